This design comes from an exercise in tuning for small area, a short achievable clock period and few clock cycles on the open sky130 flow, not from production work.
Only simulation tests tie the RTL to the original design; equivalence was not proved.
Runs are listed by start time; runs that overlapped did not see each other's results, and the first one shown may already differ from the original design.
Not every run is shown, and edits may drop behaviour that the tests do not exercise.
No activity file was given, so power comes from the tool's default toggle rates.

File: flow/run.sh
#!/bin/bash
# synth_recipe.tcl (not shown) runs the flow's synth.tcl, then flattens the netlist and writes it again
# the make line also repeats each setting of config.mk as NAME=value (left out here)
make -C /OpenROAD-flow-scripts/flow DESIGN_CONFIG=/design/flow/config.mk WORK_HOME=/design/flow/orfs CLKGATE_MAP_FILE= SYNTH_SCRIPT=/design/flow/synth_recipe.tcl finish
File: flow/config.mk
export PLATFORM = sky130hd
export DESIGN_NAME = gfr6_engine
export DESIGN_NICKNAME = gfr6_engine
export VERILOG_FILES = /design/flow/design.v
export SDC_FILE = /design/flow/constraint.sdc
export NUM_CORES = 4
export LEC_CHECK = 0
export CAP_MARGIN = 20
export CORE_MARGIN = 2
export CORE_UTILIZATION = 40
export PLACE_DENSITY = 0.6
export SLEW_MARGIN = 20
File: flow/constraint.sdc
create_clock -name core_clock -period 14.0 [get_ports {clk}]
set_input_delay 2.8000 -clock core_clock [delete_from_list [all_inputs] [get_ports {clk}]]
set_output_delay 2.8000 -clock core_clock [all_outputs]
set_load 0.01 [all_outputs]
File: flow/design.v
module gfr6_pmul (
    input  wire [7:0] a,
    input  wire [7:0] b,
    input  wire [7:0] poly_lo,
    output wire [7:0] p
);
    reg [7:0]  rd [0:6];
    reg [14:0] r;
    reg [7:0]  q;
    integer i;
    always @* begin
        rd[0] = poly_lo;
        for (i = 1; i < 7; i = i + 1)
            rd[i] = {rd[i-1][6:0], 1'b0} ^ (rd[i-1][7] ? poly_lo : 8'd0);
        r = 15'd0;
        for (i = 0; i < 8; i = i + 1)
            if (b[i]) r = r ^ ({7'd0, a} << i);
        q = r[7:0];
        for (i = 0; i < 7; i = i + 1)
            if (r[8+i]) q = q ^ rd[i];
    end
    assign p = q;
endmodule
module gfr6_mul255 (
    input  wire [7:0] a,
    input  wire [7:0] b,
    output wire [7:0] p
);
    reg [10:0] s;
    reg [8:0]  t;
    integer i;
    always @* begin
        s = 11'd0;
        for (i = 0; i < 8; i = i + 1)
            if (b[i]) s = s + {3'd0, ((a << i) | (a >> (8 - i)))};
        t = {1'b0, s[7:0]} + {6'd0, s[10:8]};
    end
    assign p = t[7:0] + {7'd0, t[8]};
endmodule
module gfr6_phi (
    input  wire [7:0] poly_lo,
    input  wire [7:0] x,
    output wire [7:0] y
);
    reg [63:0] m;
    always @* begin
        case (poly_lo)
            8'h1b: m = 64'hff5533110f050301;
            8'h1d: m = 64'h8040201008040201;
            8'h2b: m = 64'h62e42e0d78140601;
            8'h2d: m = 64'hc7f1f4c07f540e01;
            8'h39: m = 64'h26643bc124550f01;
            8'h3f: m = 64'hcefc240c6b150701;
            8'h4d: m = 64'hf3502e530c884b01;
            8'h5f: m = 64'h108a3752ce894a01;
            8'h63: m = 64'h06fca08d6b481f01;
            8'h65: m = 64'hea38338c3d491e01;
            8'h69: m = 64'h942f115cbf191201;
            8'h71: m = 64'hc0a1e2cc73410901;
            8'h77: m = 64'h752d26cd3a400801;
            8'h7b: m = 64'h08350fce29c45601;
            8'h87: m = 64'hf8a1747973342801;
            8'h8b: m = 64'h38a196b573752101;
            8'h8d: m = 64'h7a7f1c69b3302a01;
            8'h9f: m = 64'h672c7ce93b6c3301;
            8'ha3: m = 64'h0cd991fb46ed6e01;
            8'ha9: m = 64'h890ceba515712301;
            8'hb1: m = 64'hb4dfe6f4c17c3701;
            8'hbd: m = 64'hadc396a8d0652501;
            8'hc3: m = 64'h8dd96ca446702201;
            8'hcf: m = 64'h7bce05fac4ec6f01;
            8'hd7: m = 64'hc10f1aa991642401;
            8'hdd: m = 64'hf25624f58b7d3601;
            8'he7: m = 64'hbba8a7e8656d3201;
            8'hf3: m = 64'h9c6003b426742001;
            8'hf5: m = 64'hd8275e68a8312b01;
            8'hf9: m = 64'h3aed24786e352901;
            default: m = 64'h0;
        endcase
    end
    assign y = (x[0] ? m[7:0] : 8'd0) ^ (x[1] ? m[15:8] : 8'd0) ^
               (x[2] ? m[23:16] : 8'd0) ^ (x[3] ? m[31:24] : 8'd0) ^
               (x[4] ? m[39:32] : 8'd0) ^ (x[5] ? m[47:40] : 8'd0) ^
               (x[6] ? m[55:48] : 8'd0) ^ (x[7] ? m[63:56] : 8'd0);
endmodule
module gfr6_psi (
    input  wire [7:0] poly_lo,
    input  wire [7:0] x,
    output wire [7:0] y
);
    reg [63:0] m;
    always @* begin
        case (poly_lo)
            8'h1b: m = 64'hff5533110f050301;
            8'h1d: m = 64'h8040201008040201;
            8'h2b: m = 64'hc2b1ac9b8e9f9d01;
            8'h2d: m = 64'h4a5a6e3f9361f001;
            8'h39: m = 64'h59486f2aec678801;
            8'h3f: m = 64'ha9dcc6e3f6e6e501;
            8'h4d: m = 64'he9bf79ffede55101;
            8'h5f: m = 64'h97d57980929d4501;
            8'h63: m = 64'hf6b8d63fbc5bdb01;
            8'h65: m = 64'h8ed2bd2ad749b601;
            8'h69: m = 64'h69dd8e2124c82301;
            8'h71: m = 64'h8505c4ac03936401;
            8'h77: m = 64'hfb04afc602ec6301;
            8'h7b: m = 64'h6f5e89fd80359401;
            8'h87: m = 64'h9124d037d2e3ca01;
            8'h8b: m = 64'h4256036eed3e3201;
            8'h8d: m = 64'heaf4727697c1e701;
            8'h9f: m = 64'hf744a8240ae28f01;
            8'ha3: m = 64'hefd2b8ceb232e801;
            8'ha9: m = 64'hbea3d0763f7fd301;
            8'hb1: m = 64'h9990c62a8df51a01;
            8'hbd: m = 64'hf80692f67a91bf01;
            8'hc3: m = 64'hd4cebb712a7fb901;
            8'hcf: m = 64'h91b8d2a3de219601;
            8'hd7: m = 64'h8706ed8e7befd501;
            8'hdd: m = 64'he0eeac3ff48c1d01;
            8'he7: m = 64'h8f50c3360c9af701;
            8'hf3: m = 64'h5642026f922b2101;
            8'hf5: m = 64'h958d7471e9ab9e01;
            8'hf9: m = 64'hef36bb25b89ba601;
            default: m = 64'h0;
        endcase
    end
    assign y = (x[0] ? m[7:0] : 8'd0) ^ (x[1] ? m[15:8] : 8'd0) ^
               (x[2] ? m[23:16] : 8'd0) ^ (x[3] ? m[31:24] : 8'd0) ^
               (x[4] ? m[39:32] : 8'd0) ^ (x[5] ? m[47:40] : 8'd0) ^
               (x[6] ? m[55:48] : 8'd0) ^ (x[7] ? m[63:56] : 8'd0);
endmodule
module gfr6_logk (
    input  wire [7:0] i,
    output reg  [7:0] o
);
    always @* begin
        case (i)
            8'h00: o = 8'hff;
            8'h01: o = 8'h00;
            8'h02: o = 8'h01;
            8'h03: o = 8'h19;
            8'h04: o = 8'h02;
            8'h05: o = 8'h32;
            8'h06: o = 8'h1a;
            8'h07: o = 8'hc6;
            8'h08: o = 8'h03;
            8'h09: o = 8'hdf;
            8'h0a: o = 8'h33;
            8'h0b: o = 8'hee;
            8'h0c: o = 8'h1b;
            8'h0d: o = 8'h68;
            8'h0e: o = 8'hc7;
            8'h0f: o = 8'h4b;
            8'h10: o = 8'h04;
            8'h11: o = 8'h64;
            8'h12: o = 8'he0;
            8'h13: o = 8'h0e;
            8'h14: o = 8'h34;
            8'h15: o = 8'h8d;
            8'h16: o = 8'hef;
            8'h17: o = 8'h81;
            8'h18: o = 8'h1c;
            8'h19: o = 8'hc1;
            8'h1a: o = 8'h69;
            8'h1b: o = 8'hf8;
            8'h1c: o = 8'hc8;
            8'h1d: o = 8'h08;
            8'h1e: o = 8'h4c;
            8'h1f: o = 8'h71;
            8'h20: o = 8'h05;
            8'h21: o = 8'h8a;
            8'h22: o = 8'h65;
            8'h23: o = 8'h2f;
            8'h24: o = 8'he1;
            8'h25: o = 8'h24;
            8'h26: o = 8'h0f;
            8'h27: o = 8'h21;
            8'h28: o = 8'h35;
            8'h29: o = 8'h93;
            8'h2a: o = 8'h8e;
            8'h2b: o = 8'hda;
            8'h2c: o = 8'hf0;
            8'h2d: o = 8'h12;
            8'h2e: o = 8'h82;
            8'h2f: o = 8'h45;
            8'h30: o = 8'h1d;
            8'h31: o = 8'hb5;
            8'h32: o = 8'hc2;
            8'h33: o = 8'h7d;
            8'h34: o = 8'h6a;
            8'h35: o = 8'h27;
            8'h36: o = 8'hf9;
            8'h37: o = 8'hb9;
            8'h38: o = 8'hc9;
            8'h39: o = 8'h9a;
            8'h3a: o = 8'h09;
            8'h3b: o = 8'h78;
            8'h3c: o = 8'h4d;
            8'h3d: o = 8'he4;
            8'h3e: o = 8'h72;
            8'h3f: o = 8'ha6;
            8'h40: o = 8'h06;
            8'h41: o = 8'hbf;
            8'h42: o = 8'h8b;
            8'h43: o = 8'h62;
            8'h44: o = 8'h66;
            8'h45: o = 8'hdd;
            8'h46: o = 8'h30;
            8'h47: o = 8'hfd;
            8'h48: o = 8'he2;
            8'h49: o = 8'h98;
            8'h4a: o = 8'h25;
            8'h4b: o = 8'hb3;
            8'h4c: o = 8'h10;
            8'h4d: o = 8'h91;
            8'h4e: o = 8'h22;
            8'h4f: o = 8'h88;
            8'h50: o = 8'h36;
            8'h51: o = 8'hd0;
            8'h52: o = 8'h94;
            8'h53: o = 8'hce;
            8'h54: o = 8'h8f;
            8'h55: o = 8'h96;
            8'h56: o = 8'hdb;
            8'h57: o = 8'hbd;
            8'h58: o = 8'hf1;
            8'h59: o = 8'hd2;
            8'h5a: o = 8'h13;
            8'h5b: o = 8'h5c;
            8'h5c: o = 8'h83;
            8'h5d: o = 8'h38;
            8'h5e: o = 8'h46;
            8'h5f: o = 8'h40;
            8'h60: o = 8'h1e;
            8'h61: o = 8'h42;
            8'h62: o = 8'hb6;
            8'h63: o = 8'ha3;
            8'h64: o = 8'hc3;
            8'h65: o = 8'h48;
            8'h66: o = 8'h7e;
            8'h67: o = 8'h6e;
            8'h68: o = 8'h6b;
            8'h69: o = 8'h3a;
            8'h6a: o = 8'h28;
            8'h6b: o = 8'h54;
            8'h6c: o = 8'hfa;
            8'h6d: o = 8'h85;
            8'h6e: o = 8'hba;
            8'h6f: o = 8'h3d;
            8'h70: o = 8'hca;
            8'h71: o = 8'h5e;
            8'h72: o = 8'h9b;
            8'h73: o = 8'h9f;
            8'h74: o = 8'h0a;
            8'h75: o = 8'h15;
            8'h76: o = 8'h79;
            8'h77: o = 8'h2b;
            8'h78: o = 8'h4e;
            8'h79: o = 8'hd4;
            8'h7a: o = 8'he5;
            8'h7b: o = 8'hac;
            8'h7c: o = 8'h73;
            8'h7d: o = 8'hf3;
            8'h7e: o = 8'ha7;
            8'h7f: o = 8'h57;
            8'h80: o = 8'h07;
            8'h81: o = 8'h70;
            8'h82: o = 8'hc0;
            8'h83: o = 8'hf7;
            8'h84: o = 8'h8c;
            8'h85: o = 8'h80;
            8'h86: o = 8'h63;
            8'h87: o = 8'h0d;
            8'h88: o = 8'h67;
            8'h89: o = 8'h4a;
            8'h8a: o = 8'hde;
            8'h8b: o = 8'hed;
            8'h8c: o = 8'h31;
            8'h8d: o = 8'hc5;
            8'h8e: o = 8'hfe;
            8'h8f: o = 8'h18;
            8'h90: o = 8'he3;
            8'h91: o = 8'ha5;
            8'h92: o = 8'h99;
            8'h93: o = 8'h77;
            8'h94: o = 8'h26;
            8'h95: o = 8'hb8;
            8'h96: o = 8'hb4;
            8'h97: o = 8'h7c;
            8'h98: o = 8'h11;
            8'h99: o = 8'h44;
            8'h9a: o = 8'h92;
            8'h9b: o = 8'hd9;
            8'h9c: o = 8'h23;
            8'h9d: o = 8'h20;
            8'h9e: o = 8'h89;
            8'h9f: o = 8'h2e;
            8'ha0: o = 8'h37;
            8'ha1: o = 8'h3f;
            8'ha2: o = 8'hd1;
            8'ha3: o = 8'h5b;
            8'ha4: o = 8'h95;
            8'ha5: o = 8'hbc;
            8'ha6: o = 8'hcf;
            8'ha7: o = 8'hcd;
            8'ha8: o = 8'h90;
            8'ha9: o = 8'h87;
            8'haa: o = 8'h97;
            8'hab: o = 8'hb2;
            8'hac: o = 8'hdc;
            8'had: o = 8'hfc;
            8'hae: o = 8'hbe;
            8'haf: o = 8'h61;
            8'hb0: o = 8'hf2;
            8'hb1: o = 8'h56;
            8'hb2: o = 8'hd3;
            8'hb3: o = 8'hab;
            8'hb4: o = 8'h14;
            8'hb5: o = 8'h2a;
            8'hb6: o = 8'h5d;
            8'hb7: o = 8'h9e;
            8'hb8: o = 8'h84;
            8'hb9: o = 8'h3c;
            8'hba: o = 8'h39;
            8'hbb: o = 8'h53;
            8'hbc: o = 8'h47;
            8'hbd: o = 8'h6d;
            8'hbe: o = 8'h41;
            8'hbf: o = 8'ha2;
            8'hc0: o = 8'h1f;
            8'hc1: o = 8'h2d;
            8'hc2: o = 8'h43;
            8'hc3: o = 8'hd8;
            8'hc4: o = 8'hb7;
            8'hc5: o = 8'h7b;
            8'hc6: o = 8'ha4;
            8'hc7: o = 8'h76;
            8'hc8: o = 8'hc4;
            8'hc9: o = 8'h17;
            8'hca: o = 8'h49;
            8'hcb: o = 8'hec;
            8'hcc: o = 8'h7f;
            8'hcd: o = 8'h0c;
            8'hce: o = 8'h6f;
            8'hcf: o = 8'hf6;
            8'hd0: o = 8'h6c;
            8'hd1: o = 8'ha1;
            8'hd2: o = 8'h3b;
            8'hd3: o = 8'h52;
            8'hd4: o = 8'h29;
            8'hd5: o = 8'h9d;
            8'hd6: o = 8'h55;
            8'hd7: o = 8'haa;
            8'hd8: o = 8'hfb;
            8'hd9: o = 8'h60;
            8'hda: o = 8'h86;
            8'hdb: o = 8'hb1;
            8'hdc: o = 8'hbb;
            8'hdd: o = 8'hcc;
            8'hde: o = 8'h3e;
            8'hdf: o = 8'h5a;
            8'he0: o = 8'hcb;
            8'he1: o = 8'h59;
            8'he2: o = 8'h5f;
            8'he3: o = 8'hb0;
            8'he4: o = 8'h9c;
            8'he5: o = 8'ha9;
            8'he6: o = 8'ha0;
            8'he7: o = 8'h51;
            8'he8: o = 8'h0b;
            8'he9: o = 8'hf5;
            8'hea: o = 8'h16;
            8'heb: o = 8'heb;
            8'hec: o = 8'h7a;
            8'hed: o = 8'h75;
            8'hee: o = 8'h2c;
            8'hef: o = 8'hd7;
            8'hf0: o = 8'h4f;
            8'hf1: o = 8'hae;
            8'hf2: o = 8'hd5;
            8'hf3: o = 8'he9;
            8'hf4: o = 8'he6;
            8'hf5: o = 8'he7;
            8'hf6: o = 8'had;
            8'hf7: o = 8'he8;
            8'hf8: o = 8'h74;
            8'hf9: o = 8'hd6;
            8'hfa: o = 8'hf4;
            8'hfb: o = 8'hea;
            8'hfc: o = 8'ha8;
            8'hfd: o = 8'h50;
            8'hfe: o = 8'h58;
            8'hff: o = 8'haf;
            default: o = 8'h00;
        endcase
    end
endmodule
module gfr6_expk (
    input  wire [7:0] i,
    output reg  [7:0] o
);
    always @* begin
        case (i)
            8'h00: o = 8'h01;
            8'h01: o = 8'h02;
            8'h02: o = 8'h04;
            8'h03: o = 8'h08;
            8'h04: o = 8'h10;
            8'h05: o = 8'h20;
            8'h06: o = 8'h40;
            8'h07: o = 8'h80;
            8'h08: o = 8'h1d;
            8'h09: o = 8'h3a;
            8'h0a: o = 8'h74;
            8'h0b: o = 8'he8;
            8'h0c: o = 8'hcd;
            8'h0d: o = 8'h87;
            8'h0e: o = 8'h13;
            8'h0f: o = 8'h26;
            8'h10: o = 8'h4c;
            8'h11: o = 8'h98;
            8'h12: o = 8'h2d;
            8'h13: o = 8'h5a;
            8'h14: o = 8'hb4;
            8'h15: o = 8'h75;
            8'h16: o = 8'hea;
            8'h17: o = 8'hc9;
            8'h18: o = 8'h8f;
            8'h19: o = 8'h03;
            8'h1a: o = 8'h06;
            8'h1b: o = 8'h0c;
            8'h1c: o = 8'h18;
            8'h1d: o = 8'h30;
            8'h1e: o = 8'h60;
            8'h1f: o = 8'hc0;
            8'h20: o = 8'h9d;
            8'h21: o = 8'h27;
            8'h22: o = 8'h4e;
            8'h23: o = 8'h9c;
            8'h24: o = 8'h25;
            8'h25: o = 8'h4a;
            8'h26: o = 8'h94;
            8'h27: o = 8'h35;
            8'h28: o = 8'h6a;
            8'h29: o = 8'hd4;
            8'h2a: o = 8'hb5;
            8'h2b: o = 8'h77;
            8'h2c: o = 8'hee;
            8'h2d: o = 8'hc1;
            8'h2e: o = 8'h9f;
            8'h2f: o = 8'h23;
            8'h30: o = 8'h46;
            8'h31: o = 8'h8c;
            8'h32: o = 8'h05;
            8'h33: o = 8'h0a;
            8'h34: o = 8'h14;
            8'h35: o = 8'h28;
            8'h36: o = 8'h50;
            8'h37: o = 8'ha0;
            8'h38: o = 8'h5d;
            8'h39: o = 8'hba;
            8'h3a: o = 8'h69;
            8'h3b: o = 8'hd2;
            8'h3c: o = 8'hb9;
            8'h3d: o = 8'h6f;
            8'h3e: o = 8'hde;
            8'h3f: o = 8'ha1;
            8'h40: o = 8'h5f;
            8'h41: o = 8'hbe;
            8'h42: o = 8'h61;
            8'h43: o = 8'hc2;
            8'h44: o = 8'h99;
            8'h45: o = 8'h2f;
            8'h46: o = 8'h5e;
            8'h47: o = 8'hbc;
            8'h48: o = 8'h65;
            8'h49: o = 8'hca;
            8'h4a: o = 8'h89;
            8'h4b: o = 8'h0f;
            8'h4c: o = 8'h1e;
            8'h4d: o = 8'h3c;
            8'h4e: o = 8'h78;
            8'h4f: o = 8'hf0;
            8'h50: o = 8'hfd;
            8'h51: o = 8'he7;
            8'h52: o = 8'hd3;
            8'h53: o = 8'hbb;
            8'h54: o = 8'h6b;
            8'h55: o = 8'hd6;
            8'h56: o = 8'hb1;
            8'h57: o = 8'h7f;
            8'h58: o = 8'hfe;
            8'h59: o = 8'he1;
            8'h5a: o = 8'hdf;
            8'h5b: o = 8'ha3;
            8'h5c: o = 8'h5b;
            8'h5d: o = 8'hb6;
            8'h5e: o = 8'h71;
            8'h5f: o = 8'he2;
            8'h60: o = 8'hd9;
            8'h61: o = 8'haf;
            8'h62: o = 8'h43;
            8'h63: o = 8'h86;
            8'h64: o = 8'h11;
            8'h65: o = 8'h22;
            8'h66: o = 8'h44;
            8'h67: o = 8'h88;
            8'h68: o = 8'h0d;
            8'h69: o = 8'h1a;
            8'h6a: o = 8'h34;
            8'h6b: o = 8'h68;
            8'h6c: o = 8'hd0;
            8'h6d: o = 8'hbd;
            8'h6e: o = 8'h67;
            8'h6f: o = 8'hce;
            8'h70: o = 8'h81;
            8'h71: o = 8'h1f;
            8'h72: o = 8'h3e;
            8'h73: o = 8'h7c;
            8'h74: o = 8'hf8;
            8'h75: o = 8'hed;
            8'h76: o = 8'hc7;
            8'h77: o = 8'h93;
            8'h78: o = 8'h3b;
            8'h79: o = 8'h76;
            8'h7a: o = 8'hec;
            8'h7b: o = 8'hc5;
            8'h7c: o = 8'h97;
            8'h7d: o = 8'h33;
            8'h7e: o = 8'h66;
            8'h7f: o = 8'hcc;
            8'h80: o = 8'h85;
            8'h81: o = 8'h17;
            8'h82: o = 8'h2e;
            8'h83: o = 8'h5c;
            8'h84: o = 8'hb8;
            8'h85: o = 8'h6d;
            8'h86: o = 8'hda;
            8'h87: o = 8'ha9;
            8'h88: o = 8'h4f;
            8'h89: o = 8'h9e;
            8'h8a: o = 8'h21;
            8'h8b: o = 8'h42;
            8'h8c: o = 8'h84;
            8'h8d: o = 8'h15;
            8'h8e: o = 8'h2a;
            8'h8f: o = 8'h54;
            8'h90: o = 8'ha8;
            8'h91: o = 8'h4d;
            8'h92: o = 8'h9a;
            8'h93: o = 8'h29;
            8'h94: o = 8'h52;
            8'h95: o = 8'ha4;
            8'h96: o = 8'h55;
            8'h97: o = 8'haa;
            8'h98: o = 8'h49;
            8'h99: o = 8'h92;
            8'h9a: o = 8'h39;
            8'h9b: o = 8'h72;
            8'h9c: o = 8'he4;
            8'h9d: o = 8'hd5;
            8'h9e: o = 8'hb7;
            8'h9f: o = 8'h73;
            8'ha0: o = 8'he6;
            8'ha1: o = 8'hd1;
            8'ha2: o = 8'hbf;
            8'ha3: o = 8'h63;
            8'ha4: o = 8'hc6;
            8'ha5: o = 8'h91;
            8'ha6: o = 8'h3f;
            8'ha7: o = 8'h7e;
            8'ha8: o = 8'hfc;
            8'ha9: o = 8'he5;
            8'haa: o = 8'hd7;
            8'hab: o = 8'hb3;
            8'hac: o = 8'h7b;
            8'had: o = 8'hf6;
            8'hae: o = 8'hf1;
            8'haf: o = 8'hff;
            8'hb0: o = 8'he3;
            8'hb1: o = 8'hdb;
            8'hb2: o = 8'hab;
            8'hb3: o = 8'h4b;
            8'hb4: o = 8'h96;
            8'hb5: o = 8'h31;
            8'hb6: o = 8'h62;
            8'hb7: o = 8'hc4;
            8'hb8: o = 8'h95;
            8'hb9: o = 8'h37;
            8'hba: o = 8'h6e;
            8'hbb: o = 8'hdc;
            8'hbc: o = 8'ha5;
            8'hbd: o = 8'h57;
            8'hbe: o = 8'hae;
            8'hbf: o = 8'h41;
            8'hc0: o = 8'h82;
            8'hc1: o = 8'h19;
            8'hc2: o = 8'h32;
            8'hc3: o = 8'h64;
            8'hc4: o = 8'hc8;
            8'hc5: o = 8'h8d;
            8'hc6: o = 8'h07;
            8'hc7: o = 8'h0e;
            8'hc8: o = 8'h1c;
            8'hc9: o = 8'h38;
            8'hca: o = 8'h70;
            8'hcb: o = 8'he0;
            8'hcc: o = 8'hdd;
            8'hcd: o = 8'ha7;
            8'hce: o = 8'h53;
            8'hcf: o = 8'ha6;
            8'hd0: o = 8'h51;
            8'hd1: o = 8'ha2;
            8'hd2: o = 8'h59;
            8'hd3: o = 8'hb2;
            8'hd4: o = 8'h79;
            8'hd5: o = 8'hf2;
            8'hd6: o = 8'hf9;
            8'hd7: o = 8'hef;
            8'hd8: o = 8'hc3;
            8'hd9: o = 8'h9b;
            8'hda: o = 8'h2b;
            8'hdb: o = 8'h56;
            8'hdc: o = 8'hac;
            8'hdd: o = 8'h45;
            8'hde: o = 8'h8a;
            8'hdf: o = 8'h09;
            8'he0: o = 8'h12;
            8'he1: o = 8'h24;
            8'he2: o = 8'h48;
            8'he3: o = 8'h90;
            8'he4: o = 8'h3d;
            8'he5: o = 8'h7a;
            8'he6: o = 8'hf4;
            8'he7: o = 8'hf5;
            8'he8: o = 8'hf7;
            8'he9: o = 8'hf3;
            8'hea: o = 8'hfb;
            8'heb: o = 8'heb;
            8'hec: o = 8'hcb;
            8'hed: o = 8'h8b;
            8'hee: o = 8'h0b;
            8'hef: o = 8'h16;
            8'hf0: o = 8'h2c;
            8'hf1: o = 8'h58;
            8'hf2: o = 8'hb0;
            8'hf3: o = 8'h7d;
            8'hf4: o = 8'hfa;
            8'hf5: o = 8'he9;
            8'hf6: o = 8'hcf;
            8'hf7: o = 8'h83;
            8'hf8: o = 8'h1b;
            8'hf9: o = 8'h36;
            8'hfa: o = 8'h6c;
            8'hfb: o = 8'hd8;
            8'hfc: o = 8'had;
            8'hfd: o = 8'h47;
            8'hfe: o = 8'h8e;
            8'hff: o = 8'h01;
            default: o = 8'h00;
        endcase
    end
endmodule
module gfr6_engine (
    input  wire        clk,
    input  wire        rst_n,
    input  wire        cmd_valid,
    output wire        cmd_ready,
    input  wire [31:0] cmd_data,
    output wire        rsp_valid,
    input  wire        rsp_ready,
    output wire [31:0] rsp_data
);
    localparam [2:0] ST_OK       = 3'b000;
    localparam [2:0] ST_INVGEN   = 3'b001;
    localparam [2:0] ST_DIVZERO  = 3'b010;
    localparam [2:0] ST_NOTREADY = 3'b100;
    localparam [2:0] ST_LOCKED   = 3'b101;
    localparam [2:0] ST_ILLEGAL  = 3'b111;
    localparam [5:0] OP_NOP     = 6'h01;
    localparam [5:0] OP_RDREG   = 6'h02;
    localparam [5:0] OP_CLRERR  = 6'h03;
    localparam [5:0] OP_SETPOLY = 6'h04;
    localparam [5:0] OP_SETGEN  = 6'h05;
    localparam [5:0] OP_BUILD   = 6'h06;
    localparam [5:0] OP_GFADD   = 6'h08;
    localparam [5:0] OP_GFMUL   = 6'h09;
    localparam [5:0] OP_GFINV   = 6'h0A;
    localparam [5:0] OP_GFPOW   = 6'h0B;
    localparam [5:0] OP_RDLOG   = 6'h0C;
    localparam [5:0] OP_RDEXP   = 6'h0D;
    reg  [7:0]  poly_lo;
    reg  [7:0]  gen;
    reg         tblv;
    reg         err;
    reg  [2:0]  ecode;       
    reg  [7:0]  ep;          
    reg  [7:0]  eg;
    reg  [31:0] ecmd;        
    reg  [7:0]  cinv;        
    reg         rdy_q;
    reg         c_v;
    reg  [31:0] c_q;
    reg         v1, l1, m1, e1, b1, r01, b161;
    reg  [2:0]  st1;
    reg  [7:0]  x1, k1;
    reg         v2, m2, e2, b2, r02, b162;
    reg  [2:0]  st2;
    reg  [2:0]  step;
    reg  [7:0]  l2, k2;
    reg         v3, e3, r03, b163;
    reg  [2:0]  st3;
    reg  [7:0]  t3, h3;
    reg         o_v, k_v;
    reg  [2:0]  o_st, k_st;
    reg         o_r0, k_r0, o_b16, k_b16;
    reg  [7:0]  o_hi, k_hi, o_lo, k_lo;
    reg         busy;        
    wire adv = !k_v;
    assign cmd_ready = rdy_q;
    assign rsp_valid = o_v;
    assign rsp_data  = {o_st[2], 1'b0, o_st[1:0], 2'b00, o_r0, 2'b00, o_r0, 1'b0,
                        o_r0, 1'b0, o_r0, o_r0, o_b16, o_hi, o_lo};
    wire [5:0]  op    = c_q[31:26];
    wire [7:0]  fa    = c_q[15:8];
    wire [7:0]  fb    = c_q[7:0];
    wire [15:0] fe    = c_q[23:8];
    wire [3:0]  fr    = c_q[3:0];
    reg illegal;
    always @* begin
        case (op)
            OP_NOP, OP_CLRERR, OP_BUILD: illegal = (c_q[25:0] != 26'd0);
            OP_RDREG:                    illegal = (c_q[25:4] != 22'd0) || (fr > 4'd10);
            OP_SETPOLY, OP_SETGEN, OP_GFINV, OP_RDLOG, OP_RDEXP:
                                         illegal = (c_q[25:8] != 18'd0);
            OP_GFADD, OP_GFMUL:          illegal = (c_q[25:16] != 10'd0);
            OP_GFPOW:                    illegal = (c_q[25:24] != 2'd0);
            default:                     illegal = 1'b1;
        endcase
    end
    wire [7:0] mulab;
    gfr6_pmul u_pmul (.a(fa), .b(fb), .poly_lo(poly_lo), .p(mulab));
    wire       use_gen = (op == OP_RDEXP) || (op == OP_BUILD);
    wire [7:0] phix;
    gfr6_phi u_phi (.poly_lo(poly_lo), .x(use_gen ? gen : fb), .y(phix));
    wire [8:0] es   = {1'b0, fe[15:8]} + {1'b0, fe[7:0]};
    wire [7:0] emod = es[7:0] + {7'd0, es[8]};
    reg  [7:0] rd_lo, rd_hi;
    reg        rd_r0, rd_b16;
    always @* begin
        rd_lo = 8'd0;
        rd_hi = 8'd0;
        rd_r0 = 1'b0;
        rd_b16 = 1'b0;
        case (fr)
            4'd0:  begin rd_lo = 8'h01; rd_r0 = 1'b1; end
            4'd1:  rd_lo = {6'd0, err, tblv};
            4'd2:  begin rd_lo = poly_lo; rd_hi = 8'h01; end
            4'd3:  rd_lo = gen;
            4'd5:  rd_lo = err ? {ecode[2], 1'b0, ecode[1:0]} : 8'd0;
            4'd6:  if (err && ecode == ST_INVGEN) begin
                       rd_lo = eg; rd_hi = ep; rd_b16 = 1'b1;
                   end
            4'd7:  if (err) begin rd_lo = ecmd[7:0];   rd_hi = ecmd[15:8];  end
            4'd8:  if (err) begin rd_lo = ecmd[23:16]; rd_hi = ecmd[31:24]; end
            4'd9:  rd_hi = 8'h02;
            4'd10: begin rd_lo = 8'h01; rd_hi = 8'h01; end
            default: ;
        endcase
    end
    reg [2:0] d_st;
    reg       d_l, d_m, d_e, d_b, d_r0, d_b16, d_clr, d_spoly, d_sgen;
    reg [7:0] d_x, d_k;
    always @* begin
        d_st = ST_OK;
        d_l = 1'b0; d_m = 1'b0; d_e = 1'b0; d_b = 1'b0;
        d_r0 = 1'b0; d_b16 = 1'b0;
        d_clr = 1'b0; d_spoly = 1'b0; d_sgen = 1'b0;
        d_x = 8'd0;
        d_k = 8'd0;
        if (illegal) begin
            d_st = ST_ILLEGAL;
        end else begin
            case (op)
                OP_RDREG: begin
                    d_x = rd_lo; d_k = rd_hi; d_r0 = rd_r0; d_b16 = rd_b16;
                end
                OP_CLRERR: d_clr = 1'b1;
                OP_SETPOLY:
                    if (tblv) d_st = ST_LOCKED;
                    else      d_spoly = 1'b1;
                OP_SETGEN:
                    if (tblv) d_st = ST_LOCKED;
                    else      d_sgen = 1'b1;
                OP_BUILD:
                    if (tblv) d_st = ST_LOCKED;
                    else begin
                        d_b = 1'b1; d_l = 1'b1; d_x = phix;
                    end
                OP_GFADD: d_x = fa ^ fb;
                OP_GFMUL:
                    if (!tblv) d_st = ST_NOTREADY;
                    else d_x = mulab;
                OP_GFINV:
                    if (!tblv) d_st = ST_NOTREADY;
                    else if (fb == 8'd0) d_st = ST_DIVZERO;
                    else begin
                        d_l = 1'b1; d_m = 1'b1; d_e = 1'b1; d_x = phix; d_k = 8'hFE;
                    end
                OP_GFPOW:
                    if (!tblv) d_st = ST_NOTREADY;
                    else if (fe == 16'd0) d_x = 8'd1;
                    else if (fb == 8'd0) d_x = 8'd0;
                    else begin
                        d_l = 1'b1; d_m = 1'b1; d_e = 1'b1; d_x = phix; d_k = emod;
                    end
                OP_RDLOG:
                    if (!tblv) d_st = ST_NOTREADY;
                    else if (fb == 8'd0) d_x = 8'hFF;
                    else begin
                        d_l = 1'b1; d_m = 1'b1; d_x = phix; d_k = cinv;
                    end
                OP_RDEXP:
                    if (!tblv) d_st = ST_NOTREADY;
                    else begin
                        d_l = 1'b1; d_m = 1'b1; d_e = 1'b1; d_x = phix; d_k = fb;
                    end
                default: ;
            endcase
        end
    end
    wire consume = c_v && adv && !busy;
    wire [7:0] logx;
    gfr6_logk u_log (.i(x1), .o(logx));
    wire [7:0] prod;
    gfr6_mul255 u_mul (.a(l2), .b(k2), .p(prod));
    wire bact   = b2 && v2;
    wire b_iter = bact && (step != 3'd6);
    wire b_done = bact && (step == 3'd6);
    wire b_ok   = (prod == 8'd1);
    wire [7:0] expt, psit;
    gfr6_expk u_exp (.i(t3), .o(expt));
    gfr6_psi  u_psi (.poly_lo(poly_lo), .x(expt), .y(psit));
    wire [7:0] f_lo = e3 ? psit : t3;
    wire taken = o_v && rsp_ready;
    wire inc   = adv && v3;
    wire o_load = !o_v || taken;
    wire c_v_n  = (cmd_valid && rdy_q) || (c_v && !consume);
    wire k_v_n  = o_load ? 1'b0 : (k_v || inc);
    wire busy_n = (busy && !(adv && b_done)) || (consume && d_b);
    always @(posedge clk) begin
        if (!rst_n) begin
            rdy_q   <= 1'b1;
            c_v     <= 1'b0;
            v1      <= 1'b0;
            v2      <= 1'b0;
            v3      <= 1'b0;
            o_v     <= 1'b0;
            k_v     <= 1'b0;
            busy    <= 1'b0;
            poly_lo <= 8'h1D;
            gen     <= 8'h02;
            tblv    <= 1'b0;
            err     <= 1'b0;
        end else begin
            rdy_q <= !c_v_n || (!busy_n && !k_v_n);
            c_v   <= c_v_n;
            busy  <= busy_n;
            if (o_load) begin
                o_v <= k_v || inc;
                k_v <= 1'b0;
            end else if (inc) begin
                k_v <= 1'b1;
            end
            if (adv) begin
                if (b_iter) begin
                    v3 <= 1'b0;
                end else begin
                    v3 <= v2;
                end
                if (!b_iter) begin
                    v2 <= v1;
                end
                v1 <= consume;
                if (b_done) begin
                    tblv <= b_ok;
                    if (!b_ok && !err) begin
                        err   <= 1'b1;
                        ecode <= ST_INVGEN;
                        ep    <= poly_lo;
                        eg    <= gen;
                        ecmd  <= {OP_BUILD, 26'd0};
                    end
                end
            end
            if (consume) begin
                if (d_spoly) poly_lo <= fb;
                if (d_sgen)  gen     <= fb;
                if (d_clr) begin
                    err <= 1'b0;
                end else if (d_st != ST_OK && !err) begin
                    err   <= 1'b1;
                    ecode <= d_st;
                    ecmd  <= c_q;
                end
            end
        end
        if (rdy_q)
            c_q <= cmd_data;
        if (adv) begin
            st1  <= d_st;
            l1   <= d_l;
            m1   <= d_m;
            e1   <= d_e;
            b1   <= d_b;
            r01  <= d_r0;
            b161 <= d_b16;
            x1   <= d_x;
            k1   <= d_k;
            if (b_iter) begin
                l2   <= prod;
                k2   <= (step == 3'd1 || step == 3'd3) ? prod : cinv;
                if (step == 3'd5)
                    cinv <= prod;
                step <= step + 3'd1;
            end else begin
                st2  <= st1;
                m2   <= m1;
                e2   <= e1;
                b2   <= b1 && v1;
                r02  <= r01;
                b162 <= b161;
                l2   <= l1 ? logx : x1;
                k2   <= b1 ? logx : k1;
                step <= 3'd0;
                if (b1 && v1)
                    cinv <= logx;
            end
            if (b_done) begin
                st3  <= b_ok ? ST_OK : ST_INVGEN;
                e3   <= 1'b0;
                r03  <= 1'b0;
                b163 <= !b_ok;
                t3   <= b_ok ? 8'd0 : gen;
                h3   <= b_ok ? 8'd0 : poly_lo;
            end else begin
                st3  <= st2;
                e3   <= e2;
                r03  <= r02;
                b163 <= b162;
                t3   <= m2 ? prod : l2;
                h3   <= m2 ? 8'd0 : k2;
            end
        end
        if (o_load) begin
            o_st  <= k_v ? k_st  : st3;
            o_r0  <= k_v ? k_r0  : r03;
            o_b16 <= k_v ? k_b16 : b163;
            o_hi  <= k_v ? k_hi  : h3;
            o_lo  <= k_v ? k_lo  : f_lo;
        end else if (inc) begin
            k_st  <= st3;
            k_r0  <= r03;
            k_b16 <= b163;
            k_hi  <= h3;
            k_lo  <= f_lo;
        end
    end
endmodule
==> results of run 1 <==
==> flip-flops by register name (all words and copies together), names as in the netlist, 8 cells and up <==
signal / flops
c_q: 32
ecmd: 32
cinv: 8
eg: 8
ep: 8
gen: 8
h3: 8
k1: 8
k2: 8
k_hi: 8
k_lo: 8
l2: 8
logx: 8
o_hi: 8
o_lo: 8
poly_lo: 8
t3: 8
u_psi.x: 8
x1: 8
==> layout make-up <==
type | instances | share of cell area, %
repair buffers | 226 | 5.80
clock inverters | 25 | 0.847
diodes | 1 | 0.00760
multi-input cells | 3189 | 64.8
inverters | 88 | 1.02
well taps | 959 | 3.64
flip-flops and latches | 249 | 21.5
clock buffers | 33 | 2.38
==> routing by layer <==
metal	wire (µm)	track usage (%)	part of all wire [%]	up-vias
li1	-	-	-	14300
met1	52700	45.2	39	15100
met2	58000	51.9	43	2312
met3	15000	7.20	11	545
met4	8670	18.2	6.5	0
met5	0	0	0	-
==> repair_timing <==
| action | 4_1_cts | 5_1_grt |
|---|---|---|
| gates resized for setup | 7 | 74 |
| pin swaps | 0 | 16 |
| hold buffers | 0 | 0 |
| setup buffers | 0 | 13 |
| setup endpoints to repair | 3 | 31 |
==> how the worst max path moves through the flow <==
stage / startpoint / end / slack [ps] / depth (start not counted)
2_1_floorplan: k2[0] / u_psi.x[4] / 860 / 66
3_3_place_gp: k2[0] / u_psi.x[0] / 10 / 61
3_5_place_dp: k2[0] / u_psi.x[0] / -130 / 61
4_1_cts: k2[0] / u_psi.x[0] / 80 / 63
5_1_grt: k2[0] / u_psi.x[6] / -90 / 63
6_report: k2[0] / u_psi.x[6] / 650 / 60
==> kinds of logic after synthesis <==
kind of cell,share of synthesized area (%)
buf+inv,5.47
xor+xnor,9.70
mux,4.08
simple gates,23.8
other cells,0.0127
compound gates,27.4
fa+ha+maj,5.53
flops,23.9
==> worst max-delay path: cells and delay by family (launching register included) <==
kind / cells / cell delay (ps)
AOI/OAI and AO/OA: 23 / 4800
DFF: 1 / 360
buffers and inverters: 1 / 70
muxes: 2 / 520
xor gates and xnor gates: 4 / 770
and+or+nand+nor: 19 / 3390
adders and majority gates: 11 / 3360
==> Yosys cell counts, types with 16 or more instances <==
master	n
dfxtp_1	42
a21o_1	35
o311ai_0	16
xnor2_1	172
a21oi_1	256
nor2b_1	42
a221o_1	17
o21a_1	21
xor2_1	80
a41oi_1	22
o32ai_1	17
o31ai_1	30
and3_1	30
and2_1	31
o21ai_0	244
nand2b_1	43
a211oi_1	41
or3_1	22
nor3_1	101
nor2_1	365
o22ai_1	39
a221oi_1	40
nand4_1	38
o211ai_1	68
nor4_1	38
edfxtp_1	207
buf_2	65
o41ai_1	22
nand2_1	490
or2_2	22
a31oi_1	63
mux2_2	43
mux2i_1	72
xnor3_1	25
clkbuf_1	186
a22oi_1	27
ha_1	116
o221ai_1	22
nand3_1	141
inv_1	79
buf_1	29
buf_4	18
==> power groups by stage <==
stage | clock network [mW] | logic (mW) | registers (mW)
3_5_place_dp | 0 | 0.306 | 0.853
5_1_grt | 0.889 | 0.335 | 0.840
2_1_floorplan | 0 | 0.231 | 0.841
6_report | 0.850 | 0.313 | 0.838
3_3_place_gp | 0 | 0.307 | 0.853
4_1_cts | 0.862 | 0.309 | 0.837
==> qor.csv, run 1 <==
metric,value,unit
outcome,timing/DRC/antenna clean,
worstHoldPathCells,0,
syn_avg_cell_area,7.73,µm²
dieWidth,276,µm
fin_crit,13350,ps
io_buffers,62,
die_area,76000,µm²
io_pins,70,
grt_start_max_net_pins,76,
p_seq_share,41.9,%
start_kind,flop,
drive_gt1_share,10.9,%
grt_overflow_total,0,
path_common_cell,ha_1,
p_per_area,60.8,nW/µm²
postPlaceCellArea,31400,µm²
r2r_setup_slack,650,ps
tritoncts,done,
hold-worst-slack,411,ps
synth_cells,3820,
yosysSeqAreaShare,23.9,%
max_freq,0.0749,GHz
critical_path.max_stage_delay,490,ps
p_int,1.45,mW
hold_start,e1,
grt_pass1_vias,29600,
wirelength,134,mm
crit_slowest_cell,a21o_1,
worst-endpoint-required,14530,ps
regArea,7070,µm²
skew,17.1,ps
multi_input_comb_area,21300,µm²
cts_inserted_buffers,31,
arrival,13880,ps
critPathMaxFanout,12,
die_h,276,µm
p_sw,555,µW
grt_pass1_wl,196,mm
critPathCaptureType,flop,
wl_per_cell,28.2,µm
yosys-top-cells-area,"edfxtp_1 (21%), nand2_1 (6.2%), xnor2_1 (5.1%)",
vias,32200,
ys_seq_elements,249,
slew_viol_final,0,
stdcell_count,4770,
final-hold-violation-count,0,
cts.clk_slew.worst_paths,60,ps
yosysWarnings,8,
async_flop_share,0,%
p_comb_share,15.6,%
antenna_found_initial,1,
rows,99,
cts-root-buf,clkbuf_16,
setup_ws,651,ps
syn-cell-area,29500,µm²
vias_per_cell,6.76,
p_clk_share,42.5,%
rr_startpoint,k2[0],
rr_worst_depth,60,
synth_top_area_share,21.1,%
synth_cell_type_count,112,
max_cap_violations,0,
grtUsageTotal,34.1,%
drcViolationCount,0,
sw_frac_of_total,27.7,%
htree_levels,1,
totalPowerFinal,2.00,mW
reg2reg_to,u_psi.x[6],
clk_path_buf_depth,3,
p_leak,12.6,nW
hold_class,flop to flop,
layout_commonest_cell,nand2_1,
synth_edf_count,207,
dp.cells,4698,
place_congestion,1.08,
syn_to_final_growth,11.6,%
fill_cells,7267,
dp.final_hpwl,96.2,mm
postRouteAntennaNets,0,
synthFlopType,edfxtp_1,
clock_sinks,249,
holdPathEnd,e2,
worst-setup-path-type,flop to flop,
fin_area,32900,µm²
core-area,73000,µm²
place_ws,-132,ps
clk_latency,620,ps
setup_tns,0,ps
drtIter0Drc,5188,
fin_nets,3946,
tightest_slew,1130,ps
dr.pass1.iters,8,
start_util,40.4,%
report.final.setup_viol,0,
relSlewSlack,24.7,%
layout_common_cells,"nand2_1 (489), nor2_1 (354), a21oi_1 (248), o21ai_0 (241), edfxtp_1 (207)",
post-route-period-util,95.4,%
final_util,45.1,%
ir_worst_vdd,0.111,mV
synth_largest_area_cell,edfxtp_1,
Testbench counts, summed over its fixed seeds: cycles 13,312.
==> inputs of run 2 (changes only) <==
==> flow/design.v (replaced) <==
module gfr6_pmul (
    input  wire [7:0] a,
    input  wire [7:0] b,
    input  wire [7:0] poly_lo,
    output wire [7:0] p
);
    reg [7:0]  rd [0:6];
    reg [14:0] r;
    reg [7:0]  q;
    integer i;
    always @* begin
        rd[0] = poly_lo;
        for (i = 1; i < 7; i = i + 1)
            rd[i] = {rd[i-1][6:0], 1'b0} ^ (rd[i-1][7] ? poly_lo : 8'd0);
        r = 15'd0;
        for (i = 0; i < 8; i = i + 1)
            if (b[i]) r = r ^ ({7'd0, a} << i);
        q = r[7:0];
        for (i = 0; i < 7; i = i + 1)
            if (r[8+i]) q = q ^ rd[i];
    end
    assign p = q;
endmodule
module gfr6_mul255 (
    input  wire [7:0] a,
    input  wire [7:0] b,
    output wire [7:0] p
);
    function [7:0] rotl(input [7:0] x, input integer n);
        rotl = (x << n) | (x >> (8 - n));
    endfunction
    function [15:0] csa(input [7:0] x, input [7:0] y, input [7:0] z);
        reg [7:0] c;
        begin
            c = (x & y) | (x & z) | (y & z);
            csa = {x ^ y ^ z, c[6:0], c[7]};
        end
    endfunction
    wire [7:0] pp0 = b[0] ? a          : 8'd0;
    wire [7:0] pp1 = b[1] ? rotl(a, 1) : 8'd0;
    wire [7:0] pp2 = b[2] ? rotl(a, 2) : 8'd0;
    wire [7:0] pp3 = b[3] ? rotl(a, 3) : 8'd0;
    wire [7:0] pp4 = b[4] ? rotl(a, 4) : 8'd0;
    wire [7:0] pp5 = b[5] ? rotl(a, 5) : 8'd0;
    wire [7:0] pp6 = b[6] ? rotl(a, 6) : 8'd0;
    wire [7:0] pp7 = b[7] ? rotl(a, 7) : 8'd0;
    wire [15:0] c1 = csa(pp0, pp1, pp2);
    wire [15:0] c2 = csa(pp3, pp4, pp5);
    wire [15:0] c3 = csa(c1[15:8], c1[7:0], c2[15:8]);
    wire [15:0] c4 = csa(c2[7:0], pp6, pp7);
    wire [15:0] c5 = csa(c3[15:8], c3[7:0], c4[15:8]);
    wire [15:0] c6 = csa(c5[15:8], c5[7:0], c4[7:0]);
    wire [8:0] s0 = {1'b0, c6[15:8]} + {1'b0, c6[7:0]};
    wire [8:0] s1 = {1'b0, c6[15:8]} + {1'b0, c6[7:0]} + 9'd1;
    assign p = s0[8] ? s1[7:0] : s0[7:0];
endmodule
module gfr6_phi (
    input  wire [7:0] poly_lo,
    input  wire [7:0] x,
    output wire [7:0] y
);
    localparam [16383:0] T = 16384'h0000000000000000000000000000000000000000000000000000000000000000000000000000000000000000000000003aed24786e352901000000000000000000000000000000000000000000000000d8275e68a8312b0100000000000000009c6003b42674200100000000000000000000000000000000000000000000000000000000000000000000000000000000000000000000000000000000000000000000000000000000000000000000000000000000000000000000000000000000bba8a7e8656d3201000000000000000000000000000000000000000000000000000000000000000000000000000000000000000000000000000000000000000000000000000000000000000000000000f25624f58b7d360100000000000000000000000000000000000000000000000000000000000000000000000000000000c10f1aa99164240100000000000000000000000000000000000000000000000000000000000000000000000000000000000000000000000000000000000000007bce05fac4ec6f01000000000000000000000000000000000000000000000000000000000000000000000000000000000000000000000000000000000000000000000000000000000000000000000000000000000000000000000000000000008dd96ca44670220100000000000000000000000000000000000000000000000000000000000000000000000000000000adc396a8d065250100000000000000000000000000000000000000000000000000000000000000000000000000000000000000000000000000000000000000000000000000000000000000000000000000000000000000000000000000000000b4dfe6f4c17c37010000000000000000000000000000000000000000000000000000000000000000000000000000000000000000000000000000000000000000890ceba515712301000000000000000000000000000000000000000000000000000000000000000000000000000000000cd991fb46ed6e01000000000000000000000000000000000000000000000000672c7ce93b6c3301000000000000000000000000000000000000000000000000000000000000000000000000000000000000000000000000000000000000000000000000000000000000000000000000000000000000000000000000000000000000000000000000000000000000000000000000000000000000000000000000000000000000000000000000000000007a7f1c69b3302a01000000000000000038a196b573752101000000000000000000000000000000000000000000000000f8a17479733428010000000000000000000000000000000000000000000000000000000000000000000000000000000000000000000000000000000000000000000000000000000000000000000000000000000000000000000000000000000008350fce29c45601000000000000000000000000000000000000000000000000752d26cd3a40080100000000000000000000000000000000000000000000000000000000000000000000000000000000c0a1e2cc734109010000000000000000000000000000000000000000000000000000000000000000000000000000000000000000000000000000000000000000942f115cbf191201000000000000000000000000000000000000000000000000ea38338c3d491e01000000000000000006fca08d6b481f01000000000000000000000000000000000000000000000000108a3752ce894a0100000000000000000000000000000000000000000000000000000000000000000000000000000000000000000000000000000000000000000000000000000000000000000000000000000000000000000000000000000000000000000000000000000000000000000000000000000000000000000000000000000000000000000000000000000000f3502e530c884b010000000000000000000000000000000000000000000000000000000000000000000000000000000000000000000000000000000000000000000000000000000000000000000000000000000000000000000000000000000000000000000000000000000000000000cefc240c6b1507010000000000000000000000000000000000000000000000000000000000000000000000000000000026643bc124550f0100000000000000000000000000000000000000000000000000000000000000000000000000000000000000000000000000000000000000000000000000000000000000000000000000000000000000000000000000000000c7f1f4c07f540e01000000000000000062e42e0d78140601000000000000000000000000000000000000000000000000000000000000000000000000000000000000000000000000000000000000000000000000000000000000000000000000000000000000000000000000000000000000000000000000000000000000000080402010080402010000000000000000ff5533110f050301000000000000000000000000000000000000000000000000000000000000000000000000000000000000000000000000000000000000000000000000000000000000000000000000000000000000000000000000000000000000000000000000000000000000000000000000000000000000000000000000000000000000000000000000000000000000000000000000000000000000000000000000000000000000000000000000000000000000000000000000000000000000000000000000000000000000000000000000000000000000000000000000;
    wire [63:0] m = T[{poly_lo, 6'd0} +: 64];
    assign y = (x[0] ? m[7:0] : 8'd0) ^ (x[1] ? m[15:8] : 8'd0) ^
               (x[2] ? m[23:16] : 8'd0) ^ (x[3] ? m[31:24] : 8'd0) ^
               (x[4] ? m[39:32] : 8'd0) ^ (x[5] ? m[47:40] : 8'd0) ^
               (x[6] ? m[55:48] : 8'd0) ^ (x[7] ? m[63:56] : 8'd0);
endmodule
module gfr6_psi (
    input  wire [7:0] poly_lo,
    input  wire [7:0] x,
    output wire [7:0] y
);
    localparam [16383:0] T = 16384'h000000000000000000000000000000000000000000000000000000000000000000000000000000000000000000000000ef36bb25b89ba601000000000000000000000000000000000000000000000000958d7471e9ab9e0100000000000000005642026f922b2101000000000000000000000000000000000000000000000000000000000000000000000000000000000000000000000000000000000000000000000000000000000000000000000000000000000000000000000000000000008f50c3360c9af701000000000000000000000000000000000000000000000000000000000000000000000000000000000000000000000000000000000000000000000000000000000000000000000000e0eeac3ff48c1d01000000000000000000000000000000000000000000000000000000000000000000000000000000008706ed8e7befd501000000000000000000000000000000000000000000000000000000000000000000000000000000000000000000000000000000000000000091b8d2a3de21960100000000000000000000000000000000000000000000000000000000000000000000000000000000000000000000000000000000000000000000000000000000000000000000000000000000000000000000000000000000d4cebb712a7fb90100000000000000000000000000000000000000000000000000000000000000000000000000000000f80692f67a91bf01000000000000000000000000000000000000000000000000000000000000000000000000000000000000000000000000000000000000000000000000000000000000000000000000000000000000000000000000000000009990c62a8df51a010000000000000000000000000000000000000000000000000000000000000000000000000000000000000000000000000000000000000000bea3d0763f7fd30100000000000000000000000000000000000000000000000000000000000000000000000000000000efd2b8ceb232e801000000000000000000000000000000000000000000000000f744a8240ae28f0100000000000000000000000000000000000000000000000000000000000000000000000000000000000000000000000000000000000000000000000000000000000000000000000000000000000000000000000000000000000000000000000000000000000000000000000000000000000000000000000000000000000000000000000000000000eaf4727697c1e70100000000000000004256036eed3e32010000000000000000000000000000000000000000000000009124d037d2e3ca01000000000000000000000000000000000000000000000000000000000000000000000000000000000000000000000000000000000000000000000000000000000000000000000000000000000000000000000000000000006f5e89fd80359401000000000000000000000000000000000000000000000000fb04afc602ec6301000000000000000000000000000000000000000000000000000000000000000000000000000000008505c4ac03936401000000000000000000000000000000000000000000000000000000000000000000000000000000000000000000000000000000000000000069dd8e2124c823010000000000000000000000000000000000000000000000008ed2bd2ad749b6010000000000000000f6b8d63fbc5bdb0100000000000000000000000000000000000000000000000097d57980929d450100000000000000000000000000000000000000000000000000000000000000000000000000000000000000000000000000000000000000000000000000000000000000000000000000000000000000000000000000000000000000000000000000000000000000000000000000000000000000000000000000000000000000000000000000000000e9bf79ffede551010000000000000000000000000000000000000000000000000000000000000000000000000000000000000000000000000000000000000000000000000000000000000000000000000000000000000000000000000000000000000000000000000000000000000000a9dcc6e3f6e6e5010000000000000000000000000000000000000000000000000000000000000000000000000000000059486f2aec678801000000000000000000000000000000000000000000000000000000000000000000000000000000000000000000000000000000000000000000000000000000000000000000000000000000000000000000000000000000004a5a6e3f9361f0010000000000000000c2b1ac9b8e9f9d01000000000000000000000000000000000000000000000000000000000000000000000000000000000000000000000000000000000000000000000000000000000000000000000000000000000000000000000000000000000000000000000000000000000000000080402010080402010000000000000000ff5533110f050301000000000000000000000000000000000000000000000000000000000000000000000000000000000000000000000000000000000000000000000000000000000000000000000000000000000000000000000000000000000000000000000000000000000000000000000000000000000000000000000000000000000000000000000000000000000000000000000000000000000000000000000000000000000000000000000000000000000000000000000000000000000000000000000000000000000000000000000000000000000000000000000000;
    wire [63:0] m = T[{poly_lo, 6'd0} +: 64];
    assign y = (x[0] ? m[7:0] : 8'd0) ^ (x[1] ? m[15:8] : 8'd0) ^
               (x[2] ? m[23:16] : 8'd0) ^ (x[3] ? m[31:24] : 8'd0) ^
               (x[4] ? m[39:32] : 8'd0) ^ (x[5] ? m[47:40] : 8'd0) ^
               (x[6] ? m[55:48] : 8'd0) ^ (x[7] ? m[63:56] : 8'd0);
endmodule
module gfr6_logk (
    input  wire [7:0] i,
    output wire [7:0] o
);
    localparam [2047:0] T = 2048'haf5850a8eaf4d674e8ade7e6e9d5ae4fd72c757aeb16f50b51a0a99cb05f59cb5a3eccbbb18660fbaa559d29523ba16cf66f0c7fec4917c476a47bb7d8432d1fa2416d4753393c849e5d2a14abd356f261befcdcb2978790cdcfbc955bd13f372e892023d99244117cb4b8267799a5e318fec531edde4a670d63808cf7c0700757a7f373ace5d44e2b79150a9f9b5eca3dba85fa54283a6b6e7e48c3a3b6421e404638835c13d2f1bddb968fce94d03688229110b32598e2fd30dd66628bbf06a672e44d78099ac9b9f9276a7dc2b51d458212f0da8e9335210f24e12f658a05714c08c8f869c11c81ef8d340ee064044bc7681bee33df03c61a3202190100ff;
    assign o = T[{i, 3'd0} +: 8];
endmodule
module gfr6_expk (
    input  wire [7:0] i,
    output wire [7:0] o
);
    localparam [2047:0] T = 2048'h018e47add86c361b83cfe9fa7db0582c160b8bcbebfbf3f7f5f47a3d90482412098a45ac562b9bc3eff9f279b259a251a653a7dde070381c0e078dc86432198241ae57a5dc6e3795c46231964babdbe3fff1f67bb3d7e5fc7e3f91c663bfd1e673b7d5e472399249aa55a452299a4da8542a158442219e4fa9da6db85c2e1785cc663397c5ec763b93c7edf87c3e1f81ce67bdd068341a0d884422118643afd9e271b65ba3dfe1fe7fb1d66bbbd3e7fdf0783c1e0f89ca65bc5e2f99c261be5fa1de6fb9d269ba5da05028140a058c46239fc1ee77b5d46a35944a259c4e279dc06030180c06038fc9ea75b45a2d984c261387cde8743a1d8040201008040201;
    assign o = T[{i, 3'd0} +: 8];
endmodule
module gfr6_engine (
    input  wire        clk,
    input  wire        rst_n,
    input  wire        cmd_valid,
    output wire        cmd_ready,
    input  wire [31:0] cmd_data,
    output wire        rsp_valid,
    input  wire        rsp_ready,
    output wire [31:0] rsp_data
);
    localparam [2:0] ST_OK       = 3'b000;
    localparam [2:0] ST_INVGEN   = 3'b001;
    localparam [2:0] ST_DIVZERO  = 3'b010;
    localparam [2:0] ST_NOTREADY = 3'b100;
    localparam [2:0] ST_LOCKED   = 3'b101;
    localparam [2:0] ST_ILLEGAL  = 3'b111;
    localparam [5:0] OP_NOP     = 6'h01;
    localparam [5:0] OP_RDREG   = 6'h02;
    localparam [5:0] OP_CLRERR  = 6'h03;
    localparam [5:0] OP_SETPOLY = 6'h04;
    localparam [5:0] OP_SETGEN  = 6'h05;
    localparam [5:0] OP_BUILD   = 6'h06;
    localparam [5:0] OP_GFADD   = 6'h08;
    localparam [5:0] OP_GFMUL   = 6'h09;
    localparam [5:0] OP_GFINV   = 6'h0A;
    localparam [5:0] OP_GFPOW   = 6'h0B;
    localparam [5:0] OP_RDLOG   = 6'h0C;
    localparam [5:0] OP_RDEXP   = 6'h0D;
    reg  [7:0]  poly_lo;
    reg  [7:0]  gen;
    reg         tblv;
    reg         err;
    reg  [2:0]  ecode;       
    reg  [7:0]  ep;          
    reg  [7:0]  eg;
    reg  [31:0] ecmd;        
    reg  [7:0]  cinv;        
    reg         rdy_q;
    reg         c_v;
    reg  [31:0] c_q;
    reg         v1, l1, m1, e1, b1, r01, b161;
    reg  [2:0]  st1;
    reg  [7:0]  x1, k1;
    reg         v2, m2, e2, b2, r02, b162;
    reg  [2:0]  st2;
    reg  [2:0]  step;
    reg  [7:0]  l2, k2;
    reg         v3, e3, r03, b163;
    reg  [2:0]  st3;
    reg  [7:0]  t3, h3;
    reg         o_v, k_v;
    reg  [2:0]  o_st, k_st;
    reg         o_r0, k_r0, o_b16, k_b16;
    reg  [7:0]  o_hi, k_hi, o_lo, k_lo;
    reg         busy;        
    wire adv = !k_v;
    assign cmd_ready = rdy_q;
    assign rsp_valid = o_v;
    assign rsp_data  = {o_st[2], 1'b0, o_st[1:0], 2'b00, o_r0, 2'b00, o_r0, 1'b0,
                        o_r0, 1'b0, o_r0, o_r0, o_b16, o_hi, o_lo};
    wire [5:0]  op    = c_q[31:26];
    wire [7:0]  fa    = c_q[15:8];
    wire [7:0]  fb    = c_q[7:0];
    wire [15:0] fe    = c_q[23:8];
    wire [3:0]  fr    = c_q[3:0];
    reg illegal;
    always @* begin
        case (op)
            OP_NOP, OP_CLRERR, OP_BUILD: illegal = (c_q[25:0] != 26'd0);
            OP_RDREG:                    illegal = (c_q[25:4] != 22'd0) || (fr > 4'd10);
            OP_SETPOLY, OP_SETGEN, OP_GFINV, OP_RDLOG, OP_RDEXP:
                                         illegal = (c_q[25:8] != 18'd0);
            OP_GFADD, OP_GFMUL:          illegal = (c_q[25:16] != 10'd0);
            OP_GFPOW:                    illegal = (c_q[25:24] != 2'd0);
            default:                     illegal = 1'b1;
        endcase
    end
    wire [7:0] mulab;
    gfr6_pmul u_pmul (.a(fa), .b(fb), .poly_lo(poly_lo), .p(mulab));
    wire       use_gen = (op == OP_RDEXP) || (op == OP_BUILD);
    wire [7:0] phix;
    gfr6_phi u_phi (.poly_lo(poly_lo), .x(use_gen ? gen : fb), .y(phix));
    wire [8:0] es   = {1'b0, fe[15:8]} + {1'b0, fe[7:0]};
    wire [7:0] emod = es[7:0] + {7'd0, es[8]};
    reg  [7:0] rd_lo, rd_hi;
    reg        rd_r0, rd_b16;
    always @* begin
        rd_lo = 8'd0;
        rd_hi = 8'd0;
        rd_r0 = 1'b0;
        rd_b16 = 1'b0;
        case (fr)
            4'd0:  begin rd_lo = 8'h01; rd_r0 = 1'b1; end
            4'd1:  rd_lo = {6'd0, err, tblv};
            4'd2:  begin rd_lo = poly_lo; rd_hi = 8'h01; end
            4'd3:  rd_lo = gen;
            4'd5:  rd_lo = err ? {ecode[2], 1'b0, ecode[1:0]} : 8'd0;
            4'd6:  if (err && ecode == ST_INVGEN) begin
                       rd_lo = eg; rd_hi = ep; rd_b16 = 1'b1;
                   end
            4'd7:  if (err) begin rd_lo = ecmd[7:0];   rd_hi = ecmd[15:8];  end
            4'd8:  if (err) begin rd_lo = ecmd[23:16]; rd_hi = ecmd[31:24]; end
            4'd9:  rd_hi = 8'h02;
            4'd10: begin rd_lo = 8'h01; rd_hi = 8'h01; end
            default: ;
        endcase
    end
    reg [2:0] d_st;
    reg       d_l, d_m, d_e, d_b, d_r0, d_b16, d_clr, d_spoly, d_sgen;
    reg [7:0] d_x, d_k;
    always @* begin
        d_st = ST_OK;
        d_l = 1'b0; d_m = 1'b0; d_e = 1'b0; d_b = 1'b0;
        d_r0 = 1'b0; d_b16 = 1'b0;
        d_clr = 1'b0; d_spoly = 1'b0; d_sgen = 1'b0;
        d_x = 8'd0;
        d_k = 8'd0;
        if (illegal) begin
            d_st = ST_ILLEGAL;
        end else begin
            case (op)
                OP_RDREG: begin
                    d_x = rd_lo; d_k = rd_hi; d_r0 = rd_r0; d_b16 = rd_b16;
                end
                OP_CLRERR: d_clr = 1'b1;
                OP_SETPOLY:
                    if (tblv) d_st = ST_LOCKED;
                    else      d_spoly = 1'b1;
                OP_SETGEN:
                    if (tblv) d_st = ST_LOCKED;
                    else      d_sgen = 1'b1;
                OP_BUILD:
                    if (tblv) d_st = ST_LOCKED;
                    else begin
                        d_b = 1'b1; d_l = 1'b1; d_x = phix;
                    end
                OP_GFADD: d_x = fa ^ fb;
                OP_GFMUL:
                    if (!tblv) d_st = ST_NOTREADY;
                    else d_x = mulab;
                OP_GFINV:
                    if (!tblv) d_st = ST_NOTREADY;
                    else if (fb == 8'd0) d_st = ST_DIVZERO;
                    else begin
                        d_l = 1'b1; d_m = 1'b1; d_e = 1'b1; d_x = phix; d_k = 8'hFE;
                    end
                OP_GFPOW:
                    if (!tblv) d_st = ST_NOTREADY;
                    else if (fe == 16'd0) d_x = 8'd1;
                    else if (fb == 8'd0) d_x = 8'd0;
                    else begin
                        d_l = 1'b1; d_m = 1'b1; d_e = 1'b1; d_x = phix; d_k = emod;
                    end
                OP_RDLOG:
                    if (!tblv) d_st = ST_NOTREADY;
                    else if (fb == 8'd0) d_x = 8'hFF;
                    else begin
                        d_l = 1'b1; d_m = 1'b1; d_x = phix; d_k = cinv;
                    end
                OP_RDEXP:
                    if (!tblv) d_st = ST_NOTREADY;
                    else begin
                        d_l = 1'b1; d_m = 1'b1; d_e = 1'b1; d_x = phix; d_k = fb;
                    end
                default: ;
            endcase
        end
    end
    wire consume = c_v && adv && !busy;
    wire [7:0] logx;
    gfr6_logk u_log (.i(x1), .o(logx));
    wire [7:0] prod;
    gfr6_mul255 u_mul (.a(l2), .b(k2), .p(prod));
    wire bact   = b2 && v2;
    wire b_iter = bact && (step != 3'd7);
    wire b_done = bact && (step == 3'd7);
    wire b_ok   = (l2 == 8'd1);
    wire [7:0] expt, psit;
    gfr6_expk u_exp (.i(t3), .o(expt));
    gfr6_psi  u_psi (.poly_lo(poly_lo), .x(expt), .y(psit));
    wire [7:0] f_lo = e3 ? psit : t3;
    wire taken = o_v && rsp_ready;
    wire inc   = adv && v3;
    wire o_load = !o_v || taken;
    wire c_v_n  = (cmd_valid && rdy_q) || (c_v && !consume);
    wire k_v_n  = o_load ? 1'b0 : (k_v || inc);
    wire busy_n = (busy && !(adv && b_done)) || (consume && d_b);
    always @(posedge clk) begin
        if (!rst_n) begin
            rdy_q   <= 1'b1;
            c_v     <= 1'b0;
            v1      <= 1'b0;
            v2      <= 1'b0;
            v3      <= 1'b0;
            o_v     <= 1'b0;
            k_v     <= 1'b0;
            busy    <= 1'b0;
            poly_lo <= 8'h1D;
            gen     <= 8'h02;
            tblv    <= 1'b0;
            err     <= 1'b0;
        end else begin
            rdy_q <= !c_v_n || (!busy_n && !k_v_n);
            c_v   <= c_v_n;
            busy  <= busy_n;
            if (o_load) begin
                o_v <= k_v || inc;
                k_v <= 1'b0;
            end else if (inc) begin
                k_v <= 1'b1;
            end
            if (adv) begin
                if (b_iter) begin
                    v3 <= 1'b0;
                end else begin
                    v3 <= v2;
                end
                if (!b_iter) begin
                    v2 <= v1;
                end
                v1 <= consume;
                if (b_done) begin
                    tblv <= b_ok;
                    if (!b_ok && !err) begin
                        err   <= 1'b1;
                        ecode <= ST_INVGEN;
                        ep    <= poly_lo;
                        eg    <= gen;
                        ecmd  <= {OP_BUILD, 26'd0};
                    end
                end
            end
            if (consume) begin
                if (d_spoly) poly_lo <= fb;
                if (d_sgen)  gen     <= fb;
                if (d_clr) begin
                    err <= 1'b0;
                end else if (d_st != ST_OK && !err) begin
                    err   <= 1'b1;
                    ecode <= d_st;
                    ecmd  <= c_q;
                end
            end
        end
        if (rdy_q)
            c_q <= cmd_data;
        if (adv) begin
            st1  <= d_st;
            l1   <= d_l;
            m1   <= d_m;
            e1   <= d_e;
            b1   <= d_b;
            r01  <= d_r0;
            b161 <= d_b16;
            x1   <= d_x;
            k1   <= d_k;
            if (b_iter) begin
                l2   <= prod;
                k2   <= (step == 3'd1 || step == 3'd3) ? prod : cinv;
                if (step == 3'd5)
                    cinv <= prod;
                step <= step + 3'd1;
            end else begin
                st2  <= st1;
                m2   <= m1;
                e2   <= e1;
                b2   <= b1 && v1;
                r02  <= r01;
                b162 <= b161;
                l2   <= l1 ? logx : x1;
                k2   <= b1 ? logx : k1;
                step <= 3'd0;
                if (b1 && v1)
                    cinv <= logx;
            end
            if (b_done) begin
                st3  <= b_ok ? ST_OK : ST_INVGEN;
                e3   <= 1'b0;
                r03  <= 1'b0;
                b163 <= !b_ok;
                t3   <= b_ok ? 8'd0 : gen;
                h3   <= b_ok ? 8'd0 : poly_lo;
            end else begin
                st3  <= st2;
                e3   <= e2;
                r03  <= r02;
                b163 <= b162;
                t3   <= m2 ? prod : l2;
                h3   <= m2 ? 8'd0 : k2;
            end
        end
        if (o_load) begin
            o_st  <= k_v ? k_st  : st3;
            o_r0  <= k_v ? k_r0  : r03;
            o_b16 <= k_v ? k_b16 : b163;
            o_hi  <= k_v ? k_hi  : h3;
            o_lo  <= k_v ? k_lo  : f_lo;
        end
        if (!k_v) begin
            k_st  <= st3;
            k_r0  <= r03;
            k_b16 <= b163;
            k_hi  <= h3;
            k_lo  <= f_lo;
        end
    end
endmodule
--- a/flow/config.mk
+++ b/flow/config.mk
@@ -5,6 +5,7 @@
 export SDC_FILE = /design/flow/constraint.sdc
 export NUM_CORES = 4
 export LEC_CHECK = 0
+export ABC_CLOCK_PERIOD_IN_PS = 3000
 export CAP_MARGIN = 20
 export CORE_MARGIN = 2
 export CORE_UTILIZATION = 40
==> run 2 against run 1 <==
  * Worst setup slack better by 7200 ps
  * Synthesized cell count down 2.9%
  * Die area down 3.2%
  * Non-clock buffer count down 72
  * Global-route usage up 1.1 points
  * Cell count down 5.3%
  * Combinational power up 1%
  * Critical path depth down 40
  * Fmax up 120%
  * Count of clock-buffer cells in the layout up 7
  * Critical path type unchanged
  * Largest cell class unchanged
==> qor.csv, run 2 <==
metric,value,unit
drtIter0Drc,5479,
synth_xor_area_share,9.41,%
hold-worst-slack,435,ps
regArea,6550,µm²
start_kind,flop,
report.final.setup_viol,0,
multi_input_comb_area,20000,µm²
dieWidth,271,µm
p_leak,10.9,nW
crit_slowest_cell,edfxtp_1,
layout_common_cells,"nand2_1 (475), nor2_1 (304), a21oi_1 (292), o21ai_0 (246), edfxtp_1 (186)",
start_util,40.6,%
arrival,6460,ps
outcome,timing/DRC/antenna clean,
cts_inserted_buffers,29,
grtUsageTotal,35.2,%
vias,30300,
post_cts_resized,0,
htree_levels,1,
io_pins,70,
synth_cell_type_count,112,
hold_class,flop to flop,
critPathMaxFanout,10,
grt_pass1_vias,28100,
cts.clk_slew.worst_paths,60,ps
fill_cells,7182,
clock_sinks,233,
path_common_cell,fa_1,
critPathCaptureType,flop,
core-area,70400,µm²
crit_buf_inv,2,
drcViolationCount,0,
die_area,73500,µm²
vias_per_cell,6.71,
worst-endpoint-required,14320,ps
ys_seq_elements,233,
tritoncts,done,
max_freq,0.163,GHz
rows,97,
synth_edf_count,186,
postRouteAntennaNets,0,
synth.area.mux_share,4.04,%
clk_path_buf_depth,3,
clk_latency,600,ps
post-cts-setup-buffers,0,
max_cap_violations,0,
worstPathCellList,"and2_1, fa_1, inv_1, fa_1, fa_1, inv_1, fa_1, ha_1, fa_1, a21o_1, a21oi_1, o21bai_1, a21oi_1, o21bai_1, a21oi_1, nand4b_1, nor2_1, xnor2_1, a21oi_1, a21o_1",
place_congestion,1.08,
syn-cell-area,28500,µm²
synth_most_common_cell,nand2_1,
yosysWarnings,4,
fin_nets,3720,
grt_start_max_net_pins,174,
fin_crit,6140,ps
dp.final_hpwl,96.1,mm
die_h,271,µm
ys_top_cells_by_count,"nand2_1 (475), nor2_1 (305), a21oi_1 (292)",
ir_worst_vdd,0.0893,mV
synth_largest_area_cell,edfxtp_1,
grt_pass1_wl,197,mm
rsz0062_at_grt,no,
reg_top3,"c_q x32, ecmd x32",
relSlewSlack,17.0,%
synth_cells,3709,
yosys-top-cells-area,"edfxtp_1 (20%), nand2_1 (6.2%), xnor2_1 (5.7%)",
post-route-period-util,43.8,%
layout_commonest_cell,nand2_1,
yosysSeqAreaShare,22.9,%
grt_overflow_total,0,
cts-root-buf,clkbuf_16,
setup_tns,0,ps
cp_top_family,adder cells,
synth_compound_area_share,27.5,%
wirelength,134,mm
syn_avg_cell_area,7.70,µm²
synth_top_area_share,19.6,%
dr.pass1.iters,8,
synthFlopType,edfxtp_1,
synth_comb_area_leader,compound AO/OA/AOI/OAI gates,
worst-setup-path-type,flop to flop,
holdBufCountCts,0,
io_buffers,62,
wl_per_cell,29.7,µm
drive_gt1_share,7.64,%
synth_simple_gate_area_share,21.8,%
p_per_area,61.1,nW/µm²
slew_viol_final,0,
skew,50.4,ps
synth_fa_ha_area_share,7.10,%
tightest_slew,1240,ps
antenna_found_initial,3,
critical_path.max_stage_delay,570,ps
final-hold-violation-count,0,
async_flop_share,0,%
syn_to_final_growth,7.00,%
## run 2: cells by family after synthesis
family                   count (synthesis)
AND/OR/NAND/NOR                       1329
AO/OA/AOI/OAI                         1183
buffers and inverters                  464
XOR/XNOR                               276
flip-flops                             233
adder cells (fa/ha/maj)                132
multiplexers                            91
other                                    1
## run 2: final cells by class
class	instances	area share [%]
multi-input combinational	3018	65.6
sequential	233	21.5
timing repair buffer	154	4.32
tap	940	3.85
clock buffer	40	2.92
inverter	116	1.43
clock inverter	14	0.397
antenna	2	0.0164
## run 2: path summary, 6_finish.rpt
kind / start / end / slack, ps / depth (start not counted)
max: l2[7] / t3[5] / 7860 / 20
min: st1[1] / st2[1] / 440 / 0
max reg2reg: l2[7] / t3[5] / 7860 / 20
min reg2reg: st1[1] / st2[1] / 440 / 0
## run 2: through the flow
step	utilization, %	std cells	total power [mW]	setup WS [ps]	instance area, µm²
global route	43.4	4515	1.94	7530	30500
floorplan	-	3715	1.02	8580	28600
global placement	41.9	4460	1.10	8050	29500
detailed placement	41.9	4460	1.10	7930	29500
CTS	43.4	4514	1.87	7870	30500
finish	43.4	4517	1.87	7860	30500
## run 2: power breakdown
group | internal [mW] | switching (mW)
logic | 0.136 | 0.181
registers | 0.760 | 0.0170
clock network | 0.453 | 0.320
total | 1.35 | 0.518
## run 2: metal layers
metal  wire (µm)  global-route usage (%)  up-vias
met2       56100                    51.8     2137
met5          25                       0        -
met4        7950                    16.5        4
li1            -                       -    13300
met3       15500                    7.52      460
met1       54400                    49.1    14400
Testbench counts for the RTL of run 2, summed over its fixed seeds: cycles 13,344.
==> inputs of run 3 (changes only) <==
==> flow/design.v (replaced) <==
module gfr6_pmul (
    input  wire [7:0] a,
    input  wire [7:0] b,
    input  wire [7:0] poly_lo,
    output wire [7:0] p
);
    reg [7:0]  rd [0:6];
    reg [14:0] r;
    reg [7:0]  q;
    integer i;
    always @* begin
        rd[0] = poly_lo;
        for (i = 1; i < 7; i = i + 1)
            rd[i] = {rd[i-1][6:0], 1'b0} ^ (rd[i-1][7] ? poly_lo : 8'd0);
        r = 15'd0;
        for (i = 0; i < 8; i = i + 1)
            if (b[i]) r = r ^ ({7'd0, a} << i);
        q = r[7:0];
        for (i = 0; i < 7; i = i + 1)
            if (r[8+i]) q = q ^ rd[i];
    end
    assign p = q;
endmodule
module gfr6_mulcsa (
    input  wire [7:0] a,
    input  wire [7:0] b,
    output wire [7:0] u,
    output wire [7:0] w
);
    function [7:0] rotl(input [7:0] x, input integer n);
        rotl = (x << n) | (x >> (8 - n));
    endfunction
    function [15:0] csa(input [7:0] x, input [7:0] y, input [7:0] z);
        reg [7:0] c;
        begin
            c = (x & y) | (x & z) | (y & z);
            csa = {x ^ y ^ z, c[6:0], c[7]};
        end
    endfunction
    wire [7:0] pp0 = b[0] ? a          : 8'd0;
    wire [7:0] pp1 = b[1] ? rotl(a, 1) : 8'd0;
    wire [7:0] pp2 = b[2] ? rotl(a, 2) : 8'd0;
    wire [7:0] pp3 = b[3] ? rotl(a, 3) : 8'd0;
    wire [7:0] pp4 = b[4] ? rotl(a, 4) : 8'd0;
    wire [7:0] pp5 = b[5] ? rotl(a, 5) : 8'd0;
    wire [7:0] pp6 = b[6] ? rotl(a, 6) : 8'd0;
    wire [7:0] pp7 = b[7] ? rotl(a, 7) : 8'd0;
    wire [15:0] c1 = csa(pp0, pp1, pp2);
    wire [15:0] c2 = csa(pp3, pp4, pp5);
    wire [15:0] c3 = csa(c1[15:8], c1[7:0], c2[15:8]);
    wire [15:0] c4 = csa(c2[7:0], pp6, pp7);
    wire [15:0] c5 = csa(c3[15:8], c3[7:0], c4[15:8]);
    wire [15:0] c6 = csa(c5[15:8], c5[7:0], c4[7:0]);
    assign u = c6[15:8];
    assign w = c6[7:0];
endmodule
module gfr6_mul255 (
    input  wire [7:0] a,
    input  wire [7:0] b,
    output wire [7:0] p
);
    wire [7:0] u, w;
    gfr6_mulcsa u_csa (.a(a), .b(b), .u(u), .w(w));
    gfr6_eac    u_eac (.u(u), .w(w), .s(p));
endmodule
module gfr6_eac (
    input  wire [7:0] u,
    input  wire [7:0] w,
    output wire [7:0] s
);
    wire [7:0] p  = u ^ w;
    wire [7:0] g0 = u & w;
    wire [7:0] t0 = u | w;
    wire [7:0] g1 = g0 | (t0 & {g0[6:0], g0[7]});
    wire [7:0] t1 = t0 & {t0[6:0], t0[7]};
    wire [7:0] g2 = g1 | (t1 & {g1[5:0], g1[7:6]});
    wire [7:0] t2 = t1 & {t1[5:0], t1[7:6]};
    wire [7:0] g3 = g2 | (t2 & {g2[3:0], g2[7:4]});
    assign s = p ^ {g3[6:0], g3[7]};
endmodule
module gfr6_phi (
    input  wire [7:0] poly_lo,
    input  wire [7:0] x,
    output wire [7:0] y
);
    localparam [4095:0] T = 4096'h002c264c2a000201b84704688835210108350fce29c456013aed24786e352901752d26cd3a400801d8275e68a8312b019c6003b426742001c0a1e2cc734109013b8805e8446c2201c23030403d080a010024000c29001601942f115cbf191201bba8a7e8656d3201ea38338c3d491e0106fca08d6b481f018028208c3b491a01108a3752ce894a01f25624f58b7d3601181537520f854201324424700a352001c10f1aa991642401d0071ee9897526018d490aa406742001c0a1e2cc734109017bce05fac4ec6f01f3502e530c884b0139c904b446742301900000500c080201f98924e845642201e21022000c080a018dd96ca4467022018dd96ca446702201cefc240c6b150701adc396a8d06525016e742f0d2915070126643bc124550f01442c240c2a000001bcc7d6e8c07527019cd983f4467c2601b4dfe6f4c17c3701c6f4240c7b140601c7f1f4c07f540e0162e42e0d78140601890ceba515712301b8a9b5f9676d2a01c23030803d400e010cd991fb46ed6e018cdde3f5457d2701672c7ce93b6c33018040201008040201ff5533110f050301a64433110c050301e12d7ce9336420018040201008040201ff5533110f050301b4dfe6f4c17c37017aad14f973742b017a7f1c69b3302a0138a196b573752101382d9ea533712301f8a17479733428017821146933302801088114b142742001b8d9f4f553742201;
    wire [63:0] m = T[{poly_lo[6:1], 6'd0} +: 64];
    assign y = (x[0] ? m[7:0] : 8'd0) ^ (x[1] ? m[15:8] : 8'd0) ^
               (x[2] ? m[23:16] : 8'd0) ^ (x[3] ? m[31:24] : 8'd0) ^
               (x[4] ? m[39:32] : 8'd0) ^ (x[5] ? m[47:40] : 8'd0) ^
               (x[6] ? m[55:48] : 8'd0) ^ (x[7] ? m[63:56] : 8'd0);
endmodule
module gfr6_psi (
    input  wire [7:0] poly_lo,
    input  wire [7:0] x,
    output wire [7:0] y
);
    localparam [4095:0] T = 4096'hab5489c082a44501e006b035f8899e016f5e89fd80359401ef36bb25b89ba601fb04afc602ec6301958d7471e9ab9e015642026f922b21018505c4ac039364018110c2220c00960148da2c2b8541300162988c398419910169dd8e2124c823018f50c3360c9af7018ed2bd2ad749b601f6b8d63fbc5bdb01849084280449220197d57980929d4501e0eeac3ff48c1d01ff55399182150501e026a825b08804018706ed8e7befd501858eec3ff9af9d01d646ab6f3a6fb1018505c4ac0393640191b8d2a3de219601e9bf79ffede55101d0de9363ee3fb201699d082124c001019504d3375aebd7018892392ac5411001d4cebb712a7fb901d4cebb712a7fb901a9dcc6e3f6e6e501f80692f67a91bf01eb5cafbb8e27850159486f2aec678801a90486c202e461019984d672e9b19e01dfd2826e923328019990c62a8df51a01cad8eebb96e7f5014a5a6e3f9361f001c2b1ac9b8e9f9d01bea3d0763f7fd3018f50d03692b2ea010a522c2a9341b001efd2b8ceb232e801bf92d06ebf77da01f744a8240ae28f018040201008040201ff5533110f050301d94023100c0502019704e8265ae3cf018040201008040201ff5533110f0503019990c62a8df51a01d374d226dee38601eaf4727697c1e7014256036eed3e3201eaf65276bf7ff3019124d037d2e3ca018024503692c1c201c0469066a232a801dad6d276bf77fa01;
    wire [63:0] m = T[{poly_lo[6:1], 6'd0} +: 64];
    assign y = (x[0] ? m[7:0] : 8'd0) ^ (x[1] ? m[15:8] : 8'd0) ^
               (x[2] ? m[23:16] : 8'd0) ^ (x[3] ? m[31:24] : 8'd0) ^
               (x[4] ? m[39:32] : 8'd0) ^ (x[5] ? m[47:40] : 8'd0) ^
               (x[6] ? m[55:48] : 8'd0) ^ (x[7] ? m[63:56] : 8'd0);
endmodule
module gfr6_irr_t (
    input  wire [7:0] i,
    output wire [0:0] o
);
    localparam [255:0] T = 256'h0228008020808008200202088000288008820228800020008200280028000000;
    assign o = T[i];
endmodule
module gfr6_unit (
    input  wire [7:0] i,
    output wire [0:0] o
);
    localparam [255:0] T = 256'h6996932d865b4cb6916d32da65b4ca6996532da65b4cb6896d32da61b4c96996;
    assign o = T[i];
endmodule
module gfr6_irr (
    input  wire [7:0] poly_lo,
    output wire       irr
);
    gfr6_irr_t u_t (.i(poly_lo), .o(irr));
endmodule
module gfr6_logk (
    input  wire [7:0] i,
    output wire [7:0] o
);
    localparam [2047:0] T = 2048'haf5850a8eaf4d674e8ade7e6e9d5ae4fd72c757aeb16f50b51a0a99cb05f59cb5a3eccbbb18660fbaa559d29523ba16cf66f0c7fec4917c476a47bb7d8432d1fa2416d4753393c849e5d2a14abd356f261befcdcb2978790cdcfbc955bd13f372e892023d99244117cb4b8267799a5e318fec531edde4a670d63808cf7c0700757a7f373ace5d44e2b79150a9f9b5eca3dba85fa54283a6b6e7e48c3a3b6421e404638835c13d2f1bddb968fce94d03688229110b32598e2fd30dd66628bbf06a672e44d78099ac9b9f9276a7dc2b51d458212f0da8e9335210f24e12f658a05714c08c8f869c11c81ef8d340ee064044bc7681bee33df03c61a3202190100ff;
    assign o = T[{i, 3'd0} +: 8];
endmodule
module gfr6_expk (
    input  wire [7:0] i,
    output wire [7:0] o
);
    localparam [2047:0] T = 2048'h018e47add86c361b83cfe9fa7db0582c160b8bcbebfbf3f7f5f47a3d90482412098a45ac562b9bc3eff9f279b259a251a653a7dde070381c0e078dc86432198241ae57a5dc6e3795c46231964babdbe3fff1f67bb3d7e5fc7e3f91c663bfd1e673b7d5e472399249aa55a452299a4da8542a158442219e4fa9da6db85c2e1785cc663397c5ec763b93c7edf87c3e1f81ce67bdd068341a0d884422118643afd9e271b65ba3dfe1fe7fb1d66bbbd3e7fdf0783c1e0f89ca65bc5e2f99c261be5fa1de6fb9d269ba5da05028140a058c46239fc1ee77b5d46a35944a259c4e279dc06030180c06038fc9ea75b45a2d984c261387cde8743a1d8040201008040201;
    assign o = T[{i, 3'd0} +: 8];
endmodule
module gfr6_engine (
    input  wire        clk,
    input  wire        rst_n,
    input  wire        cmd_valid,
    output wire        cmd_ready,
    input  wire [31:0] cmd_data,
    output wire        rsp_valid,
    input  wire        rsp_ready,
    output wire [31:0] rsp_data
);
    localparam [2:0] ST_OK       = 3'b000;
    localparam [2:0] ST_INVGEN   = 3'b001;
    localparam [2:0] ST_DIVZERO  = 3'b010;
    localparam [2:0] ST_NOTREADY = 3'b100;
    localparam [2:0] ST_LOCKED   = 3'b101;
    localparam [2:0] ST_ILLEGAL  = 3'b111;
    localparam [5:0] OP_NOP     = 6'h01;
    localparam [5:0] OP_RDREG   = 6'h02;
    localparam [5:0] OP_CLRERR  = 6'h03;
    localparam [5:0] OP_SETPOLY = 6'h04;
    localparam [5:0] OP_SETGEN  = 6'h05;
    localparam [5:0] OP_BUILD   = 6'h06;
    localparam [5:0] OP_GFADD   = 6'h08;
    localparam [5:0] OP_GFMUL   = 6'h09;
    localparam [5:0] OP_GFINV   = 6'h0A;
    localparam [5:0] OP_GFPOW   = 6'h0B;
    localparam [5:0] OP_RDLOG   = 6'h0C;
    localparam [5:0] OP_RDEXP   = 6'h0D;
    reg  [7:0]  poly_lo;
    reg  [7:0]  gen;
    reg         tblv;
    reg         err;
    reg  [2:0]  ecode;       
    reg  [7:0]  ep;          
    reg  [7:0]  eg;
    reg  [31:0] ecmd;        
    reg  [7:0]  cinv;        
    reg         rdy_q;
    reg         c_v;
    reg  [31:0] c_q;
    reg         v1, l1, g1, m1, e1, b1, r01, b161;
    reg  [2:0]  st1;
    reg  [7:0]  x1, k1;
    reg         v2, m2, e2, b2, r02, b162;
    reg  [2:0]  st2;
    reg  [7:0]  l2, k2;
    reg  [2:0]  step;        
    reg         bval;        
    reg         v3, e3, r03, b163;
    reg  [2:0]  st3;
    reg  [7:0]  t3, h3;
    reg         v4, e4, r04, b164;
    reg  [2:0]  st4;
    reg  [7:0]  t4, h4;
    reg         o_v, k_v;
    reg  [2:0]  o_st, k_st;
    reg         o_r0, k_r0, o_b16, k_b16;
    reg  [7:0]  o_hi, k_hi, o_lo, k_lo;
    reg         busy;        
    wire adv = !k_v;
    assign cmd_ready = rdy_q;
    assign rsp_valid = o_v;
    assign rsp_data  = {o_st[2], 1'b0, o_st[1:0], 2'b00, o_r0, 2'b00, o_r0, 1'b0,
                        o_r0, 1'b0, o_r0, o_r0, o_b16, o_hi, o_lo};
    wire [5:0]  op    = c_q[31:26];
    wire [7:0]  fa    = c_q[15:8];
    wire [7:0]  fb    = c_q[7:0];
    wire [15:0] fe    = c_q[23:8];
    wire [3:0]  fr    = c_q[3:0];
    reg illegal;
    always @* begin
        case (op)
            OP_NOP, OP_CLRERR, OP_BUILD: illegal = (c_q[25:0] != 26'd0);
            OP_RDREG:                    illegal = (c_q[25:4] != 22'd0) || (fr > 4'd10);
            OP_SETPOLY, OP_SETGEN, OP_GFINV, OP_RDLOG, OP_RDEXP:
                                         illegal = (c_q[25:8] != 18'd0);
            OP_GFADD, OP_GFMUL:          illegal = (c_q[25:16] != 10'd0);
            OP_GFPOW:                    illegal = (c_q[25:24] != 2'd0);
            default:                     illegal = 1'b1;
        endcase
    end
    wire       use_gen = (op == OP_RDEXP) || (op == OP_BUILD);
    wire [7:0] phix;
    gfr6_phi u_phi (.poly_lo(poly_lo), .x(use_gen ? gen : fb), .y(phix));
    wire [7:0] emod;
    gfr6_eac u_emod (.u(fe[15:8]), .w(fe[7:0]), .s(emod));
    reg  [7:0] rd_lo, rd_hi;
    reg        rd_r0, rd_b16;
    always @* begin
        rd_lo = 8'd0;
        rd_hi = 8'd0;
        rd_r0 = 1'b0;
        rd_b16 = 1'b0;
        case (fr)
            4'd0:  begin rd_lo = 8'h01; rd_r0 = 1'b1; end
            4'd1:  rd_lo = {6'd0, err, tblv};
            4'd2:  begin rd_lo = poly_lo; rd_hi = 8'h01; end
            4'd3:  rd_lo = gen;
            4'd5:  rd_lo = err ? {4'd0, ecode[2], 1'b0, ecode[1:0]} : 8'd0;
            4'd6:  if (err && ecode == ST_INVGEN) begin
                       rd_lo = eg; rd_hi = ep; rd_b16 = 1'b1;
                   end
            4'd7:  if (err) begin rd_lo = ecmd[7:0];   rd_hi = ecmd[15:8];  end
            4'd8:  if (err) begin rd_lo = ecmd[23:16]; rd_hi = ecmd[31:24]; end
            4'd9:  rd_hi = 8'h02;
            4'd10: begin rd_lo = 8'h01; rd_hi = 8'h01; end
            default: ;
        endcase
    end
    reg [2:0] d_st;
    reg       d_l, d_g, d_m, d_e, d_b, d_r0, d_b16, d_clr, d_spoly, d_sgen;
    reg [7:0] d_x, d_k;
    always @* begin
        d_st = ST_OK;
        d_l = 1'b0; d_g = 1'b0; d_m = 1'b0; d_e = 1'b0; d_b = 1'b0;
        d_r0 = 1'b0; d_b16 = 1'b0;
        d_clr = 1'b0; d_spoly = 1'b0; d_sgen = 1'b0;
        d_x = 8'd0;
        d_k = 8'd0;
        if (illegal) begin
            d_st = ST_ILLEGAL;
        end else begin
            case (op)
                OP_RDREG: begin
                    d_x = rd_lo; d_k = rd_hi; d_r0 = rd_r0; d_b16 = rd_b16;
                end
                OP_CLRERR: d_clr = 1'b1;
                OP_SETPOLY:
                    if (tblv) d_st = ST_LOCKED;
                    else      d_spoly = 1'b1;
                OP_SETGEN:
                    if (tblv) d_st = ST_LOCKED;
                    else      d_sgen = 1'b1;
                OP_BUILD:
                    if (tblv) d_st = ST_LOCKED;
                    else begin
                        d_b = 1'b1; d_l = 1'b1; d_x = phix;
                    end
                OP_GFADD: d_x = fa ^ fb;
                OP_GFMUL:
                    if (!tblv) d_st = ST_NOTREADY;
                    else begin
                        d_g = 1'b1; d_x = fa; d_k = fb;
                    end
                OP_GFINV:
                    if (!tblv) d_st = ST_NOTREADY;
                    else if (fb == 8'd0) d_st = ST_DIVZERO;
                    else begin
                        d_l = 1'b1; d_m = 1'b1; d_e = 1'b1; d_x = phix; d_k = 8'hFE;
                    end
                OP_GFPOW:
                    if (!tblv) d_st = ST_NOTREADY;
                    else if (fe == 16'd0) d_x = 8'd1;
                    else if (fb == 8'd0) d_x = 8'd0;
                    else begin
                        d_l = 1'b1; d_m = 1'b1; d_e = 1'b1; d_x = phix; d_k = emod;
                    end
                OP_RDLOG:
                    if (!tblv) d_st = ST_NOTREADY;
                    else if (fb == 8'd0) d_x = 8'hFF;
                    else begin
                        d_l = 1'b1; d_m = 1'b1; d_x = phix; d_k = cinv;
                    end
                OP_RDEXP:
                    if (!tblv) d_st = ST_NOTREADY;
                    else begin
                        d_l = 1'b1; d_m = 1'b1; d_e = 1'b1; d_x = phix; d_k = fb;
                    end
                default: ;
            endcase
        end
    end
    wire consume = c_v && adv && !busy;
    wire [7:0] logx, mulxk;
    gfr6_logk u_log  (.i(x1), .o(logx));
    gfr6_pmul u_pmul (.a(x1), .b(k1), .poly_lo(poly_lo), .p(mulxk));
    wire [7:0] prod;
    gfr6_mul255 u_mul (.a(l2), .b(k2), .p(prod));
    wire pirr, lunit;
    gfr6_irr  u_irr  (.poly_lo(poly_lo), .irr(pirr));
    gfr6_unit u_unit (.i(l2), .o(lunit));
    wire bact   = b2 && v2;
    wire b_done = bact && (step == 3'd6);
    wire b_iter = bact && !b_done;
    wire [7:0] expt;
    gfr6_expk u_exp (.i(t3), .o(expt));
    wire [7:0] psit;
    gfr6_psi  u_psi (.poly_lo(poly_lo), .x(t4), .y(psit));
    wire [7:0] f_lo = e4 ? psit : t4;
    wire taken = o_v && rsp_ready;
    wire inc   = adv && v4;
    wire o_load = !o_v || taken;
    wire c_v_n  = (cmd_valid && rdy_q) || (c_v && !consume);
    wire k_v_n  = o_load ? 1'b0 : (k_v || inc);
    wire busy_n = (busy && !(adv && b_done)) || (consume && d_b);
    always @(posedge clk) begin
        if (!rst_n) begin
            rdy_q   <= 1'b1;
            c_v     <= 1'b0;
            v1      <= 1'b0;
            v2      <= 1'b0;
            v3      <= 1'b0;
            v4      <= 1'b0;
            o_v     <= 1'b0;
            k_v     <= 1'b0;
            busy    <= 1'b0;
            poly_lo <= 8'h1D;
            gen     <= 8'h02;
            tblv    <= 1'b0;
            err     <= 1'b0;
        end else begin
            rdy_q <= !c_v_n || (!busy_n && !k_v_n);
            c_v   <= c_v_n;
            busy  <= busy_n;
            if (o_load) begin
                o_v <= k_v || inc;
                k_v <= 1'b0;
            end else if (inc) begin
                k_v <= 1'b1;
            end
            if (adv) begin
                v4 <= v3;
                v3 <= (v2 && !bact) || b_done;
                if (!b_iter)
                    v2 <= v1;
                v1 <= consume;
                if (b_done) begin
                    tblv <= bval;
                    if (!bval && !err) begin
                        err   <= 1'b1;
                        ecode <= ST_INVGEN;
                        ep    <= poly_lo;
                        eg    <= gen;
                        ecmd  <= {OP_BUILD, 26'd0};
                    end
                end
            end
            if (consume) begin
                if (d_spoly) poly_lo <= fb;
                if (d_sgen)  gen     <= fb;
                if (d_clr) begin
                    err <= 1'b0;
                end else if (d_st != ST_OK && !err) begin
                    err   <= 1'b1;
                    ecode <= d_st;
                    ecmd  <= c_q;
                end
            end
        end
        if (rdy_q)
            c_q <= cmd_data;
        if (adv) begin
            st1  <= d_st;
            l1   <= d_l;
            g1   <= d_g;
            m1   <= d_m;
            e1   <= d_e;
            b1   <= d_b;
            r01  <= d_r0;
            b161 <= d_b16;
            x1   <= d_x;
            k1   <= d_k;
            if (b_iter) begin
                l2   <= prod;
                k2   <= (step == 3'd1 || step == 3'd3) ? prod : cinv;
                if (step == 3'd5)
                    cinv <= prod;
                if (step == 3'd0)
                    bval <= lunit && pirr;
                step <= step + 3'd1;
            end else begin
                st2  <= st1;
                m2   <= m1;
                e2   <= e1;
                b2   <= b1;
                r02  <= r01;
                b162 <= b161;
                l2   <= l1 ? logx : (g1 ? mulxk : x1);
                k2   <= b1 ? logx : (g1 ? 8'd0 : k1);
                step <= 3'd0;
                if (b1 && v1)
                    cinv <= logx;
            end
            if (b_done) begin
                st3  <= bval ? ST_OK : ST_INVGEN;
                e3   <= 1'b0;
                r03  <= 1'b0;
                b163 <= !bval;
                t3   <= bval ? 8'd0 : gen;
                h3   <= bval ? 8'd0 : poly_lo;
            end else begin
                st3  <= st2;
                e3   <= e2;
                r03  <= r02;
                b163 <= b162;
                t3   <= m2 ? prod : l2;
                h3   <= m2 ? 8'd0 : k2;
            end
            st4  <= st3;
            e4   <= e3;
            r04  <= r03;
            b164 <= b163;
            t4   <= e3 ? expt : t3;
            h4   <= h3;
        end
        if (o_load) begin
            o_st  <= k_v ? k_st  : st4;
            o_r0  <= k_v ? k_r0  : r04;
            o_b16 <= k_v ? k_b16 : b164;
            o_hi  <= k_v ? k_hi  : h4;
            o_lo  <= k_v ? k_lo  : f_lo;
        end
        if (!k_v) begin
            k_st  <= st4;
            k_r0  <= r04;
            k_b16 <= b164;
            k_hi  <= h4;
            k_lo  <= f_lo;
        end
    end
endmodule
--- a/flow/config.mk
+++ b/flow/config.mk
@@ -5,7 +5,7 @@
 export SDC_FILE = /design/flow/constraint.sdc
 export NUM_CORES = 4
 export LEC_CHECK = 0
-export ABC_CLOCK_PERIOD_IN_PS = 3000
+export ABC_CLOCK_PERIOD_IN_PS = 3500
 export CAP_MARGIN = 20
 export CORE_MARGIN = 2
 export CORE_UTILIZATION = 40
==> run 3 against run 2 <==
  * Still clean
  * Clock power up about 10%
  * Total power down 1.7%
  * Wire length is 5.4% higher
  * Worst setup slack improved by 860 ps
  * Die area is 9.1% higher
  * First-iteration DRC count about the same
  * Flip-flop and latch count rose by 25
  * Combinational power is 63% lower
  * Critical endpoint is now o_lo[0]
  * Largest cell class unchanged
==> qor.csv, run 3 <==
metric,value,unit
final-hold-violation-count,0,
cts-root-buf,clkbuf_16,
place_congestion,1.08,
arrival,5570,ps
start_kind,flop,
report.final.setup_viol,0,
grt.met1_usage,44.9,%
grt.busiest_layer,met2,
htree_levels,1,
layout_common_cells,"nand2_1 (492), a21oi_1 (382), o21ai_0 (346), nor2_1 (317), edfxtp_1 (210)",
fin_area,33300,µm²
skew,63.5,ps
yosysSeqAreaShare,23.3,%
post-cts-setup-buffers,0,
critical_path.max_stage_delay,870,ps
tightest_slew,1350,ps
clock_sinks,258,
rsz0062_at_grt,no,
synth_most_common_cell,nand2_1,
synthFlopType,edfxtp_1,
layout_commonest_cell,nand2_1,
antenna_found_initial,7,
die_h,283,µm
postPlaceCellArea,32100,µm²
met3_usage,7.99,%
cts.clk_slew.worst_paths,60,ps
post_cts_resized,0,
grtUsageTotal,33.7,%
multi_input_comb_area,21700,µm²
synth_largest_area_cell,edfxtp_1,
critPathMaxFanout,42,
fin_nets,4049,
outcome,timing/DRC/antenna clean,
clk_path_buf_depth,3,
synth_top_area_share,20.2,%
grt_pass1_vias,30600,
reg_top3,"c_q x32, ecmd x32",
ys_seq_elements,258,
ys_top_cells_by_count,"nand2_1 (492), a21oi_1 (383), o21ai_0 (346)",
synth_edf_count,210,
drcViolationCount,0,
cts_inserted_buffers,30,
yosysWarnings,4,
place_ws,8790,ps
max_freq,0.190,GHz
totalPowerFinal,1.84,mW
wl_per_cell,28.6,µm
critPathCaptureType,flop,
tritoncts,done,
clk_latency,620,ps
max_cap_violations,0,
dp.final_hpwl,98.6,mm
postRouteAntennaNets,0,
setup_ws,8720,ps
hold_class,flop to flop,
die_area,80200,µm²
syn-cell-area,31200,µm²
worstPathCellList,"buf_4, ha_1, ha_1, buf_4, nor2b_1, nor3_1, nor3_1, mux2_2, o22ai_1, a21oi_1, xnor3_1, nand2_1, xor2_1, o21ai_1",
holdBufCountCts,0,
cp_top_family,simple AND/OR/NAND/NOR gates,
gr-usage-met2,50.7,%
syn_to_final_growth,6.66,%
post-route-period-util,37.7,%
drive_gt1_share,7.09,%
wirelength,141,mm
vias,33100,
regArea,7290,µm²
fin_crit,5280,ps
core-area,77300,µm²
p_leak,11.9,nW
dieWidth,283,µm
start_util,40.3,%
syn_avg_cell_area,7.61,µm²
io_pins,70,
drtIter0Drc,5476,
vias_per_cell,6.69,
worst-setup-path-type,flop to flop,
synth_cell_type_count,94,
grt_overflow_total,0,
final_util,43.0,%
yosys-top-cells-area,"edfxtp_1 (20%), a21oi_1 (6.1%), nand2_1 (5.9%)",
rows,102,
relSlewSlack,10.0,%
grt_start_max_net_pins,155,
io_buffers,62,
grt_pass1_wl,208,mm
worst-endpoint-required,14290,ps
fill_cells,8055,
crit_slowest_cell,nor2b_1,
setup_tns,0,ps
p_per_area,55.2,nW/µm²
slew_viol_final,0,
dr.pass1.iters,10,
synth_cells,4098,
ir_worst_vdd,0.0928,mV
crit_buf_inv,2,
async_flop_share,0,%
run 3: stage by stage:
step | std cells | hold slack, ps
2_1_floorplan | 4104 | 400
3_5_place_dp | 4877 | 405
4_1_cts | 4933 | 418
3_3_place_gp | 4877 | 401
6_report | 4938 | 418
5_1_grt | 4935 | 427
run 3: final cells by class:
cell class | count | share of cell area (%)
Multi-Input combinational cell | 3276 | 65.2
Sequential cell | 258 | 21.9
Timing Repair Buffer | 157 | 4.03
Tap cell | 1040 | 3.91
Clock buffer | 36 | 2.36
Inverter | 147 | 1.67
Clock inverter | 20 | 0.895
Antenna cell | 4 | 0.0301
run 3: where the power goes:
part / total, mW / internal, mW / switching [mW]
combinational: 0.117 / 0.0468 / 0.0705
sequential: 0.867 / 0.846 / 0.0211
clock: 0.852 / 0.515 / 0.337
total: 1.84 / 1.41 / 0.428
run 3: path summary, 6_finish.rpt:
kind              depth (start not counted)        from  slack [ps]  endpoint
setup / recovery                         14  poly_lo[1]        8720   o_lo[0]
hold / removal                            0         r01         420       r02
setup reg to reg                         14  poly_lo[1]        8720   o_lo[0]
hold reg to reg                           0         r01         420       r02
run 3: cell families (layout without fill, tap and decap cells):
group	after synthesis	count (layout)	share of synthesized area, %
other	1	11	0.0120
flip-flops	258	258	23.3
XOR/XNOR	225	225	7.59
buffers and inverters	570	360	7.39
AO/OA/AOI/OAI	1375	1375	28.1
AND/OR/NAND/NOR	1388	1388	20.9
multiplexers	138	138	5.83
adder cells (fa/ha/maj)	143	143	6.89
run 3: layer usage:
layer | up-vias | wire length [µm]
li1 | 14500 | -
met1 | 15800 | 55900
met2 | 2269 | 60400
met3 | 546 | 15600
met4 | 4 | 9200
met5 | - | 28
Testbench counts for the RTL of run 3, summed over its fixed seeds: cycles 13,344.
==> inputs of run 4 (changes only) <==
==> flow/flow/run.sh (new file) <==
#!/bin/bash
# The standard layout (standard.sh, unchanged synthesis and steps),
# with ORFS's timing repair aiming for more setup slack than the default.
set -euo pipefail
bash standard.sh SETUP_SLACK_MARGIN=9.5 finish > standard.log 2>&1
==> flow/standard.sh (new file) <==
#!/bin/bash
# synth_recipe.tcl (not shown) runs the flow's synth.tcl, then flattens the netlist and writes it again
# the make line also repeats each setting of config.mk as NAME=value (left out here)
make -C /OpenROAD-flow-scripts/flow DESIGN_CONFIG=/design/flow/config.mk WORK_HOME=/design/flow/orfs CLKGATE_MAP_FILE= SYNTH_SCRIPT=/design/flow/synth_recipe.tcl "${@:-finish}"
removed: flow/run.sh
==> run 4 against run 3 <==
  * Still clean on timing, DRC and antenna
  * Cell count up 1.7%
  * Combinational power is 3% higher
  * Cell area increased by 4.7%
  * Fmax grew 12%
  * Count of clock-buffer cells in the layout up 5
  * Largest cell class unchanged
  * Largest power group is now the clock network
==> qor.csv, run 4 <==
metric,value,unit
crit_slowest_cell,edfxtp_1,
fin_crit,4720,ps
wirelength,145,mm
p_leak,12.7,nW
arrival,4990,ps
tritoncts,done,
clk_path_buf_depth,3,
final-hold-violation-count,0,
synth_edf_count,210,
outcome,timing/DRC/antenna clean,
path_common_cell,fa_1,
start_kind,flop,
cts-root-buf,clkbuf_16,
yosysSeqAreaShare,23.3,%
fin_area,34800,µm²
critPathMaxFanout,5,
hold_class,flop to flop,
synth_most_common_cell,nand2_1,
grt_overflow_total,0,
drtIter0Drc,5699,
tightest_slew,1300,ps
skew,43.3,ps
core-area,77300,µm²
reg_top3,"c_q x32, ecmd x32",
synth_top_area_share,20.2,%
worst-endpoint-required,14270,ps
drive_gt1_share,12.1,%
cts.clk_slew.worst_paths,60,ps
grt_pass1_wl,212,mm
clk_latency,570,ps
crit_buf_inv,5,
htree_levels,2,
rows,102,
drcViolationCount,0,
place_ws,8540,ps
cts_inserted_buffers,34,
dieWidth,283,µm
yosysWarnings,4,
setup_tns,0,ps
syn-cell-area,31200,µm²
synthFlopType,edfxtp_1,
fin_nets,4131,
grt_pass1_vias,31000,
ys_seq_elements,258,
setup_ws,9280,ps
vias,33600,
layout_commonest_cell,nand2_1,
syn_avg_cell_area,7.61,µm²
cp_top_family,adder cells,
max_freq,0.212,GHz
die_area,80200,µm²
grtUsageTotal,34.5,%
grt_start_max_net_pins,187,
critical_path.max_stage_delay,510,ps
io_buffers,62,
ys_top_cells_by_count,"nand2_1 (492), a21oi_1 (383), o21ai_0 (346)",
synth_cell_type_count,94,
place_congestion,1.07,
report.final.setup_viol,0,
clock_sinks,258,
syn_to_final_growth,11.7,%
dp.cells,4872,
wl_per_cell,28.9,µm
vias_per_cell,6.69,
p_per_area,54.6,nW/µm²
die_h,283,µm
synth_largest_area_cell,edfxtp_1,
slew_viol_final,0,
critPathCaptureType,flop,
layout_common_cells,"nand2_1 (491), a21oi_1 (366), o21ai_0 (340), nor2_1 (309), edfxtp_1 (210)",
antenna_found_initial,3,
start_util,40.3,%
yosys-top-cells-area,"edfxtp_1 (20%), a21oi_1 (6.1%), nand2_1 (5.9%)",
rsz0062_at_grt,yes,
worstPathCellList,"buf_4, and2_1, fa_1, inv_1, fa_1, fa_1, inv_1, fa_1, inv_2, ha_4, inv_1, a21oi_4, o21bai_1, a21oi_1, o21ai_1, xor2_1, mux2_2, nor2_1, a21oi_1",
async_flop_share,0,%
postRouteAntennaNets,0,
dr.pass1.iters,8,
synth_cells,4098,
relSlewSlack,12.5,%
postPlaceCellArea,32200,µm²
worst-setup-path-type,flop to flop,
hold-worst-slack,418,ps
stdcell_count,5024,
fill_cells,7797,
ir_worst_vdd,0.103,mV
holdBufCountCts,0,
max_cap_violations,0,
post-route-period-util,33.7,%
dp.final_hpwl,98.2,mm
io_pins,70,
run 4: cell counts after synthesis:
No cell type changed its count.
run 4: through the flow:
| step | total power [mW] | util (%) |
|---|---|---|
| after floorplan | 0.949 | - |
| after global placement | 0.997 | 41.5 |
| after detailed placement | 0.999 | 41.6 |
| after CTS | 1.91 | 44.3 |
| after global routing | 1.96 | 45.0 |
| final | 1.90 | 45.0 |
run 4: layer usage:
metal  vias to the layer above  wire, µm  GRT usage [%]  share of wire, %
li1                      14600         -              -                 -
met1                     15900     57500           46.4                40
met2                      2466     62300           51.6                43
met3                       565     16200           7.64                11
met4                         2      9450           18.4               6.5
met5                         -        11              0            0.0076
run 4: path summary, 6_finish.rpt:
path / start / endpoint / slack (ps) / depth (start not counted)
min: h3[1] / h4[1] / 420 / 0
max reg2reg: k2[0] / l2[4] / 9280 / 19
max: k2[0] / l2[4] / 9280 / 19
min reg2reg: h3[1] / h4[1] / 420 / 0
run 4: logic make-up (layout without fill, tap and decap cells):
kind of cell             Yosys count  after routing  synth area share (%)
AO/OA/AOI/OAI                   1375           1375                  28.1
XOR/XNOR                         225            225                  7.59
adder cells (fa/ha/maj)          143            143                  6.89
buffers and inverters            570            444                  7.39
flip-flops                       258            258                  23.3
multiplexers                     138            138                  5.83
other                              1             13                0.0120
AND/OR/NAND/NOR                 1388           1388                  20.9
run 4: layout make-up:
class | instances | area, µm² | share of cell area (%)
multi-input cells | 3276 | 22400 | 64.2
flip-flops and latches | 258 | 7290 | 20.9
repair buffers | 235 | 2110 | 6.07
well taps | 1040 | 1300 | 3.74
clock buffers | 41 | 907 | 2.60
inverters | 147 | 568 | 1.63
clock inverters | 21 | 269 | 0.772
diodes | 6 | 15.0 | 0.0431
run 4: timing repair:
item,4_1_cts,5_1_grt
setup buffers,63,18
cloned,1,1
gates resized for setup,100,84
pin swaps,47,36
endpoints found under the setup margin,69,50
run 4: where the power goes:
part           internal (mW)  switching (mW)  leakage [nW]  total, mW
clock network          0.547           0.369         0.578      0.916
registers              0.846          0.0207          2.69      0.867
logic                 0.0487          0.0726          9.39      0.121
==> inputs of run 5 (changes only) <==
--- a/flow/design.v
+++ b/flow/design.v
@@ -54,14 +54,45 @@
     assign u = c6[15:8];
     assign w = c6[7:0];
 endmodule
+module gfr6_booth (
+    input  wire [7:0]  b,
+    output wire [11:0] d
+);
+    function [2:0] dig(input hi, input mid, input lo);
+        begin
+            dig[2] = hi & ~(mid & lo);
+            dig[1] = (hi & ~mid & ~lo) | (~hi & mid & lo);
+            dig[0] = mid ^ lo;
+        end
+    endfunction
+    assign d = {dig(b[7], b[6], b[5]), dig(b[5], b[4], b[3]),
+                dig(b[3], b[2], b[1]), dig(b[1], b[0], b[7])};
+endmodule
 module gfr6_mul255 (
-    input  wire [7:0] a,
-    input  wire [7:0] b,
-    output wire [7:0] p
-);
-    wire [7:0] u, w;
-    gfr6_mulcsa u_csa (.a(a), .b(b), .u(u), .w(w));
-    gfr6_eac    u_eac (.u(u), .w(w), .s(p));
+    input  wire [7:0]  a,
+    input  wire [11:0] d,
+    output wire [7:0]  p
+);
+    function [7:0] rotl(input [7:0] x, input integer n);
+        rotl = (x << n) | (x >> (8 - n));
+    endfunction
+    function [15:0] csa(input [7:0] x, input [7:0] y, input [7:0] z);
+        reg [7:0] c;
+        begin
+            c = (x & y) | (x & z) | (y & z);
+            csa = {x ^ y ^ z, c[6:0], c[7]};
+        end
+    endfunction
+    function [7:0] pp(input [2:0] g, input [7:0] r1, input [7:0] r2);
+        pp = ((g[0] ? r1 : 8'd0) | (g[1] ? r2 : 8'd0)) ^ {8{g[2]}};
+    endfunction
+    wire [7:0] pp0 = pp(d[2:0],   a,          rotl(a, 1));
+    wire [7:0] pp1 = pp(d[5:3],   rotl(a, 2), rotl(a, 3));
+    wire [7:0] pp2 = pp(d[8:6],   rotl(a, 4), rotl(a, 5));
+    wire [7:0] pp3 = pp(d[11:9],  rotl(a, 6), rotl(a, 7));
+    wire [15:0] c1 = csa(pp0, pp1, pp2);
+    wire [15:0] c2 = csa(c1[15:8], c1[7:0], pp3);
+    gfr6_eac u_eac (.u(c2[15:8]), .w(c2[7:0]), .s(p));
 endmodule
 module gfr6_eac (
     input  wire [7:0] u,
@@ -181,10 +212,11 @@
     reg  [7:0]  x1, k1;
     reg         v2, m2, e2, b2, r02, b162;
     reg  [2:0]  st2;
-    reg  [7:0]  l2, k2;
+    reg  [7:0]  l2;
+    reg  [11:0] k2;          
     reg  [2:0]  step;        
     reg         bval;        
-    reg         v3, e3, r03, b163;
+    reg         v3, e3, n3, r03, b163;
     reg  [2:0]  st3;
     reg  [7:0]  t3, h3;
     reg         v4, e4, r04, b164;
@@ -312,8 +344,12 @@
     wire [7:0] logx, mulxk;
     gfr6_logk u_log  (.i(x1), .o(logx));
     gfr6_pmul u_pmul (.a(x1), .b(k1), .poly_lo(poly_lo), .p(mulxk));
+    wire [11:0] kbx, kbp, kbc;
+    gfr6_booth  u_bx (.b(b1 ? logx : k1), .d(kbx));
+    gfr6_booth  u_bp (.b(prod), .d(kbp));
+    gfr6_booth  u_bc (.b(cinv), .d(kbc));
     wire [7:0] prod;
-    gfr6_mul255 u_mul (.a(l2), .b(k2), .p(prod));
+    gfr6_mul255 u_mul (.a(l2), .d(k2), .p(prod));
     wire pirr, lunit;
     gfr6_irr  u_irr  (.poly_lo(poly_lo), .irr(pirr));
     gfr6_unit u_unit (.i(l2), .o(lunit));
@@ -400,7 +436,7 @@
             k1   <= d_k;
             if (b_iter) begin
                 l2   <= prod;
-                k2   <= (step == 3'd1 || step == 3'd3) ? prod : cinv;
+                k2   <= (step == 3'd1 || step == 3'd3) ? kbp : kbc;
                 if (step == 3'd5)
                     cinv <= prod;
                 if (step == 3'd0)
@@ -414,7 +450,7 @@
                 r02  <= r01;
                 b162 <= b161;
                 l2   <= l1 ? logx : (g1 ? mulxk : x1);
-                k2   <= b1 ? logx : (g1 ? 8'd0 : k1);
+                k2   <= (m1 || b1) ? kbx : {4'd0, (g1 ? 8'd0 : k1)};
                 step <= 3'd0;
                 if (b1 && v1)
                     cinv <= logx;
@@ -422,6 +458,7 @@
             if (b_done) begin
                 st3  <= bval ? ST_OK : ST_INVGEN;
                 e3   <= 1'b0;
+                n3   <= 1'b0;
                 r03  <= 1'b0;
                 b163 <= !bval;
                 t3   <= bval ? 8'd0 : gen;
@@ -429,16 +466,17 @@
             end else begin
                 st3  <= st2;
                 e3   <= e2;
+                n3   <= m2 && !e2;
                 r03  <= r02;
                 b163 <= b162;
                 t3   <= m2 ? prod : l2;
-                h3   <= m2 ? 8'd0 : k2;
+                h3   <= m2 ? 8'd0 : k2[7:0];
             end
             st4  <= st3;
             e4   <= e3;
             r04  <= r03;
             b164 <= b163;
-            t4   <= e3 ? expt : t3;
+            t4   <= e3 ? expt : ((n3 && t3 == 8'hFF) ? 8'h00 : t3);
             h4   <= h3;
         end
         if (o_load) begin
==> run 5 against run 4 <==
  * Clock power decreased by 11%
  * Count of clock-buffer cells in the layout up 3
  * Synthesized cell count shrank 1.1%
  * Critical path depth fell by 7
  * Register-to-register slack barely moved
  * Total power fell by 3.9%
  * Global-route usage is 1.6 points higher
  * First-iteration DRC count is 1.5% lower
  * Cell area fell by 4.0%
  * Utilization is 1.0 points lower
  * Critical path type unchanged
==> qor.csv, run 5 <==
metric,value,unit
outcome,timing/DRC/antenna clean,
grt_pass1_vias,30500,
syn_avg_cell_area,7.57,µm²
dp.final_hpwl,102,mm
worst-endpoint-required,14350,ps
grt_pass1_wl,214,mm
p_per_area,54.7,nW/µm²
path_common_cell,ha_1,
rows,101,
fin_area,33400,µm²
slew_viol_final,0,
tritoncts,done,
cp_top_family,compound AO/OA/AOI/OAI gates,
critPathMaxFanout,47,
vias,33800,
place_congestion,1.05,
ys_top_cells_by_count,"nand2_1 (482), nor2_1 (362), o21ai_0 (352)",
max_cap_violations,0,
synthFlopType,edfxtp_1,
clk_path_buf_depth,3,
reg_top3,"c_q x32, ecmd x32, k2 x12",
final_util,44.0,%
postPlaceCellArea,31700,µm²
async_flop_share,0,%
postRouteAntennaNets,0,
fin_crit,4710,ps
drcViolationCount,0,
grt_overflow_total,0,
io_pins,70,
regArea,7440,µm²
clock_sinks,263,
synth_cells,4051,
max_freq,0.212,GHz
rsz0062_at_grt,yes,
fill_cells,7716,
hold_start,e1,
syn_to_final_growth,8.99,%
critPathCaptureType,flop,
tightest_slew,1130,ps
dr.pass1.iters,12,
crit_buf_inv,2,
synth_most_common_cell,nand2_1,
hold_class,flop to flop,
fin_nets,4062,
holdBufCountCts,0,
grtUsageTotal,36.2,%
worstPathCellList,"buf_6, ha_1, buf_4, ha_1, o21ai_1, a21oi_1, o21ai_0, xnor2_1, xnor3_1, mux2i_1, a211oi_1, a21o_1",
crit_slowest_cell,ha_1,
synth_largest_area_cell,edfxtp_1,
critical_path.max_stage_delay,760,ps
drtIter0Drc,5612,
worst-setup-path-type,flop to flop,
cts.clk_slew.worst_paths,60,ps
ir_worst_vdd,0.102,mV
startpoint,poly_lo[2],
wirelength,150,mm
post-route-period-util,33.6,%
die_h,281,µm
die_area,78900,µm²
arrival,5060,ps
io_buffers,62,
cts-root-buf,clkbuf_16,
cts_inserted_buffers,30,
skew,40.6,ps
synth_cell_type_count,90,
grt_start_max_net_pins,186,
htree_levels,1,
setup_ws,9290,ps
start_util,40.4,%
dp.cells,4840,
drive_gt1_share,8.93,%
yosysWarnings,5,
rr_startpoint,poly_lo[2],
layout_common_cells,"nand2_1 (479), nor2_1 (357), o21ai_0 (343), a21oi_1 (329), edfxtp_1 (215)",
vias_per_cell,6.84,
p_leak,11.9,nW
start_kind,flop,
yosysSeqAreaShare,24.2,%
place_ws,8750,ps
relSlewSlack,24.5,%
syn-cell-area,30700,µm²
ys_seq_elements,263,
dieWidth,281,µm
core-area,75900,µm²
wl_per_cell,30.3,µm
setup_tns,0,ps
report.final.setup_viol,0,
synth_edf_count,215,
yosys-top-cells-area,"edfxtp_1 (21%), nand2_1 (5.9%), o21ai_0 (5.7%)",
final-hold-violation-count,0,
multi_input_comb_area,21500,µm²
synth_top_area_share,21.1,%
stdcell_count,4943,
layout_commonest_cell,nand2_1,
clk_latency,630,ps
antenna_found_initial,4,
-- run 5: final timing paths --
| kind | endpoint | slack, ps | depth (start not counted) |
|---|---|---|---|
| worst min-delay path | e2 | 420 | 0 |
| worst max register to register | o_lo[4] | 9290 | 12 |
| worst max-delay path | o_lo[4] | 9290 | 12 |
| worst min register to register | e2 | 420 | 0 |
-- run 5: cells by family (layout without fill, tap and decap cells) --
| family | Yosys count | in the layout | share of synthesized area (%) |
|---|---|---|---|
| mux | 128 | 128 | 5.16 |
| xor+xnor | 264 | 264 | 8.36 |
| buf+inv | 508 | 360 | 6.74 |
| other cells | 1 | 11 | 0.0122 |
| fa+ha+maj | 141 | 141 | 6.14 |
| compound gates | 1381 | 1381 | 29.0 |
| flops | 263 | 263 | 24.2 |
| simple gates | 1365 | 1365 | 20.4 |
-- run 5: metrics by stage --
stage                     total power, mW  hold slack (ps)
after global placement               1.02              401
after detailed placement             1.02              405
after global routing                 1.88              423
after floorplan                     0.969              400
final                                1.83              417
after CTS                            1.84              419
-- run 5: cell type report --
cell class,count,share of cell area [%]
Clock inverter,12,0.341
Sequential cell,263,22.2
Inverter,117,1.36
Timing Repair Buffer,187,5.15
Antenna cell,4,0.0299
Multi-Input combinational cell,3286,64.3
Clock buffer,44,2.74
Tap cell,1030,3.86
-- run 5: per-layer routing --
metal | vias up | track usage (%) | wire length [µm]
li1 | 14600 | - | -
met1 | 16000 | 48.3 | 59100
met2 | 2626 | 53.5 | 62000
met3 | 611 | 9.65 | 19000
met4 | 4 | 18.1 | 9470
met5 | - | 0.563 | 75
-- run 5: what timing repair did --
action | 4_1_cts | 5_1_grt
cloned | 1 | 2
gates resized for setup | 34 | 53
pin swaps | 0 | 7
endpoints found under the setup margin | 54 | 47
setup buffers | 15 | 24
-- run 5: report_power, final --
group / leakage, nW / internal [mW] / total, mW / switching, mW
logic: 8.61 / 0.0516 / 0.133 / 0.0815
registers: 2.74 / 0.859 / 0.879 / 0.0195
clock network: 0.503 / 0.459 / 0.818 / 0.358
Testbench counts for the RTL of run 5, summed over its fixed seeds: cycles 13,344.
==> inputs of run 6 (changes only) <==
--- a/flow/design.v
+++ b/flow/design.v
@@ -204,6 +204,7 @@
     reg  [7:0]  eg;
     reg  [31:0] ecmd;        
     reg  [7:0]  cinv;        
+    reg  [7:0]  ppoly;       
     reg         rdy_q;
     reg         c_v;
     reg  [31:0] c_q;
@@ -343,7 +344,7 @@
     wire consume = c_v && adv && !busy;
     wire [7:0] logx, mulxk;
     gfr6_logk u_log  (.i(x1), .o(logx));
-    gfr6_pmul u_pmul (.a(x1), .b(k1), .poly_lo(poly_lo), .p(mulxk));
+    gfr6_pmul u_pmul (.a(x1), .b(k1), .poly_lo(ppoly), .p(mulxk));
     wire [11:0] kbx, kbp, kbc;
     gfr6_booth  u_bx (.b(b1 ? logx : k1), .d(kbx));
     gfr6_booth  u_bp (.b(prod), .d(kbp));
@@ -351,7 +352,7 @@
     wire [7:0] prod;
     gfr6_mul255 u_mul (.a(l2), .d(k2), .p(prod));
     wire pirr, lunit;
-    gfr6_irr  u_irr  (.poly_lo(poly_lo), .irr(pirr));
+    gfr6_irr  u_irr  (.poly_lo(ppoly), .irr(pirr));
     gfr6_unit u_unit (.i(l2), .o(lunit));
     wire bact   = b2 && v2;
     wire b_done = bact && (step == 3'd6);
@@ -359,7 +360,7 @@
     wire [7:0] expt;
     gfr6_expk u_exp (.i(t3), .o(expt));
     wire [7:0] psit;
-    gfr6_psi  u_psi (.poly_lo(poly_lo), .x(t4), .y(psit));
+    gfr6_psi  u_psi (.poly_lo(ppoly), .x(t4), .y(psit));
     wire [7:0] f_lo = e4 ? psit : t4;
     wire taken = o_v && rsp_ready;
     wire inc   = adv && v4;
@@ -421,6 +422,7 @@
                 end
             end
         end
+        ppoly <= poly_lo;
         if (rdy_q)
             c_q <= cmd_data;
         if (adv) begin
==> flow/flow/run.sh (replaced) <==
#!/bin/bash
# The standard layout (standard.sh, unchanged synthesis and steps),
# with ORFS's timing repair aiming for more setup slack than the default and
# the port buffers made of plain buffer cells instead of delay buffers.
set -euo pipefail
bash standard.sh SETUP_SLACK_MARGIN=10 "BUFFER_PORTS_ARGS=-buffer_cell sky130_fd_sc_hd__buf_4" finish > standard.log 2>&1
==> run 6 against run 5 <==
  * Still clean
  * Combinational power fell by 26%
  * Cell count increased by 3.5%
  * Global-route usage is 6.1 points lower
  * Count of clock-buffer cells in the layout is the same
  * Flip-flop and latch count is 8 higher
  * Register-to-register slack improved by 630 ps
  * Area after synthesis increased by 5.1%
  * Utilization increased by 1.2 points
  * Worst hold slack better by 1.3 ps
  * Non-clock buffer count rose by 64
  * Largest power group unchanged
==> qor.csv, run 6 <==
metric,value,unit
startpoint,k2[1],
cts-root-buf,clkbuf_16,
rr_startpoint,k2[1],
drcViolationCount,0,
crit_buf_inv,4,
p_leak,13.0,nW
synth_cells,4163,
fill_cells,7985,
wirelength,131,mm
regArea,7610,µm²
start_kind,flop,
max_freq,0.246,GHz
rows,104,
crit_slowest_cell,fa_2,
cp_top_family,adder cells,
antenna_found_initial,1,
layout_commonest_cell,nand2_1,
critPathCaptureType,flop,
setup_ws,9930,ps
place_congestion,1.03,
worst-endpoint-required,14320,ps
htree_levels,1,
p_per_area,49.0,nW/µm²
dp.final_hpwl,86.8,mm
synth_edf_count,215,
tightest_slew,1320,ps
synth_largest_area_cell,edfxtp_1,
clk_latency,610,ps
yosysSeqAreaShare,23.5,%
synthFlopType,edfxtp_1,
drive_gt1_share,16.1,%
syn_to_final_growth,12.4,%
fin_area,36200,µm²
report.final.setup_viol,0,
postRouteAntennaNets,0,
syn_avg_cell_area,7.75,µm²
cts_inserted_buffers,30,
core-area,80200,µm²
io_pins,70,
die_area,82900,µm²
final-hold-violation-count,0,
outcome,timing/DRC/antenna clean,
grt_overflow_total,0,
ys_top_cells_by_count,"nand2_1 (452), a21oi_1 (351), o21ai_0 (351)",
arrival,4390,ps
ir_worst_vdd,0.102,mV
grt_start_max_net_pins,104,
synth_most_common_cell,nand2_1,
n_antenna_cell,0,
drtIter0Drc,5592,
postPlaceCellArea,32900,µm²
max_cap_violations,0,
rsz0062_at_grt,yes,
ys_seq_elements,271,
clk_path_buf_depth,3,
worst-setup-path-type,flop to flop,
start_util,40.2,%
yosys-top-cells-area,"edfxtp_1 (20%), a21oi_1 (5.4%), o21ai_0 (5.4%)",
dr.pass1.iters,12,
grtUsageTotal,30.1,%
layout_common_cells,"nand2_1 (445), o21ai_0 (338), a21oi_1 (334), nor2_1 (292), edfxtp_1 (215)",
clock_sinks,271,
relSlewSlack,11.8,%
syn-cell-area,32200,µm²
place_ws,9080,ps
slew_viol_final,0,
yosysWarnings,5,
skew,34.4,ps
grt_pass1_wl,196,mm
die_h,288,µm
fin_nets,4208,
holdBufCountCts,0,
cts.clk_slew.worst_paths,70,ps
async_flop_share,0,%
grt_pass1_vias,31400,
post-route-period-util,29.1,%
hold_class,flop to flop,
setup_tns,0,ps
worstPathCellList,"buf_4, a22oi_2, xnor2_2, fa_2, fa_1, buf_4, ha_2, a21oi_4, o21bai_1, a21oi_2, o21ai_2, xor2_2, buf_6, buf_6, nor3b_1, o31ai_1, o22ai_1",
wl_per_cell,25.6,µm
synth_top_area_share,20.0,%
final_util,45.2,%
reg_top3,"c_q x32, ecmd x32, k2 x12",
dieWidth,288,µm
tritoncts,done,
vias_per_cell,6.68,
io_buffers,62,
hold_start,b163,
synth_cell_type_count,99,
fin_crit,4070,ps
critical_path.max_stage_delay,580,ps
multi_input_comb_area,23600,µm²
vias,34200,
critPathMaxFanout,9,
==> run 6: routing by layer <==
metal / part of all wire (%) / global-route usage, % / vias up
met1: 40 / 40.6 / 15900
met5: 0.014 / 0 / -
met4: 6.1 / 14.2 / 2
met3: 11 / 5.78 / 611
met2: 43 / 46.3 / 2458
li1: - / - / 15200
==> run 6: what timing repair did <==
item	4_1_cts	5_1_grt
pin swaps	20	95
setup buffers	63	54
endpoints found under the setup margin	83	76
gates cloned	2	0
resized for setup	109	199
==> run 6: cells by family after synthesis <==
logic type	synth area share [%]
compound gates	29.3
xor+xnor	8.27
simple gates	20.3
mux	5.94
flops	23.5
buf+inv	6.88
other cells	0.0116
fa+ha+maj	5.80
==> run 6: final cells by class <==
type                       count  area share (%)
multi-input combinational   3361            65.1
sequential                   271            21.0
timing repair buffer         251            6.29
tap                         1060            3.66
clock buffer                  44            2.35
inverter                     116            1.33
clock inverter                12           0.311
timing repair inverter         1          0.0138
==> run 6: through the flow <==
stage	power (mW)	hold slack (ps)	instances
after floorplan	0.970	372	4169
after global placement	1.01	401	4941
after detailed placement	1.01	405	4941
after CTS	1.79	419	5062
after global routing	1.83	427	5116
final	1.77	418	5116
==> run 6: final timing paths <==
check / end / slack [ps] / cells past startpoint
max reg2reg: k2[10] / 9930 / 17
min: b164 / 420 / 0
max: k2[10] / 9930 / 17
min reg2reg: b164 / 420 / 0
==> run 6: report_power, final <==
group / switching [mW] / internal, mW
Sequential: 0.0190 / 0.879
Combinational: 0.0607 / 0.0381
Clock: 0.349 / 0.428
Total: 0.429 / 1.35
Testbench counts for the RTL of run 6, summed over its fixed seeds: cycles 13,344.
==> inputs of run 7 (changes only) <==
--- a/flow/config.mk
+++ b/flow/config.mk
@@ -5,6 +5,7 @@
 export SDC_FILE = /design/flow/constraint.sdc
 export NUM_CORES = 4
 export LEC_CHECK = 0
+export ABC_AREA = 1
 export ABC_CLOCK_PERIOD_IN_PS = 3500
 export CAP_MARGIN = 20
 export CORE_MARGIN = 2
==> run 7 against run 6 <==
  * Flip-flop and latch count is the same
  * Register-to-register slack worse by 70 ps
  * Sequential power increased by 0.9%
  * Cell count is 17% higher
  * Clock power up 4.6%
  * Synthesized cell count is 19% higher
  * Area after synthesis shrank 4.1%
  * Critical path type unchanged
==> qor.csv, run 7 <==
metric,value,unit
hold_class,flop to flop,
multi_input_comb_area,20800,µm²
die_h,282,µm
postRouteAntennaNets,0,
reg_top3,"c_q x32, ecmd x32, k2 x12",
syn_to_final_growth,11.5,%
wirelength,151,mm
ys_top_cells_by_count,"nand2_1 (1,376), inv_1 (523), nand3_1 (486)",
fin_nets,5118,
die_area,79600,µm²
cp_top_family,adder cells,
worst-setup-path-type,flop to flop,
cts.clk_slew.worst_paths,70,ps
async_flop_share,0,%
p_leak,15.4,nW
fill_cells,8094,
place_congestion,1.07,
crit_buf_inv,4,
crit_slowest_cell,fa_1,
synth_cells,4971,
clk_path_buf_depth,3,
synth_cell_type_count,65,
antenna_found_initial,4,
regArea,7590,µm²
critPathMaxFanout,7,
drcViolationCount,0,
worstPathCellList,"clkinvlp_4, buf_4, o22ai_1, xor2_1, fa_1, fa_1, inv_1, ha_1, nor2_2, inv_1, o41ai_4, xor2_2, ha_4, o21ai_2, o221ai_1",
outcome,timing/DRC/antenna clean,
synth_largest_area_cell,edfxtp_1,
post-route-period-util,29.6,%
synth_most_common_cell,nand2_1,
critical_path.max_stage_delay,530,ps
grt_pass1_vias,34300,
final-hold-violation-count,0,
setup_tns,0,ps
fin_crit,4150,ps
dp.final_hpwl,109,mm
grt_start_max_net_pins,67,
grt_overflow_total,0,
ir_worst_vdd,0.101,mV
synth_edf_count,215,
clk_latency,620,ps
start_kind,flop,
io_buffers,62,
holdBufCountCts,0,
yosysWarnings,5,
rsz0062_at_grt,yes,
grt_pass1_wl,223,mm
synth_top_area_share,20.9,%
core-area,76200,µm²
arrival,4490,ps
r2r_setup_slack,9850,ps
io_pins,70,
critPathCaptureType,flop,
vias,37100,
max_cap_violations,0,
max_freq,0.241,GHz
tightest_slew,1090,ps
worst-endpoint-required,14340,ps
wl_per_cell,25.2,µm
dr.pass1.iters,9,
layout_common_cells,"nand2_1 (1,366), inv_1 (492), nand3_1 (484), nor2_1 (414), o21ai_0 (365)",
yosys-top-cells-area,"edfxtp_1 (21%), nand2_1 (17%), nand3_1 (7.9%)",
drive_gt1_share,9.34,%
htree_levels,1,
cts_inserted_buffers,30,
drtIter0Drc,5560,
report.final.setup_viol,0,
start_util,40.6,%
yosysSeqAreaShare,24.5,%
vias_per_cell,6.19,
cts-root-buf,clkbuf_16,
layout_commonest_cell,nand2_1,
ys_seq_elements,271,
fin_area,34500,µm²
dieWidth,282,µm
rows,101,
clock_sinks,271,
slew_viol_final,0,
skew,47.3,ps
relSlewSlack,26.4,%
syn_avg_cell_area,6.22,µm²
synthFlopType,edfxtp_1,
grtUsageTotal,37.0,%
p_per_area,53.9,nW/µm²
tritoncts,done,
postPlaceCellArea,32000,µm²
syn-cell-area,30900,µm²
==> run 7: cells by family (layout without fill, tap and decap cells) <==
logic type | count (synthesis) | after routing | share of synthesized area (%)
AND/OR/NAND/NOR | 2463 | 2463 | 33.2
AO/OA/AOI/OAI | 1131 | 1131 | 21.5
flip-flops | 271 | 271 | 24.5
XOR/XNOR | 144 | 144 | 4.08
adder cells (fa/ha/maj) | 140 | 140 | 6.05
buffers and inverters | 821 | 810 | 10.6
other | 1 | 8 | 0.0121
==> run 7: cell type report <==
| cell class | instances | area share [%] |
|---|---|---|
| multi-input combinational | 3885 | 60.3 |
| sequential | 271 | 22.0 |
| clock inverter | 19 | 0.573 |
| antenna | 1 | 0.00725 |
| tap | 1030 | 3.74 |
| timing repair buffer | 194 | 4.72 |
| timing repair inverter | 3 | 0.0508 |
| clock buffer | 37 | 2.34 |
| inverter | 557 | 6.31 |
==> run 7: per-layer routing <==
layer  share of wire, %  global-route usage [%]  up-vias
met2                 43                    57.7     2652
met5              0.017                       0        -
met1                 38                    46.9    17100
met4                7.8                    23.5        4
li1                   -                       -    16800
met3                 10                    7.01      650
==> run 7: through the flow <==
step | worst slack (ps) | instances | hold WS, ps | utilization, % | total power, mW
floorplan | 10040 | 4977 | 342 | - | 1.01
global placement | 8930 | 5865 | 358 | 42.0 | 1.06
detailed placement | 8920 | 5865 | 362 | 42.0 | 1.06
CTS | 9850 | 5967 | 371 | 44.3 | 1.87
global route | 9740 | 5996 | 388 | 45.3 | 1.92
finish | 9850 | 5997 | 384 | 45.3 | 1.86
==> run 7: worst paths after layout <==
kind	startpoint	cells after the start	endpoint
max	l2[5]	15	k2[0]
min	poly_lo[7]	0	ppoly[7]
max reg2reg	l2[5]	15	k2[0]
min reg2reg	poly_lo[7]	0	ppoly[7]
==> run 7: what timing repair did <==
item,CTS,global route
cloned,4,0
pin swaps,25,48
gates resized for setup,98,135
setup buffers,42,28
setup endpoints to repair,81,85
hold endpoints to repair,0,0
==> run 7: power breakdown <==
part | switching (mW) | internal [mW] | total (mW) | leakage, nW
Sequential | 0.0174 | 0.888 | 0.906 | 2.83
Combinational | 0.0970 | 0.0454 | 0.142 | 12.1
Clock | 0.360 | 0.453 | 0.813 | 0.487
==> inputs of run 8 (changes only) <==
--- a/flow/design.v
+++ b/flow/design.v
@@ -208,6 +208,30 @@
     reg         rdy_q;
     reg         c_v;
     reg  [31:0] c_q;
+    reg         q_ill;       
+    reg  [11:0] q_oh;        
+    reg         q_zb;        
+    reg         q_ze;        
+    localparam I_NOP = 0, I_RDREG = 1, I_CLRERR = 2, I_SETPOLY = 3, I_SETGEN = 4,
+               I_BUILD = 5, I_GFADD = 6, I_GFMUL = 7, I_GFINV = 8, I_GFPOW = 9,
+               I_RDLOG = 10, I_RDEXP = 11;
+    wire [5:0]  w_op = cmd_data[31:26];
+    wire        w_z0  = (cmd_data[25:0]  == 26'd0);
+    wire        w_z4  = (cmd_data[25:4]  == 22'd0);
+    wire        w_z8  = (cmd_data[25:8]  == 18'd0);
+    wire        w_z16 = (cmd_data[25:16] == 10'd0);
+    wire        w_z24 = (cmd_data[25:24] == 2'd0);
+    wire [11:0] w_oh = {w_op == OP_RDEXP, w_op == OP_RDLOG, w_op == OP_GFPOW,
+                        w_op == OP_GFINV, w_op == OP_GFMUL, w_op == OP_GFADD,
+                        w_op == OP_BUILD, w_op == OP_SETGEN, w_op == OP_SETPOLY,
+                        w_op == OP_CLRERR, w_op == OP_RDREG, w_op == OP_NOP};
+    wire        w_legal =
+        ((w_oh[I_NOP] | w_oh[I_CLRERR] | w_oh[I_BUILD]) & w_z0) |
+        (w_oh[I_RDREG] & w_z4 & (cmd_data[3:0] <= 4'd10)) |
+        ((w_oh[I_SETPOLY] | w_oh[I_SETGEN] | w_oh[I_GFINV] | w_oh[I_RDLOG] |
+          w_oh[I_RDEXP]) & w_z8) |
+        ((w_oh[I_GFADD] | w_oh[I_GFMUL]) & w_z16) |
+        (w_oh[I_GFPOW] & w_z24);
     reg         v1, l1, g1, m1, e1, b1, r01, b161;
     reg  [2:0]  st1;
     reg  [7:0]  x1, k1;
@@ -233,24 +257,11 @@
     assign rsp_valid = o_v;
     assign rsp_data  = {o_st[2], 1'b0, o_st[1:0], 2'b00, o_r0, 2'b00, o_r0, 1'b0,
                         o_r0, 1'b0, o_r0, o_r0, o_b16, o_hi, o_lo};
-    wire [5:0]  op    = c_q[31:26];
     wire [7:0]  fa    = c_q[15:8];
     wire [7:0]  fb    = c_q[7:0];
     wire [15:0] fe    = c_q[23:8];
     wire [3:0]  fr    = c_q[3:0];
-    reg illegal;
-    always @* begin
-        case (op)
-            OP_NOP, OP_CLRERR, OP_BUILD: illegal = (c_q[25:0] != 26'd0);
-            OP_RDREG:                    illegal = (c_q[25:4] != 22'd0) || (fr > 4'd10);
-            OP_SETPOLY, OP_SETGEN, OP_GFINV, OP_RDLOG, OP_RDEXP:
-                                         illegal = (c_q[25:8] != 18'd0);
-            OP_GFADD, OP_GFMUL:          illegal = (c_q[25:16] != 10'd0);
-            OP_GFPOW:                    illegal = (c_q[25:24] != 2'd0);
-            default:                     illegal = 1'b1;
-        endcase
-    end
-    wire       use_gen = (op == OP_RDEXP) || (op == OP_BUILD);
+    wire       use_gen = q_oh[I_RDEXP] || q_oh[I_BUILD];
     wire [7:0] phix;
     gfr6_phi u_phi (.poly_lo(poly_lo), .x(use_gen ? gen : fb), .y(phix));
     wire [7:0] emod;
@@ -278,76 +289,47 @@
             default: ;
         endcase
     end
-    reg [2:0] d_st;
-    reg       d_l, d_g, d_m, d_e, d_b, d_r0, d_b16, d_clr, d_spoly, d_sgen;
-    reg [7:0] d_x, d_k;
-    always @* begin
-        d_st = ST_OK;
-        d_l = 1'b0; d_g = 1'b0; d_m = 1'b0; d_e = 1'b0; d_b = 1'b0;
-        d_r0 = 1'b0; d_b16 = 1'b0;
-        d_clr = 1'b0; d_spoly = 1'b0; d_sgen = 1'b0;
-        d_x = 8'd0;
-        d_k = 8'd0;
-        if (illegal) begin
-            d_st = ST_ILLEGAL;
-        end else begin
-            case (op)
-                OP_RDREG: begin
-                    d_x = rd_lo; d_k = rd_hi; d_r0 = rd_r0; d_b16 = rd_b16;
-                end
-                OP_CLRERR: d_clr = 1'b1;
-                OP_SETPOLY:
-                    if (tblv) d_st = ST_LOCKED;
-                    else      d_spoly = 1'b1;
-                OP_SETGEN:
-                    if (tblv) d_st = ST_LOCKED;
-                    else      d_sgen = 1'b1;
-                OP_BUILD:
-                    if (tblv) d_st = ST_LOCKED;
-                    else begin
-                        d_b = 1'b1; d_l = 1'b1; d_x = phix;
-                    end
-                OP_GFADD: d_x = fa ^ fb;
-                OP_GFMUL:
-                    if (!tblv) d_st = ST_NOTREADY;
-                    else begin
-                        d_g = 1'b1; d_x = fa; d_k = fb;
-                    end
-                OP_GFINV:
-                    if (!tblv) d_st = ST_NOTREADY;
-                    else if (fb == 8'd0) d_st = ST_DIVZERO;
-                    else begin
-                        d_l = 1'b1; d_m = 1'b1; d_e = 1'b1; d_x = phix; d_k = 8'hFE;
-                    end
-                OP_GFPOW:
-                    if (!tblv) d_st = ST_NOTREADY;
-                    else if (fe == 16'd0) d_x = 8'd1;
-                    else if (fb == 8'd0) d_x = 8'd0;
-                    else begin
-                        d_l = 1'b1; d_m = 1'b1; d_e = 1'b1; d_x = phix; d_k = emod;
-                    end
-                OP_RDLOG:
-                    if (!tblv) d_st = ST_NOTREADY;
-                    else if (fb == 8'd0) d_x = 8'hFF;
-                    else begin
-                        d_l = 1'b1; d_m = 1'b1; d_x = phix; d_k = cinv;
-                    end
-                OP_RDEXP:
-                    if (!tblv) d_st = ST_NOTREADY;
-                    else begin
-                        d_l = 1'b1; d_m = 1'b1; d_e = 1'b1; d_x = phix; d_k = fb;
-                    end
-                default: ;
-            endcase
-        end
-    end
+    wire       ok     = !q_ill;
+    wire       t_op   = ok && (q_oh[I_GFMUL] || q_oh[I_GFINV] || q_oh[I_GFPOW] ||
+                               q_oh[I_RDLOG] || q_oh[I_RDEXP]);
+    wire       c_op   = ok && (q_oh[I_SETPOLY] || q_oh[I_SETGEN] || q_oh[I_BUILD]);
+    wire       fld    = t_op && tblv;
+    wire       s_inv  = fld && q_oh[I_GFINV] && !q_zb;
+    wire       s_pow  = fld && q_oh[I_GFPOW] && !q_ze && !q_zb;
+    wire       s_log  = fld && q_oh[I_RDLOG] && !q_zb;
+    wire       s_exp  = fld && q_oh[I_RDEXP];
+    wire       s_rd   = ok && q_oh[I_RDREG];
+    wire       d_notr = t_op && !tblv;
+    wire       d_lock = c_op && tblv;
+    wire       d_divz = fld && q_oh[I_GFINV] && q_zb;
+    wire [2:0] d_st   = {q_ill || d_lock || d_notr, q_ill || d_divz, q_ill || d_lock};
+    wire       d_b    = ok && q_oh[I_BUILD] && !tblv;
+    wire       d_g    = fld && q_oh[I_GFMUL];
+    wire       d_m    = s_inv || s_pow || s_log || s_exp;
+    wire       d_l    = d_m || d_b;
+    wire       d_e    = s_inv || s_pow || s_exp;
+    wire       d_r0   = s_rd && rd_r0;
+    wire       d_b16  = s_rd && rd_b16;
+    wire       d_clr  = ok && q_oh[I_CLRERR];
+    wire       d_spoly = ok && q_oh[I_SETPOLY] && !tblv;
+    wire       d_sgen = ok && q_oh[I_SETGEN] && !tblv;
+    wire [7:0] d_x    = ({8{s_rd}} & rd_lo) |
+                        ({8{ok && q_oh[I_GFADD]}} & (fa ^ fb)) |
+                        ({8{d_g}} & fa) |
+                        ({8{d_l}} & phix) |
+                        {7'd0, fld && q_oh[I_GFPOW] && q_ze} |
+                        {8{fld && q_oh[I_RDLOG] && q_zb}};
+    wire [7:0] d_k    = ({8{s_rd}} & rd_hi) |
+                        ({8{d_g || s_exp}} & fb) |
+                        {{7{s_inv}}, 1'b0} |
+                        ({8{s_pow}} & emod) |
+                        ({8{s_log}} & cinv);
     wire consume = c_v && adv && !busy;
     wire [7:0] logx, mulxk;
     gfr6_logk u_log  (.i(x1), .o(logx));
     gfr6_pmul u_pmul (.a(x1), .b(k1), .poly_lo(ppoly), .p(mulxk));
-    wire [11:0] kbx, kbp, kbc;
+    wire [11:0] kbx, kbc;
     gfr6_booth  u_bx (.b(b1 ? logx : k1), .d(kbx));
-    gfr6_booth  u_bp (.b(prod), .d(kbp));
     gfr6_booth  u_bc (.b(cinv), .d(kbc));
     wire [7:0] prod;
     gfr6_mul255 u_mul (.a(l2), .d(k2), .p(prod));
@@ -355,7 +337,7 @@
     gfr6_irr  u_irr  (.poly_lo(ppoly), .irr(pirr));
     gfr6_unit u_unit (.i(l2), .o(lunit));
     wire bact   = b2 && v2;
-    wire b_done = bact && (step == 3'd6);
+    wire b_done = bact && (step == 3'd7);
     wire b_iter = bact && !b_done;
     wire [7:0] expt;
     gfr6_expk u_exp (.i(t3), .o(expt));
@@ -423,8 +405,13 @@
             end
         end
         ppoly <= poly_lo;
-        if (rdy_q)
-            c_q <= cmd_data;
+        if (!c_v || consume) begin
+            c_q   <= cmd_data;
+            q_ill <= !w_legal;
+            q_oh  <= w_oh;
+            q_zb  <= (cmd_data[7:0] == 8'd0);
+            q_ze  <= (cmd_data[23:8] == 16'd0);
+        end
         if (adv) begin
             st1  <= d_st;
             l1   <= d_l;
@@ -437,9 +424,11 @@
             x1   <= d_x;
             k1   <= d_k;
             if (b_iter) begin
-                l2   <= prod;
-                k2   <= (step == 3'd1 || step == 3'd3) ? kbp : kbc;
-                if (step == 3'd5)
+                if (step != 3'd2)
+                    l2 <= prod;
+                if (step == 3'd0 || step == 3'd2)
+                    k2 <= kbc;
+                if (step == 3'd1 || step == 3'd6)
                     cinv <= prod;
                 if (step == 3'd0)
                     bval <= lunit && pirr;
==> flow/flow/run.sh (replaced) <==
#!/bin/bash
# The standard layout (standard.sh, unchanged synthesis and steps),
# with ORFS's timing repair aiming for more setup slack than the default and
# the port buffers made of plain buffer cells instead of delay buffers.
set -euo pipefail
bash standard.sh SETUP_SLACK_MARGIN=9.7 "BUFFER_PORTS_ARGS=-buffer_cell sky130_fd_sc_hd__buf_4" finish > standard.log 2>&1
--- a/flow/config.mk
+++ b/flow/config.mk
@@ -9,6 +9,6 @@
 export ABC_CLOCK_PERIOD_IN_PS = 3500
 export CAP_MARGIN = 20
 export CORE_MARGIN = 2
-export CORE_UTILIZATION = 40
-export PLACE_DENSITY = 0.6
+export CORE_UTILIZATION = 55
+export PLACE_DENSITY = 0.7
 export SLEW_MARGIN = 20
==> run 8 against run 7 <==
  * Still clean on timing, DRC and antenna
  * Cell count is 8.7% lower
  * Global-route usage is 8.6 points higher
  * Sequential power grew 6.5%
  * Count of clock-buffer cells in the layout shrank 3
  * Non-clock buffer count decreased by 55
  * Die area down 27%
  * Utilization grew 14 points
  * Via count increased by 0.34%
  * Highest routed layer unchanged
  * Fmax shrank 4.4%
  * Largest cell class unchanged
  * Combinational power is 13% higher
==> qor.csv, run 8 <==
metric,value,unit
synthFlopType,edfxtp_1,
relSlewSlack,23.0,%
synth_largest_area_cell,edfxtp_1,
synth_cell_type_count,76,
synth_fa_ha_area_share,5.73,%
die_h,241,µm
synth_most_common_cell,nand2_1,
async_flop_share,0,%
grt_pass1_vias,33900,
clk_latency,610,ps
dp.cells,5387,
final-hold-violation-count,0,
synth_edf_count,229,
arrival,4640,ps
synth_xor_area_share,4.76,%
clock_sinks,285,
synth_cells,4787,
wl_per_cell,25.0,µm
holdBufCountCts,0,
syn_to_final_growth,5.82,%
rsz0062_at_grt,yes,
multi_input_comb_area,19600,µm²
p_per_area,60.3,nW/µm²
regArea,8010,µm²
drcViolationCount,0,
syn_avg_cell_area,6.46,µm²
max_freq,0.231,GHz
cts.clk_slew.worst_paths,60,ps
syn-cell-area,30900,µm²
place_congestion,1.10,
drive_gt1_share,6.56,%
die_area,58200,µm²
start_kind,flop,
tritoncts,done,
p_leak,14.8,nW
synth_comb_area_leader,simple AND/OR/NAND/NOR gates,
vias,37200,
synth_simple_gate_area_share,31.0,%
n_antenna_cell,0,
setup_tns,0,ps
synth_top_area_share,22.2,%
worst-endpoint-required,14310,ps
wirelength,137,mm
max_cap_violations,0,
vias_per_cell,6.81,
io_pins,70,
stdcell_count,5473,
rows,86,
dieWidth,241,µm
antenna_found_initial,3,
ys_seq_elements,285,
dp.final_hpwl,95.9,mm
cts_inserted_buffers,29,
grt_pass1_wl,203,mm
clk_path_buf_depth,3,
htree_levels,1,
outcome,timing/DRC/antenna clean,
core-area,55300,µm²
fin_nets,4870,
io_buffers,62,
dr.pass1.iters,14,
postRouteAntennaNets,0,
post-route-period-util,31.0,%
worst-setup-path-type,flop to flop,
grt_overflow_total,0,
tightest_slew,1150,ps
grtUsageTotal,45.6,%
layout_common_cells,"nand2_1 (1,266), inv_1 (510), nand3_1 (433), nor2_1 (397), o21ai_0 (356)",
slew_viol_final,0,
fill_cells,5248,
yosys-top-cells-area,"edfxtp_1 (22%), nand2_1 (15%), nand3_1 (7.0%)",
critPathMaxFanout,12,
report.final.setup_viol,0,
ys_top_cells_by_count,"nand2_1 (1,269), inv_1 (514), nand3_1 (433)",
reg_top3,"c_q x32, ecmd x32, k2 x12",
yosysWarnings,5,
skew,25.2,ps
fin_crit,4340,ps
ir_worst_vdd,0.114,mV
synth_compound_area_share,21.6,%
synth.area.mux_share,0,%
yosysSeqAreaShare,25.9,%
grt_start_max_net_pins,79,
drtIter0Drc,7323,
cts-root-buf,clkbuf_16,
hold_class,flop to flop,
layout_commonest_cell,nand2_1,
start_util,55.9,%
critPathCaptureType,flop,
==> run 8: cell count changes after synthesis, sizes merged, moves of 16 or more <==
cell     delta
nor2       -23
o211ai     -18
nand3      -53
nand4      -22
clkbuf     -40
o22ai      -27
buf        +37
xor2       +26
o2111ai    +16
o21ai      -29
nand2      -95
==> run 8: final cells by class <==
cell class	count	share of cell area, %
tap	748	2.86
sequential	285	24.5
multi-input combinational	3697	60.0
clock inverter	20	0.791
timing repair buffer	139	3.18
clock buffer	34	2.34
inverter	550	6.41
==> run 8: final timing paths <==
kind / to / startpoint / cells past startpoint / slack [ps]
min reg2reg: h4[0] / h3[0] / 0 / 420
min: h4[0] / h3[0] / 0 / 420
max reg2reg: x1[7] / poly_lo[1] / 13 / 9660
max: x1[7] / poly_lo[1] / 13 / 9660
==> run 8: kinds of logic (layout without fill, tap and decap cells) <==
kind of cell / after synthesis / after routing
AOI/OAI and AO/OA: 1107 / 1107
DFF: 285 / 285
buffers and inverters: 811 / 743
and+or+nand+nor: 2288 / 2288
other: 1 / 7
adders and majority gates: 132 / 132
xor gates and xnor gates: 163 / 163
==> run 8: critical path, stage by stage, from the launching register on <==
cell and delay [ps]:
dfxtp_2 560, inv_1 340, ha_1 510, ha_1 320, nor2_1 390, inv_1 210
o21ai_0 190, nand3_1 90, and3_1 200, nand2_1 80, xnor2_1 240, xor2_1 260
nor2_1 70, o211ai_1 580
==> run 8: what timing repair did <==
| action | in CTS | in global routing |
|---|---|---|
| pin swaps | 0 | 7 |
| cloned | 0 | 0 |
| resized for setup | 4 | 21 |
| setup buffers | 3 | 28 |
| endpoints found under the hold margin | 0 | 0 |
| setup endpoints to repair | 29 | 48 |
==> run 8: metrics by stage <==
stage               hold WS (ps)  setup WS (ps)  utilization [%]  instance area, µm²  power [mW]
floorplan                    342           9860                -               31000        1.06
global placement             402           9020             56.7               31400        1.12
detailed placement           405           8890             56.7               31400        1.13
CTS                          419           9740             58.6               32400        1.96
global route                 425           9500             59.2               32700        2.01
finish                       417           9660             59.2               32700        1.97
==> run 8: power breakdown <==
group	switching, mW	leakage, nW	internal [mW]
clock network	0.361	0.506	0.489
logic	0.113	11.4	0.0478
registers	0.0276	2.96	0.938
total	0.501	14.8	1.47
==> run 8: layer usage <==
| layer | share of wire (%) | up-vias | wire length, µm | track usage (%) |
|---|---|---|---|---|
| li1 | - | 16100 | - | - |
| met1 | 35 | 16600 | 47800 | 57.8 |
| met2 | 42 | 3659 | 57000 | 67.9 |
| met3 | 15 | 925 | 20000 | 11.9 |
| met4 | 8.7 | 4 | 11900 | 31.3 |
| met5 | 0.019 | - | 26 | 0 |
Testbench counts for the RTL of run 8, summed over its fixed seeds: cycles 13,376.
==> inputs of run 9 (changes only) <==
--- a/flow/design.v
+++ b/flow/design.v
@@ -239,7 +239,9 @@
     reg  [2:0]  st2;
     reg  [7:0]  l2;
     reg  [11:0] k2;          
+    reg  [7:0]  h2;          
     reg  [2:0]  step;        
+    reg         ph;          
     reg         bval;        
     reg         v3, e3, n3, r03, b163;
     reg  [2:0]  st3;
@@ -328,16 +330,18 @@
     wire [7:0] logx, mulxk;
     gfr6_logk u_log  (.i(x1), .o(logx));
     gfr6_pmul u_pmul (.a(x1), .b(k1), .poly_lo(ppoly), .p(mulxk));
-    wire [11:0] kbx, kbc;
+    wire [11:0] kbx, kbc, kbt;
     gfr6_booth  u_bx (.b(b1 ? logx : k1), .d(kbx));
     gfr6_booth  u_bc (.b(cinv), .d(kbc));
+    gfr6_booth  u_bt (.b(t3), .d(kbt));
+    localparam [11:0] BOOTH_ONE = 12'b000_000_000_001;
     wire [7:0] prod;
     gfr6_mul255 u_mul (.a(l2), .d(k2), .p(prod));
     wire pirr, lunit;
     gfr6_irr  u_irr  (.poly_lo(ppoly), .irr(pirr));
     gfr6_unit u_unit (.i(l2), .o(lunit));
     wire bact   = b2 && v2;
-    wire b_done = bact && (step == 3'd7);
+    wire b_done = bact && (step == 3'd6);
     wire b_iter = bact && !b_done;
     wire [7:0] expt;
     gfr6_expk u_exp (.i(t3), .o(expt));
@@ -424,15 +428,21 @@
             x1   <= d_x;
             k1   <= d_k;
             if (b_iter) begin
-                if (step != 3'd2)
-                    l2 <= prod;
-                if (step == 3'd0 || step == 3'd2)
-                    k2 <= kbc;
-                if (step == 3'd1 || step == 3'd6)
-                    cinv <= prod;
-                if (step == 3'd0)
-                    bval <= lunit && pirr;
-                step <= step + 3'd1;
+                ph <= !ph;
+                if (ph) begin
+                    step <= step + 3'd1;
+                    if (step == 3'd0)
+                        bval <= lunit && pirr;
+                    if (step == 3'd5) begin
+                        cinv <= t3;
+                        l2   <= bval ? 8'd0 : gen;
+                        h2   <= bval ? 8'd0 : poly_lo;
+                        k2   <= BOOTH_ONE;
+                    end else begin
+                        l2   <= t3;
+                        k2   <= step[0] ? kbt : kbc;
+                    end
+                end
             end else begin
                 st2  <= st1;
                 m2   <= m1;
@@ -441,8 +451,10 @@
                 r02  <= r01;
                 b162 <= b161;
                 l2   <= l1 ? logx : (g1 ? mulxk : x1);
-                k2   <= (m1 || b1) ? kbx : {4'd0, (g1 ? 8'd0 : k1)};
+                k2   <= (m1 || b1) ? kbx : BOOTH_ONE;
+                h2   <= (m1 || g1 || b1) ? 8'd0 : k1;
                 step <= 3'd0;
+                ph   <= 1'b0;
                 if (b1 && v1)
                     cinv <= logx;
             end
@@ -452,17 +464,15 @@
                 n3   <= 1'b0;
                 r03  <= 1'b0;
                 b163 <= !bval;
-                t3   <= bval ? 8'd0 : gen;
-                h3   <= bval ? 8'd0 : poly_lo;
             end else begin
                 st3  <= st2;
                 e3   <= e2;
                 n3   <= m2 && !e2;
                 r03  <= r02;
                 b163 <= b162;
-                t3   <= m2 ? prod : l2;
-                h3   <= m2 ? 8'd0 : k2[7:0];
             end
+            t3   <= prod;
+            h3   <= h2;
             st4  <= st3;
             e4   <= e3;
             r04  <= r03;
==> flow/flow/run.sh (replaced) <==
#!/bin/bash
# The standard layout (standard.sh, unchanged synthesis and steps),
# with ORFS's timing repair aiming for more setup slack than the default and
# the port buffers made of plain buffer cells instead of delay buffers.
set -euo pipefail
bash standard.sh SETUP_SLACK_MARGIN=10 "BUFFER_PORTS_ARGS=-buffer_cell sky130_fd_sc_hd__buf_4" finish > standard.log 2>&1
--- a/flow/config.mk
+++ b/flow/config.mk
@@ -9,6 +9,6 @@
 export ABC_CLOCK_PERIOD_IN_PS = 3500
 export CAP_MARGIN = 20
 export CORE_MARGIN = 2
-export CORE_UTILIZATION = 55
-export PLACE_DENSITY = 0.7
+export CORE_UTILIZATION = 40
+export PLACE_DENSITY = 0.6
 export SLEW_MARGIN = 20
==> run 9 against run 8 <==
  * Cell area up 2.0%
  * Non-clock buffer count up 17
  * Worst setup slack better by 360 ps
  * Utilization down 15 points
  * Worst hold slack worse by 3.4 ps
  * Critical path depth down 12
  * Via count down 5.2%
  * Total power about the same
  * Clock skew up 18 ps
  * First-iteration DRC count down 34%
  * Still clean
  * Register-to-register slack better by 380 ps
  * Critical path type is now flop to output port
  * Synthesized cell count down 2.8%
==> qor.csv, run 9 <==
metric,value,unit
relSlewSlack,27.3,%
fill_cells,8050,
grt_pass1_vias,32600,
reg_top3,"c_q x32, ecmd x32, k2 x12",
rsz0062_at_grt,yes,
grt.met1_usage,47.5,%
drtIter0Drc,4858,
met3_usage,6.30,%
grt_start_max_net_pins,68,
worstHoldPathCells,0,
synth_cells,4652,
final-hold-violation-count,0,
tightest_slew,1090,ps
critPathCaptureType,output port,
crit_buf_inv,1,
crit_slowest_cell,edfxtp_1,
wirelength,147,mm
yosys-top-cells-area,"edfxtp_1 (23%), nand2_1 (14%), inv_1 (6.3%)",
skew,43.6,ps
ir_worst_vdd,0.101,mV
place_congestion,1.06,
outcome,timing/DRC/antenna clean,
vias_per_cell,6.23,
core-area,76200,µm²
critPathMaxFanout,5,
report.final.setup_viol,0,
totalPowerFinal,1.97,mW
n_antenna_cell,0,
cp_top_family,flip-flops,
p_leak,15.0,nW
worstSetupPathDepth,1,
clock_sinks,294,
fin_nets,4793,
cts-root-buf,clkbuf_16,
vias,35300,
grtUsageTotal,36.0,%
cts.clk_slew.worst_paths,70,ps
ys_top_cells_by_count,"nand2_1 (1,143), inv_1 (516), o21ai_0 (386)",
grt.busiest_layer,met2,
wl_per_cell,26.0,µm
synth_most_common_cell,nand2_1,
worst-endpoint-required,11200,ps
synth_cell_type_count,68,
rows,101,
dieWidth,282,µm
syn-cell-area,30900,µm²
yosysSeqAreaShare,26.8,%
slew_viol_final,0,
post-route-period-util,28.4,%
synth_largest_area_cell,edfxtp_1,
dr.pass1.iters,7,
die_h,282,µm
r2r_setup_slack,10040,ps
drcViolationCount,0,
stdcell_count,5665,
postRouteAntennaNets,0,
rr_worst_depth,15,
clk_latency,610,ps
hold_class,flop to flop,
dp.cells,5579,
start_kind,flop,
max_freq,0.252,GHz
layout_common_cells,"nand2_1 (1,139), inv_1 (510), nand3_1 (379), o21ai_0 (377), nor2_1 (373)",
drive_gt1_share,7.59,%
synthFlopType,edfxtp_1,
syn_to_final_growth,8.15,%
critical_path.max_stage_delay,430,ps
yosysWarnings,5,
gr-usage-met2,55.9,%
cts_inserted_buffers,31,
arrival,1170,ps
io_pins,70,
clk_path_buf_depth,3,
setup_tns,0,ps
layout_commonest_cell,nand2_1,
io_buffers,62,
grt_overflow_total,0,
synth_top_area_share,23.1,%
max_cap_violations,0,
die_area,79400,µm²
grt_pass1_wl,215,mm
syn_avg_cell_area,6.64,µm²
ys_seq_elements,294,
antenna_found_initial,2,
tritoncts,done,
fin_crit,3970,ps
dp.final_hpwl,109,mm
worstPathCellList,buf_4,
p_per_area,59.1,nW/µm²
worst-setup-path-type,flop to output port,
async_flop_share,0,%
synth_edf_count,238,
holdBufCountCts,0,
htree_levels,1,
start_util,40.5,%
[run 9: what timing repair did]
item / CTS / global route
setup buffers: 5 / 20
gates resized for setup: 16 / 43
pin swaps: 2 / 1
setup endpoints to repair: 44 / 82
cloned: 0 / 2
hold endpoints to repair: 0 / 0
[run 9: cell families after synthesis]
group,count (synthesis),share of synthesized area [%]
compound gates,1151,22.4
xor+xnor,181,5.18
fa+ha+maj,147,6.42
buf+inv,785,10.5
flops,294,26.8
mux,3,0.0972
other cells,1,0.0121
simple gates,2090,28.6
[run 9: layer usage]
| layer | vias to the layer above | part of all wire, % |
|---|---|---|
| li1 | 15800 | - |
| met1 | 16500 | 40 |
| met2 | 2376 | 44 |
| met3 | 553 | 9.8 |
| met4 | 2 | 6.7 |
| met5 | - | 0.0088 |
[run 9: final cells by class]
type	instances	area [µm²]	share of cell area [%]
Clock buffer	45	900	2.69
Clock inverter	13	118	0.352
Inverter	546	2080	6.24
Multi-Input combinational cell	3579	19500	58.4
Sequential cell	294	8280	24.8
Tap cell	1030	1290	3.86
Timing Repair Buffer	156	1210	3.63
Timing Repair inverter	2	12.5	0.0375
[run 9: through the flow]
stage	hold slack [ps]	setup slack, ps	utilization [%]	cell area (µm²)
global placement	401	9180	42.0	32000
finish	414	10030	43.8	33400
CTS	414	9990	43.4	33100
detailed placement	405	9100	42.0	32000
floorplan	347	10070	-	30900
global route	422	9950	43.8	33400
[run 9: final timing paths]
path | to | startpoint
worst max-delay path | rsp_data[18] | o_r0
worst min-delay path | h3[6] | h2[6]
worst max register to register | o_lo[1] | ppoly[1]
worst min register to register | h3[6] | h2[6]
[run 9: report_power, final]
part / leakage [nW] / switching, mW / internal (mW)
registers: 3.06 / 0.0212 / 0.964
clock network: 0.502 / 0.364 / 0.467
logic: 11.4 / 0.109 / 0.0472
Testbench counts for the RTL of run 9, summed over its fixed seeds: cycles 13,536.
==> inputs of run 10 (changes only) <==
--- a/flow/config.mk
+++ b/flow/config.mk
@@ -9,6 +9,6 @@
 export ABC_CLOCK_PERIOD_IN_PS = 3500
 export CAP_MARGIN = 20
 export CORE_MARGIN = 2
-export CORE_UTILIZATION = 40
-export PLACE_DENSITY = 0.6
+export CORE_UTILIZATION = 55
+export PLACE_DENSITY = 0.7
 export SLEW_MARGIN = 20
==> run 10 against run 9 <==
  * Critical path depth is the same
  * Fmax decreased by 0.84%
  * Still clean on timing, DRC and antenna
  * Utilization up 16 points
==> qor.csv, run 10 <==
metric,value,unit
outcome,timing/DRC/antenna clean,
rr_startpoint,ppoly[5],
p_clk_share,40.4,%
start_kind,flop,
reg_top3,"c_q x32, ecmd x32, k2 x12",
vias,36300,
worstPathCellList,buf_6,
syn_avg_cell_area,6.64,µm²
grt_pass1_wl,200,mm
wirelength,135,mm
final_util,59.4,%
dp.cells,5276,
worst-endpoint-required,11200,ps
synth_most_common_cell,nand2_1,
ir_worst_vdd,0.110,mV
p_comb_share,8.1,%
crit_slowest_cell,edfxtp_1,
wl_per_cell,25.2,µm
tritoncts,done,
max_freq,0.250,GHz
grt_pass1_vias,32800,
max_cap_violations,0,
r2r_setup_slack,10050,ps
regArea,8280,µm²
fin_crit,4010,ps
rows,86,
synth_top_area_share,23.1,%
synth_xor_area_share,5.18,%
synth_cell_type_count,68,
syn_to_final_growth,6.34,%
synth.area.mux_share,0.0972,%
syn-cell-area,30900,µm²
place_congestion,1.14,
drtIter0Drc,6645,
die_area,58100,µm²
report.final.setup_viol,0,
worstSetupPathDepth,1,
arrival,1210,ps
layout_common_cells,"nand2_1 (1,140), inv_1 (508), o21ai_0 (379), nand3_1 (379), nor2_1 (374)",
critPathMaxFanout,1,
clk_path_buf_depth,3,
yosysSeqAreaShare,26.8,%
synth_largest_area_cell,edfxtp_1,
htree_levels,1,
vias_per_cell,6.77,
stdcell_count,5359,
fill_cells,5249,
tightest_slew,1200,ps
fin_area,32800,µm²
multi_input_comb_area,19500,µm²
antenna_found_initial,1,
dieWidth,241,µm
final-hold-violation-count,0,
cp-endpoint,rsp_data[11],
io_pins,70,
synth_compound_area_share,22.4,%
ys_top_cells_by_count,"nand2_1 (1,143), inv_1 (516), o21ai_0 (386)",
dp.final_hpwl,97.5,mm
synthFlopType,edfxtp_1,
holdBufCountCts,0,
synth_edf_count,238,
io_buffers,62,
rr_worst_depth,13,
drive_gt1_share,7.14,%
post-route-period-util,28.6,%
grt_start_max_net_pins,73,
synth_fa_ha_area_share,6.42,%
drcViolationCount,0,
synth_cells,4652,
cts_inserted_buffers,28,
cts.clk_slew.worst_paths,70,ps
layout_commonest_cell,nand2_1,
postRouteAntennaNets,0,
crit_buf_inv,1,
synth_simple_gate_area_share,28.6,%
hold_class,flop to flop,
hold_start,h3[7],
dr.pass1.iters,12,
slew_viol_final,0,
grtUsageTotal,45.1,%
p_int,1.44,mW
reg2reg_to,o_lo[2],
ys_seq_elements,294,
relSlewSlack,19.8,%
p_seq_share,51.5,%
yosysWarnings,5,
async_flop_share,0,%
synth_comb_area_leader,simple AND/OR/NAND/NOR gates,
p_leak,14.8,nW
postPlaceCellArea,31500,µm²
fin_nets,4772,
critPathCaptureType,output port,
clock_sinks,294,
skew,39.8,ps
cts-root-buf,clkbuf_16,
n_antenna_cell,0,
worst-setup-path-type,flop to output port,
startpoint,o_hi[3],
die_h,241,µm
yosys-top-cells-area,"edfxtp_1 (23%), nand2_1 (14%), inv_1 (6.3%)",
clk_latency,600,ps
p_per_area,58.3,nW/µm²
hold-worst-slack,418,ps
setup_tns,0,ps
sw_frac_of_total,24.5,%
p_sw,469,µW
start_util,55.8,%
core-area,55300,µm²
cp_top_family,flip-flops,
rsz0062_at_grt,yes,
critical_path.max_stage_delay,480,ps
grt_overflow_total,0,
[run 10: power groups by stage]
| stage | combinational [mW] | sequential [mW] | clock (mW) |
|---|---|---|---|
| floorplan | 0.0928 | 0.992 | 0 |
| global placement | 0.140 | 1.00 | 0 |
| detailed placement | 0.144 | 1.00 | 0 |
| CTS | 0.145 | 0.984 | 0.772 |
| global route | 0.164 | 0.986 | 0.807 |
| finish | 0.154 | 0.985 | 0.774 |
[run 10: metal layers]
layer  wire length (µm)  vias to the layer above  share of wire, %  GRT usage (%)
li1                   -                    15800                 -              -
met1              47700                    16400                35           57.3
met2              56100                     3307                42           66.6
met3              20200                      823                15           13.8
met4              11200                        0               8.3           28.9
met5                  0                        -                 0              0
[run 10: worst min path at each step]
stage                     endpoint  slack (ps)  cells after the start
after floorplan           ppoly[0]         350                      0
after global placement        b164         400                      0
after detailed placement     h3[4]         400                      0
after CTS                    h3[5]         420                      0
after global routing         h4[3]         430                      0
final                        h4[7]         420                      0
[run 10: cells by family after synthesis]
logic type      count (synthesis)
compound gates               1151
xor+xnor                      181
fa+ha+maj                     147
buf+inv                       785
flops                         294
mux                             3
other cells                     1
simple gates                 2090
[run 10: repair_timing]
item,CTS,global route
resized for setup,15,50
pin swaps,0,3
gates cloned,1,1
setup buffers,11,17
setup endpoints to repair,86,91
[run 10: final cells by class]
class	instances	area share (%)
Inverter	546	6.37
Sequential cell	294	25.2
Tap cell	748	2.85
Timing Repair Buffer	138	3.35
Clock inverter	11	0.377
Clock buffer	41	2.43
Timing Repair inverter	2	0.0457
Multi-Input combinational cell	3579	59.4
[run 10: metrics by stage]
stage,power [mW],setup WS [ps]
5_1_grt,1.96,9950
3_5_place_dp,1.15,9160
4_1_cts,1.90,9980
3_3_place_gp,1.14,9280
6_report,1.91,9990
2_1_floorplan,1.09,10070
==> inputs of run 11 (changes only) <==
--- a/flow/design.v
+++ b/flow/design.v
@@ -21,39 +21,6 @@
     end
     assign p = q;
 endmodule
-module gfr6_mulcsa (
-    input  wire [7:0] a,
-    input  wire [7:0] b,
-    output wire [7:0] u,
-    output wire [7:0] w
-);
-    function [7:0] rotl(input [7:0] x, input integer n);
-        rotl = (x << n) | (x >> (8 - n));
-    endfunction
-    function [15:0] csa(input [7:0] x, input [7:0] y, input [7:0] z);
-        reg [7:0] c;
-        begin
-            c = (x & y) | (x & z) | (y & z);
-            csa = {x ^ y ^ z, c[6:0], c[7]};
-        end
-    endfunction
-    wire [7:0] pp0 = b[0] ? a          : 8'd0;
-    wire [7:0] pp1 = b[1] ? rotl(a, 1) : 8'd0;
-    wire [7:0] pp2 = b[2] ? rotl(a, 2) : 8'd0;
-    wire [7:0] pp3 = b[3] ? rotl(a, 3) : 8'd0;
-    wire [7:0] pp4 = b[4] ? rotl(a, 4) : 8'd0;
-    wire [7:0] pp5 = b[5] ? rotl(a, 5) : 8'd0;
-    wire [7:0] pp6 = b[6] ? rotl(a, 6) : 8'd0;
-    wire [7:0] pp7 = b[7] ? rotl(a, 7) : 8'd0;
-    wire [15:0] c1 = csa(pp0, pp1, pp2);
-    wire [15:0] c2 = csa(pp3, pp4, pp5);
-    wire [15:0] c3 = csa(c1[15:8], c1[7:0], c2[15:8]);
-    wire [15:0] c4 = csa(c2[7:0], pp6, pp7);
-    wire [15:0] c5 = csa(c3[15:8], c3[7:0], c4[15:8]);
-    wire [15:0] c6 = csa(c5[15:8], c5[7:0], c4[7:0]);
-    assign u = c6[15:8];
-    assign w = c6[7:0];
-endmodule
 module gfr6_booth (
     input  wire [7:0]  b,
     output wire [11:0] d
@@ -142,10 +109,22 @@
 endmodule
 module gfr6_unit (
     input  wire [7:0] i,
-    output wire [0:0] o
+    output wire       o
 );
-    localparam [255:0] T = 256'h6996932d865b4cb6916d32da65b4ca6996532da65b4cb6896d32da61b4c96996;
-    assign o = T[i];
+    wire [4:0] s = {1'b0, i[7:4]} + {1'b0, i[3:0]};
+    reg        d3, d5;
+    always @* begin
+        case (s)
+            5'd0, 5'd3, 5'd6, 5'd9, 5'd12, 5'd15, 5'd18, 5'd21, 5'd24, 5'd27, 5'd30:
+                d3 = 1'b1;
+            default: d3 = 1'b0;
+        endcase
+        case (s)
+            5'd0, 5'd5, 5'd10, 5'd15, 5'd20, 5'd25, 5'd30: d5 = 1'b1;
+            default: d5 = 1'b0;
+        endcase
+    end
+    assign o = !d3 && !d5 && (i[7:4] != i[3:0]);
 endmodule
 module gfr6_irr (
     input  wire [7:0] poly_lo,
@@ -183,6 +162,14 @@
     localparam [2:0] ST_NOTREADY = 3'b100;
     localparam [2:0] ST_LOCKED   = 3'b101;
     localparam [2:0] ST_ILLEGAL  = 3'b111;
+    localparam [2:0] F_OK     = 3'd0;
+    localparam [2:0] F_R0     = 3'd1;
+    localparam [2:0] F_B16    = 3'd2;
+    localparam [2:0] F_INVGEN = 3'd3;        
+    localparam [2:0] F_DIVZ   = 3'd4;
+    localparam [2:0] F_NOTR   = 3'd5;
+    localparam [2:0] F_LOCK   = 3'd6;
+    localparam [2:0] F_ILL    = 3'd7;
     localparam [5:0] OP_NOP     = 6'h01;
     localparam [5:0] OP_RDREG   = 6'h02;
     localparam [5:0] OP_CLRERR  = 6'h03;
@@ -232,26 +219,26 @@
           w_oh[I_RDEXP]) & w_z8) |
         ((w_oh[I_GFADD] | w_oh[I_GFMUL]) & w_z16) |
         (w_oh[I_GFPOW] & w_z24);
-    reg         v1, l1, g1, m1, e1, b1, r01, b161;
-    reg  [2:0]  st1;
+    reg         v1, l1, g1, m1, e1, b1;
+    reg  [2:0]  f1;
     reg  [7:0]  x1, k1;
-    reg         v2, m2, e2, b2, r02, b162;
-    reg  [2:0]  st2;
+    reg         v2, m2, e2, b2;
+    reg  [2:0]  f2;
     reg  [7:0]  l2;
     reg  [11:0] k2;          
     reg  [7:0]  h2;          
     reg  [2:0]  step;        
     reg         ph;          
     reg         bval;        
-    reg         v3, e3, n3, r03, b163;
-    reg  [2:0]  st3;
+    reg         v3, e3, n3;
+    reg  [2:0]  f3;
     reg  [7:0]  t3, h3;
-    reg         v4, e4, r04, b164;
-    reg  [2:0]  st4;
+    reg         v4, e4;
+    reg  [2:0]  f4;
     reg  [7:0]  t4, h4;
     reg         o_v, k_v;
-    reg  [2:0]  o_st, k_st;
-    reg         o_r0, k_r0, o_b16, k_b16;
+    reg  [2:0]  o_st, k_f;
+    reg         o_r0, o_b16;
     reg  [7:0]  o_hi, k_hi, o_lo, k_lo;
     reg         busy;        
     wire adv = !k_v;
@@ -310,8 +297,12 @@
     wire       d_m    = s_inv || s_pow || s_log || s_exp;
     wire       d_l    = d_m || d_b;
     wire       d_e    = s_inv || s_pow || s_exp;
-    wire       d_r0   = s_rd && rd_r0;
-    wire       d_b16  = s_rd && rd_b16;
+    wire [2:0] d_f    = q_ill  ? F_ILL  :
+                        d_lock ? F_LOCK :
+                        d_notr ? F_NOTR :
+                        d_divz ? F_DIVZ :
+                        (s_rd && rd_r0)  ? F_R0  :
+                        (s_rd && rd_b16) ? F_B16 : F_OK;
     wire       d_clr  = ok && q_oh[I_CLRERR];
     wire       d_spoly = ok && q_oh[I_SETPOLY] && !tblv;
     wire       d_sgen = ok && q_oh[I_SETGEN] && !tblv;
@@ -348,6 +339,18 @@
     wire [7:0] psit;
     gfr6_psi  u_psi (.poly_lo(ppoly), .x(t4), .y(psit));
     wire [7:0] f_lo = e4 ? psit : t4;
+    wire [2:0] fsel = k_v ? k_f : f4;
+    reg  [2:0] fst;
+    always @* begin
+        case (fsel)
+            F_INVGEN: fst = ST_INVGEN;
+            F_DIVZ:   fst = ST_DIVZERO;
+            F_NOTR:   fst = ST_NOTREADY;
+            F_LOCK:   fst = ST_LOCKED;
+            F_ILL:    fst = ST_ILLEGAL;
+            default:  fst = ST_OK;
+        endcase
+    end
     wire taken = o_v && rsp_ready;
     wire inc   = adv && v4;
     wire o_load = !o_v || taken;
@@ -417,14 +420,12 @@
             q_ze  <= (cmd_data[23:8] == 16'd0);
         end
         if (adv) begin
-            st1  <= d_st;
+            f1   <= d_f;
             l1   <= d_l;
             g1   <= d_g;
             m1   <= d_m;
             e1   <= d_e;
             b1   <= d_b;
-            r01  <= d_r0;
-            b161 <= d_b16;
             x1   <= d_x;
             k1   <= d_k;
             if (b_iter) begin
@@ -444,12 +445,10 @@
                     end
                 end
             end else begin
-                st2  <= st1;
+                f2   <= f1;
                 m2   <= m1;
                 e2   <= e1;
                 b2   <= b1;
-                r02  <= r01;
-                b162 <= b161;
                 l2   <= l1 ? logx : (g1 ? mulxk : x1);
                 k2   <= (m1 || b1) ? kbx : BOOTH_ONE;
                 h2   <= (m1 || g1 || b1) ? 8'd0 : k1;
@@ -459,38 +458,30 @@
                     cinv <= logx;
             end
             if (b_done) begin
-                st3  <= bval ? ST_OK : ST_INVGEN;
+                f3   <= bval ? F_OK : F_INVGEN;
                 e3   <= 1'b0;
                 n3   <= 1'b0;
-                r03  <= 1'b0;
-                b163 <= !bval;
             end else begin
-                st3  <= st2;
+                f3   <= f2;
                 e3   <= e2;
                 n3   <= m2 && !e2;
-                r03  <= r02;
-                b163 <= b162;
             end
             t3   <= prod;
             h3   <= h2;
-            st4  <= st3;
+            f4   <= f3;
             e4   <= e3;
-            r04  <= r03;
-            b164 <= b163;
             t4   <= e3 ? expt : ((n3 && t3 == 8'hFF) ? 8'h00 : t3);
             h4   <= h3;
         end
         if (o_load) begin
-            o_st  <= k_v ? k_st  : st4;
-            o_r0  <= k_v ? k_r0  : r04;
-            o_b16 <= k_v ? k_b16 : b164;
+            o_st  <= fst;
+            o_r0  <= (fsel == F_R0);
+            o_b16 <= (fsel == F_B16) || (fsel == F_INVGEN);
             o_hi  <= k_v ? k_hi  : h4;
             o_lo  <= k_v ? k_lo  : f_lo;
         end
         if (!k_v) begin
-            k_st  <= st4;
-            k_r0  <= r04;
-            k_b16 <= b164;
+            k_f   <= f4;
             k_hi  <= h4;
             k_lo  <= f_lo;
         end
--- a/flow/config.mk
+++ b/flow/config.mk
@@ -9,6 +9,6 @@
 export ABC_CLOCK_PERIOD_IN_PS = 3500
 export CAP_MARGIN = 20
 export CORE_MARGIN = 2
-export CORE_UTILIZATION = 55
-export PLACE_DENSITY = 0.7
+export CORE_UTILIZATION = 40
+export PLACE_DENSITY = 0.6
 export SLEW_MARGIN = 20
==> run 11 against run 10 <==
  * Still clean
  * First-iteration DRC count down 22%
  * Non-clock buffer count up 3
  * Global-route usage down 11 points
  * Combinational power down 5%
  * Critical path depth unchanged
  * Fmax down 0.51%
  * Worst setup slack worse by 21 ps
  * Total power down 1.1%
  * Via count down 4.8%
  * Cell count up 3.5%
  * Wire length up 2.1%
  * Register-to-register slack about the same
  * Critical endpoint is now rsp_data[17]
==> qor.csv, run 11 <==
metric,value,unit
outcome,timing/DRC/antenna clean,
crit_buf_inv,1,
synth_edf_count,230,
fin_nets,4742,
ys_top_cells_by_count,"nand2_1 (1,098), inv_1 (542), nand3_1 (402)",
skew,65.3,ps
max_cap_violations,0,
grt_pass1_wl,205,mm
critPathMaxFanout,5,
n_antenna_cell,0,
clk_latency,620,ps
dp.cells,5471,
synthFlopType,edfxtp_1,
vias,34500,
p_per_area,58.0,nW/µm²
die_area,78100,µm²
antenna_found_initial,1,
regArea,8000,µm²
drive_gt1_share,6.16,%
clk_path_buf_depth,3,
start_util,40.6,%
place_congestion,1.05,
report.final.setup_viol,0,
layout_commonest_cell,nand2_1,
io_pins,70,
cts.clk_slew.worst_paths,60,ps
totalPowerFinal,1.89,mW
p_leak,14.2,nW
critPathCaptureType,output port,
grtUsageTotal,34.2,%
worstPathCellList,buf_4,
setup_ws,9970,ps
worstSetupPathDepth,1,
hold_class,flop to flop,
critical_path.max_stage_delay,440,ps
yosys-top-cells-area,"edfxtp_1 (23%), nand2_1 (14%), inv_1 (6.7%)",
layout_common_cells,"nand2_1 (1,097), inv_1 (536), nand3_1 (401), nor2_1 (385), o21ai_0 (381)",
synth_cell_type_count,66,
setup_tns,0,ps
multi_input_comb_area,19200,µm²
ys_seq_elements,284,
fin_crit,4030,ps
relSlewSlack,26.2,%
syn_avg_cell_area,6.57,µm²
yosysWarnings,6,
start_kind,flop,
dp.final_hpwl,102,mm
yosysSeqAreaShare,26.3,%
stdcell_count,5548,
hold-worst-slack,412,ps
synth_cells,4618,
place_ws,9140,ps
tritoncts,done,
wl_per_cell,24.9,µm
slew_viol_final,0,
postPlaceCellArea,31400,µm²
die_h,279,µm
synth_most_common_cell,nand2_1,
postRouteAntennaNets,0,
io_buffers,62,
rsz0062_at_grt,yes,
dieWidth,279,µm
synth_largest_area_cell,edfxtp_1,
core-area,74800,µm²
arrival,1230,ps
cts-root-buf,clkbuf_16,
fill_cells,8026,
htree_levels,1,
post-route-period-util,28.8,%
holdBufCountCts,0,
drtIter0Drc,5184,
syn_to_final_growth,7.55,%
drcViolationCount,0,
final-hold-violation-count,0,
synth_top_area_share,22.8,%
worst-endpoint-required,11200,ps
wirelength,138,mm
fin_area,32600,µm²
reg_top3,"c_q x32, ecmd x32, k2 x12",
async_flop_share,0,%
dr.pass1.iters,9,
cts_inserted_buffers,30,
worst-setup-path-type,flop to output port,
cp_top_family,flip-flops,
grt_overflow_total,0,
rr_worst_depth,14,
ir_worst_vdd,0.0991,mV
rows,100,
grt_pass1_vias,32000,
vias_per_cell,6.23,
max_freq,0.248,GHz
worstHoldPathCells,0,
crit_slowest_cell,edfxtp_1,
tightest_slew,1080,ps
grt_start_max_net_pins,63,
syn-cell-area,30300,µm²
final_util,43.6,%
clock_sinks,284,
-- run 11: logic make-up after synthesis --
group	synth area share, %
AO/OA/AOI/OAI	22.2
XOR/XNOR	5.40
adder cells (fa/ha/maj)	6.68
buffers and inverters	10.8
flip-flops	26.3
multiplexers	0.0990
other	0.0124
AND/OR/NAND/NOR	28.5
-- run 11: repair_timing --
item                       4_1_cts  5_1_grt
gates resized for setup         11       37
setup endpoints to repair       60       97
setup buffers                   10       11
pin swaps                        0        1
-- run 11: path summary, 6_finish.rpt --
check | start | end | slack, ps
setup / recovery | o_r0 | rsp_data[17] | 9970
hold / removal | h3[4] | h4[4] | 410
setup reg to reg | poly_lo[2] | x1[2] | 10050
hold reg to reg | h3[4] | h4[4] | 410
-- run 11: layer usage --
layer / global-route usage, % / vias up / routed length [µm] / share of wire [%]
li1: - / 15700 / - / -
met1: 45.4 / 16000 / 54500 / 39
met2: 54.2 / 2337 / 60400 / 44
met3: 5.52 / 544 / 14300 / 10
met4: 16.8 / 2 / 8840 / 6.4
met5: 0 / - / 12 / 0.0087
-- run 11: power breakdown --
part           internal, mW  switching (mW)  total, mW  leakage (nW)
Combinational        0.0463           0.101      0.147          10.8
Sequential            0.932          0.0188      0.951          2.95
Clock                 0.437           0.356      0.793         0.457
-- run 11: final cells by class --
| cell class | instances | share of cell area [%] |
|---|---|---|
| Multi-Input combinational cell | 3533 | 58.8 |
| Sequential cell | 284 | 24.5 |
| Inverter | 566 | 6.59 |
| Tap cell | 969 | 3.72 |
| Timing Repair Buffer | 141 | 3.40 |
| Clock buffer | 39 | 2.40 |
| Clock inverter | 16 | 0.537 |
Testbench counts for the RTL of run 11, summed over its fixed seeds: cycles 13,536.
==> inputs of run 12 (changes only) <==
--- a/flow/design.v
+++ b/flow/design.v
@@ -240,6 +240,7 @@
     reg  [2:0]  o_st, k_f;
     reg         o_r0, o_b16;
     reg  [7:0]  o_hi, k_hi, o_lo, k_lo;
+    reg         k_e;         
     reg         busy;        
     wire adv = !k_v;
     assign cmd_ready = rdy_q;
@@ -336,9 +337,11 @@
     wire b_iter = bact && !b_done;
     wire [7:0] expt;
     gfr6_expk u_exp (.i(t3), .o(expt));
+    wire [7:0] x_lo = k_v ? k_lo : t4;
+    wire       x_e  = k_v ? k_e  : e4;
     wire [7:0] psit;
-    gfr6_psi  u_psi (.poly_lo(ppoly), .x(t4), .y(psit));
-    wire [7:0] f_lo = e4 ? psit : t4;
+    gfr6_psi  u_psi (.poly_lo(ppoly), .x(x_lo), .y(psit));
+    wire [7:0] f_lo = x_e ? psit : x_lo;
     wire [2:0] fsel = k_v ? k_f : f4;
     reg  [2:0] fst;
     always @* begin
@@ -478,12 +481,13 @@
             o_r0  <= (fsel == F_R0);
             o_b16 <= (fsel == F_B16) || (fsel == F_INVGEN);
             o_hi  <= k_v ? k_hi  : h4;
-            o_lo  <= k_v ? k_lo  : f_lo;
+            o_lo  <= f_lo;
         end
         if (!k_v) begin
             k_f   <= f4;
             k_hi  <= h4;
-            k_lo  <= f_lo;
+            k_lo  <= t4;
+            k_e   <= e4;
         end
     end
 endmodule
==> run 12 against run 11 <==
  * Clock skew fell by 31 ps
  * Cell area rose by 1.7%
  * Count of clock-buffer cells in the layout rose by 1
  * Cell count rose by 0.90%
==> qor.csv, run 12 <==
metric,value,unit
outcome,timing/DRC/antenna clean,
n_antenna_cell,0,
ir_worst_vdd,0.0899,mV
grt_pass1_wl,214,mm
cts-root-buf,clkbuf_16,
layout_common_cells,"nand2_1 (1,044), inv_1 (528), nor2_1 (398), o21ai_0 (377), nand3_1 (347)",
grt_start_max_net_pins,72,
synth_top_area_share,22.5,%
syn-cell-area,30700,µm²
relSlewSlack,24.3,%
yosysSeqAreaShare,26.1,%
arrival,4270,ps
fill_cells,8053,
clk_path_buf_depth,3,
p_per_area,60.9,nW/µm²
max_freq,0.250,GHz
fin_crit,4000,ps
wl_per_cell,26.2,µm
drive_gt1_share,7.97,%
drcViolationCount,0,
holdBufCountCts,0,
max_cap_violations,0,
syn_avg_cell_area,6.67,µm²
worst-setup-path-type,flop to flop,
vias,34500,
critPathCaptureType,flop,
hold_class,flop to flop,
async_flop_share,0,%
clk_latency,570,ps
layout_commonest_cell,nand2_1,
synthFlopType,edfxtp_1,
yosysWarnings,6,
htree_levels,2,
place_congestion,1.06,
reg_top3,"c_q x32, ecmd x32, k2 x12",
critPathMaxFanout,45,
start_kind,flop,
worst-endpoint-required,14270,ps
core-area,75900,µm²
rows,101,
wirelength,147,mm
skew,34.0,ps
start_util,40.4,%
regArea,8020,µm²
post-route-period-util,28.6,%
report.final.setup_viol,0,
ys_seq_elements,285,
synth_cells,4593,
final-hold-violation-count,0,
yosys-top-cells-area,"edfxtp_1 (23%), nand2_1 (13%), inv_1 (6.6%)",
grtUsageTotal,36.2,%
startpoint,ppoly[4],
postRouteAntennaNets,0,
hold-worst-slack,417,ps
rr_startpoint,ppoly[4],
synth_edf_count,230,
setup_tns,0,ps
hold_start,h2[2],
grt_pass1_vias,32100,
dieWidth,281,µm
synth_most_common_cell,nand2_1,
synth_largest_area_cell,edfxtp_1,
dr.pass1.iters,10,
p_leak,14.6,nW
io_buffers,62,
dp.final_hpwl,109,mm
rsz0062_at_grt,yes,
ys_top_cells_by_count,"nand2_1 (1,048), inv_1 (536), nor2_1 (407)",
synth_cell_type_count,74,
tritoncts,done,
tightest_slew,1120,ps
slew_viol_final,0,
antenna_found_initial,1,
die_h,281,µm
cts_inserted_buffers,34,
die_area,78900,µm²
grt_overflow_total,0,
syn_to_final_growth,8.31,%
vias_per_cell,6.17,
drtIter0Drc,5562,
io_pins,70,
fin_nets,4728,
cts.clk_slew.worst_paths,60,ps
clock_sinks,285,
multi_input_comb_area,19500,µm²
[run 12: cell types whose count changed after synthesis, sizes merged, moves of 8 or more]
cell,change
xor2,-13
nand4,-13
o21ai,+10
clkinv,+8
o22ai,-8
o211ai,+14
nand3,-45
xnor2,+12
nor2,+21
a211oi,-10
nand2,-23
clkbuf,-14
[run 12: worst paths after layout]
kind,endpoint,slack [ps],cells past startpoint
max,o_lo[3],10000,11
min reg2reg,h3[2],420,0
max reg2reg,o_lo[3],10000,11
min,h3[2],420,0
[run 12: critical path, cell delays in order (launching register included)]
cell	delay, ps
dfxtp_2	520
inv_2	320
buf_4	510
nand3_1	510
nand4_1	410
nand3_1	150
nand3_1	130
xor2_1	560
xor2_1	240
nand2_1	70
nand3_1	70
o21ai_0	90
[run 12: metal layers]
metal	global-route usage (%)	vias up	wire (µm)
li1	-	15600	-
met1	48.3	16200	59500
met2	56.8	2285	64200
met3	5.64	519	14000
met4	18.3	2	8930
met5	0	-	16
[run 12: where the power goes]
part | switching [mW] | internal [mW]
clock | 0.396 | 0.514
combinational | 0.109 | 0.0459
sequential | 0.0206 | 0.935
total | 0.525 | 1.49
[run 12: cells by family (layout without fill, tap and decap cells)]
group	after synthesis	in the layout	synth area share, %
adders and majority gates	150	150	6.61
muxes	3	3	0.0980
other	1	7	0.0122
and+or+nand+nor	2006	2006	28.2
buffers and inverters	805	774	10.8
DFF	285	285	26.1
xor gates and xnor gates	186	186	5.36
AOI/OAI and AO/OA	1157	1157	22.9
[run 12: cell type report]
type	count	area share, %
multi-input cells	3509	58.7
well taps	1030	3.88
repair buffers	138	3.26
clock buffers	40	2.72
inverters	573	6.57
clock inverters	22	0.716
repair inverters	1	0.0226
flip-flops and latches	285	24.1
[run 12: per-stage QoR]
step / std cells / total power [mW] / setup slack (ps) / area (µm²) / utilization (%)
2_1_floorplan: 4599 / 1.05 / 9780 / 30700 / -
3_3_place_gp: 5523 / 1.12 / 9190 / 31800 / 41.9
3_5_place_dp: 5523 / 1.12 / 9160 / 31800 / 41.9
4_1_cts: 5592 / 2.03 / 10010 / 33000 / 43.5
5_1_grt: 5598 / 2.08 / 9950 / 33200 / 43.7
6_report: 5598 / 2.02 / 10000 / 33200 / 43.7
[run 12: timing repair]
| action | CTS | global route |
|---|---|---|
| setup buffers | 7 | 5 |
| pin swaps | 1 | 6 |
| setup endpoints to repair | 46 | 78 |
| cloned | 0 | 1 |
| resized for setup | 7 | 44 |
Testbench counts for the RTL of run 12, summed over its fixed seeds: cycles 13,536.
==> inputs of run 13 (changes only) <==
--- a/flow/config.mk
+++ b/flow/config.mk
@@ -9,6 +9,6 @@
 export ABC_CLOCK_PERIOD_IN_PS = 3500
 export CAP_MARGIN = 20
 export CORE_MARGIN = 2
-export CORE_UTILIZATION = 40
-export PLACE_DENSITY = 0.6
+export CORE_UTILIZATION = 55
+export PLACE_DENSITY = 0.7
 export SLEW_MARGIN = 20
==> run 13 against run 12 <==
  * Die area fell by 27%
  * Highest routed layer unchanged
  * Combinational power decreased by 3%
  * Worst hold slack better by 4.6 ps
  * Clock power is 12% lower
  * Worst setup slack worse by 74 ps
  * Total power decreased by 5.6%
  * Global-route usage increased by 9.3 points
  * Critical endpoint is now rsp_data[17]
  * Cell count shrank 5.3%
  * Largest power group unchanged
==> qor.csv, run 13 <==
metric,value,unit
critical_path.max_stage_delay,510,ps
drtIter0Drc,6609,
holdBufCountCts,0,
grt_pass1_vias,32600,
setup_ws,9920,ps
tightest_slew,1120,ps
io_buffers,62,
layout_common_cells,"nand2_1 (1,046), inv_1 (532), nor2_1 (401), o21ai_0 (377), nand3_1 (347)",
postPlaceCellArea,31300,µm²
p_per_area,58.5,nW/µm²
fin_nets,4715,
ir_worst_vdd,0.0979,mV
worst-setup-path-type,flop to output port,
yosys-top-cells-area,"edfxtp_1 (23%), nand2_1 (13%), inv_1 (6.6%)",
clock_sinks,285,
antenna_found_initial,2,
arrival,1280,ps
reg_top3,"c_q x32, ecmd x32, k2 x12",
cts-root-buf,clkbuf_16,
core-area,55100,µm²
yosysWarnings,6,
ys_top_cells_by_count,"nand2_1 (1,048), inv_1 (536), nor2_1 (407)",
syn_to_final_growth,6.25,%
clk_path_buf_depth,3,
critPathCaptureType,output port,
start_kind,flop,
outcome,timing/DRC/antenna clean,
vias_per_cell,6.77,
slew_viol_final,0,
synth_edf_count,230,
tritoncts,done,
synth_cells,4593,
hold_class,flop to flop,
synth_most_common_cell,nand2_1,
fill_cells,5172,
crit_slowest_cell,edfxtp_1,
critPathMaxFanout,5,
fin_area,32600,µm²
async_flop_share,0,%
htree_levels,1,
rows,86,
post-route-period-util,29.1,%
start_util,55.6,%
synthFlopType,edfxtp_1,
hold-worst-slack,422,ps
dp.final_hpwl,98.9,mm
die_area,57600,µm²
p_leak,14.4,nW
final-hold-violation-count,0,
place_ws,9180,ps
layout_commonest_cell,nand2_1,
grt_overflow_total,0,
wirelength,136,mm
worst-endpoint-required,11200,ps
crit_buf_inv,1,
dr.pass1.iters,13,
ys_seq_elements,285,
syn_avg_cell_area,6.67,µm²
cts.clk_slew.worst_paths,60,ps
synth_top_area_share,22.5,%
cts_inserted_buffers,29,
wl_per_cell,25.6,µm
relSlewSlack,24.9,%
io_pins,70,
rsz0062_at_grt,yes,
worstPathCellList,buf_6,
postRouteAntennaNets,0,
synth_largest_area_cell,edfxtp_1,
setup_tns,0,ps
cp_top_family,flip-flops,
skew,18.2,ps
clk_latency,590,ps
regArea,8020,µm²
drcViolationCount,0,
drive_gt1_share,7.27,%
fin_crit,4080,ps
place_congestion,1.10,
vias,35900,
max_freq,0.245,GHz
grtUsageTotal,45.6,%
report.final.setup_viol,0,
max_cap_violations,0,
syn-cell-area,30700,µm²
die_h,240,µm
multi_input_comb_area,19500,µm²
synth_cell_type_count,74,
grt_pass1_wl,200,mm
grt_start_max_net_pins,61,
dieWidth,240,µm
yosysSeqAreaShare,26.1,%
==> run 13: cell type report <==
type / instances / share of cell area, %
inverters: 573 / 6.65
multi-input cells: 3509 / 59.7
flip-flops and latches: 285 / 24.6
clock inverters: 16 / 0.503
clock buffers: 38 / 2.42
repair buffers: 131 / 3.18
well taps: 748 / 2.87
diodes: 2 / 0.0154
==> run 13: worst paths after layout <==
check	slack (ps)	cells after the start	from	endpoint
worst max-delay path	9920	1	o_r0	rsp_data[17]
worst min-delay path	420	0	h2[7]	h3[7]
worst max register to register	9960	12	ppoly[5]	o_lo[0]
worst min register to register	420	0	h2[7]	h3[7]
==> run 13: kinds of logic after synthesis <==
kind of cell / after synthesis / share of synthesized area [%]
other: 1 / 0.0122
multiplexers: 3 / 0.0980
flip-flops: 285 / 26.1
buffers and inverters: 805 / 10.8
adder cells (fa/ha/maj): 150 / 6.61
XOR/XNOR: 186 / 5.36
AND/OR/NAND/NOR: 2006 / 28.2
AO/OA/AOI/OAI: 1157 / 22.9
==> run 13: where the power goes <==
group	switching [mW]	internal (mW)
Combinational	0.106	0.0456
Sequential	0.0224	0.935
Clock	0.358	0.440
Total	0.486	1.42
==> run 13: timing repair <==
action / 4_1_cts / 5_1_grt
setup buffers: 3 / 13
endpoints found under the setup margin: 41 / 71
gates cloned: 0 / 0
resized for setup: 6 / 30
pin swaps: 0 / 6
==> run 13: routing by layer <==
metal | GRT usage [%] | up-vias | part of all wire, %
met5 | 0 | - | 0.0096
met4 | 28.3 | 2 | 8.3
met3 | 11.9 | 823 | 14
met2 | 68.9 | 3369 | 42
met1 | 58.0 | 16200 | 35
li1 | - | 15600 | -
==> run 13: through the flow <==
stage / total power [mW] / util (%) / instances
floorplan: 1.05 / - / 4599
global placement: 1.11 / 56.9 / 5229
detailed placement: 1.11 / 56.9 / 5229
CTS: 1.89 / 58.7 / 5286
global route: 1.94 / 59.1 / 5300
finish: 1.91 / 59.1 / 5302

-- what the ideal ports hide --
No port has a modelled driver above. Below, the same layouts with a new extraction and two added sets of constraints. Step 1: set_driving_cell puts a clkbuf_16 on clk and a buf_2 on each other input, an assumption about the parent block. Step 2 times the ports against the registers' clock, not the clock port: input delays grow and output delays shrink by t, the midpoint of the rising clock arrivals with the driver on. Slacks: no drivers / after step 1 / after step 2; pairs: no drivers / after step 1.
run	shift t [ns]	setup slack, ns	worst setup path after step 2
run 1	0.675	0.651 / 0.651 / 0.651	register to register
run 2	0.633	7.862 / 7.862 / 7.862	register to register
run 3	0.657	8.724 / 8.724 / 8.724	register to register
run 4	0.619	9.285 / 9.285 / 9.065	input to register
run 5	0.674	9.294 / 9.294 / 9.294	register to register
run 6	0.657	9.927 / 9.875 / 9.596	input to register
run 7	0.656	9.852 / 9.852 / 9.461	input to register
run 8	0.661	9.662 / 9.662 / 9.373	input to register
run 9	0.653	10.026 / 9.963 / 9.528	input to register
run 10	0.638	9.992 / 9.931 / 9.550	input to register
run 11	0.639	9.972 / 9.915 / 9.555	input to register
run 12	0.611	9.998 / 9.998 / 9.462	input to register
run 13	0.641	9.924 / 9.870 / 9.378	input to register
After both steps setup and hold are still met in every run listed. For run 13, which loses most, drivers alone change the setup slack by -0.054 ns; drivers and shift together by -0.546 ns.
